This design comes from an exercise in tuning for small area and a short achievable clock period on the open sky130 flow, not from production work. At most, simulation tests tie the RTL to the original design; equivalence was not proved. Order is by start time. A run may have started before the one above it ended, and the first run may already hold edits. Not every run is shown, and edits may drop behaviour that the tests do not exercise. The RTL of runs 3, 4 and 8 to 10 was laid out without a check of its function. No activity file was given, so power comes from the tool's default toggle rates.

File: flow/design.v
module zec (
    input  wire        clk,
    input  wire        rst,
    input  wire        t_valid,
    input  wire [39:0] t_cmd,
    output wire        t_ready,
    output reg         t_rsp_valid,
    output wire [39:0] t_rsp,
    input  wire        h_valid,
    input  wire [39:0] h_cmd,
    output wire        h_ready,
    output reg         h_rsp_valid,
    output wire [39:0] h_rsp,
    output reg         hnote
);
    localparam [2:0] ST_OK        = 3'd0;
    localparam [2:0] ST_EMPTY     = 3'd1;
    localparam [2:0] ST_FULL      = 3'd2;
    localparam [2:0] ST_NOT_READY = 3'd3;
    localparam [2:0] ST_VMISMATCH = 3'd4;
    localparam [2:0] ST_BAD_ARG   = 3'd5;
    localparam [2:0] ST_ILLEGAL   = 3'd6;
    reg [1:0]   hs;
    reg [7:0]   seq;
    reg         nen;
    reg         npend;
    reg         prio_t;
    reg [3:0]   rxh, rxt, txh, txt;
    reg [127:0] rxm;             
    reg [127:0] txm;
    reg [7:0]   zrun;
    reg [7:0]   zrem;
    reg         esc;
    reg [31:0]  txcount, rxcount;
    reg [2:0]   r_st;
    reg [4:0]   r_lb;
    reg         r_rd;            
    reg [4:0]   r_ra;            
    reg         r_ssr, r_txc, r_rxc, r_drx, r_dtx;
    wire hs_on = |hs;
    wire fire  = npend & nen & hs_on;
    assign t_ready = ~rst & ~fire & ~(h_valid & ~prio_t);
    assign h_ready = ~rst & ~fire & ~(t_valid &  prio_t);
    wire gnt_t = t_valid & t_ready;
    wire gnt_h = h_valid & h_ready;
    wire [3:0] rxc   = rxh - rxt;
    wire [3:0] txc   = txh - txt;
    wire       rx_e  = (rxh == rxt);
    wire       tx_e  = (txh == txt);
    wire       rx_f  = (rxc == 4'd15);
    wire       tx_f  = (txc == 4'd15);
    wire [3:0] txfree = ~txc;      
    wire [3:0] rxt1  = rxt + 4'd1;
    wire [7:0] rv0 = rxm[8*rxt  +: 8];
    wire [7:0] rv1 = rxm[8*rxt1 +: 8];
    wire [7:0] top  = t_cmd[39:32];
    wire [7:0] tab  = t_cmd[7:0];
    wire       t_b  = ~|t_cmd[31:8];       
    wire       t_n  = t_b & ~|tab;         
    reg  [2:0] t_st;
    reg        t_rd, t_ra1;
    reg        t_ssr, t_txc, t_rxc;
    reg        t_setup, t_note, t_sig, t_nen;
    reg        t_rxpop, t_rxpop2, t_esc_set, t_esc_clr, t_zrem_dec, t_zrem_ld, t_rxinc;
    reg        t_zrun_inc, t_zrun_clr, t_txinc, t_txwr;
    reg [2:0]  t_elen;
    wire       zr0   = (zrun == 8'd0);
    wire       zr128 = (zrun == 8'd128);
    wire       zr254 = (zrun == 8'd254);
    wire       ab0   = ~|tab;
    wire       ab80  = (tab == 8'h80);
    wire       is_putb = (top == 8'h03);
    wire       caseA = is_putb & ab0 & zr254;
    wire [2:0] plen  = caseA ? 3'd2 : zr0 ? 3'd0 : zr128 ? 3'd4 : 3'd2;
    wire [2:0] blen  = (is_putb & ~caseA) ? (ab80 ? 3'd2 : 3'd1) : 3'd0;
    wire [2:0] elen  = plen + blen;
    wire       efull = ({1'b0, elen} > txfree);
    wire [7:0] cbyte     = esc ? rv0 : rv1;
    always @(*) begin
        t_st = ST_OK; t_rd = 1'b0; t_ra1 = 1'b0; t_ssr = 1'b0; t_txc = 1'b0; t_rxc = 1'b0;
        t_setup = 1'b0; t_note = 1'b0; t_sig = 1'b0; t_nen = 1'b0;
        t_rxpop = 1'b0; t_rxpop2 = 1'b0; t_esc_set = 1'b0; t_esc_clr = 1'b0;
        t_zrem_dec = 1'b0; t_zrem_ld = 1'b0; t_rxinc = 1'b0;
        t_zrun_inc = 1'b0; t_zrun_clr = 1'b0; t_txinc = 1'b0; t_txwr = 1'b0;
        t_elen = 3'd1;
        case (top)
            8'h01: if (!t_n) t_st = ST_ILLEGAL;
                   else t_setup = 1'b1;
            8'h02: begin
                if (!t_n) t_st = ST_ILLEGAL;
                else if (!hs_on) t_st = ST_NOT_READY;
                else if (zrem != 8'd0) begin
                    t_zrem_dec = 1'b1; t_rxinc = 1'b1;
                end else if (!esc) begin
                    if (rx_e) t_st = ST_EMPTY;
                    else begin
                        t_note = 1'b1; t_rxpop = 1'b1;
                        if (rv0 != 8'h80) begin
                            t_rxinc = 1'b1; t_rd = 1'b1;
                        end else if (rxc == 4'd1) begin
                            t_esc_set = 1'b1; t_st = ST_EMPTY;
                        end else begin
                            t_rxpop2 = 1'b1; t_rxinc = 1'b1;
                            if (rv1 == 8'h80) begin t_rd = 1'b1; t_ra1 = 1'b1; end
                            else t_zrem_ld = 1'b1;
                        end
                    end
                end else begin
                    if (rx_e) t_st = ST_EMPTY;
                    else begin
                        t_note = 1'b1; t_rxpop = 1'b1; t_esc_clr = 1'b1; t_rxinc = 1'b1;
                        if (rv0 == 8'h80) t_rd = 1'b1;
                        else t_zrem_ld = 1'b1;
                    end
                end
            end
            8'h03, 8'h04: begin
                if (is_putb ? !t_b : !t_n) t_st = ST_ILLEGAL;
                else if (!hs_on) t_st = ST_NOT_READY;
                else if (is_putb && ab0 && !zr254) begin
                    t_zrun_inc = 1'b1; t_txinc = 1'b1;
                end else if (efull) t_st = ST_FULL;
                else begin
                    t_txwr = 1'b1; t_elen = elen; t_zrun_clr = 1'b1;
                    t_txinc = is_putb;
                    t_note = (elen != 3'd0);
                end
            end
            8'h05: begin
                if (!t_b) t_st = ST_ILLEGAL;
                else if (!hs_on) t_st = ST_NOT_READY;
                else if (ab0) t_st = ST_BAD_ARG;
                else if (tx_f) t_st = ST_FULL;
                else begin
                    t_txwr = 1'b1; t_elen = 3'd1; t_note = 1'b1;
                end
            end
            8'h06: begin
                if (!t_n) t_st = ST_ILLEGAL;
                else if (!hs_on) t_st = ST_NOT_READY;
                else if (rx_e) t_st = ST_EMPTY;
                else begin
                    t_rxpop = 1'b1; t_note = 1'b1; t_rd = 1'b1;
                end
            end
            8'h07: begin
                if (!t_b) t_st = ST_ILLEGAL;
                else if (!ab0) t_st = ST_BAD_ARG;
                else t_nen = 1'b1;
            end
            8'h08: if (!t_n) t_st = ST_ILLEGAL;
                   else t_sig = 1'b1;
            8'h09: if (!t_n) t_st = ST_ILLEGAL;
                   else t_ssr = 1'b1;
            8'h0A: begin
                if (!t_b) t_st = ST_ILLEGAL;
                else if (tab == 8'd0) t_txc = 1'b1;
                else if (tab == 8'd1) t_rxc = 1'b1;
                else t_st = ST_BAD_ARG;
            end
            default: t_st = ST_ILLEGAL;
        endcase
    end
    wire [7:0]  hop  = h_cmd[39:32];
    wire [31:0] harg = h_cmd[31:0];
    wire [7:0]  hab  = h_cmd[7:0];
    wire        h_b  = ~|h_cmd[31:8];
    wire        h_n  = h_b & ~|hab;
    wire        pk_rx = (harg[31:4] == 28'h2000010);
    wire        pk_tx = (harg[31:4] == 28'h2000020);
    wire [3:0]  pa    = harg[3:0];
    wire        pk_rocc = ((pa - rxt) < rxc);
    wire        pk_tocc = ((pa - txt) < txc);
    reg  [2:0] h_st;
    reg  [4:0] h_lb;
    reg        h_rd, h_rtx, h_rpa;
    reg        h_ssr, h_drx, h_dtx;
    reg        h_sig, h_hs1, h_hs2, h_hs3, h_rxwr, h_txpop;
    always @(*) begin
        h_st = ST_OK; h_lb = 5'd0; h_rd = 1'b0; h_rtx = 1'b0; h_rpa = 1'b0; h_ssr = 1'b0; h_drx = 1'b0; h_dtx = 1'b0;
        h_sig = 1'b0; h_hs1 = 1'b0; h_hs2 = 1'b0; h_hs3 = 1'b0; h_rxwr = 1'b0; h_txpop = 1'b0;
        case (hop)
            8'h81: if (!h_n) h_st = ST_ILLEGAL;
                   else h_ssr = 1'b1;
            8'h82: begin
                if (!hs_on) h_st = ST_NOT_READY;
                else begin
                    h_ssr = 1'b1;
                    if (harg[31:8] == 24'hBEEF01) h_hs2 = (hs == 2'd1);
                    else begin h_hs1 = 1'b1; h_st = ST_VMISMATCH; end
                end
            end
            8'h83: begin
                if (!h_b) h_st = ST_ILLEGAL;
                else if (!hs[1]) h_st = ST_NOT_READY;
                else case (hab)
                    8'd0: h_drx = 1'b1;
                    8'd1: h_lb = 5'd16;
                    8'd2: h_dtx = 1'b1;
                    8'd3: h_lb = 5'd16;
                    8'd4: h_lb = 5'd1;
                    default: h_st = ST_BAD_ARG;
                endcase
            end
            8'h84: begin
                if (!h_b) h_st = ST_ILLEGAL;
                else if (!hs[1]) h_st = ST_NOT_READY;
                else if (hab == 8'd0) h_st = ST_BAD_ARG;
                else begin
                    h_hs3 = 1'b1;
                    if (rx_f) h_st = ST_FULL;
                    else h_rxwr = 1'b1;
                end
            end
            8'h85: begin
                if (!h_n) h_st = ST_ILLEGAL;
                else if (!hs[1]) h_st = ST_NOT_READY;
                else begin
                    h_hs3 = 1'b1;
                    if (tx_e) h_st = ST_EMPTY;
                    else begin h_txpop = 1'b1; h_rd = 1'b1; h_rtx = 1'b1; end
                end
            end
            8'h86: begin
                h_rpa = 1'b1;
                if (pk_rx) h_rd = pk_rocc;
                else if (pk_tx) begin h_rd = pk_tocc; h_rtx = 1'b1; end
                else h_st = ST_BAD_ARG;
            end
            8'h87: begin
                if (!h_b) h_st = ST_ILLEGAL;
                else case (hab)
                    8'd0: h_lb = {1'd0, rxh};
                    8'd1: h_lb = {1'd0, rxt};
                    8'd2: h_lb = {1'd0, txh};
                    8'd3: h_lb = {1'd0, txt};
                    default: h_st = ST_BAD_ARG;
                endcase
            end
            8'h88: if (!h_n) h_st = ST_ILLEGAL;
                   else h_sig = 1'b1;
            default: h_st = ST_ILLEGAL;
        endcase
    end
    wire       p4 = (plen == 3'd4);
    wire       p0 = (plen == 3'd0) | (top[2] & top[0]);     
    wire [7:0] e0 = p0 ? tab : 8'h80;
    wire [7:0] e1 = caseA ? 8'hFF : p4 ? 8'h7F : (plen == 3'd0) ? 8'h80 : zrun;
    wire [7:0] e2 = p4 ? 8'h80 : tab;
    wire [7:0] e3 = p4 ? 8'h01 : 8'h80;
    wire [7:0] e4 = tab;
    wire [7:0] e5 = 8'h80;
    wire tx_we = gnt_t & t_txwr;
    wire [15:0] hd = 16'd1 << txh;
    wire [5:0]  lgt;             
    genvar gk;
    generate
        for (gk = 0; gk < 6; gk = gk + 1) begin : g_lgt
            assign lgt[gk] = (t_elen > gk);
        end
    endgenerate
    wire rx_we = gnt_h & h_rxwr;
    genvar gi;
    generate
        for (gi = 0; gi < 16; gi = gi + 1) begin : g_slot
            wire h0 = hd[gi], h1 = hd[(gi+15)%16], h2 = hd[(gi+14)%16];
            wire h3 = hd[(gi+13)%16], h4 = hd[(gi+12)%16], h5 = hd[(gi+11)%16];
            wire s_ab = (h0 & p0) | (h2 & ~p4) | h4;
            wire s_e1 = h1;
            wire s_e3 = h3 & p4;
            wire we   = tx_we & ((h0 & lgt[0]) | (h1 & lgt[1]) | (h2 & lgt[2]) |
                                 (h3 & lgt[3]) | (h4 & lgt[4]) | (h5 & lgt[5]));
            wire [7:0] wd;
            assign wd[7]   = (s_ab & tab[7]) | (s_e1 & e1[7]) | ~(s_ab | s_e1 | s_e3);
            assign wd[6:1] = ({6{s_ab}} & tab[6:1]) | ({6{s_e1}} & e1[6:1]);
            assign wd[0]   = (s_ab & tab[0]) | (s_e1 & e1[0]) | s_e3;
            always @(posedge clk) begin
                if (we)
                    txm[8*gi +: 8] <= wd;
                if (rx_we && rxh == gi[3:0])
                    rxm[8*gi +: 8] <= hab;
            end
        end
    endgenerate
    always @(posedge clk) begin
        if (rst) begin
            hs <= 2'd0; seq <= 8'd0; nen <= 1'b0; npend <= 1'b0; prio_t <= 1'b1;
            rxh <= 4'd0; rxt <= 4'd0; txh <= 4'd0; txt <= 4'd0;
            zrun <= 8'd0; zrem <= 8'd0; esc <= 1'b0;
            txcount <= 32'd0; rxcount <= 32'd0;
            t_rsp_valid <= 1'b0; h_rsp_valid <= 1'b0; hnote <= 1'b0;
        end else begin
            t_rsp_valid <= gnt_t;
            h_rsp_valid <= gnt_h;
            hnote <= fire;
            if (gnt_t) prio_t <= 1'b0;
            else if (gnt_h) prio_t <= 1'b1;
            if (fire) begin
                npend <= 1'b0;
                seq   <= seq + 8'd1;
            end
            if (gnt_t) begin
                if (t_setup) begin
                    hs <= 2'd1; seq <= 8'd0; npend <= 1'b0;
                    rxh <= 4'd0; rxt <= 4'd0; txh <= 4'd0; txt <= 4'd0;
                    zrun <= 8'd0; zrem <= 8'd0; esc <= 1'b0;
                    txcount <= 32'd0; rxcount <= 32'd0;
                end else begin
                    if (t_note | t_sig) npend <= 1'b1;
                    if (t_nen) nen <= 1'b1;
                    if (t_rxpop) rxt <= t_rxpop2 ? rxt + 4'd2 : rxt1;
                    if (t_esc_set) esc <= 1'b1;
                    if (t_esc_clr | t_rxpop2) esc <= 1'b0;
                    if (t_zrem_dec) zrem <= zrem - 8'd1;
                    if (t_zrem_ld) zrem <= cbyte - 8'd1;
                    if (t_rxinc) rxcount <= rxcount + 32'd1;
                    if (t_zrun_inc) zrun <= zrun + 8'd1;
                    if (t_zrun_clr) zrun <= 8'd0;
                    if (t_txinc) txcount <= txcount + 32'd1;
                    if (tx_we) txh <= txh + {1'b0, t_elen};
                end
            end
            if (gnt_h) begin
                if (h_sig) npend <= 1'b1;
                if (h_hs1) hs <= 2'd1;
                if (h_hs2) hs <= 2'd2;
                if (h_hs3) hs <= 2'd3;
                if (rx_we) rxh <= rxh + 4'd1;
                if (h_txpop) txt <= txt + 4'd1;
            end
        end
    end
    always @(posedge clk) begin
        if (gnt_h) begin
            r_st <= h_st; r_lb <= h_lb; r_rd <= h_rd;
            r_ra <= {h_rtx, h_rpa ? pa : txt};
            r_ssr <= h_ssr; r_txc <= 1'b0; r_rxc <= 1'b0; r_drx <= h_drx; r_dtx <= h_dtx;
        end else begin
            r_st <= t_st; r_lb <= 5'd0; r_rd <= t_rd;
            r_ra <= {1'b0, t_ra1 ? rxt1 : rxt};
            r_ssr <= t_ssr; r_txc <= t_txc; r_rxc <= t_rxc; r_drx <= 1'b0; r_dtx <= 1'b0;
        end
    end
    wire [7:0] rd_byte = r_ra[4] ? txm[8*r_ra[3:0] +: 8] : rxm[8*r_ra[3:0] +: 8];
    wire [31:0] ssr = hs_on ? {24'hBEEF01, seq} : 32'd0;
    wire [31:0] rdat = ({32{r_ssr}} & ssr)
                     | ({32{r_txc}} & txcount)
                     | ({32{r_rxc}} & rxcount)
                     | ({32{r_drx}} & 32'h2000_0100)
                     | ({32{r_dtx}} & 32'h2000_0200)
                     | {27'd0, r_lb}
                     | {24'd0, {8{r_rd}} & rd_byte};
    assign t_rsp = {5'd0, r_st, rdat};
    assign h_rsp = {5'd0, r_st, rdat};
endmodule
File: flow/run.sh
#!/bin/bash
# synth_recipe.tcl (not shown) runs the flow's synth.tcl, then flattens the netlist and writes it again
# the make line also repeats each setting of config.mk as NAME=value (left out here)
make -C /OpenROAD-flow-scripts/flow DESIGN_CONFIG=/design/flow/config.mk WORK_HOME=/design/flow/orfs CLKGATE_MAP_FILE= SYNTH_SCRIPT=/design/flow/synth_recipe.tcl finish
File: flow/config.mk
export PLATFORM = sky130hd
export DESIGN_NAME = zec
export DESIGN_NICKNAME = zec
export VERILOG_FILES = /design/flow/design.v
export SDC_FILE = /design/flow/constraint.sdc
export NUM_CORES = 4
export LEC_CHECK = 0
export CAP_MARGIN = 20
export CORE_MARGIN = 2
export CORE_UTILIZATION = 40
export SLEW_MARGIN = 20
File: flow/constraint.sdc
create_clock -name core_clock -period 13.0 [get_ports {clk}]
set_input_delay 2.6000 -clock core_clock [delete_from_list [all_inputs] [get_ports {clk}]]
set_output_delay 2.6000 -clock core_clock [all_outputs]
set_load 0.01 [all_outputs]
==> flow_summary.toml, run 1 <==
[global_route]
grt_first_pass_wirelength_mm = 122
antenna_found_initial = 6
vias_in_the_first_global_route = 18500
gr-total-overflow = 0
grt_max_degree = 72
grt.total_usage = 0.267

[power_and_ir_drop]
power.clock.fraction = 0.479
comb_power_share = 0.046
cellInternalPower_mw = 2.14
leakage_power_total_nw = 8.45
ir_drop_uv = 92.9
p_sw_frac = 0.224
power.density_nw_per_um2 = 102
seq_power_share = 0.476
p_sw_uw = 619

[synth]
synthDominantCellAreaShare = 0.325
synth_edf_count = 256
synth.distinct_cells = 92
synthMostInstantiatedCell = "nand2_1"
postSynthAreaPerCell_sq_um = 10.2
synthTopCellsByCount = "nand2_1 (324), edfxtp_1 (256), nor2_1 (182)"
number_of_warning_messages_in_the_yosys_log = 1
synth-main-ff-cell = "edfxtp_1"
ys_seq_area_frac = 0.437
yosys_register_bits = 388
synthTopCellsByArea = "edfxtp_1 (33%), mux4_2 (12%), dfxtp_1 (11%)"
synth.cell_area_sq_um = 23600
postSynthCellCount = 2315
synth_top_cell_by_area = "edfxtp_1"
asyncSetResetFlopFracSynth = 0

[sta]
timing.final.setup_violations = 0
slew-limit-headroom = 0.224
timing.clock.skew_ns = 0.0335
fmax_ghz = 0.118
totalNegativeSetupSlack_ns = 0
period_needed_ns = 8.50
hold_fails_final_rpt = 0
grt_setup_unrepaired = "no"
finalCritPeriodShare = 0.654
final-max-slew-violation-count = 0
worst_pin_slew_ns = 1.16

[floorplan]
core_region_area_sq_um = 58700
rows = 89
io_pins = 169
die_width_microns = 247
initial_utilization = 0.403
dieHeight_microns = 247
dieArea_sq_um = 61000

[run]
max_cap_viol_count = 0

[worst_setup_path]
path_delay_family = "simple AND/OR/NAND/NOR gates"
timing.critical_path.required_ns = 13.21
critical_path.max_stage_delay_ns = 0.91
timing.critical_path.cells = "clkdlybuf4s50_1, nor4_1, nand2_1, nor2_1, and3_1, ha_1, ha_1, nor2b_1, o21a_1, o21ai_0, o31ai_1, or4_1, o21ai_1, or2_2, a32o_1, a21oi_1, nor2_1"
cp_class = "input port to flop"
rr_worst_depth = 15
worst_path_max_delay_cell = "clkdlybuf4s50_1"
path_max_fanout = 23
timing.critical_path.buf_inv = 1
path_depth = 17
setup.worst_path.start_class = "input port"
cp_data_arrival_time_ns = 8.71
worstSetupEndpointType = "flop"

[final_layout]
multiInputGateArea_sq_um = 12200
ff_latch_area_sq_um = 10300
nets = 2492
area_growth_syn_to_layout_pct = 14.7
post_route_cells_drive_above_1_share = 0.122
finalInstanceArea_sq_um = 27100
fillers = 5324

[cts]
cts_hold_buf = 0
clk_transition_reported_paths_ns = 0.06
htree_num_levels = 2
clock_latency_ns = 0.61
cts.path.max_buffers = 3
clock-root-buffer = "clkbuf_16"
cts_tree = "done"
clkSinkCount = 388
cts-buffers-inserted = 44
cts_setup_buffers = 0
post_cts.resized_instances = 0

[drt]
vias_per_cell = 6.31
number_of_vias_after_detailed_routing = 20000
drt_pre_antenna_iters = 6
route.detailed.drc = 0
drt_iter0_drc = 2661
drt-total-wl_mm = 82.9
wl_per_cell_microns = 26.1
route.antenna.remaining_nets = 0

[worst_hold_path]
whs_path_depth = 1
timing.hold.worst.class = "flop to flop"

[place]
routability_cong = 0.973
post_dp_cell_area_sq_um = 25600
hpwlAfterDp_mm = 60.9
place.port_buffers = 158

[status]
run_status = "finished clean"
sequential cells by signal, summed over array words and instances, names as in the netlist, 2 cells and up:
register and count:
rxm 128, r_st 3, hs 2, zrem 8, rxt 4, zrun 8, rxcount 32, rxh 4
r_lb 5, txcount 32, r_ra 5, seq 8, txt 4, txh 4, txm 128
layout make-up:
type                            count  share of cell area
Antenna cell                        2            0.000185
Inverter                           50             0.00692
Multi-Input combinational cell   1682               0.450
Sequential cell                   388               0.381
Clock buffer                       57              0.0456
Timing Repair Buffer              198              0.0694
Clock inverter                     23              0.0104
Tap cell                          773              0.0357
final timing paths:
kind	from	endpoint	slack [ns]
worst max-delay path	t_cmd[1]	txm[124]	4.50
worst min-delay path	prio_t	prio_t	0.50
worst max register to register	txh[0]	txm[124]	6.84
worst min register to register	prio_t	prio_t	0.50
kinds of logic after synthesis:
family          share of synthesized area
xor+xnor                           0.0318
flops                               0.437
other cells                      0.000159
buf+inv                            0.0494
mux                                 0.149
simple gates                        0.176
fa+ha+maj                          0.0249
compound gates                      0.131
placed cells by master, fill, tap and decap left out, types with 18 or more instances in the layout:
cell type,count
edfxtp_1,256
nor3_1,46
nor2b_1,23
or3_1,26
o21ai_0,171
dfxtp_1,128
nand2_1,324
inv_1,48
and2_1,20
mux4_2,125
clkbuf_16,44
and3_1,35
a221o_1,20
xnor2_1,43
xor2_1,39
buf_4,40
mux2_2,18
nand3_1,77
o22ai_1,19
nor2_1,181
o221ai_1,32
a21oi_1,106
ha_1,38
nor4_1,26
clkdlybuf4s50_1,158
mux2i_1,35
nand2b_1,19
nand4_1,32
metrics by stage:
step / setup slack, ns / utilization / hold WS (ns) / cells / power, mW
final: 4.50 / 0.462 / 0.500 / 3173 / 2.76
after CTS: 4.71 / 0.462 / 0.499 / 3170 / 2.77
after global routing: 4.21 / 0.462 / 0.532 / 3171 / 2.82
after global placement: 4.23 / 0.436 / 0.476 / 3090 / 1.46
after floorplan: 6.03 / - / 0.458 / 2324 / 1.40
after detailed placement: 4.09 / 0.436 / 0.492 / 3090 / 1.46
power by group through the flow:
stage	Sequential [mW]	Combinational (mW)	Clock, mW
after floorplan	1.34	0.0652	0
after global placement	1.34	0.123	0
after detailed placement	1.34	0.125	0
after CTS	1.31	0.125	1.33
after global routing	1.31	0.133	1.38
final	1.31	0.126	1.32
routing by layer:
| metal | routed length [microns] | share of wire | global-route usage | up-vias |
|---|---|---|---|---|
| met2 | 36600 | 0.44 | 0.402 | 1187 |
| met1 | 33600 | 0.41 | 0.369 | 9896 |
| met4 | 3210 | 0.039 | 0.0971 | 8 |
| met3 | 9430 | 0.11 | 0.0726 | 184 |
| li1 | - | - | - | 8757 |
| met5 | 51 | 0.00062 | 0 | - |
==> run 2, diff against run 1 <==
--- a/flow/config.mk
+++ b/flow/config.mk
@@ -9,3 +9,4 @@
 export CORE_MARGIN = 2
 export CORE_UTILIZATION = 40
+export SETUP_SLACK_MARGIN = 5
 export SLEW_MARGIN = 20
==> run 2 against run 1 <==
- still clean on timing, DRC and antenna
- sequential power barely moved
- global-route usage stayed put
- clock-buffer cell count unchanged
- fmax rose by 9.9%
- clock skew down 0.0033 ns
- combinational power about the same
- clock power about the same
- sequential share of layout area shrank 0.060 points
- register-to-register slack better by 0.42 ns
- critical path depth shrank 2
- final cell count barely moved
- highest routed layer unchanged
==> flow_summary.toml, run 2 <==
[synth]
number_of_warning_messages_in_the_yosys_log = 1
synthTopCellsByArea = "edfxtp_1 (33%), mux4_2 (12%), dfxtp_1 (11%)"
synthTopCellsByCount = "nand2_1 (324), edfxtp_1 (256), nor2_1 (182)"
synth.cell_area_sq_um = 23600
postSynthAreaPerCell_sq_um = 10.2
yosys_register_bits = 388
synth-main-ff-cell = "edfxtp_1"
synthDominantCellAreaShare = 0.325
ys_seq_area_frac = 0.437
synth_top_cell_by_area = "edfxtp_1"
synth_edf_count = 256
asyncSetResetFlopFracSynth = 0
postSynthCellCount = 2315
synth.distinct_cells = 92
synthMostInstantiatedCell = "nand2_1"

[place]
preCtsSetupSlack_ns = 4.09
place.port_buffers = 158
hpwlAfterDp_mm = 60.9
routability_cong = 0.973

[sta]
grt_setup_unrepaired = "no"
period_needed_ns = 7.74
timing.final.setup_violations = 0
totalNegativeSetupSlack_ns = 0
finalCritPeriodShare = 0.595
final-max-slew-violation-count = 0
slew-limit-headroom = 0.224
final.setup.worst_slack_ns = 5.26
timing.clock.skew_ns = 0.0302
hold_fails_final_rpt = 0
fmax_ghz = 0.129
worst_pin_slew_ns = 1.16

[power_and_ir_drop]
power.density_nw_per_um2 = 102
seq_power_share = 0.475
ir_drop_uv = 92.9
cellInternalPower_mw = 2.14
p_sw_uw = 622
comb_power_share = 0.046
power.clock.fraction = 0.479
leakage_power_total_nw = 8.47
p_sw_frac = 0.225

[worst_setup_path]
rr_worst_depth = 10
rrSetupSlack_ns = 7.26
timing.critical_path.cells = "clkdlybuf4s50_1, nor2_1, nand2_1, nor2_1, and3_1, ha_1, ha_1, nor2b_1, o21a_1, o21ai_0, o31ai_1, or4_1, o21ai_2, nand2_1, a21oi_1"
critical_path.reg2reg.endpoint = "rxm[94]"
cp_class = "input port to flop"
worst_path_max_delay_cell = "clkdlybuf4s50_1"
setup.worst_path.start_class = "input port"
timing.critical_path.required_ns = 13.21
critical_path.max_stage_delay_ns = 1.05
r2r-start = "rxt[1]"
worstSetupEndpointType = "flop"
path_max_fanout = 23
cp_data_arrival_time_ns = 7.94

[final_layout]
fillers = 5321
post_route_cells_drive_above_1_share = 0.127
multiInputGateArea_sq_um = 12300
nets = 2492
layout_common_cells = "nand2_1 (324), edfxtp_1 (256), nor2_1 (176)"
largest_registers = "rxm x128, txm x128"
ff_latch_area_sq_um = 10300
layout.cells.most_common = "nand2_1"
area_growth_syn_to_layout_pct = 14.9

[cts]
clkSinkCount = 388
cts-buffers-inserted = 44
cts_setup_buffers = 0
cts_hold_buf = 0
clk_transition_reported_paths_ns = 0.06
cts_tree = "done"
clock_latency_ns = 0.61
htree_num_levels = 2
clock-root-buffer = "clkbuf_16"
cts.path.max_buffers = 3

[drt]
drt_iter0_drc = 2657
wl_per_cell_microns = 26.1
number_of_vias_after_detailed_routing = 20000
route.antenna.remaining_nets = 0
route.detailed.drc = 0
drt-total-wl_mm = 82.9
drt_pre_antenna_iters = 9
vias_per_cell = 6.30

[global_route]
grt_first_pass_wirelength_mm = 122
gr-total-overflow = 0
grt_max_degree = 72
vias_in_the_first_global_route = 18500
antenna_found_initial = 6
grt.total_usage = 0.267

[floorplan]
io_pins = 169
rows = 89
dieArea_sq_um = 61000
initial_utilization = 0.403
core_region_area_sq_um = 58700
die_width_microns = 247
dieHeight_microns = 247

[worst_hold_path]
timing.hold.worst_endpoint = "prio_t"
timing.hold.worst.class = "flop to flop"
min_from = "prio_t"
whs_path_depth = 1

[status]
run_status = "finished clean"

[run]
max_cap_viol_count = 0
==> run 2: per-stage QoR <==
| stage | cell area (sq um) | utilization | hold WS (ns) | total power [mW] | instances |
|---|---|---|---|---|---|
| 6_report | 27200 | 0.463 | 0.500 | 2.76 | 3172 |
| 5_1_grt | 27200 | 0.463 | 0.532 | 2.82 | 3171 |
| 4_1_cts | 27100 | 0.462 | 0.499 | 2.77 | 3170 |
| 3_5_place_dp | 25600 | 0.436 | 0.492 | 1.46 | 3090 |
| 3_3_place_gp | 25600 | 0.436 | 0.476 | 1.46 | 3090 |
| 2_1_floorplan | 23700 | - | 0.458 | 1.40 | 2324 |
==> run 2: metal layers <==
metal	part of all wire	GRT usage
met3	0.11	0.0726
met5	0.00062	0
met4	0.037	0.0971
met1	0.41	0.369
met2	0.44	0.402
==> run 2: worst max-delay path: cells and delay by family <==
| family | cells | cell delay [ns] |
|---|---|---|
| and+or+nand+nor | 7 | 1.76 |
| AOI/OAI and AO/OA | 5 | 1.70 |
| buffers and inverters | 1 | 1.05 |
| adders and majority gates | 2 | 0.79 |
==> run 2: layout make-up <==
| type | instances | area share |
|---|---|---|
| flip-flops and latches | 388 | 0.381 |
| repair buffers | 198 | 0.0695 |
| inverters | 50 | 0.00691 |
| clock inverters | 23 | 0.0104 |
| diodes | 1 | 0.0000922 |
| multi-input cells | 1682 | 0.451 |
| clock buffers | 57 | 0.0455 |
| well taps | 773 | 0.0356 |
==> run 2: worst max path at each step <==
stage,from,to,slack (ns)
2_1_floorplan,t_cmd[37],txm[0],6.03
3_3_place_gp,t_cmd[3],txm[121],4.23
3_5_place_dp,t_cmd[1],txm[124],4.09
4_1_cts,t_cmd[1],txm[127],5.02
5_1_grt,t_cmd[6],txm[127],5.06
6_report,t_cmd[6],txm[48],5.26
==> run 2: logic make-up (layout without fill, tap and decap cells) <==
group,count (synthesis),after routing,share of synthesized area
DFF,388,388,0.437
and+or+nand+nor,873,873,0.176
other,1,11,0.000159
xor gates and xnor gates,85,85,0.0318
AOI/OAI and AO/OA,485,485,0.131
adders and majority gates,44,44,0.0249
muxes,185,185,0.149
buffers and inverters,254,328,0.0494
==> run 2: repair_timing <==
action	in CTS	in global routing
setup endpoints to repair	96	128
resized for setup	1	12
pin swaps	0	0
==> run 2: power by group through the flow <==
| stage | clock network (mW) | logic (mW) | registers [mW] |
|---|---|---|---|
| floorplan | 0 | 0.0652 | 1.34 |
| global placement | 0 | 0.123 | 1.34 |
| detailed placement | 0 | 0.125 | 1.34 |
| CTS | 1.33 | 0.125 | 1.31 |
| global route | 1.38 | 0.133 | 1.31 |
| finish | 1.32 | 0.126 | 1.31 |
==> run 3, diff against run 2 <==
==> flow/design.v (replaced) <==
module zec (
    input  wire        clk,
    input  wire        rst,
    input  wire        t_valid,
    input  wire [39:0] t_cmd,
    output wire        t_ready,
    output reg         t_rsp_valid,
    output wire [39:0] t_rsp,
    input  wire        h_valid,
    input  wire [39:0] h_cmd,
    output wire        h_ready,
    output reg         h_rsp_valid,
    output wire [39:0] h_rsp,
    output reg         hnote
);
    localparam [2:0] ST_OK        = 3'd0;
    localparam [2:0] ST_EMPTY     = 3'd1;
    localparam [2:0] ST_FULL      = 3'd2;
    localparam [2:0] ST_NOT_READY = 3'd3;
    localparam [2:0] ST_VMISMATCH = 3'd4;
    localparam [2:0] ST_BAD_ARG   = 3'd5;
    localparam [2:0] ST_ILLEGAL   = 3'd6;
    reg [1:0]   hs;
    reg [7:0]   seq;
    reg         nen;
    reg         npend;
    reg         prio_t;
    reg [3:0]   rxh, rxt, txh, txt;
    reg [127:0] rxm;             
    reg [127:0] txm;
    reg [7:0]   zrun;
    reg [7:0]   zc;
    reg         esc;
    reg [31:0]  txcount, rxcount;
    reg [2:0]   r_st;
    reg [4:0]   r_lb;
    reg         r_rd;            
    reg         r_pk;            
    reg [4:0]   r_ra;            
    reg         r_ssr, r_txc, r_rxc, r_drx, r_dtx;
    wire hs_on = |hs;
    wire fire  = npend & nen & hs_on;
    assign t_ready = ~rst & ~fire & ~(h_valid & ~prio_t);
    assign h_ready = ~rst & ~fire & ~(t_valid &  prio_t);
    wire gnt_t = t_valid & t_ready;
    wire gnt_h = h_valid & h_ready;
    wire [3:0] rxc   = rxh - rxt;
    wire [3:0] txc   = txh - txt;
    wire       rx_e  = (rxh == rxt);
    wire       tx_e  = (txh == txt);
    wire       rx_f  = (rxc == 4'd15);
    wire       rx_1  = (rxc == 4'd1);
    wire [3:0] txfree = ~txc;      
    wire [3:0] rxt1  = rxt + 4'd1;
    wire [7:0] rv0 = rxm[8*rxt  +: 8];
    wire [7:0] rv1 = rxm[8*rxt1 +: 8];
    wire       rv0_80 = (rv0 == 8'h80);
    wire       rv1_80 = (rv1 == 8'h80);
    wire g_zr   = |zc[7:1];                          
    wire g_pop  = ~g_zr & ~rx_e;                     
    wire g_two  = g_pop & ~esc & rv0_80 & ~rx_1;     
    wire g_escs = g_pop & ~esc & rv0_80 & rx_1;      
    wire g_cnt  = g_pop & (esc | rv0_80) & ~g_escs;  
    wire g_cb80 = esc ? rv0_80 : rv1_80;             
    wire [7:0] g_cb = esc ? rv0 : rv1;
    wire g_ok   = g_zr | (g_pop & ~g_escs);
    wire g_rd   = g_pop & ~g_escs & (~g_cnt | g_cb80);   
    wire       zr0   = (zrun == 8'd0);
    wire       zr128 = (zrun == 8'd128);
    wire       zr254 = (zrun == 8'd254);
    wire f1 = (txfree >= 4'd1), f2 = (txfree >= 4'd2), f3 = (txfree >= 4'd3);
    wire f4 = (txfree >= 4'd4), f5 = (txfree >= 4'd5), f6 = (txfree >= 4'd6);
    wire okF  = zr0 ? 1'b1 : zr128 ? f4 : f2;
    wire okP1 = zr0 ? f1   : zr128 ? f5 : f3;
    wire okP2 = zr0 ? f2   : zr128 ? f6 : f4;
    wire [7:0] e1e = zr128 ? 8'h7F : zr0 ? 8'h80 : zrun;
    wire [7:0] top  = t_cmd[39:32];
    wire [7:0] tab  = t_cmd[7:0];
    wire       t_b  = ~|t_cmd[31:8];       
    wire       ab0  = ~|tab;
    wire       t_n  = t_b & ab0;           
    wire       ab80 = (tab == 8'h80);
    wire       ab1  = (tab == 8'h01);
    wire op01 = (top == 8'h01), op02 = (top == 8'h02), op03 = (top == 8'h03);
    wire op04 = (top == 8'h04), op05 = (top == 8'h05), op06 = (top == 8'h06);
    wire op07 = (top == 8'h07), op08 = (top == 8'h08), op09 = (top == 8'h09);
    wire op0a = (top == 8'h0A);
    wire t_leg = ((op01 | op02 | op04 | op06 | op08 | op09) & t_n) |
                 ((op03 | op05 | op07 | op0a) & t_b);
    wire t_gate = op02 | op03 | op04 | op05 | op06;
    wire t_x    = t_leg & (hs_on | ~t_gate);       
    wire x_setup = t_x & op01;
    wire x_getb  = t_x & op02;
    wire x_putb  = t_x & op03;
    wire x_flush = t_x & op04;
    wire x_push  = t_x & op05;
    wire x_pop   = t_x & op06;
    wire x_nen   = t_x & op07;
    wire x_sig   = t_x & op08;
    wire x_rdssr = t_x & op09;
    wire x_rdst  = t_x & op0a;
    wire w_abs   = x_putb & ab0 & ~zr254;           
    wire w_A     = x_putb & ab0 & zr254 & f2;       
    wire w_1     = x_putb & ~ab0 & ~ab80 & okP1;    
    wire w_2     = x_putb & ab80 & okP2;            
    wire w_F     = x_flush & okF;                   
    wire w_U     = x_push & ~ab0 & f1;              
    wire t_full  = (x_putb & ~w_abs & ~w_A & ~w_1 & ~w_2) | (x_flush & ~okF) |
                   (x_push & ~ab0 & ~f1);
    wire tx_wr   = w_A | w_1 | w_2 | w_F | w_U;
    wire putb_ok = w_abs | w_A | w_1 | w_2;
    wire [5:0] lgt;
    assign lgt[0] = w_A | w_1 | w_2 | (w_F & ~zr0) | w_U;
    assign lgt[1] = w_A | (w_1 & ~zr0) | w_2 | (w_F & ~zr0);
    assign lgt[2] = (w_1 & ~zr0) | (w_2 & ~zr0) | (w_F & zr128);
    assign lgt[3] = ((w_1 | w_2 | w_F) & zr128) | (w_2 & ~zr0);
    assign lgt[4] = (w_1 | w_2) & zr128;
    assign lgt[5] = w_2 & zr128;
    wire [5:0] lgt_g = {6{gnt_t}} & lgt;
    wire [2:0] tlen = {lgt[3],
                       (lgt[1] & ~lgt[3]) | lgt[5],
                       (lgt[0] & ~lgt[1]) | (lgt[2] & ~lgt[3]) | (lgt[4] & ~lgt[5])};
    wire [7:0] e1 = {e1e[7:1], e1e[0] | (top[0] & ab0 & zr254)};
    wire       ab_at0 = zr0 | (top[2] & top[0]);        
    reg [2:0] t_st;
    always @(*) begin
        if (!t_leg)                     t_st = ST_ILLEGAL;
        else if (t_gate && !hs_on)      t_st = ST_NOT_READY;
        else if ((x_push & ab0) | (x_nen & ~ab0) | (x_rdst & ~ab0 & ~ab1))
                                        t_st = ST_BAD_ARG;
        else if (t_full)                t_st = ST_FULL;
        else if ((x_getb & ~g_ok) | (x_pop & rx_e))
                                        t_st = ST_EMPTY;
        else                            t_st = ST_OK;
    end
    wire [7:0]  hop  = h_cmd[39:32];
    wire [31:0] harg = h_cmd[31:0];
    wire [7:0]  hab  = h_cmd[7:0];
    wire        h_b  = ~|h_cmd[31:8];
    wire        hab0 = ~|hab;
    wire        h_n  = h_b & hab0;
    wire hp81 = (hop == 8'h81), hp82 = (hop == 8'h82), hp83 = (hop == 8'h83);
    wire hp84 = (hop == 8'h84), hp85 = (hop == 8'h85), hp86 = (hop == 8'h86);
    wire hp87 = (hop == 8'h87), hp88 = (hop == 8'h88);
    wire h_leg  = ((hp81 | hp85 | hp88) & h_n) | ((hp83 | hp84 | hp87) & h_b) | hp82 | hp86;
    wire h_nr   = (hp82 & ~hs_on) | ((hp83 | hp84 | hp85) & ~hs[1]);
    wire h_x    = h_leg & ~h_nr;
    wire pk_rx  = (harg[31:4] == 28'h2000010);
    wire pk_tx  = (harg[31:4] == 28'h2000020);
    wire [3:0] pa = harg[3:0];
    wire neg_m  = (harg[31:8] == 24'hBEEF01);
    wire y_neg   = h_x & hp82;
    wire y_desc  = h_x & hp83;
    wire y_push  = h_x & hp84 & ~hab0;
    wire y_pop   = h_x & hp85;
    wire y_peek  = h_x & hp86 & (pk_rx | pk_tx);
    wire y_idx   = h_x & hp87 & (hab < 8'd4);
    wire y_sig   = h_x & hp88;
    wire y_ssr   = h_x & (hp81 | hp82);
    wire y_rxwr  = y_push & ~rx_f;
    wire y_txpop = y_pop & ~tx_e;
    wire h_bad = h_x & ((hp83 & (hab > 8'd4)) | (hp84 & hab0) |
                        (hp86 & ~pk_rx & ~pk_tx) | (hp87 & (hab > 8'd3)));
    reg [2:0] h_st;
    always @(*) begin
        if (!h_leg)                     h_st = ST_ILLEGAL;
        else if (h_nr)                  h_st = ST_NOT_READY;
        else if (h_bad)                 h_st = ST_BAD_ARG;
        else if (y_neg & ~neg_m)        h_st = ST_VMISMATCH;
        else if (y_push & rx_f)         h_st = ST_FULL;
        else if (y_pop & tx_e)          h_st = ST_EMPTY;
        else                            h_st = ST_OK;
    end
    reg [4:0] h_lb;
    always @(*) begin
        h_lb = 5'd0;
        if (y_desc & ((hab == 8'd1) | (hab == 8'd3))) h_lb = 5'd16;
        if (y_desc & (hab == 8'd4))                   h_lb = 5'd1;
        if (y_idx) case (hab[1:0])
            2'd0: h_lb = {1'b0, rxh};
            2'd1: h_lb = {1'b0, rxt};
            2'd2: h_lb = {1'b0, txh};
            default: h_lb = {1'b0, txt};
        endcase
    end
    wire [15:0] hd = 16'd1 << txh;
    wire [15:0] rd = 16'd1 << rxh;
    wire        rx_go = gnt_h & y_rxwr;
    genvar gi;
    generate
        for (gi = 0; gi < 16; gi = gi + 1) begin : g_slot
            wire h0 = hd[gi], h1 = hd[(gi+15)%16], h2 = hd[(gi+14)%16];
            wire h3 = hd[(gi+13)%16], h4 = hd[(gi+12)%16], h5 = hd[(gi+11)%16];
            wire s_ab = (h0 & ab_at0) | (h2 & ~zr128) | h4;
            wire s_e1 = h1;
            wire s_e3 = h3 & zr128;
            wire we   = (h0 & lgt_g[0]) | (h1 & lgt_g[1]) | (h2 & lgt_g[2]) |
                        (h3 & lgt_g[3]) | (h4 & lgt_g[4]) | (h5 & lgt_g[5]);
            wire [7:0] wd;
            assign wd[7]   = (s_ab & tab[7]) | (s_e1 & e1[7]) | ~(s_ab | s_e1 | s_e3);
            assign wd[6:1] = ({6{s_ab}} & tab[6:1]) | ({6{s_e1}} & e1[6:1]);
            assign wd[0]   = (s_ab & tab[0]) | (s_e1 & e1[0]) | s_e3;
            always @(posedge clk) begin
                if (we)
                    txm[8*gi +: 8] <= wd;
                if (rx_go & rd[gi])
                    rxm[8*gi +: 8] <= hab;
            end
        end
    endgenerate
    wire t_note = (x_getb & g_pop) | (x_pop & ~rx_e) | lgt[0];
    always @(posedge clk) begin
        if (rst) begin
            hs <= 2'd0; seq <= 8'd0; nen <= 1'b0; npend <= 1'b0; prio_t <= 1'b1;
            rxh <= 4'd0; rxt <= 4'd0; txh <= 4'd0; txt <= 4'd0;
            zrun <= 8'd0; zc <= 8'd0; esc <= 1'b0;
            t_rsp_valid <= 1'b0; h_rsp_valid <= 1'b0; hnote <= 1'b0;
        end else begin
            t_rsp_valid <= gnt_t;
            h_rsp_valid <= gnt_h;
            hnote <= fire;
            if (gnt_t) prio_t <= 1'b0;
            else if (gnt_h) prio_t <= 1'b1;
            if (fire) begin
                npend <= 1'b0;
                seq   <= seq + 8'd1;
            end
            if (gnt_t) begin
                if (x_setup) begin
                    hs <= 2'd1; seq <= 8'd0; npend <= 1'b0;
                    rxh <= 4'd0; rxt <= 4'd0; txh <= 4'd0; txt <= 4'd0;
                    zrun <= 8'd0; zc <= 8'd0; esc <= 1'b0;
                end else begin
                    if (t_note | x_sig) npend <= 1'b1;
                    if (x_nen & ab0) nen <= 1'b1;
                    if ((x_getb & g_pop) | (x_pop & ~rx_e)) rxt <= (x_getb & g_two) ? rxt + 4'd2 : rxt1;
                    if (x_getb & g_escs) esc <= 1'b1;
                    if (x_getb & g_cnt) esc <= 1'b0;
                    if (x_getb & g_zr) zc <= zc - 8'd1;
                    if (x_getb & g_cnt & ~g_cb80) zc <= g_cb;
                    if (w_abs) zrun <= zrun + 8'd1;
                    if (tx_wr & ~x_push) zrun <= 8'd0;
                    if (tx_wr) txh <= txh + {1'b0, tlen};
                end
            end
            if (gnt_h) begin
                if (y_sig) npend <= 1'b1;
                if (y_neg & ~neg_m) hs <= 2'd1;
                if (y_neg & neg_m & (hs == 2'd1)) hs <= 2'd2;
                if (y_push | y_pop) hs <= 2'd3;
                if (y_rxwr) rxh <= rxh + 4'd1;
                if (y_txpop) txt <= txt + 4'd1;
            end
        end
    end
    always @(posedge clk) begin
        if (rst | (gnt_t & x_setup)) begin
            txcount <= 32'd0;
            rxcount <= 32'd0;
        end else begin
            if (gnt_t & putb_ok) txcount <= txcount + 32'd1;
            if (gnt_t & x_getb & g_ok) rxcount <= rxcount + 32'd1;
        end
    end
    always @(posedge clk) begin
        if (gnt_h) begin
            r_st <= h_st; r_lb <= h_lb;
            r_rd <= y_txpop; r_pk <= y_peek;
            r_ra <= {~pk_rx, hp86 ? pa : txt};
            r_ssr <= y_ssr; r_txc <= 1'b0; r_rxc <= 1'b0;
            r_drx <= y_desc & hab0; r_dtx <= y_desc & (hab == 8'd2);
        end else begin
            r_st <= t_st; r_lb <= 5'd0;
            r_rd <= (x_getb & g_rd) | (x_pop & ~rx_e); r_pk <= 1'b0;
            r_ra <= {1'b0, (x_getb & g_two) ? rxt1 : rxt};
            r_ssr <= x_rdssr; r_txc <= x_rdst & ab0; r_rxc <= x_rdst & ab1;
            r_drx <= 1'b0; r_dtx <= 1'b0;
        end
    end
    wire [7:0] rd_byte = r_ra[4] ? txm[8*r_ra[3:0] +: 8] : rxm[8*r_ra[3:0] +: 8];
    wire [3:0] o_t   = r_ra[4] ? txt : rxt;
    wire [3:0] o_c   = r_ra[4] ? txc : rxc;
    wire       o_occ = ((r_ra[3:0] - o_t) < o_c);
    wire       o_en  = r_rd | (r_pk & o_occ);
    wire [31:0] ssr = hs_on ? {24'hBEEF01, seq} : 32'd0;
    wire [31:0] rdat = ({32{r_ssr}} & ssr)
                     | ({32{r_txc}} & txcount)
                     | ({32{r_rxc}} & rxcount)
                     | ({32{r_drx}} & 32'h2000_0100)
                     | ({32{r_dtx}} & 32'h2000_0200)
                     | {27'd0, r_lb}
                     | {24'd0, {8{o_en}} & rd_byte};
    assign t_rsp = {5'd0, r_st, rdat};
    assign h_rsp = {5'd0, r_st, rdat};
endmodule
==> run 3 against run 2 <==
- via count down 1.6%
- combinational power down 3%
- first-iteration DRC count up 11%
==> flow_summary.toml, run 3 <==
[drt]
drt-total-wl_mm = 81.4
number_of_vias_after_detailed_routing = 19700
drt_pre_antenna_iters = 9
route.antenna.remaining_nets = 0
vias_per_cell = 6.38
wl_per_cell_microns = 26.4
drt_iter0_drc = 2959
route.detailed.drc = 0

[power_and_ir_drop]
report.power.total_mw = 2.79
leakage_power_total_nw = 8.19
ir_drop_uv = 102
power.density_nw_per_um2 = 103

[worst_setup_path]
timing.critical_path.required_ns = 10.40
cp_data_arrival_time_ns = 5.01
timing.critical_path.cells = "inv_1, ha_1, inv_1, fa_1, xor2_1, a21oi_1, ha_1, nor2b_1, o21ai_0, a31oi_1, o21ai_0, clkdlybuf4s50_1"
timing.critical_path.buf_inv = 3
path_delay_family = "compound AO/OA/AOI/OAI gates"
path_max_fanout = 16
critical_path.max_stage_delay_ns = 0.84
worstSetupEndpointType = "output pin"
worst_path_max_delay_cell = "dfxtp_1"
setup.worst_path.start_class = "flop"
cp_class = "flop to output pin"

[global_route]
grt_max_degree = 75
grt_first_pass_wirelength_mm = 119
antenna_found_initial = 3
vias_in_the_first_global_route = 18000
grt.total_usage = 0.261
gr-total-overflow = 0

[sta]
fmax_ghz = 0.131
timing.clock.skew_ns = 0.0273
timing.hold.ws_ns = 0.481
grt_setup_unrepaired = "no"
timing.final.setup_violations = 0
final-max-slew-violation-count = 0
worst_pin_slew_ns = 1.11
period_needed_ns = 7.61
totalNegativeSetupSlack_ns = 0
slew-limit-headroom = 0.260
finalCritPeriodShare = 0.585
hold_fails_final_rpt = 0

[cts]
htree_num_levels = 2
clk_transition_reported_paths_ns = 0.06
cts_tree = "done"
cts_setup_buffers = 0
cts.path.max_buffers = 3
cts-buffers-inserted = 46
clkSinkCount = 389
cts_hold_buf = 0
clock-root-buffer = "clkbuf_16"
post_cts.resized_instances = 0
clock_latency_ns = 0.59

[synth]
synth_edf_count = 256
synth-main-ff-cell = "edfxtp_1"
postSynthCellCount = 2208
postSynthAreaPerCell_sq_um = 10.7
synth.distinct_cells = 104
synth_top_cell_by_area = "edfxtp_1"
synthDominantCellAreaShare = 0.324
number_of_warning_messages_in_the_yosys_log = 1
asyncSetResetFlopFracSynth = 0
yosys_register_bits = 389
synthTopCellsByArea = "edfxtp_1 (32%), mux4_2 (11%), dfxtp_1 (11%)"
synth.cell_area_sq_um = 23700
synthMostInstantiatedCell = "nand2_1"
synthTopCellsByCount = "nand2_1 (266), edfxtp_1 (256), o21ai_0 (217)"
ys_seq_area_frac = 0.436

[worst_hold_path]
timing.hold.worst.class = "flop to flop"

[place]
place.port_buffers = 158
hpwlAfterDp_mm = 59.8
routability_cong = 0.971

[status]
run_status = "finished clean"

[final_layout]
nets = 2388
largest_registers = "rxm x128, txm x128"
layout_common_cells = "nand2_1 (266), edfxtp_1 (256), o21ai_0 (217)"
area_growth_syn_to_layout_pct = 14.3
post_route_cells_drive_above_1_share = 0.137
layout.cells.most_common = "nand2_1"

[floorplan]
initial_utilization = 0.404
rows = 89
io_pins = 169
die_width_microns = 248
core_region_area_sq_um = 58800
dieHeight_microns = 248
dieArea_sq_um = 61300

[run]
max_cap_viol_count = 0
run 3: changes by cell type after synthesis, moves of 15 or more:
cell      change
nand3_1      -20
nor2_1       -21
a21oi_1      -30
mux2i_1      +36
xor2_1       -26
clkbuf_1     -26
nand2_1      -58
nor3_1       -15
o211ai_1     +23
and3_1       -15
o21ai_0      +44
a22oi_1      +20
run 3: path summary, 6_finish.rpt:
path,cells after the start,slack (ns),end,from
max,12,5.39,t_rsp[4],txh[0]
min,2,0.48,zc[7],zc[7]
max reg2reg,13,7.27,txm[68],txh[0]
min reg2reg,2,0.48,zc[7],zc[7]
run 3: where the power goes:
part           internal, mW  switching, mW  total [mW]  leakage (nW)
clock                 0.795          0.555        1.35         0.747
combinational        0.0536         0.0683       0.122          4.20
sequential             1.31        0.00362        1.31          3.25
total                  2.16          0.627        2.79          8.19
run 3: through the flow:
stage	worst slack [ns]	instances	area, sq um	util
2_1_floorplan	6.23	2217	23800	-
3_3_place_gp	5.54	2993	25500	0.434
3_5_place_dp	5.31	2993	25500	0.434
4_1_cts	5.43	3079	27100	0.461
5_1_grt	5.07	3079	27100	0.461
6_report	5.39	3081	27100	0.461
run 3: kinds of logic after synthesis:
logic type                 Yosys count  share of synthesized area
other                                1                   0.000158
xor gates and xnor gates            58                     0.0217
muxes                              225                      0.172
adders and majority gates           36                     0.0202
and+or+nand+nor                    741                      0.154
AOI/OAI and AO/OA                  515                      0.141
DFF                                389                      0.436
buffers and inverters              243                     0.0544
run 3: final cells by class:
type                            count  area [sq um]
Clock inverter                     24           258
Antenna cell                        2          5.00
Multi-Input combinational cell   1585         12200
Tap cell                          773           967
Timing Repair Buffer              199          1890
Sequential cell                   389         10400
Fill cell                        5387         31700
Clock buffer                       62          1320
Inverter                           47           176
run 3: worst min-delay path: stages, from the launching register on:
cell and delay, ns:
dfxtp_1 0.32, o21ai_0 0.07, nand2_1 0.05
run 3: metal layers:
metal	GRT usage	share of wire	up-vias	wire [microns]
li1	-	-	8546	-
met2	0.386	0.44	1232	35400
met1	0.372	0.41	9702	33200
met4	0.0935	0.038	2	3120
met3	0.0609	0.12	189	9620
met5	0	0.00011	-	9
==> run 4, diff against run 3 <==
==> flow/flow/run.sh (new file) <==
#!/bin/bash
# Layout flow: the standard flow (standard.sh), with plain buf_1 cells as
# the port buffers instead of the delay cells buffer_ports picks by default.
set -euo pipefail
bash standard.sh "BUFFER_PORTS_ARGS=-buffer_cell sky130_fd_sc_hd__buf_1" finish > standard_flow.log 2>&1
==> flow/standard.sh (new file) <==
#!/bin/bash
# synth_recipe.tcl (not shown) runs the flow's synth.tcl, then flattens the netlist and writes it again
# the make line also repeats each setting of config.mk as NAME=value (left out here)
make -C /OpenROAD-flow-scripts/flow DESIGN_CONFIG=/design/flow/config.mk WORK_HOME=/design/flow/orfs CLKGATE_MAP_FILE= SYNTH_SCRIPT=/design/flow/synth_recipe.tcl "${@:-finish}"
removed: flow/run.sh
==> run 4 against run 3 <==
- non-clock buffer count increased by 1
- die area did not move
- global-route usage is 0.49 points lower
- register-to-register slack got worse by 0.03 ns
- sequential power barely moved
- clock power fell by 9%
- synthesized cell count unchanged
- flip-flop and latch count unchanged
- sequential share of layout area grew 1.7 points
- first-iteration DRC count shrank 3.8%
- critical endpoint is now t_rsp[1]
- largest power group is now registers
- highest routed layer unchanged
==> flow_summary.toml, run 4 <==
[sta]
timing.clock.skew_ns = 0.0325
worst_pin_slew_ns = 1.15
timing.hold.ws_ns = 0.478
timing.final.setup_violations = 0
final.setup.worst_slack_ns = 5.63
grt_setup_unrepaired = "no"
fmax_ghz = 0.136
finalCritPeriodShare = 0.567
period_needed_ns = 7.37
final-max-slew-violation-count = 0
totalNegativeSetupSlack_ns = 0
hold_fails_final_rpt = 0
slew-limit-headroom = 0.230

[synth]
synth_edf_count = 256
synthDominantCellAreaShare = 0.324
number_of_warning_messages_in_the_yosys_log = 1
synth-main-ff-cell = "edfxtp_1"
yosys_register_bits = 389
synthMostInstantiatedCell = "nand2_1"
asyncSetResetFlopFracSynth = 0
synthTopCellsByCount = "nand2_1 (266), edfxtp_1 (256), o21ai_0 (217)"
postSynthCellCount = 2208
synth.distinct_cells = 104
synth_top_cell_by_area = "edfxtp_1"
ys_seq_area_frac = 0.436
synthTopCellsByArea = "edfxtp_1 (32%), mux4_2 (11%), dfxtp_1 (11%)"
postSynthAreaPerCell_sq_um = 10.7
synth.cell_area_sq_um = 23700

[worst_setup_path]
timing.critical_path.buf_inv = 3
critical_path.max_stage_delay_ns = 0.85
worstSetupEndpointType = "output pin"
r2r-start = "txh[0]"
startpoint = "txh[0]"
setup.worst_path.start_class = "flop"
path_max_fanout = 16
cp_data_arrival_time_ns = 4.77
cp_class = "flop to output pin"
rr_worst_depth = 13
path_depth = 12
worst_path_max_delay_cell = "dfxtp_1"
timing.critical_path.cells = "inv_1, ha_1, inv_1, fa_1, xor2_1, a21oi_1, ha_1, nor2b_1, o21ai_0, a31oi_1, o21ai_0, buf_1"
timing.critical_path.required_ns = 10.40
path_delay_family = "compound AO/OA/AOI/OAI gates"

[cts]
clk_transition_reported_paths_ns = 0.06
post_cts.resized_instances = 0
cts.path.max_buffers = 3
cts_setup_buffers = 0
cts-buffers-inserted = 45
clock-root-buffer = "clkbuf_16"
cts_tree = "done"
clkSinkCount = 389
htree_num_levels = 2
clock_latency_ns = 0.60
cts_hold_buf = 0

[drt]
wl_per_cell_microns = 25.9
route.detailed.drc = 0
route.antenna.remaining_nets = 0
drt_pre_antenna_iters = 10
vias_per_cell = 6.34
drt_iter0_drc = 2847
number_of_vias_after_detailed_routing = 19500
drt-total-wl_mm = 79.8

[final_layout]
area_growth_syn_to_layout_pct = 9.53
largest_registers = "rxm x128, txm x128"
post_route_cells_drive_above_1_share = 0.135
fillers = 5513
layout.cells.most_common = "nand2_1"
layout_common_cells = "nand2_1 (266), edfxtp_1 (256), o21ai_0 (217)"
nets = 2388

[power_and_ir_drop]
power.density_nw_per_um2 = 102
seq_power_share = 0.497
ir_drop_uv = 88.7
p_sw_frac = 0.231
report.power.total_mw = 2.65
comb_power_share = 0.040
cellInternalPower_mw = 2.03
power.clock.fraction = 0.463
leakage_power_total_nw = 7.73
p_sw_uw = 611

[floorplan]
die_width_microns = 248
core_region_area_sq_um = 58800
initial_utilization = 0.404
dieHeight_microns = 248
dieArea_sq_um = 61300
rows = 89
io_pins = 169

[global_route]
vias_in_the_first_global_route = 17800
grt.total_usage = 0.256
antenna_found_initial = 4
grt_first_pass_wirelength_mm = 117
gr-total-overflow = 0
grt_max_degree = 72

[status]
run_status = "finished clean"

[place]
place.port_buffers = 158
hpwlAfterDp_mm = 59.1
routability_cong = 0.970
preCtsSetupSlack_ns = 5.89

[worst_hold_path]
min_from = "zc[7]"
whs_path_depth = 2
timing.hold.worst.class = "flop to flop"

[run]
max_cap_viol_count = 0
[run 4: cell counts after synthesis]
No cell type changed its count.
[run 4: area by class of cell]
class,instances,area [sq um],share of cell area
clock inverters,29,239,0.00919
repair buffers,200,908,0.0349
inverters,47,176,0.00679
diodes,1,2.50,0.0000963
flip-flops and latches,389,10400,0.399
well taps,773,967,0.0372
multi-input cells,1585,12200,0.468
clock buffers,54,1170,0.0450
[run 4: metrics by stage]
stage	cells	util	instance area (sq um)
after global routing	3077	0.442	26000
final	3078	0.442	26000
after detailed placement	2994	0.418	24600
after floorplan	2217	-	23800
after CTS	3077	0.442	26000
after global placement	2994	0.418	24600
[run 4: worst reg2reg max path, cell delays in order (launching register included)]
cell	delay, ns
dfxtp_1	0.85
inv_1	0.39
ha_1	0.34
inv_1	0.08
fa_1	0.54
nor2b_1	0.22
nor2_1	0.10
nor2_1	0.05
a31o_2	0.31
o21ai_2	0.40
a22oi_1	0.23
nor2_1	0.93
a22oi_1	0.17
o211ai_1	0.78
[run 4: final timing paths]
check	endpoint	slack (ns)
setup / recovery	t_rsp[1]	5.63
hold / removal	zc[7]	0.48
setup reg to reg	txm[126]	7.24
hold reg to reg	zc[7]	0.48
[run 4: per-layer routing]
metal	up-vias	track usage	wire, microns
met4	6	0.102	3420
met1	9522	0.362	31700
met5	-	0	39
li1	8535	-	-
met3	202	0.0634	9860
met2	1248	0.375	34800
[run 4: logic make-up after synthesis]
logic type,synth area share
DFF,0.436
and+or+nand+nor,0.154
other,0.000158
AOI/OAI and AO/OA,0.141
xor gates and xnor gates,0.0217
adders and majority gates,0.0202
muxes,0.172
buffers and inverters,0.0544
[run 4: power by group through the flow]
stage                     registers, mW  logic [mW]  clock network (mW)
after floorplan                    1.34      0.0645                   0
after detailed placement           1.34       0.104                   0
after global routing               1.31       0.112                1.29
final                              1.31       0.105                1.23
after CTS                          1.31       0.104                1.24
after global placement             1.34       0.102                   0
==> run 5, diff against run 4 <==
--- a/flow/design.v
+++ b/flow/design.v
@@ -36,5 +36,4 @@
     reg [4:0]   r_lb;
     reg         r_rd;            
-    reg         r_pk;            
     reg [4:0]   r_ra;            
     reg         r_ssr, r_txc, r_rxc, r_drx, r_dtx;
@@ -154,5 +153,7 @@
     wire y_push  = h_x & hp84 & ~hab0;
     wire y_pop   = h_x & hp85;
-    wire y_peek  = h_x & hp86 & (pk_rx | pk_tx);
+    wire [3:0] pk_o = pa - (pk_rx ? rxt : txt);
+    wire pk_occ  = pk_o < (pk_rx ? rxc : txc);
+    wire y_peek  = h_x & hp86 & (pk_rx | pk_tx) & pk_occ;
     wire y_idx   = h_x & hp87 & (hab < 8'd4);
     wire y_sig   = h_x & hp88;
@@ -266,5 +267,5 @@
         if (gnt_h) begin
             r_st <= h_st; r_lb <= h_lb;
-            r_rd <= y_txpop; r_pk <= y_peek;
+            r_rd <= y_txpop | y_peek;
             r_ra <= {~pk_rx, hp86 ? pa : txt};
             r_ssr <= y_ssr; r_txc <= 1'b0; r_rxc <= 1'b0;
@@ -272,5 +273,5 @@
         end else begin
             r_st <= t_st; r_lb <= 5'd0;
-            r_rd <= (x_getb & g_rd) | (x_pop & ~rx_e); r_pk <= 1'b0;
+            r_rd <= (x_getb & g_rd) | (x_pop & ~rx_e);
             r_ra <= {1'b0, (x_getb & g_two) ? rxt1 : rxt};
             r_ssr <= x_rdssr; r_txc <= x_rdst & ab0; r_rxc <= x_rdst & ab1;
@@ -279,8 +280,5 @@
     end
     wire [7:0] rd_byte = r_ra[4] ? txm[8*r_ra[3:0] +: 8] : rxm[8*r_ra[3:0] +: 8];
-    wire [3:0] o_t   = r_ra[4] ? txt : rxt;
-    wire [3:0] o_c   = r_ra[4] ? txc : rxc;
-    wire       o_occ = ((r_ra[3:0] - o_t) < o_c);
-    wire       o_en  = r_rd | (r_pk & o_occ);
+    wire       o_en  = r_rd;
     wire [31:0] ssr = hs_on ? {24'hBEEF01, seq} : 32'd0;
     wire [31:0] rdat = ({32{r_ssr}} & ssr)
==> run 5 against run 4 <==
- still clean on timing, DRC and antenna
- routed wire length up 6.1%
- register-to-register slack better by 0.16 ns
- area after synthesis down 1.3%
- via count up 1.7%
- sequential share of layout area down 0.24 points
- flip-flop and latch count down 1
- clock skew up 0.00083 ns
- total power up 5.0%
- clock-buffer cell count up 5
- sequential power about the same
- largest cell class unchanged
==> flow_summary.toml, run 5 <==
[status]
run_status = "finished clean"

[cts]
cts.path.max_buffers = 3
clock-root-buffer = "clkbuf_16"
cts_tree = "done"
clkSinkCount = 388
clock_latency_ns = 0.63
cts_hold_buf = 0
post_cts.resized_instances = 0
htree_num_levels = 2
cts-buffers-inserted = 47
cts_setup_buffers = 0
clk_transition_reported_paths_ns = 0.06

[floorplan]
io_pins = 169
dieArea_sq_um = 60500
core_region_area_sq_um = 57800
dieHeight_microns = 246
initial_utilization = 0.405
rows = 88
die_width_microns = 246

[synth]
postSynthCellCount = 2210
synth.cell_area_sq_um = 23400
synthTopCellsByCount = "edfxtp_1 (256), nand2_1 (245), o21ai_0 (184)"
number_of_warning_messages_in_the_yosys_log = 1
synthTopCellsByArea = "edfxtp_1 (33%), mux4_2 (12%), dfxtp_1 (11%)"
asyncSetResetFlopFracSynth = 0
synth_top_cell_by_area = "edfxtp_1"
yosys_register_bits = 388
synthMostInstantiatedCell = "edfxtp_1"
ys_seq_area_frac = 0.441
synth-main-ff-cell = "edfxtp_1"
synth.distinct_cells = 86
synth_edf_count = 256
postSynthAreaPerCell_sq_um = 10.6
synthDominantCellAreaShare = 0.328

[power_and_ir_drop]
report.power.total_mw = 2.78
ir_drop_uv = 91.3
power.density_nw_per_um2 = 106
leakage_power_total_nw = 7.95

[worst_setup_path]
path_delay_family = "compound AO/OA/AOI/OAI gates"
worstSetupEndpointType = "flop"
critical_path.max_stage_delay_ns = 0.91
setup.worst_path.start_class = "input port"
cp_class = "input port to flop"
timing.critical_path.required_ns = 13.24
timing.critical_path.buf_inv = 1
timing.critical_path.cells = "buf_1, nor4_1, and2_1, a211o_1, nand4_1, a2111oi_2, o21ai_1, a21oi_2, a21oi_1, o221ai_1"
worst_path_max_delay_cell = "o221ai_1"
path_max_fanout = 18
rrSetupSlack_ns = 7.40
cp_data_arrival_time_ns = 7.00

[final_layout]
layout.cells.most_common = "edfxtp_1"
post_route_cells_drive_above_1_share = 0.134
fin_cells = 3086
area_growth_syn_to_layout_pct = 11.4
nets = 2403
fillers = 5337
layout_common_cells = "edfxtp_1 (256), nand2_1 (245), o21ai_0 (181)"
largest_registers = "rxm x128, txm x128"
finalInstanceArea_sq_um = 26100

[sta]
final.setup.worst_slack_ns = 6.24
finalCritPeriodShare = 0.520
timing.clock.skew_ns = 0.0334
grt_setup_unrepaired = "no"
period_needed_ns = 6.76
fmax_ghz = 0.148
slew-limit-headroom = 0.210
hold_fails_final_rpt = 0
timing.final.setup_violations = 0
totalNegativeSetupSlack_ns = 0
final-max-slew-violation-count = 0
worst_pin_slew_ns = 1.18

[drt]
vias_per_cell = 6.43
route.detailed.drc = 0
route.antenna.remaining_nets = 0
number_of_vias_after_detailed_routing = 19800
drt_pre_antenna_iters = 12
drt_iter0_drc = 2601
drt-total-wl_mm = 84.6
wl_per_cell_microns = 27.4

[place]
place.port_buffers = 158
post_dp_cell_area_sq_um = 24500
hpwlAfterDp_mm = 61.7
routability_cong = 0.962
placed_cells_incl_taps = 2999
preCtsSetupSlack_ns = 5.63

[global_route]
gr-total-overflow = 0
vias_in_the_first_global_route = 18200
grt_first_pass_wirelength_mm = 123
grt_max_degree = 76
grt.total_usage = 0.275
antenna_found_initial = 3

[worst_hold_path]
timing.hold.worst.class = "flop to flop"

[run]
max_cap_viol_count = 0
## run 5: cell count changes after synthesis, sizes merged, moves of 9 or more
| cell | previous run | this run |
|---|---|---|
| o21ai | 220 | 189 |
| nand2 | 266 | 245 |
| a22o | 10 | 27 |
| o211ai | 31 | 19 |
| nor4 | 31 | 42 |
| xor2 | 15 | 26 |
| mux4 | 138 | 129 |
| nand4 | 24 | 33 |
## run 5: area by class of cell
| cell class | instances | area [sq um] | area share |
|---|---|---|---|
| Clock inverter | 27 | 339 | 0.0130 |
| Timing Repair Buffer | 216 | 1030 | 0.0395 |
| Clock buffer | 59 | 1260 | 0.0483 |
| Inverter | 48 | 180 | 0.00691 |
| Tap cell | 765 | 957 | 0.0367 |
| Sequential cell | 388 | 10300 | 0.396 |
| Antenna cell | 1 | 2.50 | 0.0000959 |
| Multi-Input combinational cell | 1582 | 12000 | 0.459 |
## run 5: cell families (layout without fill, tap and decap cells)
family / after synthesis / after routing / share of synthesized area
AND/OR/NAND/NOR: 748 / 748 / 0.157
AO/OA/AOI/OAI: 509 / 509 / 0.145
flip-flops: 388 / 388 / 0.441
buffers and inverters: 249 / 350 / 0.0504
multiplexers: 214 / 214 / 0.161
XOR/XNOR: 65 / 65 / 0.0243
adder cells (fa/ha/maj): 36 / 36 / 0.0205
other: 1 / 11 / 0.000160
## run 5: where the power goes
part / internal (mW) / switching, mW
Sequential: 1.31 / 0.00317
Clock: 0.796 / 0.567
Combinational: 0.0366 / 0.0674
## run 5: stage by stage
stage	hold slack (ns)	utilization
after floorplan	0.430	-
after global placement	0.465	0.423
after detailed placement	0.473	0.424
after CTS	0.490	0.451
after global routing	0.510	0.451
final	0.481	0.451
## run 5: final timing paths
check                 from        to  cells past startpoint
setup reg to reg    txh[0]   txm[45]                     12
hold reg to reg        nen       nen                      2
setup / recovery  t_cmd[6]  txm[117]                     10
hold / removal         nen       nen                      2
## run 5: worst min-delay path, stage by stage (launching register included)
cell	delay, ns
dfxtp_1	0.33
a21oi_1	0.04
nor2_1	0.07
## run 5: metal layers
layer / global-route usage / part of all wire / vias to the layer above
met5: 0 / 0.00012 / -
met3: 0.0559 / 0.11 / 168
li1: - / - / 8619
met2: 0.417 / 0.44 / 1217
met4: 0.0963 / 0.037 / 2
met1: 0.389 / 0.41 / 9836
==> run 6, diff against run 5 <==
==> flow/flow/run.sh (replaced) <==
#!/bin/bash
# Layout flow: the standard flow (standard.sh), with plain buf_1 cells as
# the port buffers instead of the delay cells buffer_ports picks by default,
# and timing repair aimed further below the constraint.
set -euo pipefail
bash standard.sh "BUFFER_PORTS_ARGS=-buffer_cell sky130_fd_sc_hd__buf_1" SETUP_SLACK_MARGIN=7 finish > standard_flow.log 2>&1
--- a/flow/config.mk
+++ b/flow/config.mk
@@ -9,4 +9,3 @@
 export CORE_MARGIN = 2
 export CORE_UTILIZATION = 40
-export SETUP_SLACK_MARGIN = 5
 export SLEW_MARGIN = 20
==> run 6 against run 5 <==
- final cell count up 0.26%
- fmax up 14%
- clock power up 15%
- sequential power about the same
- final area up 2.4%
- still clean on timing, DRC and antenna
- routed wire length decreased by 2.1%
- core utilization up 1.1 points
- area after synthesis unchanged
- largest power group unchanged
- via count grew 0.91%
- sequential share of layout area decreased by 0.92 points
==> flow_summary.toml, run 6 <==
[global_route]
grt.total_usage = 0.268
antenna_found_initial = 8
grt_first_pass_wirelength_mm = 121
grt_max_degree = 76
gr-total-overflow = 0
vias_in_the_first_global_route = 18300

[sta]
worst_pin_slew_ns = 1.13
final-max-slew-violation-count = 0
finalCritPeriodShare = 0.455
timing.hold.ws_ns = 0.494
grt_setup_unrepaired = "yes"
hold_fails_final_rpt = 0
timing.clock.skew_ns = 0.0140
timing.final.setup_violations = 0
final.setup.worst_slack_ns = 7.08
period_needed_ns = 5.92
totalNegativeSetupSlack_ns = 0
fmax_ghz = 0.169
slew-limit-headroom = 0.246

[worst_setup_path]
critical_path.reg2reg.endpoint = "txm[121]"
rrSetupSlack_ns = 8.28
cp_class = "input port to output pin"
worstSetupEndpointType = "output pin"
critical_path.max_stage_delay_ns = 0.23
path_max_fanout = 35
worst_path_max_delay_cell = "nor3_2"
rr_worst_depth = 12
timing.critical_path.buf_inv = 3
r2r-start = "txh[0]"
path_delay_family = "buffers and inverters"
timing.critical_path.required_ns = 10.40
startpoint = "rst"
cp_data_arrival_time_ns = 3.32
setup.worst_path.start_class = "input port"
timing.critical_path.cells = "clkbuf_2, buf_6, nor3_2, buf_1"

[cts]
clock_latency_ns = 0.60
clkSinkCount = 388
htree_num_levels = 2
cts-buffers-inserted = 48
clock-root-buffer = "clkbuf_16"
cts.path.max_buffers = 3
clk_transition_reported_paths_ns = 0.06
cts_tree = "done"

[synth]
synth-main-ff-cell = "edfxtp_1"
asyncSetResetFlopFracSynth = 0
synth_top_cell_by_area = "edfxtp_1"
postSynthCellCount = 2210
ys_seq_area_frac = 0.441
synthTopCellsByArea = "edfxtp_1 (33%), mux4_2 (12%), dfxtp_1 (11%)"
synthTopCellsByCount = "edfxtp_1 (256), nand2_1 (245), o21ai_0 (184)"
synth.cell_area_sq_um = 23400
number_of_warning_messages_in_the_yosys_log = 1
yosys_register_bits = 388
synth_edf_count = 256
postSynthAreaPerCell_sq_um = 10.6
synthDominantCellAreaShare = 0.328
synthMostInstantiatedCell = "edfxtp_1"
synth.distinct_cells = 86

[drt]
route.antenna.remaining_nets = 0
drt-total-wl_mm = 82.9
wl_per_cell_microns = 26.8
drt_iter0_drc = 2584
drt_pre_antenna_iters = 11
number_of_vias_after_detailed_routing = 20000
route.detailed.drc = 0
vias_per_cell = 6.47

[run]
max_cap_viol_count = 0

[worst_hold_path]
whs_path_depth = 2
timing.hold.worst_endpoint = "zc[5]"
timing.hold.worst.class = "flop to flop"
min_from = "zc[5]"

[final_layout]
area_growth_syn_to_layout_pct = 14.1
layout.cells.most_common = "edfxtp_1"
fillers = 5280
nets = 2408
post_route_cells_drive_above_1_share = 0.152
finalInstanceArea_sq_um = 26700
largest_registers = "rxm x128, txm x128"
final_util = 0.462
layout_common_cells = "edfxtp_1 (256), nand2_1 (244), o21ai_0 (181)"

[status]
run_status = "finished clean"

[floorplan]
io_pins = 169
rows = 88
initial_utilization = 0.405
core_region_area_sq_um = 57800
die_width_microns = 246
dieArea_sq_um = 60500
dieHeight_microns = 246

[power_and_ir_drop]
p_sw_uw = 653
p_sw_frac = 0.219
leakage_power_total_nw = 8.19
power.clock.fraction = 0.524
seq_power_share = 0.440
comb_power_share = 0.036
ir_drop_uv = 99.7
power.density_nw_per_um2 = 111
cellInternalPower_mw = 2.32

[place]
place.port_buffers = 158
hpwlAfterDp_mm = 60.4
routability_cong = 0.995
preCtsSetupSlack_ns = 5.66
post_dp_cell_area_sq_um = 24400
[run 6: cell counts after synthesis]
No cell type changed its count.
[run 6: kinds of logic (layout without fill, tap and decap cells)]
family / count (synthesis) / count (layout) / share of synthesized area
DFF: 388 / 388 / 0.441
and+or+nand+nor: 748 / 748 / 0.157
buffers and inverters: 249 / 357 / 0.0504
xor gates and xnor gates: 65 / 65 / 0.0243
AOI/OAI and AO/OA: 509 / 509 / 0.145
muxes: 214 / 214 / 0.161
other: 1 / 12 / 0.000160
adders and majority gates: 36 / 36 / 0.0205
[run 6: worst max-delay path by stage]
| stage | to | slack (ns) | cells after the start |
|---|---|---|---|
| 2_1_floorplan | txm[112] | 6.96 | 10 |
| 3_3_place_gp | txm[106] | 5.74 | 8 |
| 3_5_place_dp | txm[106] | 5.66 | 8 |
| 4_1_cts | txm[18] | 6.96 | 10 |
| 5_1_grt | rxm[52] | 6.89 | 9 |
| 6_report | t_ready | 7.08 | 4 |
[run 6: area by class of cell]
class                           instances  area [sq um]  area share
Multi-Input combinational cell       1582         12300       0.460
Sequential cell                       388         10300       0.387
Clock buffer                           60          1340      0.0503
Timing Repair Buffer                  220          1120      0.0420
Tap cell                              765           957      0.0358
Clock inverter                         29           490      0.0184
Inverter                               48           180     0.00675
Antenna cell                            2          5.00    0.000187
[run 6: metal layers]
metal	GRT usage	vias up	wire, microns
met5	0	-	23
met3	0.0714	235	9670
met4	0.106	4	3650
met1	0.370	9830	33100
met2	0.399	1292	36400
li1	-	8661	-
[run 6: power groups by stage]
stage	sequential, mW	clock, mW	combinational [mW]
2_1_floorplan	1.33	0	0.0625
3_3_place_gp	1.34	0	0.100
3_5_place_dp	1.34	0	0.102
4_1_cts	1.31	1.57	0.104
5_1_grt	1.31	1.62	0.112
6_report	1.31	1.56	0.106
[run 6: tightest hold or removal path: cells and delay by family (launching register included)]
family          cells  cell delay, ns
flops               1            0.30
buf+inv             1            0.08
compound gates      1            0.07
[run 6: timing repair]
action                                  CTS  global route
gates resized for setup                  41            25
pin swaps                                 1             6
endpoints found under the setup margin  238           272
hold buffers                              0             0
setup buffers                             1            12
[run 6: metrics by stage]
| step | total power [mW] | instances |
|---|---|---|
| floorplan | 1.40 | 2219 |
| global placement | 1.44 | 2990 |
| detailed placement | 1.44 | 2990 |
| CTS | 2.98 | 3080 |
| global route | 3.04 | 3093 |
| finish | 2.98 | 3094 |
==> run 7, diff against run 6 <==
==> flow/flow/run.sh (replaced) <==
#!/bin/bash
# Layout flow: the standard flow (standard.sh) with three changes:
# - plain buf_1 cells as the port buffers instead of the delay cells that
#   buffer_ports picks by default;
# - timing repair aimed further below the constraint;
# - a clock tree from smaller buffers, without dummy loads.
set -euo pipefail
bash standard.sh \
  "BUFFER_PORTS_ARGS=-buffer_cell sky130_fd_sc_hd__buf_1" \
  SETUP_SLACK_MARGIN=7 \
  "CTS_ARGS=-sink_clustering_enable -repair_clock_nets -dont_use_dummy_load -buf_list {sky130_fd_sc_hd__clkbuf_4 sky130_fd_sc_hd__clkbuf_8}" \
  finish > standard_flow.log 2>&1
==> run 7 against run 6 <==
- still clean
- clock skew is 0.055 ns higher
- fmax is 0.75% lower
- area after synthesis stayed put
- core utilization is 1.5 points lower
- non-clock buffer count is 2 lower
- clock-buffer cell count is 12 higher
- hold slack hardly changed
- global-route usage is 0.18 points higher
- final cell count is 0.52% lower
- total power is 20% lower
==> flow_summary.toml, run 7 <==
[floorplan]
die_width_microns = 246
dieHeight_microns = 246
initial_utilization = 0.405
core_region_area_sq_um = 57800
io_pins = 169
rows = 88
dieArea_sq_um = 60500

[cts]
cts.path.max_buffers = 3
cts-buffers-inserted = 72
clock-root-buffer = "clkbuf_8"
cts_hold_buf = 0
cts_tree = "done"
clk_transition_reported_paths_ns = 0.05
htree_num_levels = 3
clock_latency_ns = 0.66
clkSinkCount = 388

[place]
place.port_buffers = 158
hpwlAfterDp_mm = 60.4
routability_cong = 0.995
post_dp_cell_area_sq_um = 24400

[sta]
fmax_ghz = 0.168
timing.final.setup_violations = 0
slew-limit-headroom = 0.235
finalCritPeriodShare = 0.458
worst_pin_slew_ns = 1.15
period_needed_ns = 5.96
totalNegativeSetupSlack_ns = 0
timing.hold.ws_ns = 0.494
timing.clock.skew_ns = 0.0695
hold_fails_final_rpt = 0
grt_setup_unrepaired = "no"
final-max-slew-violation-count = 0

[drt]
drt_iter0_drc = 2868
drt_pre_antenna_iters = 8
drt-total-wl_mm = 83.4
number_of_vias_after_detailed_routing = 20000
wl_per_cell_microns = 27.1
route.detailed.drc = 0
vias_per_cell = 6.50
route.antenna.remaining_nets = 0

[power_and_ir_drop]
comb_power_share = 0.045
ir_drop_uv = 58.4
p_sw_uw = 556
leakage_power_total_nw = 7.80
p_sw_frac = 0.232
seq_power_share = 0.549
power.density_nw_per_um2 = 92.4
cellInternalPower_mw = 1.84
power.clock.fraction = 0.406

[synth]
synth_edf_count = 256
postSynthAreaPerCell_sq_um = 10.6
synthDominantCellAreaShare = 0.328
synthMostInstantiatedCell = "edfxtp_1"
asyncSetResetFlopFracSynth = 0
synthTopCellsByArea = "edfxtp_1 (33%), mux4_2 (12%), dfxtp_1 (11%)"
synthTopCellsByCount = "edfxtp_1 (256), nand2_1 (245), o21ai_0 (184)"
yosys_register_bits = 388
number_of_warning_messages_in_the_yosys_log = 1
synth_top_cell_by_area = "edfxtp_1"
synth.distinct_cells = 86
ys_seq_area_frac = 0.441
synth-main-ff-cell = "edfxtp_1"
synth.cell_area_sq_um = 23400
postSynthCellCount = 2210

[final_layout]
area_growth_syn_to_layout_pct = 10.5
finalInstanceArea_sq_um = 25900
ff_latch_area_sq_um = 10300
layout.cells.most_common = "edfxtp_1"
fillers = 5382
post_route_cells_drive_above_1_share = 0.150
largest_registers = "rxm x128, txm x128"
nets = 2430
layout_common_cells = "edfxtp_1 (256), nand2_1 (243), o21ai_0 (181)"
multiInputGateArea_sq_um = 12300

[worst_setup_path]
setup.worst_path.start_class = "input port"
cp_data_arrival_time_ns = 6.27
timing.critical_path.required_ns = 13.31
rr_worst_depth = 13
r2r-start = "txh[0]"
critical_path.max_stage_delay_ns = 0.82
path_max_fanout = 17
timing.critical_path.cells = "buf_1, buf_4, nor4_1, nand2_1, or2_2, and4b_1, a311o_1, o221ai_2, and3_1, a21oi_2, o221ai_4"
cp_class = "input port to flop"
startpoint = "t_cmd[1]"
worstSetupEndpointType = "flop"
worst_path_max_delay_cell = "a21oi_2"

[worst_hold_path]
timing.hold.worst.class = "flop to flop"
whs_path_depth = 2
min_from = "npend"

[global_route]
grt_first_pass_wirelength_mm = 122
vias_in_the_first_global_route = 18300
gr-total-overflow = 0
grt.total_usage = 0.270
grt_max_degree = 76
antenna_found_initial = 9

[status]
run_status = "finished clean"

[run]
max_cap_viol_count = 0
## run 7: cell type report
class,count,share of cell area
well taps,765,0.0370
flip-flops and latches,388,0.400
diodes,5,0.000484
inverters,48,0.00696
clock buffers,72,0.0383
multi-input cells,1582,0.474
repair buffers,218,0.0439
## run 7: logic make-up (layout without fill, tap and decap cells)
family,count (synthesis),in the layout,synth area share
simple gates,748,748,0.157
compound gates,509,509,0.145
flops,388,388,0.441
buf+inv,249,338,0.0504
mux,214,214,0.161
xor+xnor,65,65,0.0243
fa+ha+maj,36,36,0.0205
other cells,1,15,0.000160
## run 7: worst max-delay path, delay by kind of cell
| kind | cells | cell delay [ns] |
|---|---|---|
| and+or+nand+nor | 5 | 1.70 |
| buffers and inverters | 2 | 0.27 |
| AOI/OAI and AO/OA | 4 | 1.67 |
## run 7: final timing paths
kind / to / slack (ns)
min: hnote / 0.49
min reg2reg: hnote / 0.49
max: txm[81] / 7.04
max reg2reg: txm[81] / 8.18
## run 7: stage by stage
step / total power [mW] / setup slack (ns) / instances / utilization
6_report: 2.39 / 7.04 / 3078 / 0.448
5_1_grt: 2.46 / 7.01 / 3075 / 0.447
4_1_cts: 2.41 / 7.00 / 3063 / 0.443
3_5_place_dp: 1.44 / 5.66 / 2990 / 0.422
3_3_place_gp: 1.44 / 5.74 / 2990 / 0.422
2_1_floorplan: 1.40 / 6.96 / 2219 / -
## run 7: timing repair
| action | 4_1_cts | 5_1_grt |
|---|---|---|
| setup buffers | 0 | 10 |
| setup endpoints to repair | 155 | 282 |
| gates cloned | 1 | 0 |
| pin swaps | 0 | 5 |
| resized for setup | 37 | 32 |
## run 7: power groups by stage
stage | combinational [mW] | sequential, mW | clock (mW)
after floorplan | 0.0625 | 1.33 | 0
after CTS | 0.106 | 1.31 | 0.989
after global placement | 0.100 | 1.34 | 0
final | 0.108 | 1.31 | 0.971
after detailed placement | 0.102 | 1.34 | 0
after global routing | 0.113 | 1.31 | 1.03
## run 7: routing by layer
metal | global-route usage | wire, microns | vias to the layer above
li1 | - | - | 8658
met1 | 0.372 | 33600 | 9857
met2 | 0.400 | 36800 | 1286
met3 | 0.0685 | 9380 | 201
met4 | 0.116 | 3580 | 4
met5 | 0 | 24 | -
==> run 8, diff against run 7 <==
--- a/flow/design.v
+++ b/flow/design.v
@@ -36,5 +36,8 @@
     reg [4:0]   r_lb;
     reg         r_rd;            
-    reg [4:0]   r_ra;            
+    reg         r_tx;
+    reg [3:0]   r_ra;
+    reg [7:0]   r_rxb;           
+    reg         r_80;            
     reg         r_ssr, r_txc, r_rxc, r_drx, r_dtx;
     wire hs_on = |hs;
@@ -52,5 +55,10 @@
     wire [3:0] txfree = ~txc;      
     wire [3:0] rxt1  = rxt + 4'd1;
-    wire [7:0] rv0 = rxm[8*rxt  +: 8];
+    wire [7:0] hop  = h_cmd[39:32];
+    wire [3:0] pa   = h_cmd[3:0];
+    wire       hp86 = (hop == 8'h86);
+    wire       psel = h_valid & ~(t_valid & prio_t) & hp86;
+    wire [3:0] ra0  = psel ? pa : rxt;
+    wire [7:0] rv0 = rxm[8*ra0  +: 8];
     wire [7:0] rv1 = rxm[8*rxt1 +: 8];
     wire       rv0_80 = (rv0 == 8'h80);
@@ -133,5 +141,4 @@
         else                            t_st = ST_OK;
     end
-    wire [7:0]  hop  = h_cmd[39:32];
     wire [31:0] harg = h_cmd[31:0];
     wire [7:0]  hab  = h_cmd[7:0];
@@ -140,5 +147,5 @@
     wire        h_n  = h_b & hab0;
     wire hp81 = (hop == 8'h81), hp82 = (hop == 8'h82), hp83 = (hop == 8'h83);
-    wire hp84 = (hop == 8'h84), hp85 = (hop == 8'h85), hp86 = (hop == 8'h86);
+    wire hp84 = (hop == 8'h84), hp85 = (hop == 8'h85);
     wire hp87 = (hop == 8'h87), hp88 = (hop == 8'h88);
     wire h_leg  = ((hp81 | hp85 | hp88) & h_n) | ((hp83 | hp84 | hp87) & h_b) | hp82 | hp86;
@@ -147,5 +154,4 @@
     wire pk_rx  = (harg[31:4] == 28'h2000010);
     wire pk_tx  = (harg[31:4] == 28'h2000020);
-    wire [3:0] pa = harg[3:0];
     wire neg_m  = (harg[31:8] == 24'hBEEF01);
     wire y_neg   = h_x & hp82;
@@ -255,29 +261,52 @@
         end
     end
-    always @(posedge clk) begin
-        if (rst | (gnt_t & x_setup)) begin
-            txcount <= 32'd0;
-            rxcount <= 32'd0;
-        end else begin
-            if (gnt_t & putb_ok) txcount <= txcount + 32'd1;
-            if (gnt_t & x_getb & g_ok) rxcount <= rxcount + 32'd1;
+    wire cnt_clr = rst | (gnt_t & x_setup);
+    wire t_inc = gnt_t & putb_ok;
+    wire r_inc = gnt_t & x_getb & g_ok;
+    wire [3:0] tpre, rpre;        
+    assign tpre[0] = 1'b1;
+    assign rpre[0] = 1'b1;
+    assign tpre[1] = &txcount[7:0];
+    assign rpre[1] = &rxcount[7:0];
+    assign tpre[2] = &txcount[15:0];
+    assign rpre[2] = &rxcount[15:0];
+    assign tpre[3] = &txcount[23:0];
+    assign rpre[3] = &rxcount[23:0];
+    wire [31:0] tcy, rcy;
+    genvar gc;
+    generate
+        for (gc = 0; gc < 32; gc = gc + 1) begin : g_bc
+            if (gc % 8 == 0) begin : g_in
+                assign tcy[gc] = t_inc & tpre[gc/8];
+                assign rcy[gc] = r_inc & rpre[gc/8];
+            end else begin : g_rip
+                assign tcy[gc] = tcy[gc-1] & txcount[gc-1];
+                assign rcy[gc] = rcy[gc-1] & rxcount[gc-1];
+            end
+            always @(posedge clk) begin
+                txcount[gc] <= ~cnt_clr & (txcount[gc] ^ tcy[gc]);
+                rxcount[gc] <= ~cnt_clr & (rxcount[gc] ^ rcy[gc]);
+            end
         end
-    end
+    endgenerate
     always @(posedge clk) begin
         if (gnt_h) begin
             r_st <= h_st; r_lb <= h_lb;
             r_rd <= y_txpop | y_peek;
-            r_ra <= {~pk_rx, hp86 ? pa : txt};
+            r_tx <= ~pk_rx; r_80 <= 1'b0;
+            r_ra <= hp86 ? pa : txt;
             r_ssr <= y_ssr; r_txc <= 1'b0; r_rxc <= 1'b0;
             r_drx <= y_desc & hab0; r_dtx <= y_desc & (hab == 8'd2);
         end else begin
             r_st <= t_st; r_lb <= 5'd0;
-            r_rd <= (x_getb & g_rd) | (x_pop & ~rx_e);
-            r_ra <= {1'b0, (x_getb & g_two) ? rxt1 : rxt};
+            r_rd <= (x_getb & g_pop & ~g_escs & ~g_cnt) | (x_pop & ~rx_e);
+            r_tx <= 1'b0; r_80 <= x_getb & g_cnt & g_cb80;
+            r_ra <= txt;
             r_ssr <= x_rdssr; r_txc <= x_rdst & ab0; r_rxc <= x_rdst & ab1;
             r_drx <= 1'b0; r_dtx <= 1'b0;
         end
     end
-    wire [7:0] rd_byte = r_ra[4] ? txm[8*r_ra[3:0] +: 8] : rxm[8*r_ra[3:0] +: 8];
+    always @(posedge clk) r_rxb <= rv0;
+    wire [7:0] rd_byte = r_tx ? txm[8*r_ra +: 8] : r_rxb;
     wire       o_en  = r_rd;
     wire [31:0] ssr = hs_on ? {24'hBEEF01, seq} : 32'd0;
@@ -288,5 +317,6 @@
                      | ({32{r_dtx}} & 32'h2000_0200)
                      | {27'd0, r_lb}
-                     | {24'd0, {8{o_en}} & rd_byte};
+                     | {24'd0, {8{o_en}} & rd_byte}
+                     | {24'd0, r_80, 7'd0};
     assign t_rsp = {5'd0, r_st, rdat};
     assign h_rsp = {5'd0, r_st, rdat};
==> run 8 against run 7 <==
- register-to-register slack worse by 0.95 ns
- clock-buffer cell count unchanged
- critical path depth is 13 higher
- clock skew rose by 0.024 ns
- sequential power about the same
- core utilization rose by 1.8 points
- die area shrank 3.6%
- clock power fell by 1%
- critical path type unchanged
- largest cell class unchanged
- highest routed layer unchanged
==> flow_summary.toml, run 8 <==
[status]
run_status = "finished clean"

[synth]
synth-main-ff-cell = "edfxtp_1"
synthMostInstantiatedCell = "edfxtp_1"
ys_seq_area_frac = 0.466
synth_edf_count = 256
synth_top_cell_by_area = "edfxtp_1"
number_of_warning_messages_in_the_yosys_log = 1
synthTopCellsByCount = "edfxtp_1 (256), nand2_1 (255), o21ai_0 (160)"
synthDominantCellAreaShare = 0.341
postSynthCellCount = 2142
synthTopCellsByArea = "edfxtp_1 (34%), dfxtp_1 (13%), mux4_2 (8.1%)"
synth.distinct_cells = 82
synth.cell_area_sq_um = 22600
yosys_register_bits = 397
postSynthAreaPerCell_sq_um = 10.5
asyncSetResetFlopFracSynth = 0

[cts]
clock-root-buffer = "clkbuf_8"
clock_latency_ns = 0.67
cts.path.max_buffers = 3
clk_transition_reported_paths_ns = 0.05
cts_tree = "done"
cts_hold_buf = 0
htree_num_levels = 3
clkSinkCount = 397
cts-buffers-inserted = 72

[worst_setup_path]
cp_class = "input port to flop"
timing.critical_path.required_ns = 13.50
path_max_fanout = 14
worstSetupEndpointType = "flop"
setup.worst_path.start_class = "input port"
rrSetupSlack_ns = 7.23
cp_data_arrival_time_ns = 6.95

[place]
placed_cells_incl_taps = 2907
routability_cong = 0.942
place.port_buffers = 158
hpwlAfterDp_mm = 50.4

[sta]
period_needed_ns = 6.46
timing.final.setup_violations = 0
finalCritPeriodShare = 0.497
slew-limit-headroom = 0.235
timing.clock.skew_ns = 0.0938
totalNegativeSetupSlack_ns = 0
worst_pin_slew_ns = 1.14
hold_fails_final_rpt = 0
final-max-slew-violation-count = 0
grt_setup_unrepaired = "yes"
fmax_ghz = 0.155

[global_route]
vias_in_the_first_global_route = 18400
gr-total-overflow = 0
grt_max_degree = 67
grt_first_pass_wirelength_mm = 112
antenna_found_initial = 5
grt.total_usage = 0.249

[drt]
vias_per_cell = 6.19
drt_iter0_drc = 1966
number_of_vias_after_detailed_routing = 18800
wl_per_cell_microns = 24.6
route.detailed.drc = 0
drt_pre_antenna_iters = 6
route.antenna.remaining_nets = 0
drt-total-wl_mm = 75.0

[floorplan]
rows = 87
dieHeight_microns = 242
die_width_microns = 242
dieArea_sq_um = 58300
initial_utilization = 0.402
io_pins = 169
core_region_area_sq_um = 56100

[run]
max_cap_viol_count = 0

[final_layout]
largest_registers = "rxm x128, txm x128"
layout.cells.most_common = "edfxtp_1"
area_growth_syn_to_layout_pct = 15.6
nets = 2460
fin_cells = 3043
layout_common_cells = "edfxtp_1 (256), nand2_1 (248), o21ai_0 (157)"
post_route_cells_drive_above_1_share = 0.187

[power_and_ir_drop]
leakage_power_total_nw = 8.74
ir_drop_uv = 69.6
power.density_nw_per_um2 = 91.3

[worst_hold_path]
timing.hold.worst.class = "flop to flop"
run 8: final timing paths:
kind,depth (start not counted),to,start
worst max register to register,22,rxcount[31],rxt[1]
worst max-delay path,24,rxcount[31],h_cmd[36]
worst min register to register,2,nen,nen
worst min-delay path,2,nen,nen
run 8: critical path: stages:
cell and delay (ns):
buf_6 0.10, nor4b_4 0.27, buf_6 0.16, buf_4 0.12
a41oi_4 0.19, a21o_4 0.27, buf_12 0.16, a211oi_4 0.22
a211oi_2 0.08, a311o_1 0.40, or3_4 0.43, nor3_4 0.16
and4_4 0.29, nor4_4 0.07, and2_4 0.15, ha_4 0.16
ha_4 0.16, ha_4 0.15, ha_4 0.15, ha_4 0.15
ha_4 0.15, ha_4 0.15, xnor2_2 0.14, nor2_1 0.05
run 8: power breakdown:
group / total (mW) / leakage, nW / internal [mW] / switching (mW)
clock: 0.960 / 0.518 / 0.487 / 0.474
combinational: 0.0842 / 4.86 / 0.0258 / 0.0583
sequential: 1.34 / 3.36 / 1.34 / 0.00111
run 8: cell type report:
| type | count | area, sq um |
|---|---|---|
| multi-input cells | 1495 | 11800 |
| repair buffers | 260 | 1590 |
| flip-flops and latches | 397 | 10500 |
| clock buffers | 72 | 991 |
| well taps | 756 | 946 |
| diodes | 2 | 5.00 |
| fillers | 5147 | 30000 |
| inverters | 61 | 230 |
run 8: timing repair:
item	4_1_cts	5_1_grt
pin swaps	19	31
gates cloned	6	3
setup buffers	32	21
endpoints found under the setup margin	285	229
gates resized for setup	83	69
run 8: layer usage:
metal / track usage / part of all wire / vias up
li1: - / - / 8364
met1: 0.328 / 0.40 / 9275
met2: 0.400 / 0.47 / 989
met3: 0.0543 / 0.091 / 207
met4: 0.0972 / 0.039 / 6
met5: 0 / 0.00056 / -
run 8: stage by stage:
stage               setup WS [ns]  cell area, sq um  hold slack (ns)   util  power, mW
floorplan                    6.28             22900            0.430      -       1.40
global route                 6.47             26100            0.511  0.465       2.46
global placement             4.41             23800            0.469  0.424       1.43
finish                       6.54             26100            0.490  0.465       2.38
CTS                          6.54             25600            0.489  0.456       2.40
detailed placement           4.43             23800            0.474  0.425       1.44
run 8: cells by family after synthesis:
group,Yosys count,share of synthesized area
AO/OA/AOI/OAI,517,0.152
adder cells (fa/ha/maj),89,0.0507
multiplexers,156,0.115
flip-flops,397,0.466
AND/OR/NAND/NOR,683,0.146
buffers and inverters,262,0.0561
other,1,0.000166
XOR/XNOR,37,0.0144
==> run 9, diff against run 8 <==
--- a/flow/config.mk
+++ b/flow/config.mk
@@ -8,4 +8,4 @@
 export CAP_MARGIN = 20
 export CORE_MARGIN = 2
-export CORE_UTILIZATION = 40
+export CORE_UTILIZATION = 60
 export SLEW_MARGIN = 20
==> run 9 against run 8 <==
- still clean on timing, DRC and antenna
- flip-flop and latch count unchanged
- global-route usage increased by 11 points
- sequential power about the same
- sequential share of layout area increased by 1.1 points
- register-to-register slack improved by 0.05 ns
- synthesized cell count unchanged
- total power decreased by 1.6%
- hold slack got worse by 0.0092 ns
- combinational power decreased by 4.3%
- highest routed layer unchanged
==> flow_summary.toml, run 9 <==
[place]
preCtsSetupSlack_ns = 4.08
hpwlAfterDp_mm = 48.6
place.port_buffers = 158
routability_cong = 1.01
post_dp_cell_area_sq_um = 23400

[power_and_ir_drop]
ir_drop_uv = 101
leakage_power_total_nw = 8.66
comb_power_share = 0.034
cellInternalPower_mw = 1.83
seq_power_share = 0.571
p_sw_uw = 517
power.clock.fraction = 0.395
report.power.total_mw = 2.34
p_sw_frac = 0.221
power.density_nw_per_um2 = 92.4

[worst_hold_path]
timing.hold.worst.class = "flop to flop"

[final_layout]
fillers = 2911
largest_registers = "rxm x128, txm x128"
layout.cells.most_common = "edfxtp_1"
final_util = 0.680
area_growth_syn_to_layout_pct = 12.5
nets = 2448
antenna_cells_inserted = 0
layout_common_cells = "edfxtp_1 (256), nand2_1 (251), o21ai_0 (156)"
finalInstanceArea_sq_um = 25400
post_route_cells_drive_above_1_share = 0.177

[floorplan]
die_width_microns = 198
io_pins = 169
dieArea_sq_um = 39200
dieHeight_microns = 198
rows = 71
core_region_area_sq_um = 37300
initial_utilization = 0.605

[worst_setup_path]
worstSetupEndpointType = "flop"
setup.worst_path.start_class = "input port"
cp_data_arrival_time_ns = 7.05
cp_class = "input port to flop"
timing.critical_path.required_ns = 13.44
path_max_fanout = 10

[drt]
drt-total-wl_mm = 71.3
drt_iter0_drc = 2271
route.antenna.remaining_nets = 0
drt_pre_antenna_iters = 7
number_of_vias_after_detailed_routing = 19000
wl_per_cell_microns = 26.0
route.detailed.drc = 0
vias_per_cell = 6.93

[run]
max_cap_viol_count = 0

[global_route]
grt_max_degree = 67
grt_first_pass_wirelength_mm = 107
antenna_found_initial = 2
gr-total-overflow = 0
vias_in_the_first_global_route = 18100
grt.total_usage = 0.363

[sta]
worst_pin_slew_ns = 1.15
timing.clock.skew_ns = 0.0634
slew-limit-headroom = 0.232
final.setup.worst_slack_ns = 6.40
totalNegativeSetupSlack_ns = 0
finalCritPeriodShare = 0.508
period_needed_ns = 6.60
timing.final.setup_violations = 0
hold_fails_final_rpt = 0
final-max-slew-violation-count = 0
grt_setup_unrepaired = "yes"
fmax_ghz = 0.151

[synth]
postSynthAreaPerCell_sq_um = 10.5
synth_top_cell_by_area = "edfxtp_1"
ys_seq_area_frac = 0.466
synthDominantCellAreaShare = 0.341
number_of_warning_messages_in_the_yosys_log = 1
asyncSetResetFlopFracSynth = 0
synth.cell_area_sq_um = 22600
synth-main-ff-cell = "edfxtp_1"
postSynthCellCount = 2142
synthMostInstantiatedCell = "edfxtp_1"
synthTopCellsByArea = "edfxtp_1 (34%), dfxtp_1 (13%), mux4_2 (8.1%)"
yosys_register_bits = 397
synth_edf_count = 256
synth.distinct_cells = 82
synthTopCellsByCount = "edfxtp_1 (256), nand2_1 (255), o21ai_0 (160)"

[cts]
htree_num_levels = 3
clkSinkCount = 397
clock_latency_ns = 0.64
clk_transition_reported_paths_ns = 0.05
clock-root-buffer = "clkbuf_8"
cts.path.max_buffers = 3
cts_tree = "done"
cts-buffers-inserted = 69

[status]
run_status = "finished clean"
[run 9: cell count changes in the layout (fill, tap and decap cells not counted), sizes merged]
| cell | change |
|---|---|
| buf | -11 |
| clkbuf | -6 |
| a21oi | +2 |
| clkdlybuf4s15 | +2 |
| diode | -2 |
| a21o | +1 |
| and4 | -1 |
| bufbuf | +1 |
[run 9: final timing paths]
path | from | to | slack [ns] | cells after the start
worst max-delay path | h_cmd[33] | rxcount[31] | 6.40 | 23
worst min-delay path | npend | hnote | 0.48 | 2
worst max register to register | rxt[1] | rxcount[31] | 7.28 | 22
worst min register to register | npend | hnote | 0.48 | 2
[run 9: cell families (layout without fill, tap and decap cells)]
| family | after synthesis | in the layout | share of synthesized area |
|---|---|---|---|
| buffers and inverters | 262 | 379 | 0.0561 |
| flip-flops | 397 | 397 | 0.466 |
| other | 1 | 10 | 0.000166 |
| AND/OR/NAND/NOR | 683 | 685 | 0.146 |
| XOR/XNOR | 37 | 37 | 0.0144 |
| multiplexers | 156 | 156 | 0.115 |
| adder cells (fa/ha/maj) | 89 | 89 | 0.0507 |
| AO/OA/AOI/OAI | 517 | 520 | 0.152 |
[run 9: stage by stage]
step	hold slack (ns)	cells
2_1_floorplan	0.430	2151
3_3_place_gp	0.466	2621
3_5_place_dp	0.474	2621
4_1_cts	0.465	2730
5_1_grt	0.521	2747
6_report	0.481	2747
[run 9: power by group through the flow]
stage | Clock (mW) | Sequential, mW | Combinational, mW
floorplan | 0 | 1.36 | 0.0396
global placement | 0 | 1.36 | 0.0696
detailed placement | 0 | 1.36 | 0.0712
CTS | 0.939 | 1.34 | 0.0772
global route | 0.990 | 1.34 | 0.0863
finish | 0.926 | 1.34 | 0.0806
[run 9: layout make-up]
class	count	area, sq um	share of cell area
Clock buffer	69	950	0.0374
Inverter	61	230	0.00907
Multi-Input combinational cell	1497	11600	0.459
Sequential cell	397	10500	0.414
Tap cell	474	593	0.0234
Timing Repair Buffer	249	1450	0.0571
[run 9: critical path: stages]
cell,delay [ns]
buf_2,0.16
and3b_2,0.29
buf_4,0.16
a41oi_4,0.47
buf_4,0.22
a211oi_1,0.06
a211oi_2,0.17
a211oi_1,0.09
a311o_1,0.41
or3_4,0.43
nor3_4,0.21
and4_4,0.29
nor4_4,0.04
and2_1,0.14
ha_2,0.18
ha_4,0.16
ha_4,0.15
ha_4,0.15
ha_4,0.16
ha_4,0.15
ha_4,0.16
xnor2_2,0.12
nor2_1,0.05
[run 9: layer usage]
metal  share of wire  up-vias  track usage
li1                -     8343            -
met1            0.41     9241        0.514
met2            0.44     1259        0.545
met3            0.11      191       0.0881
met4           0.034        4        0.134
met5         0.00039        -            0
[run 9: repair_timing]
action,4_1_cts,5_1_grt
hold buffers,0,0
setup endpoints to repair,293,190
setup buffers,34,17
hold endpoints to repair,0,0
cloned,6,0
pin swaps,22,25
resized for setup,73,42
==> run 10, diff against run 9 <==
--- a/flow/design.v
+++ b/flow/design.v
@@ -262,6 +262,9 @@
     end
     wire cnt_clr = rst | (gnt_t & x_setup);
-    wire t_inc = gnt_t & putb_ok;
-    wire r_inc = gnt_t & x_getb & g_ok;
+    reg t_inc, r_inc;
+    always @(posedge clk) begin
+        t_inc <= ~cnt_clr & gnt_t & putb_ok;
+        r_inc <= ~cnt_clr & gnt_t & x_getb & g_ok;
+    end
     wire [3:0] tpre, rpre;        
     assign tpre[0] = 1'b1;
--- a/flow/config.mk
+++ b/flow/config.mk
@@ -8,4 +8,4 @@
 export CAP_MARGIN = 20
 export CORE_MARGIN = 2
-export CORE_UTILIZATION = 60
+export CORE_UTILIZATION = 40
 export SLEW_MARGIN = 20
==> run 10 against run 9 <==
- clock power increased by 6.5%
- non-clock buffer count fell by 11
- routed wire length up 11%
- register-to-register slack better by 0.75 ns
- area after synthesis grew 4.0%
- clock-buffer cell count up 5
- worst setup slack better by 0.61 ns
- fmax up 10%
- highest routed layer unchanged
==> flow_summary.toml, run 10 <==
[final_layout]
layout.cells.most_common = "edfxtp_1"
area_growth_syn_to_layout_pct = 12.2
layout_common_cells = "edfxtp_1 (256), nand2_1 (229), o21ai_0 (191)"
fillers = 5373
nets = 2505
largest_registers = "rxm x128, txm x128"
post_route_cells_drive_above_1_share = 0.167

[cts]
clkSinkCount = 399
clock-root-buffer = "clkbuf_8"
clock_latency_ns = 0.66
clk_transition_reported_paths_ns = 0.05
cts_tree = "done"
cts.path.max_buffers = 3
cts_hold_buf = 0
cts-buffers-inserted = 74
htree_num_levels = 3

[drt]
route.antenna.remaining_nets = 0
drt_iter0_drc = 2192
wl_per_cell_microns = 25.6
drt-total-wl_mm = 79.3
vias_per_cell = 6.45
number_of_vias_after_detailed_routing = 20000
route.detailed.drc = 0
drt_pre_antenna_iters = 6

[synth]
synthDominantCellAreaShare = 0.328
synth_top_cell_by_area = "edfxtp_1"
synth_edf_count = 256
yosys_register_bits = 399
synth.cell_area_sq_um = 23500
number_of_warning_messages_in_the_yosys_log = 1
synthTopCellsByArea = "edfxtp_1 (33%), dfxtp_1 (12%), mux4_2 (9.2%)"
synth.area.mux_share = 0.124
area_fraction_in_compound_gates_after_synthesis = 0.157
postSynthAreaPerCell_sq_um = 10.6
synth_xor_area_frac = 0.0146
synth_fa_ha_area_frac = 0.0492
synthMostInstantiatedCell = "edfxtp_1"
main_combinational_cell_family_by_area_after_synthesis = "compound AO/OA/AOI/OAI gates"
synth-main-ff-cell = "edfxtp_1"
synth-simple-area-share = 0.156
postSynthCellCount = 2212
synthTopCellsByCount = "edfxtp_1 (256), nand2_1 (230), o21ai_0 (191)"
ys_seq_area_frac = 0.450
synth.distinct_cells = 88
asyncSetResetFlopFracSynth = 0

[worst_setup_path]
cp_class = "input port to output pin"
startpoint = "rst"
path_max_fanout = 25
timing.critical_path.required_ns = 10.40
timing.critical_path.cells = "buf_1, buf_4, nor3_4, buf_2"
r2r-start = "rxt[1]"
cp_data_arrival_time_ns = 3.39
worstSetupEndpointType = "output pin"
timing.critical_path.buf_inv = 3
path_delay_family = "buffers and inverters"
critical_path.reg2reg.endpoint = "zc[2]"
rr_worst_depth = 11
rrSetupSlack_ns = 8.03
critical_path.max_stage_delay_ns = 0.29
worst_path_max_delay_cell = "nor3_4"
setup.worst_path.start_class = "input port"

[sta]
hold_fails_final_rpt = 0
finalCritPeriodShare = 0.461
fmax_ghz = 0.167
worst_pin_slew_ns = 1.14
timing.clock.skew_ns = 0.0732
timing.hold.ws_ns = 0.485
grt_setup_unrepaired = "yes"
totalNegativeSetupSlack_ns = 0
slew-limit-headroom = 0.239
final-max-slew-violation-count = 0
period_needed_ns = 5.99
timing.final.setup_violations = 0

[floorplan]
dieArea_sq_um = 60600
core_region_area_sq_um = 57800
initial_utilization = 0.406
rows = 88
io_pins = 169
dieHeight_microns = 246
die_width_microns = 246

[global_route]
vias_in_the_first_global_route = 18900
grt_max_degree = 70
gr-total-overflow = 0
grt.total_usage = 0.255
antenna_found_initial = 8
grt_first_pass_wirelength_mm = 118

[worst_hold_path]
min_from = "npend"
timing.hold.worst.class = "flop to flop"
timing.hold.worst_endpoint = "hnote"
whs_path_depth = 2

[power_and_ir_drop]
ir_drop_uv = 66.4
p_sw_uw = 557
comb_power_share = 0.040
p_sw_frac = 0.230
power.clock.fraction = 0.406
leakage_power_total_nw = 8.79
cellInternalPower_mw = 1.87
seq_power_share = 0.554
power.density_nw_per_um2 = 92.2

[place]
hpwlAfterDp_mm = 52.5
routability_cong = 0.942
place.port_buffers = 158

[run]
max_cap_viol_count = 0

[status]
run_status = "finished clean"
-- run 10: cell types whose count changed in the layout (fill, tap and decap cells not counted), sizes merged, moves of 16 or more --
cell	delta
a21oi	-58
a2111oi	+26
a211oi	-41
a32oi	+20
nand2	-23
o221ai	-24
o21ai	+36
a221o	+32
clkbuf	+16
nand2b	+36
buf	-19
inv	-19
-- run 10: how the worst max path moves through the flow --
stage                         end  slack [ns]  depth (start not counted)
final                     h_ready        7.01                          4
after global routing          esc        6.95                         15
after CTS                   zc[0]        6.93                         12
after detailed placement  rxm[82]        5.54                         10
after global placement      zc[1]        5.71                         11
after floorplan             zc[1]        6.79                         13
-- run 10: metal layers --
layer | global-route usage | vias up | wire length (microns) | share of wire
li1 | - | 8718 | - | -
met1 | 0.350 | 9798 | 32300 | 0.41
met2 | 0.389 | 1285 | 35400 | 0.45
met3 | 0.0537 | 199 | 8280 | 0.10
met4 | 0.111 | 2 | 3240 | 0.041
met5 | 0 | - | 9 | 0.00011
-- run 10: kinds of logic after synthesis --
kind of cell    count (synthesis)
fa+ha+maj                      90
buf+inv                       248
other cells                     1
xor+xnor                       39
simple gates                  733
flops                         399
compound gates                534
mux                           168
-- run 10: what timing repair did --
action / in CTS / in global routing
setup buffers: 20 / 19
cloned: 1 / 4
pin swaps: 13 / 15
endpoints found under the setup margin: 353 / 235
gates resized for setup: 54 / 50
-- run 10: final cells by class --
type / count / area (sq um) / area share
Inverter: 40 / 150 / 0.00570
Clock buffer: 74 / 1020 / 0.0387
Timing Repair Buffer: 238 / 1360 / 0.0517
Antenna cell: 6 / 15.0 / 0.000570
Tap cell: 765 / 957 / 0.0364
Sequential cell: 399 / 10600 / 0.401
Multi-Input combinational cell: 1579 / 12300 / 0.466
-- run 10: power groups by stage --
stage | registers, mW | logic, mW | clock network (mW)
after detailed placement | 1.37 | 0.0869 | 0
after floorplan | 1.37 | 0.0514 | 0
after global routing | 1.34 | 0.104 | 1.06
after global placement | 1.37 | 0.0859 | 0
final | 1.34 | 0.0973 | 0.986
after CTS | 1.34 | 0.0904 | 1.01
-- run 10: tightest hold or removal path, stage by stage, from the launching register on --
cell and delay (ns):
dfxtp_1 0.31, inv_1 0.07, nor3_1 0.07
-- run 10: through the flow --
step / instances / area (sq um) / setup WS [ns] / utilization / total power [mW]
after global placement: 2976 / 24500 / 5.71 / 0.424 / 1.46
after detailed placement: 2977 / 24500 / 5.54 / 0.424 / 1.46
after global routing: 3100 / 26300 / 6.95 / 0.455 / 2.51
after floorplan: 2221 / 23600 / 6.79 / - / 1.42
after CTS: 3072 / 26000 / 6.93 / 0.449 / 2.44
final: 3101 / 26300 / 7.01 / 0.456 / 2.43
==> run 11, diff against run 10 <==
--- a/flow/design.v
+++ b/flow/design.v
@@ -36,8 +36,5 @@
     reg [4:0]   r_lb;
     reg         r_rd;            
-    reg         r_tx;
-    reg [3:0]   r_ra;
-    reg [7:0]   r_rxb;           
-    reg         r_80;            
+    reg [4:0]   r_ra;            
     reg         r_ssr, r_txc, r_rxc, r_drx, r_dtx;
     wire hs_on = |hs;
@@ -55,10 +52,5 @@
     wire [3:0] txfree = ~txc;      
     wire [3:0] rxt1  = rxt + 4'd1;
-    wire [7:0] hop  = h_cmd[39:32];
-    wire [3:0] pa   = h_cmd[3:0];
-    wire       hp86 = (hop == 8'h86);
-    wire       psel = h_valid & ~(t_valid & prio_t) & hp86;
-    wire [3:0] ra0  = psel ? pa : rxt;
-    wire [7:0] rv0 = rxm[8*ra0  +: 8];
+    wire [7:0] rv0 = rxm[8*rxt  +: 8];
     wire [7:0] rv1 = rxm[8*rxt1 +: 8];
     wire       rv0_80 = (rv0 == 8'h80);
@@ -141,4 +133,5 @@
         else                            t_st = ST_OK;
     end
+    wire [7:0]  hop  = h_cmd[39:32];
     wire [31:0] harg = h_cmd[31:0];
     wire [7:0]  hab  = h_cmd[7:0];
@@ -147,5 +140,5 @@
     wire        h_n  = h_b & hab0;
     wire hp81 = (hop == 8'h81), hp82 = (hop == 8'h82), hp83 = (hop == 8'h83);
-    wire hp84 = (hop == 8'h84), hp85 = (hop == 8'h85);
+    wire hp84 = (hop == 8'h84), hp85 = (hop == 8'h85), hp86 = (hop == 8'h86);
     wire hp87 = (hop == 8'h87), hp88 = (hop == 8'h88);
     wire h_leg  = ((hp81 | hp85 | hp88) & h_n) | ((hp83 | hp84 | hp87) & h_b) | hp82 | hp86;
@@ -154,4 +147,5 @@
     wire pk_rx  = (harg[31:4] == 28'h2000010);
     wire pk_tx  = (harg[31:4] == 28'h2000020);
+    wire [3:0] pa = harg[3:0];
     wire neg_m  = (harg[31:8] == 24'hBEEF01);
     wire y_neg   = h_x & hp82;
@@ -297,19 +291,16 @@
             r_st <= h_st; r_lb <= h_lb;
             r_rd <= y_txpop | y_peek;
-            r_tx <= ~pk_rx; r_80 <= 1'b0;
-            r_ra <= hp86 ? pa : txt;
+            r_ra <= {~pk_rx, hp86 ? pa : txt};
             r_ssr <= y_ssr; r_txc <= 1'b0; r_rxc <= 1'b0;
             r_drx <= y_desc & hab0; r_dtx <= y_desc & (hab == 8'd2);
         end else begin
             r_st <= t_st; r_lb <= 5'd0;
-            r_rd <= (x_getb & g_pop & ~g_escs & ~g_cnt) | (x_pop & ~rx_e);
-            r_tx <= 1'b0; r_80 <= x_getb & g_cnt & g_cb80;
-            r_ra <= txt;
+            r_rd <= (x_getb & g_rd) | (x_pop & ~rx_e);
+            r_ra <= {1'b0, (x_getb & g_two) ? rxt1 : rxt};
             r_ssr <= x_rdssr; r_txc <= x_rdst & ab0; r_rxc <= x_rdst & ab1;
             r_drx <= 1'b0; r_dtx <= 1'b0;
         end
     end
-    always @(posedge clk) r_rxb <= rv0;
-    wire [7:0] rd_byte = r_tx ? txm[8*r_ra +: 8] : r_rxb;
+    wire [7:0] rd_byte = r_ra[4] ? txm[8*r_ra[3:0] +: 8] : rxm[8*r_ra[3:0] +: 8];
     wire       o_en  = r_rd;
     wire [31:0] ssr = hs_on ? {24'hBEEF01, seq} : 32'd0;
@@ -320,6 +311,5 @@
                      | ({32{r_dtx}} & 32'h2000_0200)
                      | {27'd0, r_lb}
-                     | {24'd0, {8{o_en}} & rd_byte}
-                     | {24'd0, r_80, 7'd0};
+                     | {24'd0, {8{o_en}} & rd_byte};
     assign t_rsp = {5'd0, r_st, rdat};
     assign h_rsp = {5'd0, r_st, rdat};
==> run 11 against run 10 <==
- still clean
- via count fell by 3.2%
- fmax rose by 0.50%
- die area fell by 0.19%
- critical path depth rose by 7
- final cell count fell by 3.4%
- clock-buffer cell count fell by 5
- area after synthesis fell by 0.20%
- flip-flop and latch count fell by 9
- sequential power barely moved
- register-to-register slack got worse by 0.03 ns
- critical path type is now input port to flop
- largest power group unchanged
==> flow_summary.toml, run 11 <==
[status]
run_status = "finished clean"

[floorplan]
io_pins = 169
rows = 88
dieArea_sq_um = 60500
initial_utilization = 0.405
dieHeight_microns = 246
core_region_area_sq_um = 57800
die_width_microns = 246

[sta]
fmax_ghz = 0.168
slew-limit-headroom = 0.212
timing.final.setup_violations = 0
finalCritPeriodShare = 0.458
timing.hold.ws_ns = 0.500
grt_setup_unrepaired = "yes"
hold_fails_final_rpt = 0
final-max-slew-violation-count = 0
totalNegativeSetupSlack_ns = 0
timing.clock.skew_ns = 0.0905
worst_pin_slew_ns = 1.18
period_needed_ns = 5.96

[worst_setup_path]
cp_class = "input port to flop"
cp_data_arrival_time_ns = 6.22
worstSetupEndpointType = "flop"
timing.critical_path.cells = "clkbuf_4, or4_4, or4b_4, a2111oi_4, buf_4, buf_4, nand2_2, or3_1, o22ai_2, a222oi_1, o211ai_4"
path_max_fanout = 17
critical_path.max_stage_delay_ns = 0.59
setup.worst_path.start_class = "input port"
worst_path_max_delay_cell = "or4_4"
worst_path_most_repeated_cell = "buf_4"
timing.critical_path.required_ns = 13.26

[final_layout]
largest_registers = "rxm x128, txm x128"
final_util = 0.451
finalInstanceArea_sq_um = 26100
post_route_cells_drive_above_1_share = 0.171
layout.cells.most_common = "edfxtp_1"
fillers = 5356
layout_common_cells = "edfxtp_1 (256), nand2_1 (227), o21ai_0 (191)"
fin_cells = 2995
nets = 2404
area_growth_syn_to_layout_pct = 11.3

[synth]
synth_edf_count = 256
synth.area.mux_share = 0.164
synth.cell_area_sq_um = 23400
synth_xor_area_frac = 0.0112
synthDominantCellAreaShare = 0.328
synth-simple-area-share = 0.147
synthTopCellsByCount = "edfxtp_1 (256), nand2_1 (228), o21ai_0 (191)"
asyncSetResetFlopFracSynth = 0
synth-main-ff-cell = "edfxtp_1"
postSynthCellCount = 2105
area_fraction_in_compound_gates_after_synthesis = 0.138
synth.distinct_cells = 92
postSynthAreaPerCell_sq_um = 11.1
main_combinational_cell_family_by_area_after_synthesis = "multiplexers"
synthMostInstantiatedCell = "edfxtp_1"
ys_seq_area_frac = 0.443
synthTopCellsByArea = "edfxtp_1 (33%), mux4_2 (14%), dfxtp_1 (11%)"
synth_fa_ha_area_frac = 0.0494
synth_top_cell_by_area = "edfxtp_1"
number_of_warning_messages_in_the_yosys_log = 1
yosys_register_bits = 390

[global_route]
grt_first_pass_wirelength_mm = 121
gr-total-overflow = 0
vias_in_the_first_global_route = 18200
antenna_found_initial = 5
grt_max_degree = 61
grt.total_usage = 0.269

[drt]
route.detailed.drc = 0
route.antenna.remaining_nets = 0
drt_pre_antenna_iters = 7
vias_per_cell = 6.46
number_of_vias_after_detailed_routing = 19400
wl_per_cell_microns = 27.4
drt-total-wl_mm = 82.0
drt_iter0_drc = 2792

[place]
hpwlAfterDp_mm = 59.9
post_dp_cell_area_sq_um = 24600
place.port_buffers = 158
routability_cong = 1.01
placed_cells_incl_taps = 2895

[power_and_ir_drop]
comb_power_share = 0.047
cellInternalPower_mw = 1.82
p_sw_frac = 0.229
leakage_power_total_nw = 8.31
seq_power_share = 0.558
power.density_nw_per_um2 = 90.6
power.clock.fraction = 0.395
p_sw_uw = 541
ir_drop_uv = 58.9

[cts]
cts.path.max_buffers = 3
clkSinkCount = 390
cts_hold_buf = 0
clock_latency_ns = 0.67
htree_num_levels = 3
cts-buffers-inserted = 69
clk_transition_reported_paths_ns = 0.06
clock-root-buffer = "clkbuf_8"
cts_tree = "done"

[worst_hold_path]
timing.hold.worst.class = "flop to flop"

[run]
max_cap_viol_count = 0
run 11: cell count changes in the layout (fill, tap and decap cells not counted), sizes merged, moves of 11 or more:
| cell | delta |
|---|---|
| nand2b | -31 |
| a21oi | +12 |
| a2111oi | -24 |
| and3 | -57 |
| a221o | -34 |
| a222oi | +12 |
| a32oi | -18 |
| a22oi | +17 |
| mux4 | +49 |
| a31oi | +11 |
| o22ai | -27 |
| and2 | +50 |
| clkbuf | -16 |
| nor2 | -31 |
run 11: final timing paths:
check,from,endpoint,slack (ns),cells after the start
worst max-delay path,t_cmd[1],txm[42],7.04,11
worst min-delay path,zc[6],zc[6],0.50,2
worst max register to register,txh[0],txm[96],8.00,13
worst min register to register,zc[6],zc[6],0.50,2
run 11: routing by layer:
| metal | global-route usage | share of wire | vias to the layer above |
|---|---|---|---|
| li1 | - | - | 8341 |
| met1 | 0.370 | 0.40 | 9529 |
| met2 | 0.395 | 0.43 | 1272 |
| met3 | 0.0752 | 0.12 | 214 |
| met4 | 0.116 | 0.047 | 2 |
| met5 | 0 | 0.00020 | - |
run 11: layout make-up:
cell class	instances	area, sq um	area share
multi-input combinational	1489	12200	0.470
sequential	390	10400	0.398
antenna	2	5.00	0.000192
clock buffer	69	950	0.0364
inverter	43	165	0.00633
tap	765	957	0.0367
timing repair buffer	237	1370	0.0525
run 11: cells by family after synthesis:
group | Yosys count
AND/OR/NAND/NOR | 684
AO/OA/AOI/OAI | 473
flip-flops | 390
buffers and inverters | 235
multiplexers | 202
adder cells (fa/ha/maj) | 90
XOR/XNOR | 30
other | 1
run 11: stage by stage:
step                      power, mW  setup WS [ns]
after global routing           2.43           6.99
final                          2.36           7.04
after detailed placement       1.44           5.39
after floorplan                1.40           6.74
after global placement         1.44           5.52
after CTS                      2.37           7.04
run 11: what timing repair did:
item | in CTS | in global routing
endpoints found under the setup margin | 160 | 59
pin swaps | 11 | 1
resized for setup | 43 | 7
setup buffers | 23 | 4
gates cloned | 1 | 1
run 11: critical path: cells and delay by family:
| kind | cells | cell delay [ns] |
|---|---|---|
| simple gates | 4 | 1.88 |
| buf+inv | 3 | 0.53 |
| compound gates | 4 | 1.19 |
run 11: power by group through the flow:
| stage | sequential [mW] | combinational [mW] | clock, mW |
|---|---|---|---|
| 2_1_floorplan | 1.34 | 0.0601 | 0 |
| 3_3_place_gp | 1.34 | 0.0995 | 0 |
| 3_5_place_dp | 1.34 | 0.101 | 0 |
| 4_1_cts | 1.32 | 0.107 | 0.950 |
| 5_1_grt | 1.32 | 0.117 | 0.996 |
| 6_report | 1.32 | 0.110 | 0.933 |
==> run 12, diff against run 11 <==
--- a/flow/design.v
+++ b/flow/design.v
@@ -255,36 +255,13 @@
         end
     end
-    wire cnt_clr = rst | (gnt_t & x_setup);
-    reg t_inc, r_inc;
     always @(posedge clk) begin
-        t_inc <= ~cnt_clr & gnt_t & putb_ok;
-        r_inc <= ~cnt_clr & gnt_t & x_getb & g_ok;
-    end
-    wire [3:0] tpre, rpre;        
-    assign tpre[0] = 1'b1;
-    assign rpre[0] = 1'b1;
-    assign tpre[1] = &txcount[7:0];
-    assign rpre[1] = &rxcount[7:0];
-    assign tpre[2] = &txcount[15:0];
-    assign rpre[2] = &rxcount[15:0];
-    assign tpre[3] = &txcount[23:0];
-    assign rpre[3] = &rxcount[23:0];
-    wire [31:0] tcy, rcy;
-    genvar gc;
-    generate
-        for (gc = 0; gc < 32; gc = gc + 1) begin : g_bc
-            if (gc % 8 == 0) begin : g_in
-                assign tcy[gc] = t_inc & tpre[gc/8];
-                assign rcy[gc] = r_inc & rpre[gc/8];
-            end else begin : g_rip
-                assign tcy[gc] = tcy[gc-1] & txcount[gc-1];
-                assign rcy[gc] = rcy[gc-1] & rxcount[gc-1];
-            end
-            always @(posedge clk) begin
-                txcount[gc] <= ~cnt_clr & (txcount[gc] ^ tcy[gc]);
-                rxcount[gc] <= ~cnt_clr & (rxcount[gc] ^ rcy[gc]);
-            end
+        if (rst | (gnt_t & x_setup)) begin
+            txcount <= 32'd0;
+            rxcount <= 32'd0;
+        end else begin
+            if (gnt_t & putb_ok) txcount <= txcount + 32'd1;
+            if (gnt_t & x_getb & g_ok) rxcount <= rxcount + 32'd1;
         end
-    endgenerate
+    end
     always @(posedge clk) begin
         if (gnt_h) begin
--- a/flow/config.mk
+++ b/flow/config.mk
@@ -8,4 +8,4 @@
 export CAP_MARGIN = 20
 export CORE_MARGIN = 2
-export CORE_UTILIZATION = 40
+export CORE_UTILIZATION = 60
 export SLEW_MARGIN = 20
==> run 12 against run 11 <==
- routed wire length about the same
- critical endpoint is now h_ready
- core utilization increased by 21 points
- hold slack got worse by 0.023 ns
- critical path depth decreased by 7
- worst setup slack improved by 0.022 ns
- largest power group unchanged
- total power decreased by 0.42%
==> flow_summary.toml, run 12 <==
[drt]
wl_per_cell_microns = 29.2
routed-wl-met2_mm = 34.0
met3_length_mm = 12.9
number_of_vias_after_detailed_routing = 20200
drt-total-wl_mm = 82.1
route.detailed.drc = 0
drt_iter0_drc = 3348
detail_route.wirelength.met1_mm = 31.4
route.antenna.remaining_nets = 0
dr.max_layer_used = "met5"
vias_per_cell = 7.16
drt_pre_antenna_iters = 10

[status]
run_status = "finished clean"

[synth]
synth-main-ff-cell = "edfxtp_1"
number_of_warning_messages_in_the_yosys_log = 1
postSynthCellCount = 2210
synth-simple-area-share = 0.157
synth.area.mux_share = 0.161
asyncSetResetFlopFracSynth = 0
synth_top_cell_by_area = "edfxtp_1"
synthDominantCellAreaShare = 0.328
main_combinational_cell_family_by_area_after_synthesis = "multiplexers"
synthTopCellsByCount = "edfxtp_1 (256), nand2_1 (245), o21ai_0 (184)"
synth_fa_ha_area_frac = 0.0205
synth.distinct_cells = 86
synth_edf_count = 256
yosys_register_bits = 388
synthTopCellsByArea = "edfxtp_1 (33%), mux4_2 (12%), dfxtp_1 (11%)"
postSynthAreaPerCell_sq_um = 10.6
area_fraction_in_compound_gates_after_synthesis = 0.145
synthMostInstantiatedCell = "edfxtp_1"
synth_xor_area_frac = 0.0243
ys_seq_area_frac = 0.441
synth.cell_area_sq_um = 23400

[worst_setup_path]
critical_path.max_stage_delay_ns = 0.25
worst_path_most_repeated_cell = "buf_1"
worst_path_max_delay_cell = "buf_4"
timing.critical_path.buf_inv = 3
timing.critical_path.cells = "buf_1, buf_4, a211oi_2, buf_1"
cp_class = "input port to output pin"
cp_data_arrival_time_ns = 3.34
path_delay_family = "buffers and inverters"
rr_worst_depth = 13
setup.worst_path.start_class = "input port"
path_max_fanout = 35
worstSetupEndpointType = "output pin"
timing.critical_path.required_ns = 10.40
path_depth = 4

[floorplan]
die_width_microns = 202
initial_utilization = 0.607
rows = 72
core_region_area_sq_um = 38600
dieHeight_microns = 202
io_pins = 169
dieArea_sq_um = 40600

[place]
hpwlAfterDp_mm = 59.8
place.port_buffers = 158
routability_cong = 1.02
preCtsSetupSlack_ns = 5.57

[sta]
totalNegativeSetupSlack_ns = 0
final.setup.worst_slack_ns = 7.06
timing.final.setup_violations = 0
slew-limit-headroom = 0.240
grt_setup_unrepaired = "yes"
period_needed_ns = 5.94
hold_fails_final_rpt = 0
fmax_ghz = 0.168
timing.clock.skew_ns = 0.0573
worst_pin_slew_ns = 1.13
final-max-slew-violation-count = 0
timing.hold.ws_ns = 0.477
finalCritPeriodShare = 0.457

[global_route]
vias_in_the_first_global_route = 18800
grt_first_pass_wirelength_mm = 122
grt_max_degree = 76
grt.total_usage = 0.404
gr-total-overflow = 0
antenna_found_initial = 4

[cts]
clkSinkCount = 388
cts-buffers-inserted = 68
cts_tree = "done"
clock_latency_ns = 0.64
cts.path.max_buffers = 3
cts_hold_buf = 0
clk_transition_reported_paths_ns = 0.06
htree_num_levels = 3
clock-root-buffer = "clkbuf_8"

[final_layout]
fillers = 3076
post_route_cells_drive_above_1_share = 0.149
area_growth_syn_to_layout_pct = 8.68
largest_registers = "rxm x128, txm x128"
ff_latch_area_sq_um = 10300
layout_common_cells = "edfxtp_1 (256), nand2_1 (243), o21ai_0 (180)"
nets = 2418
layout.cells.most_common = "edfxtp_1"
multiInputGateArea_sq_um = 12200

[power_and_ir_drop]
leakage_power_total_nw = 7.75
report.power.total_mw = 2.35
ir_drop_uv = 74.7
power.density_nw_per_um2 = 92.4

[worst_hold_path]
whs_path_depth = 2
timing.hold.worst.class = "flop to flop"

[run]
max_cap_viol_count = 0
-- run 12: cell types whose count changed in the layout (fill, tap and decap cells not counted), moves of 14 or more --
| cell | change |
|---|---|
| mux2i_1 | +30 |
| nand2_1 | +16 |
| nor2_1 | +37 |
| a22o_1 | +14 |
| mux4_2 | -16 |
| xnor2_1 | +24 |
| ha_1 | -53 |
| a21oi_1 | +22 |
| buf_4 | -20 |
| and2_1 | -48 |
| or3_1 | +15 |
-- run 12: report_power, final --
group | internal (mW) | switching (mW) | total (mW)
clock network | 0.461 | 0.470 | 0.931
registers | 1.31 | 0.00252 | 1.31
logic | 0.0379 | 0.0710 | 0.109
-- run 12: cell families after synthesis --
family	after synthesis
XOR/XNOR	65
multiplexers	214
AND/OR/NAND/NOR	748
AO/OA/AOI/OAI	509
adder cells (fa/ha/maj)	36
other	1
flip-flops	388
buffers and inverters	249
-- run 12: final timing paths --
| check | start | end | slack [ns] |
|---|---|---|---|
| hold reg to reg | nen | nen | 0.48 |
| hold / removal | nen | nen | 0.48 |
| setup / recovery | rst | h_ready | 7.06 |
| setup reg to reg | txh[0] | txm[25] | 8.02 |
-- run 12: metrics by stage --
step           cells  utilization  area, sq um
5_1_grt         2814        0.660        25400
3_5_place_dp    2732        0.623        24000
6_report        2817        0.660        25400
4_1_cts         2812        0.656        25300
3_3_place_gp    2732        0.623        24000
2_1_floorplan   2219            -        23500
-- run 12: tightest hold or removal path, stage by stage, from the launching register on --
cell and delay (ns):
dfxtp_1 0.33, a21oi_1 0.05, nor2_1 0.07
-- run 12: repair_timing --
action	CTS	global route
pin swaps	14	3
endpoints found under the setup margin	221	221
setup buffers	12	2
resized for setup	46	27
-- run 12: cell type report --
type                    count  area share
inverters                  48     0.00708
flip-flops and latches    388       0.406
repair buffers            210      0.0429
multi-input cells        1582       0.481
well taps                 518      0.0255
diodes                      3    0.000295
clock buffers              68      0.0368
-- run 12: per-layer routing --
metal	vias up	GRT usage
met5	-	0
met4	6	0.159
met3	230	0.156
met2	1632	0.556
met1	9699	0.574
li1	8613	-
==> run 13, diff against run 12 <==
==> flow/flow/run.sh (replaced) <==
#!/bin/bash
# Layout flow: the standard flow (standard.sh) with three changes:
# - plain buf_1 cells as the port buffers instead of the delay cells that
#   buffer_ports picks by default;
# - timing repair aimed further below the constraint;
# - a clock tree from smaller buffers in larger sink clusters, without dummy
#   loads.
set -euo pipefail
bash standard.sh \
  "BUFFER_PORTS_ARGS=-buffer_cell sky130_fd_sc_hd__buf_1" \
  SETUP_SLACK_MARGIN=7 \
  "CTS_ARGS=-sink_clustering_enable -repair_clock_nets -dont_use_dummy_load -sink_clustering_size 18 -sink_clustering_max_diameter 50 -buf_list {sky130_fd_sc_hd__clkbuf_8}" \
  finish > standard_flow.log 2>&1
==> run 13 against run 12 <==
- register-to-register slack got worse by 0.24 ns
- total power decreased by 11%
- critical path depth increased by 7
- clock skew increased by 0.040 ns
- via count decreased by 0.89%
- global-route usage decreased by 0.55 points
- sequential share of layout area increased by 0.57 points
- die area unchanged
- largest power group unchanged
==> flow_summary.toml, run 13 <==
[sta]
timing.final.setup_violations = 0
finalCritPeriodShare = 0.458
period_needed_ns = 5.96
final-max-slew-violation-count = 0
slew-limit-headroom = 0.163
timing.clock.skew_ns = 0.0974
fmax_ghz = 0.168
worst_pin_slew_ns = 1.24
hold_fails_final_rpt = 0
totalNegativeSetupSlack_ns = 0
grt_setup_unrepaired = "yes"

[floorplan]
io_pins = 169
core_region_area_sq_um = 38600
dieArea_sq_um = 40600
dieHeight_microns = 202
initial_utilization = 0.607
rows = 72
die_width_microns = 202

[synth]
synth_edf_count = 256
ys_seq_area_frac = 0.441
synthTopCellsByCount = "edfxtp_1 (256), nand2_1 (245), o21ai_0 (184)"
postSynthAreaPerCell_sq_um = 10.6
asyncSetResetFlopFracSynth = 0
postSynthCellCount = 2210
yosys_register_bits = 388
synthMostInstantiatedCell = "edfxtp_1"
synth_top_cell_by_area = "edfxtp_1"
synth.cell_area_sq_um = 23400
synth-main-ff-cell = "edfxtp_1"
synth.distinct_cells = 86
synthTopCellsByArea = "edfxtp_1 (33%), mux4_2 (12%), dfxtp_1 (11%)"
number_of_warning_messages_in_the_yosys_log = 1
synthDominantCellAreaShare = 0.328

[cts]
clk_transition_reported_paths_ns = 0.08
htree_num_levels = 2
cts.path.max_buffers = 3
clock_latency_ns = 0.66
clkSinkCount = 388
cts-buffers-inserted = 40
clock-root-buffer = "clkbuf_8"
cts_hold_buf = 0
cts_tree = "done"

[place]
place.port_buffers = 158
routability_cong = 1.02
hpwlAfterDp_mm = 59.8

[worst_setup_path]
path_delay_family = "simple AND/OR/NAND/NOR gates"
worstSetupEndpointType = "flop"
worst_path_most_repeated_cell = "and2_1"
cp_class = "input port to flop"
cp_data_arrival_time_ns = 6.25
path_max_fanout = 17
path_depth = 11
setup.worst_path.start_class = "input port"
rr_worst_depth = 14
timing.critical_path.cells = "clkdlybuf4s15_2, nor4_4, and2_1, a211o_1, nand4_1, a2111oi_4, buf_4, or4_4, and2_1, a222oi_1, o221ai_4"
critical_path.max_stage_delay_ns = 0.64
timing.critical_path.buf_inv = 2
worst_path_max_delay_cell = "or4_4"
timing.critical_path.required_ns = 13.29

[final_layout]
final_util = 0.651
layout_common_cells = "edfxtp_1 (256), nand2_1 (243), o21ai_0 (180)"
area_growth_syn_to_layout_pct = 7.19
largest_registers = "rxm x128, txm x128"
post_route_cells_drive_above_1_share = 0.138
layout.cells.most_common = "edfxtp_1"
nets = 2392

[run]
max_cap_viol_count = 0

[drt]
route.antenna.remaining_nets = 0
drt_iter0_drc = 3405
drt-total-wl_mm = 81.1
vias_per_cell = 7.17
drt_pre_antenna_iters = 10
number_of_vias_after_detailed_routing = 20000
wl_per_cell_microns = 29.1
route.detailed.drc = 0

[global_route]
antenna_found_initial = 6
vias_in_the_first_global_route = 18500
gr-total-overflow = 0
grt_max_degree = 76
grt_first_pass_wirelength_mm = 120
grt.total_usage = 0.398

[power_and_ir_drop]
leakage_power_total_nw = 7.57
ir_drop_uv = 70.3
report.power.total_mw = 2.10
power.density_nw_per_um2 = 83.8

[worst_hold_path]
whs_path_depth = 2
timing.hold.worst.class = "flop to flop"

[status]
run_status = "finished clean"
-- run 13: cell count changes in the layout (fill, tap and decap cells not counted), sizes merged --
cell and change:
clkdlybuf4s18 +2, clkbuf -28, clkdlybuf4s15 -2, diode -2
buf +2
-- run 13: cells by family after synthesis --
group,after synthesis,synth area share
buffers and inverters,249,0.0504
adders and majority gates,36,0.0205
xor gates and xnor gates,65,0.0243
muxes,214,0.161
DFF,388,0.441
AOI/OAI and AO/OA,509,0.145
other,1,0.000160
and+or+nand+nor,748,0.157
-- run 13: power by group --
| group | switching (mW) | total (mW) | internal [mW] | leakage (nW) |
|---|---|---|---|---|
| registers | 0.00255 | 1.31 | 1.31 | 3.28 |
| logic | 0.0706 | 0.109 | 0.0381 | 4.00 |
| clock network | 0.411 | 0.685 | 0.274 | 0.288 |
-- run 13: final timing paths --
path                                end  slack (ns)  startpoint
worst max-delay path            txm[27]        7.04    t_cmd[2]
worst min-delay path              zc[5]        0.48       zc[5]
worst max register to register  txm[27]        7.78      txh[0]
worst min register to register    zc[5]        0.48       zc[5]
-- run 13: final cells by class --
cell class | instances | area (sq um)
Sequential cell | 388 | 10300
Timing Repair Buffer | 212 | 1120
Inverter | 48 | 180
Tap cell | 518 | 648
Multi-Input combinational cell | 1582 | 12300
Fill cell | 3102 | 13500
Antenna cell | 1 | 2.50
Clock buffer | 40 | 551
-- run 13: layer usage --
layer	part of all wire	GRT usage	up-vias
li1	-	-	8572
met1	0.38	0.573	9619
met2	0.41	0.554	1581
met3	0.16	0.140	223
met4	0.045	0.152	6
met5	0.00046	0	-
-- run 13: timing repair --
action,CTS,global route
resized for setup,47,29
pin swaps,11,4
setup buffers,12,4
endpoints found under the setup margin,198,220
-- run 13: per-stage QoR --
stage	setup slack, ns	hold WS, ns	cells	instance area (sq um)
after floorplan	6.96	0.430	2219	23500
after global placement	5.72	0.473	2732	24000
after detailed placement	5.57	0.474	2732	24000
after CTS	6.99	0.486	2784	24900
after global routing	6.87	0.506	2788	25100
final	7.04	0.482	2789	25100
-- run 13: worst min-delay path, delay by kind of cell (launching register included) --
| family | cells | cell delay, ns |
|---|---|---|
| flops | 1 | 0.30 |
| buf+inv | 1 | 0.08 |
| compound gates | 1 | 0.07 |
==> run 14, diff against run 13 <==
==> flow/flow/run.sh (replaced) <==
#!/bin/bash
# Layout flow: the standard flow (standard.sh) with three changes:
# - plain buf_1 cells as the port buffers instead of the delay cells that
#   buffer_ports picks by default;
# - timing repair aimed further below the constraint;
# - a clock tree from smaller buffers, without dummy loads.
set -euo pipefail
bash standard.sh \
  "BUFFER_PORTS_ARGS=-buffer_cell sky130_fd_sc_hd__buf_1" \
  SETUP_SLACK_MARGIN=7 \
  "CTS_ARGS=-sink_clustering_enable -repair_clock_nets -dont_use_dummy_load -buf_list {sky130_fd_sc_hd__clkbuf_4 sky130_fd_sc_hd__clkbuf_8}" \
  finish > standard_flow.log 2>&1
--- a/flow/config.mk
+++ b/flow/config.mk
@@ -8,4 +8,4 @@
 export CAP_MARGIN = 20
 export CORE_MARGIN = 2
-export CORE_UTILIZATION = 60
+export CORE_UTILIZATION = 68
 export SLEW_MARGIN = 20
==> run 14 against run 13 <==
- via count up 4.2%
- first-iteration DRC count up 13%
- global-route usage up 3.8 points
- still clean
- critical endpoint is now rxm[66]
- worst setup slack worse by 0.036 ns
- combinational power about the same
- sequential power about the same
- sequential share of layout area down 0.47 points
==> flow_summary.toml, run 14 <==
[status]
run_status = "finished clean"

[worst_setup_path]
path_delay_family = "simple AND/OR/NAND/NOR gates"
setup.worst_path.start_class = "input port"
cp_data_arrival_time_ns = 6.23
cp_class = "input port to flop"
timing.critical_path.cells = "buf_1, buf_4, nor4_1, buf_4, a41oi_1, o32ai_1, a21oi_1, nor3_1, and3b_1, nand2_1, nor2_1"
critical_path.max_stage_delay_ns = 0.81
timing.critical_path.buf_inv = 3
worstSetupEndpointType = "flop"
worst_path_max_delay_cell = "nor2_1"
timing.critical_path.required_ns = 13.23
path_max_fanout = 18
worst_path_most_repeated_cell = "buf_4"

[final_layout]
fillers = 2331
finalInstanceArea_sq_um = 25400
area_growth_syn_to_layout_pct = 8.39
nets = 2418
layout.cells.most_common = "edfxtp_1"
post_route_cells_drive_above_1_share = 0.146
layout_common_cells = "edfxtp_1 (256), nand2_1 (244), o21ai_0 (180)"
largest_registers = "rxm x128, txm x128"
final_util = 0.753

[sta]
worst_pin_slew_ns = 1.12
fmax_ghz = 0.167
totalNegativeSetupSlack_ns = 0
period_needed_ns = 5.99
timing.final.setup_violations = 0
grt_setup_unrepaired = "no"
slew-limit-headroom = 0.245
finalCritPeriodShare = 0.461
hold_fails_final_rpt = 0
timing.hold.ws_ns = 0.493
final-max-slew-violation-count = 0
timing.clock.skew_ns = 0.0589

[drt]
drt-total-wl_mm = 79.9
number_of_vias_after_detailed_routing = 20800
route.antenna.remaining_nets = 0
vias_per_cell = 7.59
wl_per_cell_microns = 29.1
route.detailed.drc = 0
drt_pre_antenna_iters = 14
drt_iter0_drc = 3846

[synth]
synthMostInstantiatedCell = "edfxtp_1"
synth_top_cell_by_area = "edfxtp_1"
postSynthAreaPerCell_sq_um = 10.6
ys_seq_area_frac = 0.441
synth.cell_area_sq_um = 23400
yosys_register_bits = 388
synth-main-ff-cell = "edfxtp_1"
synthDominantCellAreaShare = 0.328
postSynthCellCount = 2210
synthTopCellsByCount = "edfxtp_1 (256), nand2_1 (245), o21ai_0 (184)"
asyncSetResetFlopFracSynth = 0
synth.distinct_cells = 86
number_of_warning_messages_in_the_yosys_log = 1
synth_edf_count = 256
synthTopCellsByArea = "edfxtp_1 (33%), mux4_2 (12%), dfxtp_1 (11%)"

[cts]
clock_latency_ns = 0.65
clock-root-buffer = "clkbuf_8"
cts_tree = "done"
cts_hold_buf = 0
clkSinkCount = 388
cts-buffers-inserted = 67
htree_num_levels = 3
clk_transition_reported_paths_ns = 0.06
cts.path.max_buffers = 3

[global_route]
antenna_found_initial = 9
vias_in_the_first_global_route = 18800
grt.total_usage = 0.436
gr-total-overflow = 0
grt_first_pass_wirelength_mm = 116
grt_max_degree = 77

[place]
routability_cong = 1.05
post_dp_cell_area_sq_um = 23900
hpwlAfterDp_mm = 57.8
place.port_buffers = 158

[power_and_ir_drop]
power.clock.fraction = 0.395
power.density_nw_per_um2 = 92.5
comb_power_share = 0.046
p_sw_uw = 544
seq_power_share = 0.559
leakage_power_total_nw = 7.76
cellInternalPower_mw = 1.80
ir_drop_uv = 80.5
report.power.total_mw = 2.35
p_sw_frac = 0.232

[floorplan]
die_width_microns = 190
io_pins = 169
core_region_area_sq_um = 33700
dieHeight_microns = 190
initial_utilization = 0.695
dieArea_sq_um = 35900
rows = 67

[worst_hold_path]
timing.hold.worst.class = "flop to flop"

[run]
max_cap_viol_count = 0
run 14: metrics by stage:
step                setup slack [ns]  std cells
floorplan                       6.96       2219
global placement                5.90       2664
detailed placement              5.71       2664
CTS                             7.00       2734
global route                    6.93       2744
finish                          7.01       2747
run 14: what timing repair did:
action,CTS,global route
pin swaps,4,5
cloned,0,1
setup buffers,3,9
setup endpoints to repair,168,273
gates resized for setup,47,25
run 14: worst paths after layout:
| path | to | slack [ns] | cells after the start | from |
|---|---|---|---|---|
| worst min-delay path | zc[5] | 0.49 | 2 | zc[5] |
| worst max register to register | txm[89] | 8.18 | 14 | txh[0] |
| worst max-delay path | rxm[66] | 7.01 | 11 | h_cmd[4] |
| worst min register to register | zc[5] | 0.49 | 2 | zc[5] |
run 14: final cells by class:
type / instances / area (sq um) / share of cell area
Clock buffer: 67 / 922 / 0.0363
Multi-Input combinational cell: 1582 / 12300 / 0.484
Timing Repair Buffer: 211 / 1100 / 0.0432
Antenna cell: 3 / 7.51 / 0.000296
Tap cell: 448 / 561 / 0.0221
Sequential cell: 388 / 10300 / 0.407
Inverter: 48 / 180 / 0.00710
run 14: logic make-up after synthesis:
logic type               Yosys count  synth area share
other                              1          0.000160
multiplexers                     214             0.161
AO/OA/AOI/OAI                    509             0.145
XOR/XNOR                          65            0.0243
adder cells (fa/ha/maj)           36            0.0205
flip-flops                       388             0.441
AND/OR/NAND/NOR                  748             0.157
buffers and inverters            249            0.0504
run 14: metal layers:
layer / global-route usage / vias to the layer above / part of all wire
met3: 0.187 / 414 / 0.18
met4: 0.179 / 14 / 0.056
met2: 0.605 / 2034 / 0.41
li1: - / 8625 / -
met1: 0.604 / 9757 / 0.35
met5: 0 / - / 0.0022
run 14: power by group through the flow:
stage	clock (mW)	combinational [mW]	sequential, mW
6_report	0.927	0.108	1.31
3_3_place_gp	0	0.0952	1.34
3_5_place_dp	0	0.0982	1.34
5_1_grt	0.963	0.112	1.31
2_1_floorplan	0	0.0625	1.33
4_1_cts	0.917	0.100	1.31
run 14: worst min-delay path, stage by stage (launching register included):
cell     delay, ns
dfxtp_1       0.29
inv_1         0.09
o21ai_1       0.07
==> run 15, diff against run 14 <==
==> flow/flow/run.sh (replaced) <==
#!/bin/bash
# Layout flow: the standard flow (standard.sh) with three changes:
# - plain buf_1 cells as the port buffers instead of the delay cells that
#   buffer_ports picks by default;
# - timing repair aimed further below the constraint;
# - a clock tree from smaller buffers in larger sink clusters, without dummy
#   loads.
set -euo pipefail
bash standard.sh \
  "BUFFER_PORTS_ARGS=-buffer_cell sky130_fd_sc_hd__buf_1" \
  SETUP_SLACK_MARGIN=7.3 \
  "CTS_ARGS=-sink_clustering_enable -repair_clock_nets -dont_use_dummy_load -sink_clustering_size 18 -sink_clustering_max_diameter 50 -buf_list {sky130_fd_sc_hd__clkbuf_8}" \
  finish > standard_flow.log 2>&1
--- a/flow/config.mk
+++ b/flow/config.mk
@@ -8,4 +8,4 @@
 export CAP_MARGIN = 20
 export CORE_MARGIN = 2
-export CORE_UTILIZATION = 68
+export CORE_UTILIZATION = 60
 export SLEW_MARGIN = 20
==> run 15 against run 14 <==
- still clean
- via count fell by 2.5%
- register-to-register slack got worse by 0.42 ns
- die area rose by 13%
- flip-flop and latch count did not move
- hold slack got worse by 0.018 ns
- worst setup slack improved by 0.25 ns
- routed wire length rose by 2.2%
- area after synthesis did not move
- final cell count rose by 2.0%
- highest routed layer unchanged
==> flow_summary.toml, run 15 <==
[power_and_ir_drop]
ir_drop_uv = 82.5
power.density_nw_per_um2 = 84.0
leakage_power_total_nw = 7.70
report.power.total_mw = 2.14

[sta]
final-max-slew-violation-count = 0
grt_setup_unrepaired = "yes"
worst_pin_slew_ns = 1.19
totalNegativeSetupSlack_ns = 0
period_needed_ns = 5.75
finalCritPeriodShare = 0.442
timing.clock.skew_ns = 0.0669
slew-limit-headroom = 0.203
fmax_ghz = 0.174
hold_fails_final_rpt = 0
timing.final.setup_violations = 0

[cts]
clk_transition_reported_paths_ns = 0.06
htree_num_levels = 2
cts_tree = "done"
clkSinkCount = 388
cts.path.max_buffers = 3
clock_latency_ns = 0.65
cts-buffers-inserted = 42
cts_hold_buf = 0
clock-root-buffer = "clkbuf_8"

[synth]
synth_edf_count = 256
ys_seq_area_frac = 0.441
synth_top_cell_by_area = "edfxtp_1"
synthMostInstantiatedCell = "edfxtp_1"
asyncSetResetFlopFracSynth = 0
postSynthAreaPerCell_sq_um = 10.6
synth.cell_area_sq_um = 23400
synth.distinct_cells = 86
synthTopCellsByArea = "edfxtp_1 (33%), mux4_2 (12%), dfxtp_1 (11%)"
synthTopCellsByCount = "edfxtp_1 (256), nand2_1 (245), o21ai_0 (184)"
synthDominantCellAreaShare = 0.328
synth-main-ff-cell = "edfxtp_1"
yosys_register_bits = 388
number_of_warning_messages_in_the_yosys_log = 1
postSynthCellCount = 2210

[global_route]
antenna_found_initial = 6
grt_max_degree = 77
grt.total_usage = 0.398
gr-total-overflow = 0
grt_first_pass_wirelength_mm = 120
vias_in_the_first_global_route = 18500

[place]
hpwlAfterDp_mm = 58.9
place.port_buffers = 158
routability_cong = 1.01

[worst_setup_path]
worstSetupEndpointType = "output pin"
critical_path.max_stage_delay_ns = 0.16
rrSetupSlack_ns = 7.76
startpoint = "rst"
path_delay_family = "buffers and inverters"
timing.critical_path.required_ns = 10.40
timing.critical_path.buf_inv = 3
setup.worst_path.start_class = "input port"
path_depth = 4
rr_worst_depth = 13
path_max_fanout = 4
worst_path_max_delay_cell = "a211oi_4"
critical_path.reg2reg.endpoint = "txm[24]"
cp_class = "input port to output pin"
timing.critical_path.cells = "buf_8, buf_12, a211oi_4, buf_2"
cp_data_arrival_time_ns = 3.15
r2r-start = "txh[0]"
cp-endpoint = "h_ready"

[floorplan]
dieArea_sq_um = 40600
io_pins = 169
die_width_microns = 202
initial_utilization = 0.607
rows = 72
core_region_area_sq_um = 38600
dieHeight_microns = 202

[final_layout]
largest_registers = "rxm x128, txm x128"
layout_common_cells = "edfxtp_1 (256), nand2_1 (243), o21ai_0 (178)"
post_route_cells_drive_above_1_share = 0.154
area_growth_syn_to_layout_pct = 8.76
nets = 2402
layout.cells.most_common = "edfxtp_1"

[worst_hold_path]
timing.hold.worst.class = "flop to flop"

[drt]
drt_iter0_drc = 3595
wl_per_cell_microns = 29.1
route.antenna.remaining_nets = 0
route.detailed.drc = 0
vias_per_cell = 7.25
number_of_vias_after_detailed_routing = 20300
drt-total-wl_mm = 81.7
drt_pre_antenna_iters = 9

[status]
run_status = "finished clean"

[run]
max_cap_viol_count = 0
run 15: worst min path at each step:
stage | start | endpoint | slack (ns) | cells past startpoint
after floorplan | nen | nen | 0.43 | 2
after global placement | nen | nen | 0.46 | 2
after detailed placement | nen | nen | 0.47 | 2
after CTS | npend | hnote | 0.47 | 2
after global routing | npend | hnote | 0.48 | 2
final | npend | hnote | 0.48 | 2
run 15: final cells by class:
cell class              instances  area (sq um)
diodes                          4          10.0
inverters                      48           180
repair buffers                220          1280
flip-flops and latches        388         10300
multi-input cells            1582         12400
clock buffers                  42           578
well taps                     518           648
fillers                      3100         13100
run 15: stage by stage:
stage	util	setup slack [ns]	hold WS [ns]	instances	instance area, sq um
after global placement	0.625	5.80	0.464	2731	24100
after floorplan	-	7.19	0.430	2219	23600
after detailed placement	0.625	5.57	0.475	2731	24100
after CTS	0.656	7.22	0.472	2794	25300
final	0.661	7.25	0.475	2802	25500
after global routing	0.660	7.23	0.477	2798	25500
run 15: cell families (layout without fill, tap and decap cells):
group,after synthesis,after routing,share of synthesized area
fa+ha+maj,36,36,0.0205
buf+inv,249,310,0.0504
mux,214,214,0.161
simple gates,748,748,0.157
xor+xnor,65,65,0.0243
other cells,1,14,0.000160
compound gates,509,509,0.145
flops,388,388,0.441
run 15: routing by layer:
metal	track usage	wire length, microns
met5	0	27
met3	0.131	13400
met1	0.580	30600
met4	0.153	4100
met2	0.550	33500
run 15: worst reg2reg max path, cell delays in order, from the launching register on:
cell       delay (ns)
dfxtp_2          0.64
clkinv_1         0.46
ha_1             0.36
inv_1            0.07
fa_1             0.17
xor2_1           0.54
a31oi_1          0.11
o21ai_0          0.38
a2111oi_4        0.14
buf_4            0.17
or4_4            0.61
and2_2           0.28
a222oi_1         0.67
o221ai_4         0.33
run 15: report_power, final:
part	internal, mW	switching (mW)	total (mW)
clock	0.288	0.424	0.711
combinational	0.0463	0.0719	0.118
sequential	1.31	0.00317	1.31
run 15: what timing repair did:
| item | in CTS | in global routing |
|---|---|---|
| gates resized for setup | 74 | 58 |
| setup endpoints to repair | 322 | 275 |
| setup buffers | 18 | 4 |
| gates cloned | 3 | 0 |
| pin swaps | 10 | 9 |
==> run 16, diff against run 15 <==
==> flow/flow/run.sh (replaced) <==
#!/bin/bash
# Layout flow: the standard flow (standard.sh) with three changes:
# - plain buf_1 cells as the port buffers instead of the delay cells that
#   buffer_ports picks by default;
# - timing repair aimed further below the constraint;
# - a clock tree from smaller buffers, without dummy loads.
set -euo pipefail
bash standard.sh \
  "BUFFER_PORTS_ARGS=-buffer_cell sky130_fd_sc_hd__buf_1" \
  SETUP_SLACK_MARGIN=7.3 \
  "CTS_ARGS=-sink_clustering_enable -repair_clock_nets -dont_use_dummy_load -buf_list {sky130_fd_sc_hd__clkbuf_4 sky130_fd_sc_hd__clkbuf_8}" \
  finish > standard_flow.log 2>&1
==> run 16 against run 15 <==
- critical endpoint unchanged
- critical path depth stayed put
- largest cell class unchanged
- still clean
- final area is 1.6% higher
- first-iteration DRC count grew 2.8%
- die area did not move
- non-clock buffer count up 3
- combinational power is essentially flat
==> flow_summary.toml, run 16 <==
[final_layout]
largest_registers = "rxm x128, txm x128"
nets = 2433
fin_cells = 2833
layout_common_cells = "edfxtp_1 (256), nand2_1 (243), o21ai_0 (179)"
final_util = 0.671
finalInstanceArea_sq_um = 25900
post_route_cells_drive_above_1_share = 0.163
layout.cells.most_common = "edfxtp_1"
area_growth_syn_to_layout_pct = 10.5

[synth]
synth-main-ff-cell = "edfxtp_1"
main_combinational_cell_family_by_area_after_synthesis = "multiplexers"
asyncSetResetFlopFracSynth = 0
synthTopCellsByArea = "edfxtp_1 (33%), mux4_2 (12%), dfxtp_1 (11%)"
synth_top_cell_by_area = "edfxtp_1"
synth.distinct_cells = 86
yosys_register_bits = 388
synth_xor_area_frac = 0.0243
synth-simple-area-share = 0.157
synthDominantCellAreaShare = 0.328
postSynthAreaPerCell_sq_um = 10.6
number_of_warning_messages_in_the_yosys_log = 1
synthMostInstantiatedCell = "edfxtp_1"
synth_fa_ha_area_frac = 0.0205
synth.area.mux_share = 0.161
ys_seq_area_frac = 0.441
postSynthCellCount = 2210
synth_edf_count = 256
area_fraction_in_compound_gates_after_synthesis = 0.145
synthTopCellsByCount = "edfxtp_1 (256), nand2_1 (245), o21ai_0 (184)"
synth.cell_area_sq_um = 23400

[global_route]
grt_first_pass_wirelength_mm = 121
vias_in_the_first_global_route = 18700
grt.total_usage = 0.399
antenna_found_initial = 2
gr-total-overflow = 0
grt_max_degree = 77

[sta]
worst_pin_slew_ns = 1.07
period_needed_ns = 5.75
timing.clock.skew_ns = 0.0569
timing.final.setup_violations = 0
slew-limit-headroom = 0.288
hold_fails_final_rpt = 0
final-max-slew-violation-count = 0
totalNegativeSetupSlack_ns = 0
fmax_ghz = 0.174
grt_setup_unrepaired = "yes"
finalCritPeriodShare = 0.442

[floorplan]
die_width_microns = 202
dieHeight_microns = 202
dieArea_sq_um = 40600
initial_utilization = 0.607
core_region_area_sq_um = 38600
io_pins = 169
rows = 72

[worst_setup_path]
rrSetupSlack_ns = 7.92
timing.critical_path.cells = "buf_8, buf_12, a211oi_4, buf_2"
path_max_fanout = 4
critical_path.max_stage_delay_ns = 0.16
worstSetupEndpointType = "output pin"
cp_class = "input port to output pin"
rr_worst_depth = 12
timing.critical_path.required_ns = 10.40
timing.critical_path.buf_inv = 3
worst_path_max_delay_cell = "a211oi_4"
setup.worst_path.start_class = "input port"
path_delay_family = "buffers and inverters"
critical_path.reg2reg.endpoint = "txm[125]"
r2r-start = "txh[0]"
cp_data_arrival_time_ns = 3.15

[cts]
cts-buffers-inserted = 70
clock_latency_ns = 0.63
clkSinkCount = 388
cts.path.max_buffers = 3
cts_hold_buf = 0
htree_num_levels = 3
cts_tree = "done"
clock-root-buffer = "clkbuf_8"
clk_transition_reported_paths_ns = 0.05

[power_and_ir_drop]
report.power.total_mw = 2.37
ir_drop_uv = 73.6
power.density_nw_per_um2 = 91.5
leakage_power_total_nw = 7.91

[worst_hold_path]
timing.hold.worst.class = "flop to flop"
min_from = "nen"
timing.hold.worst_endpoint = "nen"
whs_path_depth = 2

[drt]
route.detailed.drc = 0
drt_iter0_drc = 3695
route.antenna.remaining_nets = 0
number_of_vias_after_detailed_routing = 20500
drt-total-wl_mm = 82.2
vias_per_cell = 7.25
drt_pre_antenna_iters = 10
wl_per_cell_microns = 29.0

[place]
placed_cells_incl_taps = 2731
post_dp_cell_area_sq_um = 24100
place.port_buffers = 158
routability_cong = 1.01
hpwlAfterDp_mm = 58.9

[run]
max_cap_viol_count = 0

[status]
run_status = "finished clean"
[run 16: cell counts after synthesis]
No cell type changed its count.
[run 16: worst max path at each step]
stage,start,end,slack (ns),cells past startpoint
floorplan,t_cmd[37],txm[104],7.19,9
CTS,rst,h_ready,7.22,4
global placement,t_cmd[2],txm[40],5.80,9
finish,rst,h_ready,7.25,4
detailed placement,t_cmd[2],txm[10],5.57,9
global route,rst,t_ready,7.23,4
[run 16: metrics by stage]
step | hold slack [ns] | setup WS [ns]
floorplan | 0.430 | 7.19
global placement | 0.464 | 5.80
detailed placement | 0.475 | 5.57
CTS | 0.492 | 7.22
global route | 0.510 | 7.23
finish | 0.485 | 7.25
[run 16: final cells by class]
cell class              count  area [sq um]
clock buffers              70           963
repair buffers            223          1300
inverters                  48           180
diodes                      4          10.0
fillers                  3039         12700
flip-flops and latches    388         10300
multi-input cells        1582         12400
well taps                 518           648
[run 16: worst reg2reg max path, stage by stage (launching register included)]
cell       delay [ns]
dfxtp_2          0.62
clkinv_1         0.45
ha_1             0.36
inv_1            0.07
fa_1             0.17
xor2_1           0.55
a31oi_1          0.11
o21ai_0          0.38
a2111oi_4        0.14
or4_4            0.63
and2_1           0.27
a222oi_1         0.61
o221ai_4         0.34
[run 16: cell families after synthesis]
group / after synthesis
XOR/XNOR: 65
multiplexers: 214
AO/OA/AOI/OAI: 509
other: 1
buffers and inverters: 249
flip-flops: 388
AND/OR/NAND/NOR: 748
adder cells (fa/ha/maj): 36
[run 16: power by group]
part	internal (mW)	switching (mW)	leakage (nW)	total, mW
sequential	1.31	0.00329	3.28	1.31
combinational	0.0455	0.0721	4.13	0.118
clock	0.474	0.464	0.503	0.938
total	1.83	0.539	7.91	2.37
[run 16: per-layer routing]
metal / part of all wire / vias up / global-route usage
met5: 0 / - / 0
met4: 0.049 / 0 / 0.163
met2: 0.41 / 1771 / 0.548
li1: - / 8630 / -
met1: 0.38 / 9882 / 0.578
met3: 0.16 / 247 / 0.138
[run 16: repair_timing]
action | CTS | global route
setup buffers | 21 | 4
resized for setup | 74 | 44
endpoints found under the setup margin | 322 | 236
gates cloned | 2 | 1
pin swaps | 13 | 9
==> run 17, diff against run 16 <==
==> flow/flow/run.sh (replaced) <==
#!/bin/bash
# Layout flow: the standard flow (standard.sh) with three changes:
# - plain buf_1 cells as the port buffers instead of the delay cells that
#   buffer_ports picks by default;
# - timing repair aimed further below the constraint;
# - a clock tree from smaller buffers in larger sink clusters, without dummy
#   loads.
set -euo pipefail
bash standard.sh \
  "BUFFER_PORTS_ARGS=-buffer_cell sky130_fd_sc_hd__buf_1" \
  SETUP_SLACK_MARGIN=7.5 \
  "CTS_ARGS=-sink_clustering_enable -repair_clock_nets -dont_use_dummy_load -sink_clustering_size 18 -sink_clustering_max_diameter 50 -buf_list {sky130_fd_sc_hd__clkbuf_8}" \
  finish > standard_flow.log 2>&1
==> run 17 against run 16 <==
- clock-buffer cell count fell by 27
- critical path depth did not move
- hold slack got worse by 0.0047 ns
- worst setup slack improved by 0.039 ns
- final cell count fell by 0.14%
- first-iteration DRC count fell by 18%
- sequential power barely moved
- final area rose by 0.41%
- flip-flop and latch count did not move
- critical path type unchanged
==> flow_summary.toml, run 17 <==
[run]
max_cap_viol_count = 0

[power_and_ir_drop]
power.clock.fraction = 0.333
power.density_nw_per_um2 = 82.9
comb_power_share = 0.058
ir_drop_uv = 72.7
p_sw_uw = 501
leakage_power_total_nw = 7.95
cellInternalPower_mw = 1.65
seq_power_share = 0.609
p_sw_frac = 0.233

[floorplan]
dieArea_sq_um = 40600
die_width_microns = 202
initial_utilization = 0.607
core_region_area_sq_um = 38600
io_pins = 169
rows = 72
dieHeight_microns = 202

[synth]
synth-main-ff-cell = "edfxtp_1"
area_fraction_in_compound_gates_after_synthesis = 0.145
synthMostInstantiatedCell = "edfxtp_1"
yosys_register_bits = 388
synth.area.mux_share = 0.161
postSynthCellCount = 2210
synth.cell_area_sq_um = 23400
ys_seq_area_frac = 0.441
synth_edf_count = 256
synth_top_cell_by_area = "edfxtp_1"
synthTopCellsByArea = "edfxtp_1 (33%), mux4_2 (12%), dfxtp_1 (11%)"
synth.distinct_cells = 86
synth_fa_ha_area_frac = 0.0205
postSynthAreaPerCell_sq_um = 10.6
asyncSetResetFlopFracSynth = 0
synth-simple-area-share = 0.157
synthTopCellsByCount = "edfxtp_1 (256), nand2_1 (245), o21ai_0 (184)"
synthDominantCellAreaShare = 0.328
synth_xor_area_frac = 0.0243
main_combinational_cell_family_by_area_after_synthesis = "multiplexers"
number_of_warning_messages_in_the_yosys_log = 1

[final_layout]
largest_registers = "rxm x128, txm x128"
post_route_cells_drive_above_1_share = 0.177
area_growth_syn_to_layout_pct = 10.9
fillers = 3036
layout_common_cells = "edfxtp_1 (256), nand2_1 (241), o21ai_0 (170)"
nets = 2432
layout.cells.most_common = "edfxtp_1"

[place]
place.port_buffers = 158
routability_cong = 1.03
hpwlAfterDp_mm = 59.2
preCtsSetupSlack_ns = 6.01

[cts]
cts.path.max_buffers = 3
clock-root-buffer = "clkbuf_8"
cts_hold_buf = 0
cts-buffers-inserted = 43
clock_latency_ns = 0.66
cts_tree = "done"
clkSinkCount = 388
clk_transition_reported_paths_ns = 0.07
htree_num_levels = 2

[global_route]
gr-total-overflow = 0
grt.total_usage = 0.400
grt_first_pass_wirelength_mm = 121
antenna_found_initial = 1
vias_in_the_first_global_route = 18600
grt_max_degree = 76

[worst_setup_path]
setup.worst_path.start_class = "input port"
path_max_fanout = 2
timing.critical_path.cells = "buf_6, nor2b_4, nor3_4, buf_2"
timing.critical_path.required_ns = 10.40
cp_class = "input port to output pin"
worst_path_max_delay_cell = "buf_2"
cp_data_arrival_time_ns = 3.11
worstSetupEndpointType = "output pin"
critical_path.max_stage_delay_ns = 0.17

[drt]
route.antenna.remaining_nets = 0
drt-total-wl_mm = 82.1
wl_per_cell_microns = 29.0
route.detailed.drc = 0
drt_iter0_drc = 3028
number_of_vias_after_detailed_routing = 20400
vias_per_cell = 7.22
drt_pre_antenna_iters = 13

[sta]
totalNegativeSetupSlack_ns = 0
hold_fails_final_rpt = 0
slew-limit-headroom = 0.286
fmax_ghz = 0.175
final.setup.worst_slack_ns = 7.29
grt_setup_unrepaired = "yes"
period_needed_ns = 5.71
timing.final.setup_violations = 0
final-max-slew-violation-count = 0
finalCritPeriodShare = 0.439
worst_pin_slew_ns = 1.07
timing.clock.skew_ns = 0.0755

[status]
run_status = "finished clean"

[worst_hold_path]
timing.hold.worst.class = "flop to flop"
run 17: cell count changes in the layout (fill, tap and decap cells not counted), sizes merged:
cell    previous run  this run
clkbuf            73        60
buf              218       230
diode              4         1
run 17: worst paths after layout:
check,start,end,slack [ns],cells past startpoint
worst min register to register,npend,hnote,0.48,2
worst min-delay path,npend,hnote,0.48,2
worst max-delay path,h_valid,t_ready,7.29,4
worst max register to register,txh[0],txm[107],8.21,12
run 17: cell families after synthesis:
logic type               Yosys count
AND/OR/NAND/NOR                  748
flip-flops                       388
buffers and inverters            249
other                              1
adder cells (fa/ha/maj)           36
AO/OA/AOI/OAI                    509
multiplexers                     214
XOR/XNOR                          65
run 17: final cells by class:
cell class,instances,area (sq um),area share
timing repair buffer,249,1610,0.0619
inverter,48,180,0.00694
tap,518,648,0.0250
multi-input combinational,1582,12600,0.485
antenna,1,2.50,0.0000964
sequential,388,10300,0.398
clock buffer,43,592,0.0228
run 17: critical path, delay by kind of cell:
kind / cells / cell delay, ns
buffers and inverters: 2 / 0.26
and+or+nand+nor: 2 / 0.25
run 17: per-layer routing:
| layer | up-vias | GRT usage | share of wire |
|---|---|---|---|
| met5 | - | 0 | 0 |
| met4 | 0 | 0.144 | 0.041 |
| met3 | 209 | 0.130 | 0.16 |
| met2 | 1686 | 0.569 | 0.42 |
| met1 | 9881 | 0.577 | 0.38 |
| li1 | 8642 | - | - |
run 17: stage by stage:
step	hold slack, ns	area, sq um	std cells	util	total power [mW]
floorplan	0.430	23800	2219	-	1.40
global placement	0.465	24300	2734	0.631	1.43
detailed placement	0.469	24300	2735	0.631	1.44
CTS	0.478	25500	2805	0.662	2.15
global route	0.514	26000	2828	0.673	2.20
finish	0.480	26000	2829	0.674	2.15
run 17: timing repair:
| item | 4_1_cts | 5_1_grt |
|---|---|---|
| gates cloned | 5 | 1 |
| resized for setup | 75 | 71 |
| pin swaps | 9 | 19 |
| setup endpoints to repair | 340 | 256 |
| setup buffers | 22 | 22 |
run 17: power groups by stage:
stage	registers, mW	logic [mW]	clock network (mW)
after floorplan	1.34	0.0648	0
final	1.31	0.125	0.718
after global routing	1.31	0.131	0.760
after CTS	1.31	0.114	0.721
after global placement	1.34	0.0918	0
after detailed placement	1.34	0.0941	0
==> run 18, diff against run 17 <==
--- a/flow/design.v
+++ b/flow/design.v
@@ -255,13 +255,36 @@
         end
     end
+    wire cnt_clr = rst | (gnt_t & x_setup);
+    reg t_inc, r_inc;
     always @(posedge clk) begin
-        if (rst | (gnt_t & x_setup)) begin
-            txcount <= 32'd0;
-            rxcount <= 32'd0;
-        end else begin
-            if (gnt_t & putb_ok) txcount <= txcount + 32'd1;
-            if (gnt_t & x_getb & g_ok) rxcount <= rxcount + 32'd1;
-        end
+        t_inc <= ~cnt_clr & gnt_t & putb_ok;
+        r_inc <= ~cnt_clr & gnt_t & x_getb & g_ok;
     end
+    wire [3:0] tpre, rpre;        
+    assign tpre[0] = 1'b1;
+    assign rpre[0] = 1'b1;
+    assign tpre[1] = &txcount[7:0];
+    assign rpre[1] = &rxcount[7:0];
+    assign tpre[2] = &txcount[15:0];
+    assign rpre[2] = &rxcount[15:0];
+    assign tpre[3] = &txcount[23:0];
+    assign rpre[3] = &rxcount[23:0];
+    wire [31:0] tcy, rcy;
+    genvar gc;
+    generate
+        for (gc = 0; gc < 32; gc = gc + 1) begin : g_bc
+            if (gc % 8 == 0) begin : g_in
+                assign tcy[gc] = t_inc & tpre[gc/8];
+                assign rcy[gc] = r_inc & rpre[gc/8];
+            end else begin : g_rip
+                assign tcy[gc] = tcy[gc-1] & txcount[gc-1];
+                assign rcy[gc] = rcy[gc-1] & rxcount[gc-1];
+            end
+            always @(posedge clk) begin
+                txcount[gc] <= ~cnt_clr & (txcount[gc] ^ tcy[gc]);
+                rxcount[gc] <= ~cnt_clr & (rxcount[gc] ^ rcy[gc]);
+            end
+        end
+    endgenerate
     always @(posedge clk) begin
         if (gnt_h) begin
--- a/flow/flow/run.sh
+++ b/flow/flow/run.sh
@@ -9,5 +9,5 @@
 bash standard.sh \
   "BUFFER_PORTS_ARGS=-buffer_cell sky130_fd_sc_hd__buf_1" \
-  SETUP_SLACK_MARGIN=7.5 \
+  SETUP_SLACK_MARGIN=7.3 \
   "CTS_ARGS=-sink_clustering_enable -repair_clock_nets -dont_use_dummy_load -sink_clustering_size 18 -sink_clustering_max_diameter 50 -buf_list {sky130_fd_sc_hd__clkbuf_8}" \
   finish > standard_flow.log 2>&1
==> run 18 against run 17 <==
- sequential power about the same
- fmax decreased by 1.8%
- core utilization shrank 0.30 points
- synthesized cell count is 4.8% lower
- combinational power shrank 5%
- flip-flop and latch count is 2 higher
- worst setup slack worse by 0.11 ns
- non-clock buffer count up 2
- clock power rose by 2%
- global-route usage is 0.94 points lower
- first-iteration DRC count fell by 18%
- largest power group unchanged
- highest routed layer is now met5
==> flow_summary.toml, run 18 <==
[drt]
wl_per_cell_microns = 29.3
number_of_vias_after_detailed_routing = 19700
drt_iter0_drc = 2479
drt_pre_antenna_iters = 6
route.antenna.remaining_nets = 0
route.detailed.drc = 0
vias_per_cell = 7.18
drt-total-wl_mm = 80.2

[final_layout]
fillers = 2993
nets = 2394
finalInstanceArea_sq_um = 25900
area_growth_syn_to_layout_pct = 10.4
post_route_cells_drive_above_1_share = 0.174
largest_registers = "rxm x128, txm x128"
layout.cells.most_common = "edfxtp_1"
layout_common_cells = "edfxtp_1 (256), nand2_1 (227), o21ai_0 (191)"
multiInputGateArea_sq_um = 12400
final_util = 0.670
ff_latch_area_sq_um = 10400
fin_cells = 2740

[sta]
hold_fails_final_rpt = 0
period_needed_ns = 5.81
totalNegativeSetupSlack_ns = 0
fmax_ghz = 0.172
timing.clock.skew_ns = 0.0771
final.setup.worst_slack_ns = 7.19
finalCritPeriodShare = 0.447
worst_pin_slew_ns = 1.12
timing.final.setup_violations = 0
slew-limit-headroom = 0.252
timing.hold.ws_ns = 0.494
final-max-slew-violation-count = 0
grt_setup_unrepaired = "yes"

[power_and_ir_drop]
ir_drop_uv = 78.0
report.power.total_mw = 2.17
leakage_power_total_nw = 8.26
power.density_nw_per_um2 = 83.8

[synth]
postSynthAreaPerCell_sq_um = 11.1
postSynthCellCount = 2105
synth_top_cell_by_area = "edfxtp_1"
synthMostInstantiatedCell = "edfxtp_1"
synth_edf_count = 256
number_of_warning_messages_in_the_yosys_log = 1
asyncSetResetFlopFracSynth = 0
synthTopCellsByCount = "edfxtp_1 (256), nand2_1 (228), o21ai_0 (191)"
yosys_register_bits = 390
synth-main-ff-cell = "edfxtp_1"
synthTopCellsByArea = "edfxtp_1 (33%), mux4_2 (14%), dfxtp_1 (11%)"
synth.distinct_cells = 92
synth.cell_area_sq_um = 23400
synthDominantCellAreaShare = 0.328
ys_seq_area_frac = 0.443

[worst_setup_path]
path_delay_family = "simple AND/OR/NAND/NOR gates"
timing.critical_path.buf_inv = 4
rr_worst_depth = 10
worst_path_most_repeated_cell = "buf_4"
cp_class = "input port to flop"
timing.critical_path.cells = "buf_1, nor4_4, buf_4, buf_4, nand4_1, nor4b_1, o31ai_1, nor4_1, buf_4, nand2_1, nor2_1"
setup.worst_path.start_class = "input port"
path_max_fanout = 17
path_depth = 11
worst_path_max_delay_cell = "nor2_1"
worstSetupEndpointType = "flop"
cp_data_arrival_time_ns = 6.06
timing.critical_path.required_ns = 13.24
critical_path.max_stage_delay_ns = 0.89

[cts]
cts_hold_buf = 0
cts.path.max_buffers = 3
clock-root-buffer = "clkbuf_8"
clkSinkCount = 390
cts-buffers-inserted = 45
clk_transition_reported_paths_ns = 0.09
clock_latency_ns = 0.66
cts_tree = "done"
htree_num_levels = 2

[place]
preCtsSetupSlack_ns = 5.51
post_dp_cell_area_sq_um = 24200
place.port_buffers = 158
routability_cong = 1.01
placed_cells_incl_taps = 2637
hpwlAfterDp_mm = 57.0

[floorplan]
core_region_area_sq_um = 38600
dieHeight_microns = 202
io_pins = 169
dieArea_sq_um = 40600
die_width_microns = 202
rows = 72
initial_utilization = 0.607

[global_route]
grt.total_usage = 0.391
grt_first_pass_wirelength_mm = 118
vias_in_the_first_global_route = 18300
gr-total-overflow = 0
antenna_found_initial = 6
grt_max_degree = 58

[worst_hold_path]
whs_path_depth = 2
timing.hold.worst.class = "flop to flop"

[run]
max_cap_viol_count = 0

[status]
run_status = "finished clean"
==> run 18: cell count changes in the layout (fill, tap and decap cells not counted), sizes merged, moves of 24 or more <==
cell and delta:
a21oi -26, and2 +47, ha +54, mux2i -26, nor2 -48, xnor2 -24
==> run 18: final timing paths <==
path                   to      from  slack (ns)
hold / removal      zc[6]     zc[6]        0.49
setup / recovery  rxm[79]  h_cmd[7]        7.19
hold reg to reg     zc[6]     zc[6]        0.49
setup reg to reg   txm[2]    txh[0]        7.56
==> run 18: layout make-up <==
type / count / share of cell area
timing repair buffer: 251 / 0.0624
antenna: 4 / 0.000387
clock buffer: 45 / 0.0240
multi-input combinational: 1489 / 0.480
sequential: 390 / 0.402
inverter: 43 / 0.00639
tap: 518 / 0.0251
==> run 18: repair_timing <==
| item | 4_1_cts | 5_1_grt |
|---|---|---|
| gates cloned | 4 | 1 |
| setup buffers | 38 | 10 |
| pin swaps | 19 | 9 |
| gates resized for setup | 69 | 24 |
| endpoints found under the setup margin | 259 | 127 |
==> run 18: routing by layer <==
layer | track usage | wire [microns]
met5 | 0 | 8
met4 | 0.141 | 3510
met3 | 0.168 | 13000
met2 | 0.558 | 33800
met1 | 0.534 | 29900
==> run 18: power by group <==
group / switching (mW) / leakage (nW) / internal, mW
Clock: 0.425 / 0.324 / 0.307
Sequential: 0.00243 / 3.23 / 1.31
Combinational: 0.0733 / 4.71 / 0.0454
==> run 18: cells by family after synthesis <==
family | after synthesis | share of synthesized area
AOI/OAI and AO/OA | 473 | 0.138
muxes | 202 | 0.164
adders and majority gates | 90 | 0.0494
DFF | 390 | 0.443
and+or+nand+nor | 684 | 0.147
xor gates and xnor gates | 30 | 0.0112
buffers and inverters | 235 | 0.0469
other | 1 | 0.000160
==> run 18: worst register-to-register path: cells and delay by family (launching register included) <==
family | cells | cell delay (ns)
AOI/OAI and AO/OA | 5 | 2.89
xor gates and xnor gates | 1 | 0.57
adders and majority gates | 2 | 0.48
buffers and inverters | 2 | 0.41
DFF | 1 | 0.81

[port drivers added, routing unchanged]
In the flow no input, the clock included, has a driving cell. The finished layouts below were timed again as built, in two steps.
Step 1 assumes that a clkbuf_16 drives the clock port and a buf_2 every other input.
Step 2 moves the port delays by t, midway between the first and last clock arrival at a register: inputs arrive t later, outputs are due t later. That takes back most of the time a late clock gives input paths.
Slacks: ideal / step 1 / step 2; pairs: ideal / step 1.
run | t, ns | setup slack, ns | worst hold slack (ns) | worst setup path after step 2 | worst data-port slew with drivers (ns)
run 1 | 0.650 | 4.496 / 4.535 / 3.885 | 0.500 / 0.500 / 0.500 | input to register | 0.06
run 2 | 0.653 | 5.265 / 5.305 / 4.652 | 0.500 / 0.500 / 0.500 | input to register | 0.06
run 3 | 0.638 | 5.394 / 5.333 / 5.191 | 0.481 / 0.481 / 0.481 | input to register | 0.06
run 4 | 0.637 | 5.631 / 5.576 / 5.749 | 0.478 / 0.478 / 0.478 | input to register | 0.05
run 5 | 0.659 | 6.236 / 6.274 / 5.615 | 0.481 / 0.481 / 0.481 | input to register | 0.05
run 6 | 0.647 | 7.084 / 7.048 / 6.525 | 0.494 / 0.494 / 0.494 | input to register | 0.05
run 7 | 0.679 | 7.040 / 7.055 / 6.375 | 0.494 / 0.494 / 0.494 | input to register | 0.05
run 8 | 0.673 | 6.544 / 6.568 / 5.895 | 0.490 / 0.490 / 0.490 | input to register | 0.07
run 9 | 0.661 | 6.397 / 6.411 / 5.749 | 0.481 / 0.481 / 0.481 | input to register | 0.08
run 10 | 0.682 | 7.012 / 6.992 / 6.365 | 0.485 / 0.485 / 0.485 | input to register | 0.10
run 11 | 0.674 | 7.042 / 7.032 / 6.358 | 0.500 / 0.500 / 0.500 | input to register | 0.08
run 12 | 0.657 | 7.064 / 7.045 / 6.517 | 0.477 / 0.477 / 0.477 | input to register | 0.04
run 13 | 0.657 | 7.041 / 7.006 / 6.414 | 0.482 / 0.482 / 0.482 | input to register | 0.04
run 14 | 0.670 | 7.006 / 6.967 / 6.367 | 0.493 / 0.493 / 0.493 | input to register | 0.05
run 15 | 0.675 | 7.254 / 7.212 / 6.706 | 0.475 / 0.475 / 0.475 | input to register | 0.06
run 16 | 0.654 | 7.252 / 7.211 / 6.693 | 0.485 / 0.485 / 0.485 | input to register | 0.05
run 17 | 0.670 | 7.291 / 7.226 / 6.812 | 0.480 / 0.480 / 0.480 | input to register | 0.12
run 18 | 0.674 | 7.185 / 7.199 / 6.541 | 0.494 / 0.494 / 0.494 | input to register | 0.07
After both steps every run listed still meets setup and hold. The setup slack of run 11, which loses most, moves by -0.010 ns with the drivers and by -0.684 ns with both steps.
